Source: an optimization exercise on an open RTL-to-GDS flow (aim: small area, a short achievable clock period and few clock cycles). Production flows keep margins and buffers that such runs may drop.
Where RTL was checked, it was by simulation tests only, not by an equivalence proof against the original.
The runs stand in the order in which they began. Some may have run side by side, so a run need not build on the results above it, and the first need not be the original design.
Not every run is shown, and edits may drop behaviour that the tests do not exercise.
The RTL of runs 2 to 4, 18, 23 and 24 was laid out without a check of its function.
No activity file was given, so power comes from the tool's default toggle rates.

`design/flow/constraint.sdc`:
```
create_clock -name core_clock -period 13.0 [get_ports {clk}]
set_input_delay 2.6000 -clock core_clock [delete_from_list [all_inputs] [get_ports {clk}]]
set_output_delay 2.6000 -clock core_clock [all_outputs]
set_load 0.01 [all_outputs]
```
`design/flow/run.sh`:
```
#!/bin/bash
# synth_recipe.tcl (not shown) runs the flow's synth.tcl, then flattens the netlist and writes it again
# the make line also repeats each setting of config.mk as NAME=value (left out here)
make -C /OpenROAD-flow-scripts/flow DESIGN_CONFIG=/design/flow/config.mk WORK_HOME=/design/flow/orfs CLKGATE_MAP_FILE= SYNTH_SCRIPT=/design/flow/synth_recipe.tcl finish
```
`design/flow/config.mk`:
```
export PLATFORM = sky130hd
export DESIGN_NAME = evt_agg_enc
export DESIGN_NICKNAME = evt_agg_enc
export VERILOG_FILES = /design/flow/design.v
export SDC_FILE = /design/flow/constraint.sdc
export NUM_CORES = 4
export LEC_CHECK = 0
export CAP_MARGIN = 20
export CORE_MARGIN = 2
export CORE_UTILIZATION = 40
export SLEW_MARGIN = 20
```
`design/flow/design.v`:
```
module evt_agg_enc (
    input  wire        clk,
    input  wire        rst,
    input  wire        cmd_valid,
    output wire        cmd_ready,
    input  wire [31:0] cmd,
    output reg         pkt_valid,
    output reg  [76:0] pkt
);
    localparam CAP = 64;            
    localparam CW  = 7;             
    wire is_set_mode = (cmd & 32'hFFFF_FFFC) == 32'h2000_0000;
    wire is_inject   = (cmd & 32'hFFFE_8080) == 32'h3000_0000;
    wire [1:0] new_mode = cmd[1:0];
    wire [6:0] ex       = cmd[6:0];
    wire [6:0] ey       = cmd[14:8];
    wire       ep       = cmd[16];
    assign cmd_ready = 1'b1;
    wire fire = cmd_valid & cmd_ready;
    reg  [1:0]  mode;
    reg  [CAP-1:0] occ;
    reg  [6:0]  sx [0:CAP-1];
    reg  [6:0]  sy [0:CAP-1];
    reg  [CAP-1:0] sp;
    wire [6:0] mask = 7'h7F << mode;
    reg  [CAP-1:0] match;
    reg  [CW-1:0]  cnt_all;    
    reg  [CW-1:0]  cnt_pos;    
    integer i;
    always @(*) begin
        cnt_all = 0;
        cnt_pos = 0;
        for (i = 0; i < CAP; i = i + 1) begin
            match[i] = occ[i] &&
                       (((sx[i] ^ ex) & mask) == 7'd0) &&
                       (((sy[i] ^ ey) & mask) == 7'd0);
            cnt_all = cnt_all + {{(CW-1){1'b0}}, match[i]};
            cnt_pos = cnt_pos + {{(CW-1){1'b0}}, match[i] & sp[i]};
        end
    end
    reg  [5:0] free_idx;
    integer k;
    always @(*) begin
        free_idx = 6'd0;
        for (k = CAP-1; k >= 0; k = k - 1)
            if (!occ[k]) free_idx = k[5:0];
    end
    wire full = &occ;
    wire [CW-1:0] tot = cnt_all + 1'b1;
    wire [CW-1:0] pos = cnt_pos + {{(CW-1){1'b0}}, ep};
    wire [CW-1:0] neg = tot - pos;
    reg  [CW-1:0] thresh;
    always @(*) begin
        case (mode)
            2'd1:    thresh = 7'd2;
            2'd2:    thresh = 7'd8;
            2'd3:    thresh = 7'd32;
            default: thresh = 7'd0;
        endcase
    end
    wire agg      = (mode != 2'd0);
    wire do_emit  = agg && !full && (tot >= thresh);
    wire do_store = agg && !full && !(tot >= thresh);
    wire       produce = fire && is_inject && (!agg || do_emit);
    wire [6:0] ox = agg ? (ex & mask) : ex;
    wire [6:0] oy = agg ? (ey & mask) : ey;
    wire       op = agg ? (pos > neg) : ep;
    function [6:0] sym;
        input [4:0] n;
        begin
            case (n)
                5'd0:  sym = 7'h11;
                5'd1:  sym = 7'h12;
                5'd2:  sym = 7'h14;
                5'd3:  sym = 7'h18;
                5'd4:  sym = 7'h21;
                5'd5:  sym = 7'h22;
                5'd6:  sym = 7'h24;
                5'd7:  sym = 7'h28;
                5'd8:  sym = 7'h41;
                5'd9:  sym = 7'h42;
                5'd10: sym = 7'h44;
                5'd11: sym = 7'h48;
                5'd12: sym = 7'h03;
                5'd13: sym = 7'h0C;
                5'd14: sym = 7'h30;
                5'd15: sym = 7'h50;
                default: sym = 7'h60;    
            endcase
        end
    endfunction
    localparam [6:0] HDR0 = 7'h11;
    localparam [6:0] HDR1 = 7'h12;
    localparam [7:0] ADDR_SRC_XOR = 8'h01 ^ 8'h02 ^ 8'h03 ^ 8'h04;
    localparam [6:0] ADDR_SYM0 = 7'h12;
    localparam [6:0] ADDR_SYM1 = 7'h14;
    localparam [6:0] ADDR_SYM2 = 7'h18;
    localparam [6:0] ADDR_SYM3 = 7'h21;
    reg [15:0] packed_xy;
    always @(*) begin
        case (mode)
            2'd0:    packed_xy = {2'b00, oy[6:0], ox[6:0]};
            2'd1:    packed_xy = {4'b0000, oy[6:1], ox[6:1]};
            2'd2:    packed_xy = {6'b000000, oy[6:2], ox[6:2]};
            default: packed_xy = {8'b00000000, oy[6:3], ox[6:3]};
        endcase
    end
    wire [15:0] payload = 16'h8000 | ({15'd0, op} << 14) | packed_xy;
    wire [7:0]  par_byte = ADDR_SRC_XOR ^ payload[7:0] ^ payload[15:8];
    wire        parity = ~(^par_byte);
    wire [76:0] packet = {
        sym(5'd16),
        ADDR_SYM0, ADDR_SYM1, ADDR_SYM2, ADDR_SYM3,
        sym({1'b0, payload[15:12]}),
        sym({1'b0, payload[11:8]}),
        sym({1'b0, payload[7:4]}),
        sym({1'b0, payload[3:0]}),
        sym(5'd0),
        parity ? HDR1 : HDR0
    };
    integer j;
    always @(posedge clk) begin
        if (rst) begin
            mode      <= 2'd0;
            occ       <= {CAP{1'b0}};
            pkt_valid <= 1'b0;
        end else begin
            pkt_valid <= produce;
            if (fire && is_set_mode) begin
                if (new_mode != mode)
                    occ <= {CAP{1'b0}};
                mode <= new_mode;
            end else if (fire && is_inject) begin
                if (do_emit) begin
                    occ <= occ & ~match;
                end else if (do_store) begin
                    occ[free_idx] <= 1'b1;
                end
            end
        end
    end
    always @(posedge clk) begin
        if (produce)
            pkt <= packet;
        if (!rst && fire && is_inject && do_store) begin
            for (j = 0; j < CAP; j = j + 1)
                if (free_idx == j[5:0]) begin
                    sx[j] <= ex;
                    sy[j] <= ey;
                    sp[j] <= ep;
                end
        end
    end
endmodule
```
==> reports/metrics.csv, run 1 <==
stage,metric,value,unit
pwr,powerDensity,124,nW/µm²
routing,drt-total-wl,134,mm
layout,fillers,11100,
hold_path,hold_depth,2,
routing,drc,0,
grt,first_global_vias,29600,
setup_path,max_stage_delay,0.70,ns
clock_network,clk_pin_slew_worst_paths,0.07,ns
timing,hold_viol,0,
logic_synthesis,synth_edf_count,990,
clock_network,cts_max_level,3,
floorplanning,core,125000,µm²
logic_synthesis,synth.yosys.warnings,3,
clock_network,clk_path_buf_depth,3,
floorplanning,pin_count,114,
setup_path,crit_type,in -> reg,
grt,grt_pass1_wl,200,mm
logic_synthesis,synth.most_common_cell,edfxtp_1,
setup_path,r2r_slack,2.51,ns
logic_synthesis,synth_top_cell_by_area,edfxtp_1,
logic_synthesis,synthTopCellsByCount,"edfxtp_1 (990), xor2_1 (519), xnor2_1 (414)",
logic_synthesis,synthesis.area,50400,µm²
timing,slew_headroom,32.9,%
grt,antenna_found_initial,1,
floorplanning,chipHeight,359,µm
placed_design,dp_hpwl,92.0,mm
setup_path,reg2reg_depth,36,
floorplanning,die-area,129000,µm²
hold_path,hold_end,occ[26],
setup_path,critPathArrivalTime,12.28,ns
logic_synthesis,synthTopCellsByArea,"edfxtp_1 (59%), xor2_1 (9.0%), xnor2_1 (7.2%), fa_1 (4.4%), dfxtp_1 (2.7%)",
routing,drt_pre_antenna_iters,6,
clock_network,clock-sinks,1057,
status,status,timing/DRC/antenna clean,
setup_path,cp-start-kind,input pin,
timing,fmax,84.2,MHz
clock_network,cts_hold_buf,0,
placed_design,port-buffer-count,65,
clock_network,cts_tree,done,
logic_synthesis,synth_top_area_share,59.0,%
grt,grt_overflow,0,
logic_synthesis,synth_fa_ha_area_share,5.56,%
setup_path,setup.worst_path.end_class,flip-flop,
setup_path,crit_fanout,37,
clock_network,cts_buffers,113,
placed_design,routabilityCongestion,0.978,
logic_synthesis,synth-simple-area-share,8.14,%
routing,routed_via_density,5.24,
timing,rsz0062_at_grt,no,
timing,timing.final.crit_period,11.87,ns
setup_path,required,13.41,ns
logic_synthesis,syn_inst,3688,
layout,nNetsFinal,4157,
timing,finalCritPeriodShare,91.3,%
layout,fin_area,58200,µm²
logic_synthesis,synth_compound_area_share,4.94,%
hold_path,holdCritStartpoint,occ[26],
clock_network,cts_resized,0,
timing,setup_tns,0,ns
logic_synthesis,synth_area_per_cell,13.7,µm²
timing,slew_violations,0,
routing,first_iter_violations,2724,
routing,num_vias,29900,
floorplanning,die_w,359,µm
layout,area_growth,15.5,%
floorplanning,num_rows,130,
grt,grt_start_max_net_pins,65,
run,drv_cap,0,
placed_design,dpl-instance-area,54600,µm²
logic_synthesis,synth_seq_cells,1057,
timing,finalClockSkew,0.0392,ns
grt,track_usage,20.8,%
layout,multiInputGateArea,18000,µm²
routing,ant_nets,0,
layout,seqCellArea,31100,µm²
floorplanning,start_util,40.2,%
hold_path,worstHoldPathType,reg -> reg,
timing,worstMarginPinSlew,1.01,ns
logic_synthesis,async_reset_ff_share,0,%
clock_network,ctsRootBufferMaster,clkbuf_16,
setup_path,worstReg2RegStart,mode[0],
timing,final-setup-viol-count,0,
logic_synthesis,muxShareOfSynthArea,0.378,%
setup_path,rr_endpoint,pkt[41],
routing,wire_per_inst,23.5,µm
setup_path,path_common_cell,fa_1,
logic_synthesis,synth_seq_area_share,61.7,%
pwr,peakVddDrop,103,µV
layout,drive_gt1_share,12.2,%
pwr,cellLeakagePower,19.4,nW
logic_synthesis,synthFlopType,edfxtp_1,
logic_synthesis,yosysUniqueCellTypes,87,
logic_synthesis,synth_xor_xnor_area_share,16.2,%
logic_synthesis,synth_comb_area_leader,XOR/XNOR gates,
layout,diodes,0,
clock_network,cts_setup_buffers,0,
setup_path,cp_slowest_cell,fa_1,
clock_network,clock_latency,0.75,ns
==> state kept, by name, summed over array words and instances, names as in the netlist <==
name / cells
pkt_valid: 1
pkt: 30
occ: 64
mode: 2
sy: 448
sx: 448
sp: 64
==> worst max-delay path by stage <==
stage	from	endpoint	slack (ns)	cells after the start
after floorplan	cmd[13]	sp[52]	0.20	30
after global placement	cmd[2]	sx[36][3]	0.51	32
after CTS	cmd[2]	sy[36][6]	1.19	32
after detailed placement	cmd[2]	sx[36][3]	0.45	32
final	cmd[2]	sy[36][4]	1.13	34
after global routing	cmd[2]	pkt[41]	0.62	34
==> area by class of cell <==
class,instances,area share [%]
inverter,138,0.890
clock inverter,66,0.912
clock buffer,144,5.17
multi-input combinational,2325,30.9
tap,1650,3.55
timing repair buffer,329,5.18
sequential,1057,53.4
==> worst max-delay path, delay by kind of cell <==
family | cells | cell delay (ns)
simple gates | 6 | 1.09
buf+inv | 11 | 1.84
compound gates | 5 | 1.03
xor+xnor | 1 | 0.07
fa+ha+maj | 11 | 5.53
==> kinds of logic (layout without fill, tap and decap cells) <==
kind of cell             after synthesis  count (layout)
AO/OA/AOI/OAI                        419             419
XOR/XNOR                             933             933
adder cells (fa/ha/maj)              158             158
buffers and inverters                352             677
flip-flops                          1057            1057
multiplexers                          15              15
other                                  2              48
AND/OR/NAND/NOR                      752             752
==> cells in the final DEF (no fill, tap or decap), drive strengths merged, types with 15 or more instances in the layout <==
| master | netlist | final |
|---|---|---|
| edfxtp | 990 | 990 |
| conb | 2 | 48 |
| nor2 | 124 | 124 |
| nor3 | 95 | 95 |
| xor2 | 519 | 519 |
| nand4 | 96 | 96 |
| nand3b | 61 | 61 |
| clkinv | 1 | 50 |
| a31oi | 39 | 39 |
| nand3 | 80 | 80 |
| buf | 126 | 280 |
| dfxtp | 67 | 67 |
| xnor2 | 414 | 414 |
| o21ai | 255 | 255 |
| inv | 137 | 142 |
| nor4 | 78 | 78 |
| clkbuf | 86 | 144 |
| clkdlybuf4s50 | 0 | 49 |
| nor2b | 21 | 21 |
| and2 | 26 | 26 |
| a21oi | 57 | 57 |
| ha | 48 | 48 |
| fa | 110 | 110 |
| nand2b | 15 | 15 |
| nand2 | 118 | 118 |
==> layer usage <==
layer  track usage, %  vias up  wire length, µm
met1             29.3    15200            61200
li1                 -    13600                -
met4             6.25        0             3550
met5                0        -                0
met3             2.83      200             6580
met2             33.5      857            62700
==> power by group <==
| part | switching [mW] | total, mW | leakage, nW | internal (mW) |
|---|---|---|---|---|
| registers | 0.000000146 | 3.72 | 9.42 | 3.72 |
| logic | 0.229 | 0.369 | 8.26 | 0.140 |
| clock network | 1.33 | 3.12 | 1.73 | 1.78 |
| total | 1.56 | 7.20 | 19.4 | 5.64 |
==> per-stage QoR <==
step	hold WS (ns)	util, %	power, mW	std cells	setup slack, ns
5_1_grt	0.578	46.5	7.43	5709	0.616
2_1_floorplan	0.488	-	4.01	3734	0.198
3_3_place_gp	0.544	43.6	4.16	5499	0.507
6_report	0.565	46.5	7.20	5709	1.13
4_1_cts	0.562	46.5	7.27	5709	1.19
3_5_place_dp	0.553	43.6	4.16	5499	0.448
Testbench counts, summed over its fixed seeds: cycles 10,328.
==> inputs of run 2 (changes only) <==
==> design/flow/design.v (replaced) <==
module evt_agg_enc (
    input  wire        clk,
    input  wire        rst,
    input  wire        cmd_valid,
    output wire        cmd_ready,
    input  wire [31:0] cmd,
    output reg         pkt_valid,
    output reg  [76:0] pkt
);
    localparam CAP = 64;
    localparam KW  = 12;            
    assign cmd_ready = 1'b1;
    wire is_set_mode = (cmd & 32'hFFFF_FFFC) == 32'h2000_0000;
    wire is_inject   = (cmd & 32'hFFFE_8080) == 32'h3000_0000;
    reg  [1:0] mode;                
    reg  [13:0] in_pack;
    always @(*) begin
        case (mode)
            2'd0:    in_pack = {cmd[14:8], cmd[6:0]};
            2'd1:    in_pack = {2'b00, cmd[14:9], cmd[6:1]};
            2'd2:    in_pack = {4'b0000, cmd[14:10], cmd[6:2]};
            default: in_pack = {6'b000000, cmd[14:11], cmd[6:3]};
        endcase
    end
    reg         r_inj, r_clr;
    reg  [1:0]  r_mode;
    reg  [13:0] r_pack;
    reg         r_p;
    always @(posedge clk) begin
        if (rst) begin
            mode  <= 2'd0;
            r_inj <= 1'b0;
            r_clr <= 1'b0;
        end else begin
            r_inj <= cmd_valid & is_inject;
            r_clr <= cmd_valid & is_set_mode & (cmd[1:0] != mode);
            if (cmd_valid & is_set_mode)
                mode <= cmd[1:0];
        end
        r_mode <= mode;
        r_pack <= in_pack;
        r_p    <= cmd[16];
    end
    reg  [CAP-1:0] occ;
    reg  [KW-1:0]  skey [0:CAP-1];
    reg  [CAP-1:0] sp;
    function [4:0] pop16;
        input [15:0] v;
        reg [1:0] a0, a1, a2, a3, a4, a5, a6, a7;
        reg [2:0] b0, b1, b2, b3;
        reg [3:0] c0, c1;
        begin
            a0 = v[0] + v[1];   a1 = v[2] + v[3];
            a2 = v[4] + v[5];   a3 = v[6] + v[7];
            a4 = v[8] + v[9];   a5 = v[10] + v[11];
            a6 = v[12] + v[13]; a7 = v[14] + v[15];
            b0 = a0 + a1; b1 = a2 + a3; b2 = a4 + a5; b3 = a6 + a7;
            c0 = b0 + b1; c1 = b2 + b3;
            pop16 = c0 + c1;
        end
    endfunction
    reg  [CAP-1:0] match;
    integer i;
    always @(*) begin
        for (i = 0; i < CAP; i = i + 1)
            match[i] = occ[i] & (skey[i] == r_pack[KW-1:0]);
    end
    wire [CAP-1:0] match_p = match & sp;
    function [5:0] lowest_zero;
        input [63:0] v;
        reg [7:0] grp;
        reg [2:0] gi, bi;
        reg [7:0] sel;
        integer g, b;
        begin
            for (g = 0; g < 8; g = g + 1)
                grp[g] = ~&v[8*g +: 8];
            gi = 3'd0;
            for (g = 7; g >= 0; g = g - 1)
                if (grp[g]) gi = g[2:0];
            sel = v[8*gi +: 8];
            bi = 3'd0;
            for (b = 7; b >= 0; b = b - 1)
                if (!sel[b]) bi = b[2:0];
            lowest_zero = {gi, bi};
        end
    endfunction
    function [63:0] rev64;
        input [63:0] v;
        integer b;
        begin
            for (b = 0; b < 64; b = b + 1)
                rev64[b] = v[63-b];
        end
    endfunction
    wire [5:0] free_lo = lowest_zero(occ);
    wire [5:0] free_hi = ~lowest_zero(rev64(occ));
    reg         c_inj, c_clr;
    reg  [1:0]  c_mode;
    reg  [13:0] c_pack;
    reg         c_p;
    reg  [CAP-1:0] c_match;
    reg  [4:0]  c_pa0, c_pa1, c_pa2, c_pa3;
    reg  [4:0]  c_pp0, c_pp1, c_pp2, c_pp3;
    reg         c_same;
    reg  [5:0]  c_fa, c_fb;
    always @(posedge clk) begin
        if (rst) begin
            c_inj <= 1'b0;
            c_clr <= 1'b0;
        end else begin
            c_inj <= r_inj;
            c_clr <= r_clr;
        end
        c_mode  <= r_mode;
        c_pack  <= r_pack;
        c_p     <= r_p;
        c_match <= match;
        c_pa0   <= pop16(match[15:0]);
        c_pa1   <= pop16(match[31:16]);
        c_pa2   <= pop16(match[47:32]);
        c_pa3   <= pop16(match[63:48]);
        c_pp0   <= pop16(match_p[15:0]);
        c_pp1   <= pop16(match_p[31:16]);
        c_pp2   <= pop16(match_p[47:32]);
        c_pp3   <= pop16(match_p[63:48]);
        c_same  <= (r_pack[KW-1:0] == c_pack[KW-1:0]);
        c_fa    <= free_lo;
        c_fb    <= free_hi;
    end
    reg        o_st, o_em, o_clr, o_p;
    reg  [5:0] o_slot;
    wire kill = o_clr | (c_same & o_em);    
    wire inc  = c_same & o_st;              
    wire [4:0] cnt = (c_pa0 + c_pa1) + (c_pa2 + c_pa3);
    wire [4:0] pcnt = (c_pp0 + c_pp1) + (c_pp2 + c_pp3);
    reg  ge1, ge2;
    always @(*) begin
        case (c_mode)
            2'd1:    begin ge1 = (cnt != 5'd0);  ge2 = 1'b1;         end
            2'd2:    begin ge1 = (cnt >= 5'd7);  ge2 = (cnt >= 5'd6);  end
            default: begin ge1 = (cnt == 5'd31); ge2 = (cnt >= 5'd30); end
        endcase
    end
    wire ge   = ~kill & (inc ? ge2 : ge1);
    wire full = &occ;
    wire agg  = (c_mode != 2'd0);
    wire act  = c_inj & agg & ~full;
    wire emit = act & ge;
    wire store = act & ~ge;
    wire [5:0] slot = o_clr ? 6'd0 :
                      (o_st && o_slot == c_fa) ? c_fb : c_fa;
    wire [CAP-1:0] slot_oh = {{(CAP-1){1'b0}}, 1'b1} << slot;
    wire [CAP-1:0] prev_oh = {{(CAP-1){1'b0}}, 1'b1} << o_slot;
    wire [CAP-1:0] cmask   = c_match | (inc ? prev_oh : {CAP{1'b0}});
    always @(posedge clk) begin
        if (rst) begin
            occ   <= {CAP{1'b0}};
            o_st  <= 1'b0;
            o_em  <= 1'b0;
            o_clr <= 1'b0;
        end else begin
            if (c_clr)
                occ <= {CAP{1'b0}};
            else
                occ <= (occ & ~(emit ? cmask : {CAP{1'b0}})) |
                       (store ? slot_oh : {CAP{1'b0}});
            o_st  <= store;
            o_em  <= emit;
            o_clr <= c_clr;
        end
        o_slot <= slot;
        o_p    <= c_p;
    end
    integer j;
    always @(posedge clk) begin
        for (j = 0; j < CAP; j = j + 1)
            if (!full && slot == j[5:0]) begin
                skey[j] <= c_pack[KW-1:0];
                sp[j]   <= c_p;
            end
    end
    function [6:0] sym;
        input [4:0] n;
        begin
            case (n)
                5'd0:  sym = 7'h11;
                5'd1:  sym = 7'h12;
                5'd2:  sym = 7'h14;
                5'd3:  sym = 7'h18;
                5'd4:  sym = 7'h21;
                5'd5:  sym = 7'h22;
                5'd6:  sym = 7'h24;
                5'd7:  sym = 7'h28;
                5'd8:  sym = 7'h41;
                5'd9:  sym = 7'h42;
                5'd10: sym = 7'h44;
                5'd11: sym = 7'h48;
                5'd12: sym = 7'h03;
                5'd13: sym = 7'h0C;
                5'd14: sym = 7'h30;
                5'd15: sym = 7'h50;
                default: sym = 7'h60;    
            endcase
        end
    endfunction
    localparam [6:0] HDR0 = 7'h11;
    localparam [6:0] HDR1 = 7'h12;
    localparam [7:0] ADDR_SRC_XOR = 8'h01 ^ 8'h02 ^ 8'h03 ^ 8'h04;
    localparam [6:0] ADDR_SYM0 = 7'h12;
    localparam [6:0] ADDR_SYM1 = 7'h14;
    localparam [6:0] ADDR_SYM2 = 7'h18;
    localparam [6:0] ADDR_SYM3 = 7'h21;
    wire [5:0] pos = (kill ? 6'd0 : {1'b0, pcnt} + {5'd0, inc & o_p}) + {5'd0, c_p};
    reg  op;
    always @(*) begin
        case (c_mode)
            2'd0:    op = c_p;
            2'd1:    op = (pos >= 6'd2);
            2'd2:    op = (pos >= 6'd5);
            default: op = (pos >= 6'd17);
        endcase
    end
    wire [15:0] payload  = {1'b1, op, c_pack};
    wire [7:0]  par_byte = ADDR_SRC_XOR ^ payload[7:0] ^ payload[15:8];
    wire        parity   = ~(^par_byte);
    wire [76:0] packet = {
        sym(5'd16),
        ADDR_SYM0, ADDR_SYM1, ADDR_SYM2, ADDR_SYM3,
        sym({1'b0, payload[15:12]}),
        sym({1'b0, payload[11:8]}),
        sym({1'b0, payload[7:4]}),
        sym({1'b0, payload[3:0]}),
        sym(5'd0),
        parity ? HDR1 : HDR0
    };
    always @(posedge clk) begin
        if (rst)
            pkt_valid <= 1'b0;
        else
            pkt_valid <= emit | (c_inj & ~agg);
        pkt <= packet;
    end
endmodule
==> reports/metrics.csv, run 2 <==
stage,metric,value,unit,change
status,status,timing/DRC/antenna clean,,
clock_network,clk_pin_slew_worst_paths,0.06,ns,about the same
layout,diodes,0,,unchanged
setup_path,crit_type,reg -> reg,,
logic_synthesis,synth.yosys.warnings,2,,-1
timing,finalClockSkew,0.0309,ns,-0.00830 ns
clock_network,cts_tree,done,,
clock_network,cts_hold_buf,0,,unchanged
logic_synthesis,synthTopCellsByCount,"edfxtp_1 (832), xnor2_1 (570), xor2_1 (272)",,
floorplanning,num_rows,127,,-2.3%
logic_synthesis,synthTopCellsByArea,"edfxtp_1 (52%), dfxtp_1 (11%), xnor2_1 (10%), xor2_1 (4.9%), fa_1 (4.0%)",,
pwr,powerDensity,136,nW/µm²,+9.5%
routing,routed_via_density,5.43,,+3.7%
clock_network,ctsRootBufferMaster,clkbuf_16,,
logic_synthesis,synth_top_area_share,51.7,%,-7.4 points
layout,top_register,skey,,
logic_synthesis,synth_top_cell_by_area,edfxtp_1,,
clock_network,cts_max_level,3,,unchanged
pwr,switching_share,22.2,%,+0.53 points
timing,hold_viol,0,,unchanged
grt,grt_start_max_net_pins,68,,+4.6%
routing,first_iter_violations,2912,,+6.9%
routing,wire_per_inst,27.0,µm,+15%
grt,grt_pass1_wl,210,mm,+5.2%
clock_network,cts_resized,0,,unchanged
timing,final-setup-viol-count,0,,unchanged
floorplanning,start_util,40.3,%,+0.096 points
clock_network,cts_buffers,114,,+0.88%
logic_synthesis,async_reset_ff_share,0,%,unchanged
setup_path,setup.worst_path.end_class,flip-flop,,
logic_synthesis,synthFlopType,edfxtp_1,,
grt,track_usage,23.7,%,+2.9 points
setup_path,cp-start-kind,flip-flop,,
clock_network,clock-sinks,1094,,+3.5%
run,drv_cap,0,,unchanged
layout,area_growth,13.5,%,
hold_path,worstHoldPathType,reg -> reg,,
floorplanning,die_w,352,µm,-2.0%
layout,nNetsFinal,3912,,-5.9%
grt,antenna_found_initial,10,,+9
layout,largest_reg_flops,768,,
layout,layout_commonest_cell,edfxtp_1,,
routing,drc,0,,unchanged
layout,drive_gt1_share,9.28,%,-3.0 points
grt,first_global_vias,28700,,-3.0%
pwr,cellLeakagePower,18.0,nW,-7.2%
floorplanning,core,120000,µm²,-4.2%
setup_path,crit_fanout,28,,-24%
setup_path,required,13.67,ns,+0.26 ns
pwr,total_power,7.44,mW,+3.3%
logic_synthesis,yosysUniqueCellTypes,70,,-20%
layout,layout_common_cells,"edfxtp_1 (832), xnor2_1 (570), xor2_1 (272)",,
grt,grt_overflow,0,,unchanged
pwr,intPower,5.79,mW,+2.6%
timing,finalCritPeriodShare,49.0,%,-42 points
timing,timing.final.crit_period,6.36,ns,-5.51 ns
timing,rsz0062_at_grt,no,,
logic_synthesis,synth_seq_cells,1094,,+3.5%
placed_design,routabilityCongestion,0.995,,+1.7%
logic_synthesis,synth_edf_count,832,,-16%
layout,instances_no_fill,5437,,-4.8%
pwr,seqPwrFrac,51.5,%,about the same
clock_network,clk_path_buf_depth,3,,unchanged
routing,drt-total-wl,147,mm,+9.7%
timing,slew_violations,0,,unchanged
routing,ant_nets,0,,unchanged
placed_design,dp_cells,5214,,-5.2%
clock_network,clock_latency,0.73,ns,-0.02 ns
placed_design,dp_hpwl,91.8,mm,-0.25%
timing,fmax,157,MHz,+87%
timing,whs,0.326,ns,-0.238 ns
floorplanning,chipHeight,352,µm,-2.0%
routing,drt_pre_antenna_iters,5,,-1
setup_path,critPathArrivalTime,7.03,ns,-5.25 ns
layout,fin_util,45.7,%,-0.71 points
timing,slew_headroom,15.3,%,-18 points
timing,setup_tns,0,ns,unchanged
timing,worstMarginPinSlew,1.27,ns,+0.260 ns
clock_network,cts_setup_buffers,0,,unchanged
pwr,pwr-share-clk,44.3,%,+1.0 points
pwr,peakVddDrop,113,µV,+10%
pwr,switchingPower,1.65,mW,+5.8%
logic_synthesis,syn_inst,3617,,-1.9%
routing,num_vias,29500,,-1.3%
floorplanning,die-area,124000,µm²,-3.9%
logic_synthesis,synth_seq_area_share,62.5,%,+0.82 points
logic_synthesis,synth.most_common_cell,edfxtp_1,,
placed_design,port-buffer-count,65,,unchanged
logic_synthesis,synthesis.area,48400,µm²,-4.0%
logic_synthesis,synth_area_per_cell,13.4,µm²,-2.1%
floorplanning,pin_count,114,,unchanged
pwr,combPwrFrac,4.3,%,-0.8 points
[run 2: area by class of cell]
class / instances / area (µm²)
multi-input cells: 2239 / 17000
clock buffers: 168 / 3330
clock inverters: 48 / 443
fillers: 10700 / 65100
repair buffers: 137 / 1200
well taps: 1612 / 2020
inverters: 139 / 522
flip-flops and latches: 1094 / 30300
[run 2: worst max-delay path, stage by stage (launching register included)]
cell	delay [ns]
dfxtp_4	0.57
buf_4	0.59
buf_4	0.72
xor2_1	0.14
nor4_1	0.34
nand3_1	0.12
nor3_1	0.40
nand2_1	0.15
fa_1	0.53
inv_1	0.05
fa_1	0.50
inv_1	0.06
fa_1	0.53
inv_1	0.06
fa_1	0.49
ha_1	0.19
inv_1	0.08
fa_1	0.47
nor2b_1	0.14
o21a_1	0.11
[run 2: logic make-up after synthesis]
| kind of cell | count (synthesis) | share of synthesized area, % |
|---|---|---|
| AO/OA/AOI/OAI | 357 | 4.34 |
| buffers and inverters | 330 | 2.95 |
| adder cells (fa/ha/maj) | 153 | 5.44 |
| multiplexers | 45 | 1.09 |
| other | 2 | 0.0155 |
| XOR/XNOR | 844 | 15.3 |
| flip-flops | 1094 | 62.5 |
| AND/OR/NAND/NOR | 792 | 8.33 |
[run 2: power groups by stage]
stage / registers, mW / clock network [mW] / logic (mW)
2_1_floorplan: 3.88 / 0 / 0.201
3_3_place_gp: 3.90 / 0 / 0.317
3_5_place_dp: 3.91 / 0 / 0.316
4_1_cts: 3.83 / 3.33 / 0.318
5_1_grt: 3.83 / 3.47 / 0.340
6_report: 3.83 / 3.30 / 0.317
[run 2: through the flow]
stage               cell area [µm²]  worst slack, ns
detailed placement            51000             6.70
global placement              50900             6.83
global route                  54900             6.39
CTS                           54700             6.67
floorplan                     48500             7.61
finish                        54900             6.64
[run 2: final timing paths]
path / startpoint / endpoint / slack, ns / cells past startpoint
setup reg to reg: r_pack[2] / c_pp0[4] / 6.64 / 19
hold / removal: r_p / c_p / 0.33 / 0
hold reg to reg: r_p / c_p / 0.33 / 0
setup / recovery: r_pack[2] / c_pp0[4] / 6.64 / 19
[run 2: per-layer routing]
metal  vias up  routed length [µm]  GRT usage [%]
met4         6                4400           6.90
met2      1202               68100           38.1
met3       246               10700           4.01
met1     15200               63800           32.9
met5         -                  36              0
li1      12900                   -              -
==> inputs of run 3 (changes only) <==
==> design/flow/flow/run.sh (new file) <==
#!/bin/bash
# Standard ORFS layout, with repair_timing asked to leave a larger setup
# margin than the 13 ns constraint needs, so that the design is optimised
# for speed. The SDC and every other setting stay the standard flow's own.
set -o pipefail
bash standard.sh SETUP_SLACK_MARGIN=9 finish > standard_flow.log 2>&1
==> design/flow/standard.sh (new file) <==
#!/bin/bash
# synth_recipe.tcl (not shown) runs the flow's synth.tcl, then flattens the netlist and writes it again
# the make line also repeats each setting of config.mk as NAME=value (left out here)
make -C /OpenROAD-flow-scripts/flow DESIGN_CONFIG=/design/flow/config.mk WORK_HOME=/design/flow/orfs CLKGATE_MAP_FILE= SYNTH_SCRIPT=/design/flow/synth_recipe.tcl "${@:-finish}"
removed: design/flow/run.sh
==> reports/metrics.csv, run 3 <==
stage,metric,value,unit,change
grt,grt_overflow,0,,unchanged
logic_synthesis,synthTopCellsByCount,"edfxtp_1 (832), xnor2_1 (570), xor2_1 (272)",,
layout,largest_reg_flops,768,,unchanged
logic_synthesis,synthesis.area,48400,µm²,unchanged
setup_path,rr_endpoint,c_pp3[1],,
timing,finalCritPeriodShare,37.1,%,-12 points
routing,first_iter_violations,3345,,+15%
routing,wire_per_inst,28.8,µm,+6.7%
grt,first_global_vias,29500,,+2.8%
grt,track_usage,26.0,%,+2.3 points
setup_path,cp-start-kind,flip-flop,,
timing,rsz0062_at_grt,yes,,
clock_network,ctsRootBufferMaster,clkbuf_16,,
clock_network,cts_max_level,3,,unchanged
timing,worstMarginPinSlew,1.23,ns,-0.0393 ns
clock_network,clk_path_buf_depth,3,,unchanged
layout,layout_common_cells,"edfxtp_1 (832), xnor2_1 (564), xor2_1 (265)",,
setup_path,critPathArrivalTime,5.45,ns,-1.58 ns
pwr,total_power,7.44,mW,about the same
hold_path,hold_end,c_pack[13],,
timing,fmax,207,MHz,+32%
run,drv_cap,0,,unchanged
logic_synthesis,synthFlopType,edfxtp_1,,
routing,num_vias,30800,,+4.2%
placed_design,routabilityCongestion,1.01,,+2.0%
logic_synthesis,synth_area_per_cell,13.4,µm²,unchanged
routing,top_layer,met5,,
setup_path,crit_type,reg -> reg,,
clock_network,cts_buffers,113,,-0.88%
setup_path,reg2reg_depth,17,,-2
pwr,cellLeakagePower,19.9,nW,+10%
routing,route.met3.wl,13.8,mm,+29%
logic_synthesis,synth_edf_count,832,,unchanged
pwr,peakVddDrop,103,µV,-8.6%
layout,instances_no_fill,5604,,+3.1%
placed_design,dp_cells,5224,,+0.19%
logic_synthesis,synth.most_common_cell,edfxtp_1,,
clock_network,clock_latency,0.75,ns,+0.02 ns
floorplanning,chipHeight,352,µm,unchanged
status,status,timing/DRC/antenna clean,,
logic_synthesis,synthTopCellsByArea,"edfxtp_1 (52%), dfxtp_1 (11%), xnor2_1 (10%), xor2_1 (4.9%), fa_1 (4.0%)",,
setup_path,worstReg2RegStart,r_pack[2],,
layout,top_register,skey,,
floorplanning,core,120000,µm²,unchanged
setup_path,required,13.62,ns,-0.05 ns
clock_network,cts_tree,done,,
logic_synthesis,async_reset_ff_share,0,%,unchanged
routing,drt-total-wl,162,mm,+9.9%
floorplanning,num_rows,127,,unchanged
hold_path,hold_depth,0,,unchanged
timing,timing.final.crit_period,4.82,ns,-1.54 ns
setup_path,crit_fanout,8,,-71%
layout,fin_util,48.9,%,+3.1 points
routing,drt_pre_antenna_iters,5,,unchanged
layout,drive_gt1_share,18.3,%,+9.1 points
floorplanning,start_util,40.3,%,unchanged
timing,slew_headroom,18.2,%,+2.9 points
clock_network,clock-sinks,1094,,unchanged
placed_design,port-buffer-count,65,,unchanged
routing,routed_via_density,5.49,,+1.1%
layout,area_growth,21.2,%,
clock_network,clk_pin_slew_worst_paths,0.06,ns,about the same
logic_synthesis,syn_inst,3617,,unchanged
hold_path,worstHoldPathType,reg -> reg,,
placed_design,dp_hpwl,95.2,mm,+3.7%
logic_synthesis,synth_top_area_share,51.7,%,unchanged
routing,ant_nets,0,,unchanged
grt,grt_start_max_net_pins,67,,-1.5%
timing,finalClockSkew,0.0747,ns,+0.0438 ns
floorplanning,die_w,352,µm,unchanged
hold_path,holdCritStartpoint,r_pack[13],,
floorplanning,pin_count,114,,unchanged
timing,hold_viol,0,,unchanged
logic_synthesis,yosysUniqueCellTypes,70,,unchanged
layout,nNetsFinal,4079,,+4.3%
logic_synthesis,synth_seq_cells,1094,,unchanged
routing,wl_met1,67.8,mm,+6.2%
timing,final-setup-viol-count,0,,unchanged
timing,slew_violations,0,,unchanged
floorplanning,die-area,124000,µm²,unchanged
grt,grt_pass1_wl,226,mm,+7.4%
grt,antenna_found_initial,9,,-1
timing,whs,0.326,ns,-0.0000560 ns
routing,wl_met2,73.6,mm,+8.1%
layout,layout_commonest_cell,edfxtp_1,,
pwr,powerDensity,127,nW/µm²,-6.3%
logic_synthesis,synth.yosys.warnings,2,,unchanged
routing,drc,0,,unchanged
setup_path,setup.worst_path.end_class,flip-flop,,
setup_path,r2r_slack,8.18,ns,+1.54 ns
logic_synthesis,synth_top_cell_by_area,edfxtp_1,,
logic_synthesis,synth_seq_area_share,62.5,%,unchanged
timing,setup_tns,0,ns,unchanged
## run 3: cell families (layout without fill, tap and decap cells)
logic type / count (synthesis) / in the layout / share of synthesized area (%)
buffers and inverters: 330 / 658 / 2.95
DFF: 1094 / 1094 / 62.5
and+or+nand+nor: 792 / 792 / 8.33
AOI/OAI and AO/OA: 357 / 357 / 4.34
other: 2 / 49 / 0.0155
xor gates and xnor gates: 844 / 844 / 15.3
adders and majority gates: 153 / 153 / 5.44
muxes: 45 / 45 / 1.09
## run 3: area by class of cell
class	count	area [µm²]
fill	10300	61400
multi-input combinational	2239	18500
inverter	139	526
clock inverter	58	495
clock buffer	156	3160
timing repair buffer	305	3620
tap	1612	2020
antenna	1	2.50
sequential	1094	30300
## run 3: timing repair
| item | CTS | global route |
|---|---|---|
| setup endpoints to repair | 830 | 854 |
| cloned | 14 | 3 |
| hold buffers | 0 | 0 |
| setup buffers | 98 | 50 |
| pin swaps | 69 | 104 |
| gates resized for setup | 347 | 120 |
## run 3: worst max-delay path by stage
stage               depth (start not counted)  endpoint  slack, ns       start
finish                                     17  c_pp3[1]       8.18   r_pack[2]
global route                               19  c_pp0[4]       8.07   r_pack[2]
CTS                                        15  c_pp3[1]       8.23  r_pack[10]
detailed placement                         17  c_pp3[1]       7.02   r_pack[5]
global placement                           17  c_pp0[1]       7.05   r_pack[7]
floorplan                                  16  c_pp0[1]       8.59   r_pack[7]
## run 3: routing by layer
layer	global-route usage, %	vias up
li1	-	13200
met3	5.22	321
met5	0	-
met2	41.1	1478
met4	9.00	6
met1	35.7	15700
## run 3: metrics by stage
step           setup WS (ns)  cell area (µm²)
2_1_floorplan           8.59            49200
3_3_place_gp            7.05            51200
3_5_place_dp            7.02            51200
4_1_cts                 8.23            57600
5_1_grt                 8.07            58600
6_report                8.18            58600
## run 3: critical path, stage by stage (launching register included)
cell     delay, ns
dfxtp_4       0.39
buf_12        0.16
buf_16        0.16
buf_4         0.15
xnor2_1       0.14
nand4_1       0.25
nor3_4        0.29
and2_1        0.18
fa_1          0.44
inv_1         0.09
fa_2          0.48
fa_2          0.59
inv_2         0.05
fa_2          0.57
ha_4          0.14
inv_2         0.04
fa_2          0.51
inv_1         0.03
## run 3: power breakdown
part	switching, mW	internal, mW	leakage (nW)
Combinational	0.260	0.177	8.46
Clock	1.40	1.80	1.76
Sequential	0.0354	3.77	9.64
==> inputs of run 4 (changes only) <==
==> design/flow/design.v (replaced) <==
module evt_agg_enc (
    input  wire        clk,
    input  wire        rst,
    input  wire        cmd_valid,
    output wire        cmd_ready,
    input  wire [31:0] cmd,
    output reg         pkt_valid,
    output reg  [76:0] pkt
);
    localparam CAP = 64;
    localparam KW  = 12;            
    assign cmd_ready = 1'b1;
    wire is_set_mode = (cmd & 32'hFFFF_FFFC) == 32'h2000_0000;
    wire is_inject   = (cmd & 32'hFFFE_8080) == 32'h3000_0000;
    reg  [1:0] mode;                
    reg  [13:0] in_pack;
    always @(*) begin
        case (mode)
            2'd0:    in_pack = {cmd[14:8], cmd[6:0]};
            2'd1:    in_pack = {2'b00, cmd[14:9], cmd[6:1]};
            2'd2:    in_pack = {4'b0000, cmd[14:10], cmd[6:2]};
            default: in_pack = {6'b000000, cmd[14:11], cmd[6:3]};
        endcase
    end
    reg         r_inj, r_clr;
    reg  [1:0]  r_mode;
    reg  [13:0] r_pack;
    reg         r_p;
    always @(posedge clk) begin
        if (rst) begin
            mode  <= 2'd0;
            r_inj <= 1'b0;
            r_clr <= 1'b0;
        end else begin
            r_inj <= cmd_valid & is_inject;
            r_clr <= cmd_valid & is_set_mode & (cmd[1:0] != mode);
            if (cmd_valid & is_set_mode)
                mode <= cmd[1:0];
        end
        r_mode <= mode;
        r_pack <= in_pack;
        r_p    <= cmd[16];
    end
    reg  [CAP-1:0] occ;
    reg  [KW-1:0]  skey [0:CAP-1];
    reg  [CAP-1:0] sp;
    function [3:0] pop8;
        input [7:0] v;
        reg [1:0] a0, a1, a2, a3;
        reg [2:0] b0, b1;
        begin
            a0 = v[0] + v[1]; a1 = v[2] + v[3];
            a2 = v[4] + v[5]; a3 = v[6] + v[7];
            b0 = a0 + a1; b1 = a2 + a3;
            pop8 = b0 + b1;
        end
    endfunction
    reg  [CAP-1:0] match;
    integer i;
    always @(*) begin
        for (i = 0; i < CAP; i = i + 1)
            match[i] = occ[i] & (skey[i] == r_pack[KW-1:0]);
    end
    wire [CAP-1:0] match_p = match & sp;
    reg         c1_inj, c1_clr;
    reg  [1:0]  c1_mode;
    reg  [13:0] c1_pack;
    reg         c1_p;
    reg  [CAP-1:0] c1_match;
    reg  [31:0] c1_na, c1_np;       
    reg         c1_s1, c1_s2;       
    reg         c2_inj, c2_clr;
    reg  [1:0]  c2_mode;
    reg  [13:0] c2_pack;
    reg         c2_p;
    reg  [CAP-1:0] c2_match;
    reg         c2_s1, c2_s2;
    reg  [2:0]  c2_g;               
    reg  [3:0]  c2_h;               
    reg  [5:0]  c2_fa, c2_fb;
    integer g;
    always @(posedge clk) begin
        if (rst) begin
            c1_inj <= 1'b0;
            c1_clr <= 1'b0;
        end else begin
            c1_inj <= r_inj;
            c1_clr <= r_clr;
        end
        c1_mode  <= r_mode;
        c1_pack  <= r_pack;
        c1_p     <= r_p;
        c1_match <= match;
        for (g = 0; g < 8; g = g + 1) begin
            c1_na[4*g +: 4] <= pop8(match[8*g +: 8]);
            c1_np[4*g +: 4] <= pop8(match_p[8*g +: 8]);
        end
        c1_s1 <= (r_pack[KW-1:0] == c1_pack[KW-1:0]);
        c1_s2 <= (r_pack[KW-1:0] == c2_pack[KW-1:0]);
    end
    function [4:0] sum8;
        input [31:0] v;
        begin
            sum8 = ((v[3:0] + v[7:4]) + (v[11:8] + v[15:12])) +
                   ((v[19:16] + v[23:20]) + (v[27:24] + v[31:28]));
        end
    endfunction
    wire [4:0] cnt  = sum8(c1_na);
    wire [4:0] pcnt = sum8(c1_np);
    reg [2:0] g_n;
    reg [3:0] h_n;
    always @(*) begin
        case (c1_mode)
            2'd1: begin
                g_n = {1'b1, 1'b1, cnt != 5'd0};
                h_n = {1'b1, 1'b1, pcnt != 5'd0, pcnt >= 5'd2};
            end
            2'd2: begin
                g_n = {cnt >= 5'd5, cnt >= 5'd6, cnt >= 5'd7};
                h_n = {pcnt >= 5'd2, pcnt >= 5'd3, pcnt >= 5'd4, pcnt >= 5'd5};
            end
            default: begin
                g_n = {cnt >= 5'd29, cnt >= 5'd30, cnt == 5'd31};
                h_n = {pcnt >= 5'd14, pcnt >= 5'd15, pcnt >= 5'd16, pcnt >= 5'd17};
            end
        endcase
    end
    function [5:0] lowest_zero;
        input [63:0] v;
        reg [7:0] grp;
        reg [2:0] gi, bi;
        reg [7:0] sel;
        integer gg, b;
        begin
            for (gg = 0; gg < 8; gg = gg + 1)
                grp[gg] = ~&v[8*gg +: 8];
            gi = 3'd0;
            for (gg = 7; gg >= 0; gg = gg - 1)
                if (grp[gg]) gi = gg[2:0];
            sel = v[8*gi +: 8];
            bi = 3'd0;
            for (b = 7; b >= 0; b = b - 1)
                if (!sel[b]) bi = b[2:0];
            lowest_zero = {gi, bi};
        end
    endfunction
    function [63:0] rev64;
        input [63:0] v;
        integer b;
        begin
            for (b = 0; b < 64; b = b + 1)
                rev64[b] = v[63-b];
        end
    endfunction
    always @(posedge clk) begin
        if (rst) begin
            c2_inj <= 1'b0;
            c2_clr <= 1'b0;
        end else begin
            c2_inj <= c1_inj;
            c2_clr <= c1_clr;
        end
        c2_mode  <= c1_mode;
        c2_pack  <= c1_pack;
        c2_p     <= c1_p;
        c2_match <= c1_match;
        c2_s1    <= c1_s1;
        c2_s2    <= c1_s2;
        c2_g     <= g_n;
        c2_h     <= h_n;
        c2_fa    <= lowest_zero(occ);
        c2_fb    <= ~lowest_zero(rev64(occ));
    end
    reg        o1_st, o1_em, o1_clr, o1_p;
    reg  [5:0] o1_slot;
    reg        o2_st, o2_em, o2_clr, o2_p;
    reg  [5:0] o2_slot;
    wire e1 = o1_clr | (c2_s1 & o1_em);     
    wire e2 = o2_clr | (c2_s2 & o2_em);     
    wire a1 = c2_s1 & o1_st;                
    wire a2 = c2_s2 & o2_st;                
    wire b1 = a1 & o1_p;
    wire b2 = a2 & o2_p;
    reg ge;
    always @(*) begin
        if (e1)
            ge = 1'b0;
        else if (e2)
            ge = a1 & (c2_mode == 2'd1);
        else case ({a2, a1})
            2'b00:   ge = c2_g[0];
            2'b11:   ge = c2_g[2];
            default: ge = c2_g[1];
        endcase
    end
    reg op_agg;
    always @(*) begin
        if (e1)
            op_agg = 1'b0;
        else if (e2)
            op_agg = (c2_mode == 2'd1) & b1 & c2_p;
        else case ({1'b0, b2} + {1'b0, b1} + {1'b0, c2_p})
            2'd0:    op_agg = c2_h[0];
            2'd1:    op_agg = c2_h[1];
            2'd2:    op_agg = c2_h[2];
            default: op_agg = c2_h[3];
        endcase
    end
    wire full  = &occ;
    wire agg   = (c2_mode != 2'd0);
    wire act   = c2_inj & agg & ~full;
    wire emit  = act & ge;
    wire store = act & ~ge;
    wire [5:0] slot = o1_clr ? 6'd0 :
                      (o1_st && o1_slot == c2_fa) ? c2_fb : c2_fa;
    wire [CAP-1:0] slot_oh = {{(CAP-1){1'b0}}, 1'b1} << slot;
    wire [CAP-1:0] oh1 = {{(CAP-1){1'b0}}, 1'b1} << o1_slot;
    wire [CAP-1:0] oh2 = {{(CAP-1){1'b0}}, 1'b1} << o2_slot;
    wire [CAP-1:0] cmask = (c2_match & {CAP{~e2}}) |
                           (a2 ? oh2 : {CAP{1'b0}}) |
                           (a1 ? oh1 : {CAP{1'b0}});
    always @(posedge clk) begin
        if (rst) begin
            occ    <= {CAP{1'b0}};
            o1_st  <= 1'b0;
            o1_em  <= 1'b0;
            o1_clr <= 1'b0;
            o2_st  <= 1'b0;
            o2_em  <= 1'b0;
            o2_clr <= 1'b0;
        end else begin
            if (c2_clr)
                occ <= {CAP{1'b0}};
            else
                occ <= (occ & ~(emit ? cmask : {CAP{1'b0}})) |
                       (store ? slot_oh : {CAP{1'b0}});
            o1_st  <= store;
            o1_em  <= emit;
            o1_clr <= c2_clr;
            o2_st  <= o1_st;
            o2_em  <= o1_em;
            o2_clr <= o1_clr;
        end
        o1_slot <= slot;
        o1_p    <= c2_p;
        o2_slot <= o1_slot;
        o2_p    <= o1_p;
    end
    integer j;
    always @(posedge clk) begin
        for (j = 0; j < CAP; j = j + 1)
            if (!full && slot == j[5:0]) begin
                skey[j] <= c2_pack[KW-1:0];
                sp[j]   <= c2_p;
            end
    end
    function [6:0] sym;
        input [4:0] n;
        begin
            case (n)
                5'd0:  sym = 7'h11;
                5'd1:  sym = 7'h12;
                5'd2:  sym = 7'h14;
                5'd3:  sym = 7'h18;
                5'd4:  sym = 7'h21;
                5'd5:  sym = 7'h22;
                5'd6:  sym = 7'h24;
                5'd7:  sym = 7'h28;
                5'd8:  sym = 7'h41;
                5'd9:  sym = 7'h42;
                5'd10: sym = 7'h44;
                5'd11: sym = 7'h48;
                5'd12: sym = 7'h03;
                5'd13: sym = 7'h0C;
                5'd14: sym = 7'h30;
                5'd15: sym = 7'h50;
                default: sym = 7'h60;    
            endcase
        end
    endfunction
    localparam [6:0] HDR0 = 7'h11;
    localparam [6:0] HDR1 = 7'h12;
    localparam [7:0] ADDR_SRC_XOR = 8'h01 ^ 8'h02 ^ 8'h03 ^ 8'h04;
    localparam [6:0] ADDR_SYM0 = 7'h12;
    localparam [6:0] ADDR_SYM1 = 7'h14;
    localparam [6:0] ADDR_SYM2 = 7'h18;
    localparam [6:0] ADDR_SYM3 = 7'h21;
    wire op = agg ? op_agg : c2_p;
    wire [15:0] payload  = {1'b1, op, c2_pack};
    wire [7:0]  par_byte = ADDR_SRC_XOR ^ payload[7:0] ^ payload[15:8];
    wire        parity   = ~(^par_byte);
    wire [76:0] packet = {
        sym(5'd16),
        ADDR_SYM0, ADDR_SYM1, ADDR_SYM2, ADDR_SYM3,
        sym({1'b0, payload[15:12]}),
        sym({1'b0, payload[11:8]}),
        sym({1'b0, payload[7:4]}),
        sym({1'b0, payload[3:0]}),
        sym(5'd0),
        parity ? HDR1 : HDR0
    };
    always @(posedge clk) begin
        if (rst)
            pkt_valid <= 1'b0;
        else
            pkt_valid <= emit | (c2_inj & ~agg);
        pkt <= packet;
    end
endmodule
==> design/flow/run.sh (new file) <==
#!/bin/bash
# synth_recipe.tcl (not shown) runs the flow's synth.tcl, then flattens the netlist and writes it again
# the make line also repeats each setting of config.mk as NAME=value (left out here)
make -C /OpenROAD-flow-scripts/flow DESIGN_CONFIG=/design/flow/config.mk WORK_HOME=/design/flow/orfs CLKGATE_MAP_FILE= SYNTH_SCRIPT=/design/flow/synth_recipe.tcl finish
removed: design/flow/flow/run.sh
removed: design/flow/standard.sh
==> reports/metrics.csv, run 4 <==
stage,metric,value,unit,change
logic_synthesis,synth_top_area_share,47.6,%,-4.1 points
logic_synthesis,synth_area_per_cell,13.1,µm²,-1.7%
logic_synthesis,yosysUniqueCellTypes,80,,+14%
setup_path,required,13.70,ns,+0.08 ns
grt,first_global_vias,31300,,+5.8%
timing,slew_headroom,19.8,%,+1.6 points
setup_path,crit_cells,15,,-2
layout,layout_commonest_cell,edfxtp_1,,
layout,layout_common_cells,"edfxtp_1 (832), xnor2_1 (565), dfxtp_1 (364)",,
floorplanning,pin_count,114,,unchanged
clock_network,cts_buffers,131,,+16%
floorplanning,core,130000,µm²,+8.2%
logic_synthesis,synth.most_common_cell,edfxtp_1,,
timing,finalClockSkew,0.0217,ns,-0.0530 ns
logic_synthesis,synthFlopType,edfxtp_1,,
layout,instances_no_fill,5978,,+6.7%
layout,top_register,skey,,
floorplanning,chipHeight,366,µm,+4.1%
layout,nNetsFinal,4330,,+6.2%
setup_path,cp_cell_sequence,buf_4 > buf_4 > xnor2_1 > nand4_1 > nor4_1 > and2_1 > fa_1 > inv_1 > fa_1 > inv_1 > fa_1 > ha_1 > inv_1 > fa_1 > inv_1,,
clock_network,cts_setup_buffers,0,,-100%
logic_synthesis,synth_seq_cells,1221,,+12%
grt,antenna_found_initial,6,,-3
logic_synthesis,synth_top_cell_by_area,edfxtp_1,,
routing,num_vias,32200,,+4.6%
timing,rsz0062_at_grt,no,,
pwr,total_power,8.34,mW,+12%
setup_path,cp-start-kind,flip-flop,,
routing,first_iter_violations,3372,,+0.81%
placed_design,port-buffer-count,65,,unchanged
grt,grt_start_max_net_pins,69,,+3.0%
logic_synthesis,async_reset_ff_share,0,%,unchanged
pwr,cellLeakagePower,20.0,nW,+0.86%
timing,final-setup-viol-count,0,,unchanged
placed_design,dp_hpwl,108,mm,+13%
grt,track_usage,23.8,%,-2.2 points
logic_synthesis,synth_seq_area_share,62.4,%,-0.077 points
routing,drc,0,,unchanged
logic_synthesis,synthTopCellsByArea,"edfxtp_1 (48%), dfxtp_1 (15%), xnor2_1 (9.4%), xor2_1 (4.7%), fa_1 (4.1%)",,
floorplanning,die-area,134000,µm²,+8.4%
setup_path,crit_type,reg -> reg,,
grt,grt_pass1_wl,230,mm,+2.0%
pwr,peakVddDrop,94.2,µV,-8.9%
logic_synthesis,synth_edf_count,832,,unchanged
floorplanning,die_w,366,µm,+4.1%
layout,drive_gt1_share,9.89,%,-8.4 points
clock_network,clock_latency,0.77,ns,+0.02 ns
timing,worstMarginPinSlew,1.19,ns,-0.0330 ns
setup_path,reg2reg_depth,15,,-2
logic_synthesis,syn_inst,3994,,+10%
grt,grt_overflow,0,,unchanged
floorplanning,start_util,40.4,%,+0.13 points
layout,fin_util,46.1,%,-2.7 points
clock_network,clock-sinks,1221,,+12%
setup_path,max_stage_delay,0.71,ns,+0.12 ns
logic_synthesis,synthesis.area,52500,µm²,+8.5%
setup_path,crit_fanout,26,,+18
routing,wire_per_inst,27.0,µm,-6.6%
clock_network,ctsRootBufferMaster,clkbuf_16,,
clock_network,cts_resized,0,,-100%
clock_network,cts_hold_buf,0,,unchanged
hold_path,hold_depth,0,,unchanged
timing,fmax,183,MHz,-12%
logic_synthesis,synth.yosys.warnings,2,,unchanged
layout,area_growth,14.0,%,
layout,largest_reg_flops,768,,unchanged
placed_design,dp_cells,5737,,+9.8%
clock_network,clk_pin_slew_worst_paths,0.06,ns,about the same
routing,ant_nets,0,,unchanged
hold_path,worstHoldPathType,reg -> reg,,
timing,setup_tns,0,ns,unchanged
setup_path,critPathArrivalTime,6.17,ns,+0.72 ns
routing,drt-total-wl,161,mm,-0.33%
setup_path,setup.worst_path.end_class,flip-flop,,
floorplanning,num_rows,132,,+3.9%
run,drv_cap,0,,unchanged
layout,fillers,11400,,+11%
logic_synthesis,synthTopCellsByCount,"edfxtp_1 (832), xnor2_1 (565), dfxtp_1 (389)",,
layout,diodes,0,,-1
placed_design,preCtsSetupSlack,7.60,ns,+0.575 ns
setup_path,crit_family,adder cells,,
pwr,powerDensity,139,nW/µm²,+9.7%
setup_path,path_buf_inv,6,,-1
status,status,timing/DRC/antenna clean,,
clock_network,clk_path_buf_depth,3,,unchanged
timing,timing.final.crit_period,5.47,ns,+0.645 ns
routing,routed_via_density,5.38,,-2.0%
placed_design,routabilityCongestion,1.02,,+0.71%
routing,drt_pre_antenna_iters,8,,+3
timing,finalCritPeriodShare,42.1,%,+5.0 points
clock_network,cts_tree,done,,
timing,slew_violations,0,,unchanged
clock_network,cts_max_level,4,,+1
timing,hold_viol,0,,unchanged
setup_path,cp_slowest_cell,dfxtp_4,,
timing,fin_ws,7.53,ns,-0.645 ns
## run 4: cell types whose count changed after synthesis, moves of 10 or more
| cell | delta |
|---|---|
| dfxtp_1 | +127 |
| inv_1 | +77 |
| a221oi_1 | +53 |
| nor2_1 | +49 |
| a31oi_1 | -29 |
| buf_1 | +19 |
| a21oi_1 | -15 |
| a21o_1 | -12 |
| and2_1 | +12 |
| fa_1 | +11 |
| nand4_1 | +11 |
| xor2_1 | +11 |
| o21ai_0 | -10 |
## run 4: metrics by stage
step                hold slack, ns  cell area [µm²]
floorplan                    0.310            52700
global placement             0.311            55400
detailed placement           0.312            55500
CTS                          0.320            59900
global route                 0.329            59900
finish                       0.323            59900
## run 4: cell families after synthesis
group | Yosys count | share of synthesized area (%)
flip-flops | 1221 | 62.4
AND/OR/NAND/NOR | 918 | 9.03
XOR/XNOR | 848 | 14.1
buffers and inverters | 443 | 3.57
AO/OA/AOI/OAI | 350 | 4.27
adder cells (fa/ha/maj) | 167 | 5.51
multiplexers | 45 | 1.04
other | 2 | 0.0143
## run 4: metal layers
metal | share of wire [%] | wire, µm | track usage [%] | vias up
li1 | - | - | - | 14100
met1 | 44 | 70200 | 33.1 | 16400
met2 | 46 | 74400 | 37.7 | 1328
met3 | 7.3 | 11700 | 4.38 | 263
met4 | 3.0 | 4870 | 7.67 | 2
met5 | 0.0062 | 10 | 0 | -
## run 4: final cells by class
cell class,count,area (µm²),area share (%)
sequential,1221,32900,54.9
multi-input combinational,2376,18100,30.3
clock buffer,176,3700,6.18
tap,1742,2180,3.64
timing repair buffer,179,1510,2.52
inverter,219,822,1.37
clock inverter,65,673,1.12
## run 4: final timing paths
kind,startpoint,endpoint,slack (ns)
setup / recovery,r_pack[6],c1_np[1],7.53
hold / removal,c1_match[20],c2_match[20],0.32
setup reg to reg,r_pack[6],c1_np[1],7.53
hold reg to reg,c1_match[20],c2_match[20],0.32
## run 4: report_power, final
part | leakage, nW | internal, mW | switching, mW | total (mW)
sequential | 10.7 | 4.16 | 0.0625 | 4.22
combinational | 7.23 | 0.123 | 0.193 | 0.317
clock | 2.14 | 2.23 | 1.57 | 3.80
total | 20.0 | 6.51 | 1.82 | 8.34
==> inputs of run 5 (changes only) <==
==> design/flow/design.v (replaced) <==
module evt_agg_enc (
    input  wire        clk,
    input  wire        rst,
    input  wire        cmd_valid,
    output wire        cmd_ready,
    input  wire [31:0] cmd,
    output reg         pkt_valid,
    output reg  [76:0] pkt
);
    localparam CAP = 64;
    localparam KW  = 12;            
    assign cmd_ready = 1'b1;
    wire is_set_mode = (cmd & 32'hFFFF_FFFC) == 32'h2000_0000;
    wire is_inject   = (cmd & 32'hFFFE_8080) == 32'h3000_0000;
    reg  [1:0] mode;                
    reg  [13:0] in_pack;
    always @(*) begin
        case (mode)
            2'd0:    in_pack = {cmd[14:8], cmd[6:0]};
            2'd1:    in_pack = {2'b00, cmd[14:9], cmd[6:1]};
            2'd2:    in_pack = {4'b0000, cmd[14:10], cmd[6:2]};
            default: in_pack = {6'b000000, cmd[14:11], cmd[6:3]};
        endcase
    end
    reg         r_inj, r_clr;
    reg  [1:0]  r_mode;
    reg  [13:0] r_pack;
    reg         r_p;
    always @(posedge clk) begin
        if (rst) begin
            mode  <= 2'd0;
            r_inj <= 1'b0;
            r_clr <= 1'b0;
        end else begin
            r_inj <= cmd_valid & is_inject;
            r_clr <= cmd_valid & is_set_mode & (cmd[1:0] != mode);
            if (cmd_valid & is_set_mode)
                mode <= cmd[1:0];
        end
        r_mode <= mode;
        r_pack <= in_pack;
        r_p    <= cmd[16];
    end
    reg  [CAP-1:0] occ;
    reg  [KW-1:0]  skey [0:CAP-1];
    reg  [CAP-1:0] sp;
    reg         k_inj, k_clr, q_inj, q_clr, d_inj, d_clr;
    reg  [1:0]  k_mode, q_mode, d_mode;
    reg  [13:0] k_pack, q_pack, d_pack;
    reg         k_p, q_p, d_p;
    reg  [CAP-1:0] k_match, q_match, d_match;
    reg  [2:0]  k_s, q_s, d_s;      
    reg  [CAP-1:0] match;
    integer i;
    always @(*) begin
        for (i = 0; i < CAP; i = i + 1)
            match[i] = occ[i] & (skey[i] == r_pack[KW-1:0]);
    end
    always @(posedge clk) begin
        if (rst) begin
            k_inj <= 1'b0;
            k_clr <= 1'b0;
        end else begin
            k_inj <= r_inj;
            k_clr <= r_clr;
        end
        k_mode  <= r_mode;
        k_pack  <= r_pack;
        k_p     <= r_p;
        k_match <= match;
        k_s     <= {r_pack[KW-1:0] == d_pack[KW-1:0],
                    r_pack[KW-1:0] == q_pack[KW-1:0],
                    r_pack[KW-1:0] == k_pack[KW-1:0]};
    end
    function [4:0] pop16;
        input [15:0] v;
        reg [1:0] a0, a1, a2, a3, a4, a5, a6, a7;
        reg [2:0] b0, b1, b2, b3;
        reg [3:0] c0, c1;
        begin
            a0 = v[0] + v[1];   a1 = v[2] + v[3];
            a2 = v[4] + v[5];   a3 = v[6] + v[7];
            a4 = v[8] + v[9];   a5 = v[10] + v[11];
            a6 = v[12] + v[13]; a7 = v[14] + v[15];
            b0 = a0 + a1; b1 = a2 + a3; b2 = a4 + a5; b3 = a6 + a7;
            c0 = b0 + b1; c1 = b2 + b3;
            pop16 = c0 + c1;
        end
    endfunction
    wire [CAP-1:0] k_match_p = k_match & sp;
    reg  [19:0] q_na, q_np;         
    integer g;
    always @(posedge clk) begin
        if (rst) begin
            q_inj <= 1'b0;
            q_clr <= 1'b0;
        end else begin
            q_inj <= k_inj;
            q_clr <= k_clr;
        end
        q_mode  <= k_mode;
        q_pack  <= k_pack;
        q_p     <= k_p;
        q_match <= k_match;
        q_s     <= k_s;
        for (g = 0; g < 4; g = g + 1) begin
            q_na[5*g +: 5] <= pop16(k_match[16*g +: 16]);
            q_np[5*g +: 5] <= pop16(k_match_p[16*g +: 16]);
        end
    end
    wire [4:0] cnt  = (q_na[4:0] + q_na[9:5]) + (q_na[14:10] + q_na[19:15]);
    wire [4:0] pcnt = (q_np[4:0] + q_np[9:5]) + (q_np[14:10] + q_np[19:15]);
    reg [3:0] g_n;
    reg [4:0] h_n;
    always @(*) begin
        case (q_mode)
            2'd1: begin
                g_n = {3'b111, cnt != 5'd0};
                h_n = {3'b111, pcnt != 5'd0, pcnt >= 5'd2};
            end
            2'd2: begin
                g_n = {cnt >= 5'd4, cnt >= 5'd5, cnt >= 5'd6, cnt >= 5'd7};
                h_n = {pcnt >= 5'd1, pcnt >= 5'd2, pcnt >= 5'd3, pcnt >= 5'd4, pcnt >= 5'd5};
            end
            default: begin
                g_n = {cnt >= 5'd28, cnt >= 5'd29, cnt >= 5'd30, cnt == 5'd31};
                h_n = {pcnt >= 5'd13, pcnt >= 5'd14, pcnt >= 5'd15, pcnt >= 5'd16, pcnt >= 5'd17};
            end
        endcase
    end
    function [5:0] lowest_zero;
        input [63:0] v;
        reg [7:0] grp;
        reg [2:0] gi, bi;
        reg [7:0] sel;
        integer gg, b;
        begin
            for (gg = 0; gg < 8; gg = gg + 1)
                grp[gg] = ~&v[8*gg +: 8];
            gi = 3'd0;
            for (gg = 7; gg >= 0; gg = gg - 1)
                if (grp[gg]) gi = gg[2:0];
            sel = v[8*gi +: 8];
            bi = 3'd0;
            for (b = 7; b >= 0; b = b - 1)
                if (!sel[b]) bi = b[2:0];
            lowest_zero = {gi, bi};
        end
    endfunction
    function [63:0] rev64;
        input [63:0] v;
        integer b;
        begin
            for (b = 0; b < 64; b = b + 1)
                rev64[b] = v[63-b];
        end
    endfunction
    reg  [3:0] d_g;
    reg  [4:0] d_h;
    reg  [5:0] d_fa, d_fb;
    always @(posedge clk) begin
        if (rst) begin
            d_inj <= 1'b0;
            d_clr <= 1'b0;
        end else begin
            d_inj <= q_inj;
            d_clr <= q_clr;
        end
        d_mode  <= q_mode;
        d_pack  <= q_pack;
        d_p     <= q_p;
        d_match <= q_match;
        d_s     <= q_s;
        d_g     <= g_n;
        d_h     <= h_n;
        d_fa    <= lowest_zero(occ);
        d_fb    <= ~lowest_zero(rev64(occ));
    end
    reg  [3:1] o_st, o_em, o_clr, o_p;
    reg  [5:0] o_slot1, o_slot2, o_slot3;
    wire [3:1] e = o_clr | (d_s & o_em);    
    wire [3:1] a = d_s & o_st;              
    wire [3:1] b = a & o_p;                 
    wire mode1 = (d_mode == 2'd1);
    wire [1:0] na = {1'b0, a[1]} + {1'b0, a[2]} + {1'b0, a[3]};
    wire [2:0] nb = {2'b0, b[1]} + {2'b0, b[2]} + {2'b0, b[3]} + {2'b0, d_p};
    reg ge;
    always @(*) begin
        if (e[1])
            ge = 1'b0;
        else if (e[2])
            ge = mode1 & a[1];
        else if (e[3])
            ge = mode1 & (a[1] | a[2]);
        else
            ge = d_g[na];
    end
    reg op_agg;
    always @(*) begin
        if (e[1])
            op_agg = 1'b0;
        else if (e[2])
            op_agg = b[1] & d_p;
        else if (e[3])
            op_agg = (b[1] & b[2]) | ((b[1] | b[2]) & d_p);
        else
            op_agg = d_h[nb];
    end
    wire full  = &occ;
    wire agg   = (d_mode != 2'd0);
    wire act   = d_inj & agg & ~full;
    wire emit  = act & ge;
    wire store = act & ~ge;
    wire [5:0] slot = o_clr[1] ? 6'd0 :
                      (o_st[1] && o_slot1 == d_fa) ? d_fb : d_fa;
    wire [CAP-1:0] slot_oh = {{(CAP-1){1'b0}}, 1'b1} << slot;
    wire [CAP-1:0] oh1 = {{(CAP-1){1'b0}}, 1'b1} << o_slot1;
    wire [CAP-1:0] oh2 = {{(CAP-1){1'b0}}, 1'b1} << o_slot2;
    wire [CAP-1:0] oh3 = {{(CAP-1){1'b0}}, 1'b1} << o_slot3;
    wire [CAP-1:0] cmask = (d_match & {CAP{~e[3] & ~e[2]}}) |
                           (a[3] & ~e[2] ? oh3 : {CAP{1'b0}}) |
                           (a[2] ? oh2 : {CAP{1'b0}}) |
                           (a[1] ? oh1 : {CAP{1'b0}});
    always @(posedge clk) begin
        if (rst) begin
            occ   <= {CAP{1'b0}};
            o_st  <= 3'b000;
            o_em  <= 3'b000;
            o_clr <= 3'b000;
        end else begin
            if (d_clr)
                occ <= {CAP{1'b0}};
            else
                occ <= (occ & ~(emit ? cmask : {CAP{1'b0}})) |
                       (store ? slot_oh : {CAP{1'b0}});
            o_st  <= {o_st[2:1], store};
            o_em  <= {o_em[2:1], emit};
            o_clr <= {o_clr[2:1], d_clr};
        end
        o_p     <= {o_p[2:1], d_p};
        o_slot1 <= slot;
        o_slot2 <= o_slot1;
        o_slot3 <= o_slot2;
    end
    integer j;
    always @(posedge clk) begin
        for (j = 0; j < CAP; j = j + 1)
            if (!full && slot == j[5:0]) begin
                skey[j] <= d_pack[KW-1:0];
                sp[j]   <= d_p;
            end
    end
    function [6:0] sym;
        input [4:0] n;
        begin
            case (n)
                5'd0:  sym = 7'h11;
                5'd1:  sym = 7'h12;
                5'd2:  sym = 7'h14;
                5'd3:  sym = 7'h18;
                5'd4:  sym = 7'h21;
                5'd5:  sym = 7'h22;
                5'd6:  sym = 7'h24;
                5'd7:  sym = 7'h28;
                5'd8:  sym = 7'h41;
                5'd9:  sym = 7'h42;
                5'd10: sym = 7'h44;
                5'd11: sym = 7'h48;
                5'd12: sym = 7'h03;
                5'd13: sym = 7'h0C;
                5'd14: sym = 7'h30;
                5'd15: sym = 7'h50;
                default: sym = 7'h60;    
            endcase
        end
    endfunction
    localparam [6:0] HDR0 = 7'h11;
    localparam [6:0] HDR1 = 7'h12;
    localparam [7:0] ADDR_SRC_XOR = 8'h01 ^ 8'h02 ^ 8'h03 ^ 8'h04;
    localparam [6:0] ADDR_SYM0 = 7'h12;
    localparam [6:0] ADDR_SYM1 = 7'h14;
    localparam [6:0] ADDR_SYM2 = 7'h18;
    localparam [6:0] ADDR_SYM3 = 7'h21;
    wire op = agg ? op_agg : d_p;
    wire [15:0] payload  = {1'b1, op, d_pack};
    wire [7:0]  par_byte = ADDR_SRC_XOR ^ payload[7:0] ^ payload[15:8];
    wire        parity   = ~(^par_byte);
    wire [76:0] packet = {
        sym(5'd16),
        ADDR_SYM0, ADDR_SYM1, ADDR_SYM2, ADDR_SYM3,
        sym({1'b0, payload[15:12]}),
        sym({1'b0, payload[11:8]}),
        sym({1'b0, payload[7:4]}),
        sym({1'b0, payload[3:0]}),
        sym(5'd0),
        parity ? HDR1 : HDR0
    };
    always @(posedge clk) begin
        if (rst)
            pkt_valid <= 1'b0;
        else
            pkt_valid <= emit | (d_inj & ~agg);
        pkt <= packet;
    end
endmodule
==> reports/metrics.csv, run 5 <==
stage,metric,value,unit,change
layout,top_register,skey,,
logic_synthesis,synthTopCellsByCount,"edfxtp_1 (832), xnor2_1 (586), dfxtp_1 (465)",,
setup_path,required,13.36,ns,-0.34 ns
logic_synthesis,synth_seq_cells,1297,,+6.2%
layout,largest_reg_flops,768,,unchanged
logic_synthesis,synth_top_cell_by_area,edfxtp_1,,
routing,first_iter_violations,3196,,-5.2%
setup_path,critPathArrivalTime,4.82,ns,-1.35 ns
logic_synthesis,synth_edf_count,832,,unchanged
logic_synthesis,syn_inst,4075,,+2.0%
floorplanning,pin_count,114,,unchanged
grt,antenna_found_initial,5,,-1
logic_synthesis,synth.yosys.warnings,2,,unchanged
grt,first_global_vias,31500,,+0.85%
hold_path,worstHoldPathType,reg -> reg,,
routing,ant_nets,0,,unchanged
timing,fin_ws,8.54,ns,+1.01 ns
layout,diodes,0,,unchanged
floorplanning,start_util,40.2,%,-0.28 points
clock_network,clock_latency,0.76,ns,about the same
layout,layout_commonest_cell,edfxtp_1,,
clock_network,cts_setup_buffers,0,,unchanged
grt,grt_overflow,0,,unchanged
setup_path,crit_family,simple AND/OR/NAND/NOR gates,,
routing,drt-total-wl,155,mm,-4.0%
status,status,timing/DRC/antenna clean,,
routing,drc,0,,unchanged
floorplanning,die_w,372,µm,+1.7%
layout,fin_area,61600,µm²,+2.8%
run,drv_cap,0,,unchanged
clock_network,cts_resized,0,,unchanged
placed_design,preCtsSetupSlack,8.17,ns,+0.572 ns
grt,grt_start_max_net_pins,67,,-2.9%
logic_synthesis,synth.most_common_cell,edfxtp_1,,
placed_design,port-buffer-count,65,,unchanged
clock_network,cts_hold_buf,0,,unchanged
clock_network,clk_pin_slew_worst_paths,0.06,ns,about the same
placed_design,dp_hpwl,98.8,mm,-8.5%
timing,hold_viol,0,,unchanged
setup_path,path_buf_inv,1,,-5
logic_synthesis,yosysUniqueCellTypes,76,,-5.0%
logic_synthesis,synth_top_area_share,46.0,%,-1.6 points
clock_network,cts_tree,done,,
routing,num_vias,32500,,+0.92%
logic_synthesis,synth_seq_area_share,63.2,%,+0.76 points
timing,rsz0062_at_grt,no,,
pwr,peakVddDrop,77.5,µV,-18%
clock_network,cts_buffers,136,,+3.8%
logic_synthesis,synthFlopType,edfxtp_1,,
logic_synthesis,async_reset_ff_share,0,%,unchanged
clock_network,cts_max_level,4,,unchanged
setup_path,setup.worst_path.end_class,flip-flop,,
timing,fmax,224,MHz,+23%
timing,timing.final.crit_period,4.46,ns,-1.01 ns
layout,layout_common_cells,"edfxtp_1 (832), xnor2_1 (586), dfxtp_1 (440)",,
timing,final-setup-viol-count,0,,unchanged
timing,finalClockSkew,0.0318,ns,+0.0102 ns
layout,nNetsFinal,4331,,+0.023%
logic_synthesis,synth_area_per_cell,13.3,µm²,+1.3%
timing,finalCritPeriodShare,34.3,%,-7.8 points
setup_path,crit_fanout,23,,-12%
layout,area_growth,13.4,%,
grt,grt_pass1_wl,223,mm,-3.1%
routing,drt_pre_antenna_iters,6,,-2
setup_path,cp-start-kind,flip-flop,,
timing,slew_headroom,25.6,%,+5.8 points
timing,setup_tns,0,ns,unchanged
grt,track_usage,22.3,%,-1.5 points
pwr,powerDensity,142,nW/µm²,+1.8%
floorplanning,chipHeight,372,µm,+1.7%
logic_synthesis,synthTopCellsByArea,"edfxtp_1 (46%), dfxtp_1 (17%), xnor2_1 (9.5%), xor2_1 (4.5%), fa_1 (3.6%)",,
setup_path,crit_type,reg -> reg,,
timing,slew_violations,0,,unchanged
layout,drive_gt1_share,9.21,%,-0.68 points
routing,routed_via_density,5.38,,about the same
placed_design,routabilityCongestion,0.980,,-4.1%
floorplanning,num_rows,135,,+2.3%
timing,whs,0.321,ns,-0.00215 ns
floorplanning,die-area,139000,µm²,+3.3%
routing,wire_per_inst,25.6,µm,-5.0%
setup_path,max_stage_delay,0.98,ns,+0.27 ns
timing,worstMarginPinSlew,1.10,ns,-0.0928 ns
clock_network,clock-sinks,1297,,+6.2%
logic_synthesis,synthesis.area,54300,µm²,+3.4%
clock_network,clk_path_buf_depth,3,,unchanged
placed_design,dpl-instance-area,56900,µm²,+2.5%
setup_path,cp_slowest_cell,nor2_1,,
floorplanning,core,135000,µm²,+4.1%
setup_path,cp_cell_sequence,xnor2_1 > nand4_1 > nor2_1 > mux2i_1 > nor2_1 > buf_4 > nor3_1 > nand3_1 > nor2_1,,
pwr,cellLeakagePower,20.4,nW,+1.7%
clock_network,ctsRootBufferMaster,clkbuf_16,,
layout,fillers,12000,,+5.2%
setup_path,path_common_cell,nor2_1,,
## run 5: changes by cell type after synthesis, moves of 10 or more
| cell | change |
|---|---|
| dfxtp_1 | +76 |
| a22o_1 | +63 |
| nor2_1 | -37 |
| clkbuf_1 | +35 |
| and2_1 | -27 |
| inv_1 | -27 |
| xnor2_1 | +21 |
| a21oi_1 | -19 |
| a21o_1 | +13 |
| nand3_1 | -13 |
| nor3_1 | -10 |
## run 5: stage by stage
step / instances / utilization [%] / power (mW)
after floorplan: 4121 / - / 4.73
after global routing: 6038 / 45.6 / 8.97
after detailed placement: 5787 / 42.1 / 4.87
after CTS: 6036 / 45.5 / 8.78
final: 6038 / 45.6 / 8.73
after global placement: 5787 / 42.1 / 4.87
## run 5: worst paths after layout
kind         cells after the start  slack, ns           to         from
min reg2reg                      0       0.32  d_match[51]  q_match[51]
min                              0       0.32  d_match[51]  q_match[51]
max reg2reg                      9       8.54  skey[44][7]   o_slot1[1]
max                              9       8.54  skey[44][7]   o_slot1[1]
## run 5: final cells by class
cell class	instances	area, µm²	area share (%)
clock inverters	67	657	1.07
inverters	185	694	1.13
well taps	1781	2230	3.62
multi-input cells	2396	18500	30.1
clock buffers	182	3950	6.42
flip-flops and latches	1297	34400	55.8
repair buffers	130	1140	1.85
## run 5: layer usage
layer	GRT usage (%)	part of all wire (%)	vias to the layer above
li1	-	-	14500
met3	3.70	6.9	253
met4	6.70	2.7	2
met2	35.3	46	1264
met5	0	0.0052	-
met1	31.6	44	16500
## run 5: power breakdown
group	switching, mW	internal (mW)
combinational	0.199	0.125
sequential	0.0595	4.40
clock	1.62	2.33
## run 5: cell families (layout without fill, tap and decap cells)
logic type | Yosys count | count (layout) | share of synthesized area (%)
AOI/OAI and AO/OA | 436 | 436 | 5.51
xor gates and xnor gates | 863 | 863 | 13.9
adders and majority gates | 150 | 150 | 4.81
buffers and inverters | 428 | 564 | 3.30
DFF | 1297 | 1297 | 63.2
muxes | 40 | 40 | 0.936
other | 2 | 48 | 0.0138
and+or+nand+nor | 859 | 859 | 8.31
## run 5: worst register-to-register path: cells and delay by family (launching register included)
kind | cells | cell delay (ns)
buf+inv | 1 | 0.23
mux | 1 | 0.29
flops | 1 | 0.52
xor+xnor | 1 | 0.17
simple gates | 6 | 2.86
Testbench counts for the RTL of run 5, summed over its fixed seeds: cycles 10,360.
==> inputs of run 6 (changes only) <==
==> design/flow/flow/run.sh (new file) <==
#!/bin/bash
# Standard ORFS layout, with repair_timing asked to leave a larger setup
# margin than the 13 ns constraint needs, so that the design is optimised
# for speed. The SDC and every other setting stay the standard flow's own.
set -o pipefail
bash standard.sh SETUP_SLACK_MARGIN=9.5 finish > standard_flow.log 2>&1
==> design/flow/standard.sh (new file) <==
#!/bin/bash
# synth_recipe.tcl (not shown) runs the flow's synth.tcl, then flattens the netlist and writes it again
# the make line also repeats each setting of config.mk as NAME=value (left out here)
make -C /OpenROAD-flow-scripts/flow DESIGN_CONFIG=/design/flow/config.mk WORK_HOME=/design/flow/orfs CLKGATE_MAP_FILE= SYNTH_SCRIPT=/design/flow/synth_recipe.tcl "${@:-finish}"
removed: design/flow/run.sh
==> reports/metrics.csv, run 6 <==
stage,metric,value,unit,change
pwr,pwr-share-clk,45.7,%,+0.5 points
clock_network,clk_pin_slew_worst_paths,0.06,ns,about the same
routing,drc,0,,unchanged
clock_network,clock-sinks,1297,,unchanged
setup_path,critPathArrivalTime,1.20,ns,-3.62 ns
grt,grt_pass1_wl,234,mm,+4.7%
logic_synthesis,yosysUniqueCellTypes,76,,unchanged
setup_path,cp_slowest_cell,dfxtp_2,,
layout,diodes,0,,unchanged
layout,top_register,skey,,
hold_path,worstHoldPathType,reg -> reg,,
grt,track_usage,23.6,%,+1.3 points
routing,drt_pre_antenna_iters,6,,unchanged
routing,routed_via_density,5.46,,+1.6%
setup_path,crit_type,reg -> out,,
floorplanning,num_rows,135,,unchanged
status,status,timing/DRC/antenna clean,,
grt,first_global_vias,32500,,+3.0%
layout,fin_area,64200,µm²,+4.3%
pwr,combPwrFrac,3.8,%,about the same
logic_synthesis,async_reset_ff_share,0,%,unchanged
layout,largest_reg_flops,768,,unchanged
pwr,seqPwrFrac,50.5,%,-0.5 points
logic_synthesis,synth.yosys.warnings,2,,unchanged
grt,antenna_found_initial,5,,unchanged
placed_design,dp_hpwl,103,mm,+4.8%
pwr,powerDensity,137,nW/µm²,-3.2%
grt,grt_overflow,0,,unchanged
timing,rsz0062_at_grt,yes,,
timing,timing.final.crit_period,3.80,ns,-0.656 ns
logic_synthesis,synthFlopType,edfxtp_1,,
run,drv_cap,0,,unchanged
routing,first_iter_violations,3647,,+14%
logic_synthesis,synth_seq_area_share,63.2,%,unchanged
layout,area_growth,18.3,%,
routing,drt-total-wl,165,mm,+6.7%
pwr,intPower,6.89,mW,+0.57%
floorplanning,start_util,40.2,%,unchanged
floorplanning,die_w,372,µm,unchanged
setup_path,max_stage_delay,0.32,ns,-0.66 ns
timing,hold_viol,0,,unchanged
placed_design,routabilityCongestion,1.05,,+7.5%
logic_synthesis,synthTopCellsByArea,"edfxtp_1 (46%), dfxtp_1 (17%), xnor2_1 (9.5%), xor2_1 (4.5%), fa_1 (3.6%)",,
timing,slew_violations,0,,unchanged
placed_design,preCtsSetupSlack,8.51,ns,+0.340 ns
clock_network,cts_max_level,4,,unchanged
setup_path,required,10.40,ns,-2.96 ns
floorplanning,die-area,139000,µm²,unchanged
timing,worstMarginPinSlew,1.20,ns,+0.0996 ns
logic_synthesis,synth_seq_cells,1297,,unchanged
routing,num_vias,33600,,+3.5%
clock_network,cts_buffers,138,,+1.5%
clock_network,ctsRootBufferMaster,clkbuf_16,,
routing,wire_per_inst,26.9,µm,+4.8%
layout,layout_common_cells,"edfxtp_1 (832), xnor2_1 (582), dfxtp_1 (378)",,
timing,final-setup-viol-count,0,,unchanged
logic_synthesis,synthTopCellsByCount,"edfxtp_1 (832), xnor2_1 (586), dfxtp_1 (465)",,
placed_design,dpl-instance-area,57000,µm²,+0.17%
layout,drive_gt1_share,17.4,%,+8.2 points
floorplanning,pin_count,114,,unchanged
routing,ant_nets,0,,unchanged
setup_path,cp-start-kind,flip-flop,,
clock_network,clk_path_buf_depth,3,,unchanged
logic_synthesis,synthesis.area,54300,µm²,unchanged
timing,fmax,263,MHz,+17%
layout,nNetsFinal,4434,,+2.4%
logic_synthesis,synth.most_common_cell,edfxtp_1,,
setup_path,setup.worst_path.end_class,output port,,
pwr,switchingPower,1.93,mW,+2.7%
floorplanning,core,135000,µm²,unchanged
timing,slew_headroom,19.4,%,-6.2 points
layout,layout_commonest_cell,edfxtp_1,,
logic_synthesis,synth_area_per_cell,13.3,µm²,unchanged
placed_design,port-buffer-count,65,,unchanged
grt,grt_start_max_net_pins,68,,+1.5%
logic_synthesis,synth_edf_count,832,,unchanged
logic_synthesis,synth_top_area_share,46.0,%,unchanged
floorplanning,chipHeight,372,µm,unchanged
timing,whs,0.318,ns,-0.00276 ns
pwr,cellLeakagePower,21.4,nW,+5.2%
pwr,total_power,8.82,mW,+1.0%
timing,setup_tns,0,ns,unchanged
pwr,peakVddDrop,91.4,µV,+18%
setup_path,path_buf_inv,1,,unchanged
pwr,switching_share,21.9,%,+0.35 points
clock_network,clock_latency,0.79,ns,+0.03 ns
timing,finalCritPeriodShare,29.3,%,-5.0 points
setup_path,crit_fanout,1,,-96%
clock_network,cts_tree,done,,
logic_synthesis,synth_top_cell_by_area,edfxtp_1,,
setup_path,cp_cell_sequence,buf_6,,
timing,fin_ws,9.20,ns,+0.656 ns
setup_path,crit_family,flip-flops,,
clock_network,cts_hold_buf,0,,unchanged
timing,finalClockSkew,0.0348,ns,+0.00301 ns
logic_synthesis,syn_inst,4075,,unchanged
-- run 6: cell types whose count changed in the layout (fill, tap and decap cells not counted), sizes merged, moves of 2 or more --
cell and change:
bufinv +2, dlymetal6s2s +12, clkinv -10, and3 +2
clkdlybuf4s50 -45, clkbuf +19, buf +128
-- run 6: worst paths after layout --
kind	from	endpoint	slack, ns	depth (start not counted)
setup / recovery	pkt[16]	pkt[16]	9.20	1
hold / removal	q_match[53]	d_match[53]	0.32	0
hold reg to reg	q_match[53]	d_match[53]	0.32	0
setup reg to reg	sp[45]	q_np[11]	9.33	10
-- run 6: cells by family after synthesis --
family	synth area share, %
AO/OA/AOI/OAI	5.51
other	0.0138
adder cells (fa/ha/maj)	4.81
XOR/XNOR	13.9
flip-flops	63.2
multiplexers	0.936
buffers and inverters	3.30
AND/OR/NAND/NOR	8.31
-- run 6: per-stage QoR --
stage          util [%]  std cells
2_1_floorplan         -       4121
3_5_place_dp       42.2       5791
3_3_place_gp       42.1       5791
5_1_grt            47.5       6147
6_report           47.5       6147
4_1_cts            46.6       6093
-- run 6: timing repair --
item | 4_1_cts | 5_1_grt
setup buffers | 42 | 50
cloned | 3 | 4
pin swaps | 65 | 104
gates resized for setup | 412 | 168
setup endpoints to repair | 973 | 878
-- run 6: layer usage --
layer	part of all wire [%]	GRT usage [%]
met1	42	32.1
met2	47	37.6
met3	7.5	4.19
met4	3.7	8.91
met5	0.060	0.490
-- run 6: power by group through the flow --
stage / clock network, mW / registers (mW) / logic [mW]
6_report: 4.03 / 4.45 / 0.338
5_1_grt: 4.24 / 4.45 / 0.363
3_5_place_dp: 0 / 4.54 / 0.336
3_3_place_gp: 0 / 4.54 / 0.334
2_1_floorplan: 0 / 4.52 / 0.210
4_1_cts: 4.08 / 4.45 / 0.337
-- run 6: final cells by class --
| class | count | area [µm²] |
|---|---|---|
| fill | 11700 | 70900 |
| sequential | 1297 | 34500 |
| multi-input combinational | 2399 | 19700 |
| clock buffer | 198 | 3970 |
| timing repair buffer | 228 | 2480 |
| tap | 1781 | 2230 |
| inverter | 185 | 711 |
| clock inverter | 59 | 689 |
==> inputs of run 7 (changes only) <==
--- a/design/flow/config.mk
+++ b/design/flow/config.mk
@@ -5,7 +5,9 @@
 export SDC_FILE = /design/flow/constraint.sdc
 export NUM_CORES = 4
 export LEC_CHECK = 0
-export CAP_MARGIN = 20
+export CAP_MARGIN = 30
 export CORE_MARGIN = 2
 export CORE_UTILIZATION = 40
+export CTS_BUF_LIST = sky130_fd_sc_hd__clkbuf_8
+export CTS_CLUSTER_SIZE = 25
 export SLEW_MARGIN = 20
==> reports/metrics.csv, run 7 <==
stage,metric,value,unit,change
clock_network,clock-sinks,1297,,unchanged
placed_design,port-buffer-count,65,,unchanged
logic_synthesis,synthesis.area,54300,µm²,unchanged
grt,track_usage,23.6,%,+0.037 points
clock_network,clock_latency,0.96,ns,+0.17 ns
logic_synthesis,synth_edf_count,832,,unchanged
setup_path,crit_cells,1,,unchanged
pwr,peakVddDrop,74.8,µV,-18%
setup_path,r2r_slack,9.33,ns,about the same
logic_synthesis,synth_top_area_share,46.0,%,unchanged
timing,timing.final.crit_period,3.99,ns,+0.186 ns
clock_network,ctsRootBufferMaster,clkbuf_8,,
setup_path,crit_family,flip-flops,,
setup_path,cp_cell_sequence,buf_2,,
setup_path,critPathArrivalTime,1.39,ns,+0.19 ns
routing,drt-total-wl,167,mm,+0.97%
setup_path,setup.worst_path.end_class,output port,,
floorplanning,die_w,372,µm,unchanged
setup_path,rr_endpoint,q_np[4],,
timing,fin_ws,9.01,ns,-0.186 ns
timing,finalCritPeriodShare,30.7,%,+1.4 points
clock_network,cts_buffers,206,,+49%
layout,top_register,skey,,
logic_synthesis,synth.yosys.warnings,2,,unchanged
logic_synthesis,synthTopCellsByCount,"edfxtp_1 (832), xnor2_1 (586), dfxtp_1 (465)",,
timing,hold_viol,0,,unchanged
logic_synthesis,synthTopCellsByArea,"edfxtp_1 (46%), dfxtp_1 (17%), xnor2_1 (9.5%), xor2_1 (4.5%), fa_1 (3.6%)",,
placed_design,dp_hpwl,104,mm,+0.90%
layout,layout_commonest_cell,edfxtp_1,,
routing,routed_via_density,5.40,,-1.2%
pwr,total_power,8.29,mW,-5.9%
clock_network,cts_tree,done,,
logic_synthesis,synth_seq_cells,1297,,unchanged
floorplanning,start_util,40.2,%,unchanged
layout,area_growth,16.8,%,
setup_path,max_stage_delay,0.31,ns,about the same
routing,drc,0,,unchanged
logic_synthesis,async_reset_ff_share,0,%,unchanged
routing,ant_nets,0,,unchanged
logic_synthesis,synth.most_common_cell,edfxtp_1,,
floorplanning,pin_count,114,,unchanged
setup_path,required,10.40,ns,about the same
routing,drt_pre_antenna_iters,6,,unchanged
grt,grt_start_max_net_pins,68,,unchanged
layout,instances_no_fill,6287,,+2.3%
clock_network,clk_path_buf_depth,3,,unchanged
routing,first_iter_violations,3146,,-14%
timing,worstMarginPinSlew,1.02,ns,-0.183 ns
run,drv_cap,0,,unchanged
timing,setup_tns,0,ns,unchanged
placed_design,preCtsSetupSlack,8.53,ns,+0.0192 ns
floorplanning,die-area,139000,µm²,unchanged
clock_network,cts_hold_buf,0,,unchanged
routing,num_vias,33900,,+1.0%
timing,finalClockSkew,0.0457,ns,+0.0109 ns
setup_path,crit_type,reg -> out,,
placed_design,routabilityCongestion,1.05,,unchanged
layout,largest_reg_flops,768,,unchanged
logic_synthesis,syn_inst,4075,,unchanged
timing,slew_headroom,31.2,%,+12 points
logic_synthesis,yosysUniqueCellTypes,76,,unchanged
layout,fillers,12000,,+2.0%
layout,nNetsFinal,4511,,+1.7%
logic_synthesis,synthFlopType,edfxtp_1,,
setup_path,crit_fanout,1,,unchanged
grt,grt_overflow,0,,unchanged
floorplanning,num_rows,135,,unchanged
setup_path,reg2reg_depth,12,,+2
clock_network,cts_max_level,4,,unchanged
timing,slew_violations,0,,unchanged
logic_synthesis,synth_seq_area_share,63.2,%,unchanged
setup_path,cp-start-kind,flip-flop,,
floorplanning,core,135000,µm²,unchanged
logic_synthesis,synth_area_per_cell,13.3,µm²,unchanged
setup_path,cp-endpoint,pkt[34],,
placed_design,dp_cells,5831,,+0.69%
timing,fmax,251,MHz,-4.7%
status,status,timing/DRC/antenna clean,,
pwr,cellLeakagePower,21.5,nW,+0.13%
layout,layout_common_cells,"edfxtp_1 (832), xnor2_1 (582), dfxtp_1 (381)",,
clock_network,clk_pin_slew_worst_paths,0.06,ns,about the same
hold_path,worstHoldPathType,reg -> reg,,
routing,wire_per_inst,26.5,µm,-1.3%
setup_path,worstReg2RegStart,sp[5],,
layout,fin_util,46.9,%,-0.63 points
pwr,powerDensity,131,nW/µm²,-4.7%
grt,first_global_vias,33100,,+1.7%
grt,antenna_found_initial,4,,-1
setup_path,path_buf_inv,1,,unchanged
timing,rsz0062_at_grt,yes,,
setup_path,cp_slowest_cell,dfxtp_1,,
setup_path,setup.worst_path.start,pkt[34],,
floorplanning,chipHeight,372,µm,unchanged
logic_synthesis,synth_top_cell_by_area,edfxtp_1,,
timing,final-setup-viol-count,0,,unchanged
layout,drive_gt1_share,18.8,%,+1.5 points
grt,grt_pass1_wl,235,mm,+0.53%
==> run 7: cell count changes in the layout (fill, tap and decap cells not counted), sizes merged, moves of 7 or more <==
cell           previous run  this run
inv                     193       268
clkinv                   35        42
clkdlybuf4s50            20        33
buf                     192       200
dlymetal6s2s             12         1
clkbuf                  202       247
==> run 7: stage by stage <==
| stage | hold WS, ns | instance area [µm²] |
|---|---|---|
| after floorplan | 0.310 | 54500 |
| after global placement | 0.311 | 56900 |
| after detailed placement | 0.312 | 57300 |
| after CTS | 0.284 | 62500 |
| after global routing | 0.303 | 63400 |
| final | 0.300 | 63400 |
==> run 7: kinds of logic after synthesis <==
family	share of synthesized area (%)
adder cells (fa/ha/maj)	4.81
flip-flops	63.2
AO/OA/AOI/OAI	5.51
buffers and inverters	3.30
XOR/XNOR	13.9
other	0.0138
multiplexers	0.936
AND/OR/NAND/NOR	8.31
==> run 7: worst min path at each step <==
stage	start	end	cells after the start
after floorplan	q_p	d_p	0
after global placement	q_match[61]	d_match[61]	0
after detailed placement	q_match[10]	d_match[10]	0
after CTS	q_match[4]	d_match[4]	0
after global routing	q_s[2]	d_s[2]	0
final	q_match[8]	d_match[8]	0
==> run 7: repair_timing <==
item,in CTS,in global routing
hold endpoints to repair,0,0
endpoints found under the setup margin,933,890
pin swaps,49,65
setup buffers,26,34
resized for setup,408,142
cloned,3,5
==> run 7: power by group <==
group / internal [mW] / switching (mW)
combinational: 0.127 / 0.212
clock: 1.84 / 1.66
sequential: 4.40 / 0.0579
total: 6.37 / 1.93
==> run 7: layout make-up <==
| type | instances | area [µm²] | area share (%) |
|---|---|---|---|
| Inverter | 185 | 712 | 1.12 |
| Antenna cell | 2 | 5.00 | 0.00790 |
| Clock buffer | 245 | 3370 | 5.32 |
| Multi-Input combinational cell | 2400 | 19600 | 31.0 |
| Timing Repair Buffer | 236 | 2080 | 3.29 |
| Tap cell | 1781 | 2230 | 3.52 |
| Sequential cell | 1297 | 34500 | 54.4 |
| Clock inverter | 141 | 852 | 1.34 |
==> run 7: per-layer routing <==
layer	track usage [%]	part of all wire [%]	vias up
met5	0	0.016	-
met4	9.04	3.3	4
met3	4.48	7.4	315
met2	37.7	47	1525
met1	31.9	43	17200
li1	-	-	14900
==> inputs of run 8 (changes only) <==
--- a/design/flow/config.mk
+++ b/design/flow/config.mk
@@ -8,6 +8,6 @@
 export CAP_MARGIN = 30
 export CORE_MARGIN = 2
 export CORE_UTILIZATION = 40
-export CTS_BUF_LIST = sky130_fd_sc_hd__clkbuf_8
-export CTS_CLUSTER_SIZE = 25
+export CTS_CLUSTER_DIAMETER = 60
+export CTS_CLUSTER_SIZE = 30
 export SLEW_MARGIN = 20
==> reports/metrics.csv, run 8 <==
stage,metric,value,unit,change
routing,wire_per_inst,26.9,µm,+1.6%
routing,drt_pre_antenna_iters,5,,-1
logic_synthesis,synth_area_per_cell,13.3,µm²,unchanged
timing,slew_violations,0,,unchanged
floorplanning,pin_count,114,,unchanged
run,drv_cap,0,,unchanged
floorplanning,core,135000,µm²,unchanged
setup_path,path_buf_inv,1,,unchanged
timing,finalClockSkew,0.0338,ns,-0.0119 ns
clock_network,cts_buffers,99,,-52%
routing,ant_nets,0,,unchanged
setup_path,required,10.40,ns,about the same
floorplanning,start_util,40.2,%,unchanged
layout,largest_reg_flops,768,,unchanged
timing,rsz0062_at_grt,yes,,
pwr,powerDensity,129,nW/µm²,-1.2%
logic_synthesis,synth_edf_count,832,,unchanged
clock_network,cts_max_level,3,,-1
timing,hold_viol,0,,unchanged
logic_synthesis,synthTopCellsByArea,"edfxtp_1 (46%), dfxtp_1 (17%), xnor2_1 (9.5%), xor2_1 (4.5%), fa_1 (3.6%)",,
setup_path,cp_slowest_cell,dfxtp_1,,
timing,setup_tns,0,ns,unchanged
layout,drive_gt1_share,17.7,%,-1.1 points
hold_path,worstHoldPathType,reg -> reg,,
setup_path,crit_fanout,1,,unchanged
floorplanning,num_rows,135,,unchanged
logic_synthesis,synth_seq_cells,1297,,unchanged
logic_synthesis,yosysUniqueCellTypes,76,,unchanged
logic_synthesis,async_reset_ff_share,0,%,unchanged
clock_network,clk_pin_slew_worst_paths,0.10,ns,+0.04 ns
floorplanning,chipHeight,372,µm,unchanged
setup_path,crit_type,reg -> out,,
logic_synthesis,synthFlopType,edfxtp_1,,
layout,diodes,0,,-2
layout,layout_commonest_cell,edfxtp_1,,
setup_path,cp_cell_sequence,buf_2,,
logic_synthesis,synth_top_area_share,46.0,%,unchanged
logic_synthesis,synth.yosys.warnings,2,,unchanged
setup_path,setup.worst_path.end_class,output port,,
timing,timing.final.crit_period,3.75,ns,-0.235 ns
routing,num_vias,33400,,-1.6%
floorplanning,die-area,139000,µm²,unchanged
layout,layout_common_cells,"edfxtp_1 (832), xnor2_1 (582), dfxtp_1 (375)",,
routing,drt-total-wl,164,mm,-1.4%
clock_network,clock_latency,0.72,ns,-0.24 ns
layout,area_growth,16.3,%,
timing,worstMarginPinSlew,1.11,ns,+0.0935 ns
timing,slew_headroom,25.3,%,-5.9 points
pwr,cellLeakagePower,21.0,nW,-2.0%
routing,drc,0,,unchanged
grt,grt_pass1_wl,232,mm,-1.2%
placed_design,dp_cells,5831,,unchanged
grt,grt_start_max_net_pins,68,,unchanged
placed_design,dp_hpwl,104,mm,unchanged
placed_design,routabilityCongestion,1.05,,unchanged
layout,top_register,skey,,
clock_network,cts_tree,done,,
setup_path,critPathArrivalTime,1.15,ns,-0.24 ns
grt,track_usage,23.3,%,-0.31 points
pwr,peakVddDrop,100,µV,+34%
grt,antenna_found_initial,7,,+3
clock_network,clock-sinks,1297,,unchanged
timing,fmax,266,MHz,+6.3%
routing,first_iter_violations,3356,,+6.7%
clock_network,clk_path_buf_depth,3,,unchanged
timing,finalCritPeriodShare,28.9,%,-1.8 points
layout,nNetsFinal,4415,,-2.1%
grt,grt_overflow,0,,unchanged
setup_path,cp-start-kind,flip-flop,,
routing,routed_via_density,5.48,,+1.5%
setup_path,max_stage_delay,0.31,ns,about the same
logic_synthesis,syn_inst,4075,,unchanged
clock_network,ctsRootBufferMaster,clkbuf_16,,
logic_synthesis,synth_top_cell_by_area,edfxtp_1,,
placed_design,port-buffer-count,65,,unchanged
status,status,timing/DRC/antenna clean,,
setup_path,crit_family,flip-flops,,
grt,first_global_vias,32000,,-3.3%
timing,final-setup-viol-count,0,,unchanged
layout,instances_no_fill,6097,,-3.0%
logic_synthesis,synthesis.area,54300,µm²,unchanged
logic_synthesis,synth_seq_area_share,63.2,%,unchanged
clock_network,cts_hold_buf,0,,unchanged
floorplanning,die_w,372,µm,unchanged
logic_synthesis,synth.most_common_cell,edfxtp_1,,
logic_synthesis,synthTopCellsByCount,"edfxtp_1 (832), xnor2_1 (586), dfxtp_1 (465)",,
==> run 8: cell counts after synthesis <==
No cell type changed its count.
==> run 8: path summary, 6_finish.rpt <==
kind                    start          end  slack (ns)  cells past startpoint
setup / recovery    pkt_valid    pkt_valid        9.25                      1
hold / removal    q_match[27]  d_match[27]        0.33                      0
setup reg to reg        sp[7]      q_np[4]        9.38                     12
hold reg to reg   q_match[27]  d_match[27]        0.33                      0
==> run 8: routing by layer <==
metal  GRT usage, %  routed length [µm]
met5              0                  42
met4           7.88                5170
met3           3.71               12100
met2           37.7               77100
met1           31.9               69800
==> run 8: report_power, final <==
part           switching, mW  internal, mW  leakage [nW]  total (mW)
clock                   1.72          1.65          1.77        3.37
sequential            0.0580          4.39          11.3        4.45
combinational          0.212         0.127          7.94       0.339
total                   1.99          6.16          21.0        8.16
==> run 8: kinds of logic after synthesis <==
kind of cell / Yosys count / synth area share, %
xor gates and xnor gates: 863 / 13.9
and+or+nand+nor: 859 / 8.31
adders and majority gates: 150 / 4.81
muxes: 40 / 0.936
AOI/OAI and AO/OA: 436 / 5.51
DFF: 1297 / 63.2
buffers and inverters: 428 / 3.30
other: 2 / 0.0138
==> run 8: final cells by class <==
class | instances | area [µm²]
clock buffer | 108 | 2570
fill | 11900 | 72000
multi-input combinational | 2399 | 19700
sequential | 1297 | 34500
inverter | 185 | 708
tap | 1781 | 2230
timing repair buffer | 248 | 2300
clock inverter | 79 | 1080
==> run 8: metrics by stage <==
step | utilization [%] | hold slack (ns) | instance area, µm² | total power, mW | setup slack (ns)
2_1_floorplan | - | 0.310 | 54500 | 4.73 | 9.26
3_3_place_gp | 42.1 | 0.311 | 56900 | 4.88 | 8.54
3_5_place_dp | 42.4 | 0.312 | 57300 | 4.88 | 8.53
4_1_cts | 45.9 | 0.324 | 62000 | 8.21 | 9.19
5_1_grt | 46.7 | 0.332 | 63100 | 8.40 | 9.19
6_report | 46.7 | 0.328 | 63100 | 8.16 | 9.25
==> run 8: what timing repair did <==
| item | 4_1_cts | 5_1_grt |
|---|---|---|
| setup endpoints to repair | 935 | 798 |
| setup buffers | 29 | 43 |
| cloned | 3 | 4 |
| pin swaps | 56 | 89 |
| gates resized for setup | 424 | 181 |
==> inputs of run 9 (changes only) <==
--- a/design/flow/config.mk
+++ b/design/flow/config.mk
@@ -8,6 +8,7 @@
 export CAP_MARGIN = 30
 export CORE_MARGIN = 2
 export CORE_UTILIZATION = 40
+export CTS_BUF_LIST = sky130_fd_sc_hd__clkbuf_16
 export CTS_CLUSTER_DIAMETER = 60
-export CTS_CLUSTER_SIZE = 30
+export CTS_CLUSTER_SIZE = 40
 export SLEW_MARGIN = 20
==> reports/metrics.csv, run 9 <==
stage,metric,value,unit,change
status,status,timing/DRC/antenna clean,,
layout,nNetsFinal,4409,,-0.14%
timing,fin_ws,9.24,ns,-0.00336 ns
logic_synthesis,synthesis.area,54300,µm²,unchanged
logic_synthesis,synth.most_common_cell,edfxtp_1,,
grt,first_global_vias,31900,,-0.013%
layout,drive_gt1_share,17.5,%,-0.28 points
setup_path,crit_type,reg -> out,,
placed_design,dp_hpwl,104,mm,unchanged
logic_synthesis,yosysUniqueCellTypes,76,,unchanged
timing,fmax,266,MHz,about the same
floorplanning,die_w,372,µm,unchanged
grt,grt_start_max_net_pins,68,,unchanged
routing,routed_via_density,5.48,,about the same
pwr,powerDensity,129,nW/µm²,about the same
logic_synthesis,synth_xor_xnor_area_share,13.9,%,unchanged
logic_synthesis,synth_area_per_cell,13.3,µm²,unchanged
routing,drc,0,,unchanged
routing,top_layer,met5,,
layout,fin_util,46.6,%,-0.11 points
logic_synthesis,synthFlopType,edfxtp_1,,
timing,slew_violations,0,,unchanged
timing,slew_headroom,31.9,%,+6.6 points
logic_synthesis,synth_seq_cells,1297,,unchanged
logic_synthesis,synthTopCellsByCount,"edfxtp_1 (832), xnor2_1 (586), dfxtp_1 (465)",,
routing,drt-total-wl,164,mm,-0.28%
layout,largest_reg_flops,768,,unchanged
layout,area_growth,16.0,%,
logic_synthesis,synth_fa_ha_area_share,4.81,%,unchanged
layout,layout_common_cells,"edfxtp_1 (832), xnor2_1 (582), dfxtp_1 (375)",,
clock_network,cts_hold_buf,0,,unchanged
logic_synthesis,synthTopCellsByArea,"edfxtp_1 (46%), dfxtp_1 (17%), xnor2_1 (9.5%), xor2_1 (4.5%), fa_1 (3.6%)",,
placed_design,preCtsSetupSlack,8.53,ns,unchanged
setup_path,path_buf_inv,1,,unchanged
logic_synthesis,synth-simple-area-share,8.31,%,unchanged
timing,setup_tns,0,ns,unchanged
logic_synthesis,synth_seq_area_share,63.2,%,unchanged
timing,worstMarginPinSlew,1.01,ns,-0.0993 ns
run,drv_cap,0,,unchanged
placed_design,routabilityCongestion,1.05,,unchanged
routing,num_vias,33400,,-0.11%
floorplanning,num_rows,135,,unchanged
routing,route.met3.wl,11.5,mm,-5.3%
grt,grt_overflow,0,,unchanged
timing,finalClockSkew,0.0373,ns,+0.00355 ns
floorplanning,die-area,139000,µm²,unchanged
logic_synthesis,syn_inst,4075,,unchanged
layout,fin_area,63000,µm²,-0.23%
layout,top_register,skey,,
logic_synthesis,synth_compound_area_share,5.51,%,unchanged
logic_synthesis,synth_top_area_share,46.0,%,unchanged
setup_path,setup.worst_path.end_class,output port,,
floorplanning,core,135000,µm²,unchanged
placed_design,dpl-instance-area,57300,µm²,unchanged
timing,final-setup-viol-count,0,,unchanged
logic_synthesis,muxShareOfSynthArea,0.936,%,unchanged
logic_synthesis,synth_top_cell_by_area,edfxtp_1,,
clock_network,clock_latency,0.72,ns,about the same
setup_path,max_stage_delay,0.33,ns,+0.02 ns
clock_network,clock-sinks,1297,,unchanged
routing,wl_met1,70.3,mm,+0.64%
clock_network,cts_tree,done,,
timing,whs,0.328,ns,-0.000132 ns
layout,fillers,12000,,+0.13%
floorplanning,chipHeight,372,µm,unchanged
grt,track_usage,23.3,%,about the same
grt,antenna_found_initial,5,,-2
routing,first_iter_violations,3329,,-0.80%
clock_network,clk_path_buf_depth,3,,unchanged
floorplanning,start_util,40.2,%,unchanged
timing,finalCritPeriodShare,28.9,%,about the same
logic_synthesis,synth_edf_count,832,,unchanged
setup_path,cp_cell_sequence,buf_6,,
placed_design,dp_cells,5831,,unchanged
hold_path,worstHoldPathType,reg -> reg,,
logic_synthesis,async_reset_ff_share,0,%,unchanged
clock_network,cts_max_level,3,,unchanged
setup_path,required,10.40,ns,about the same
timing,hold_viol,0,,unchanged
placed_design,port-buffer-count,65,,unchanged
setup_path,crit_fanout,1,,unchanged
logic_synthesis,synth_comb_area_leader,XOR/XNOR gates,,
setup_path,crit_family,flip-flops,,
setup_path,cp-start-kind,flip-flop,,
layout,instances_no_fill,6094,,-0.049%
routing,ant_nets,0,,unchanged
clock_network,ctsRootBufferMaster,clkbuf_16,,
routing,drt_pre_antenna_iters,6,,+1
pwr,cellLeakagePower,21.0,nW,about the same
setup_path,critPathArrivalTime,1.16,ns,about the same
pwr,total_power,8.13,mW,-0.32%
setup_path,cp_slowest_cell,dfxtp_2,,
routing,wire_per_inst,26.9,µm,-0.23%
grt,grt_pass1_wl,232,mm,about the same
logic_synthesis,synth.yosys.warnings,2,,unchanged
layout,layout_commonest_cell,edfxtp_1,,
routing,wl_met2,76.8,mm,-0.40%
clock_network,cts_buffers,99,,unchanged
timing,rsz0062_at_grt,yes,,
setup_path,r2r_slack,9.37,ns,about the same
pwr,peakVddDrop,99.2,µV,-1.1%
timing,timing.final.crit_period,3.76,ns,+0.00336 ns
clock_network,clk_pin_slew_worst_paths,0.09,ns,about the same
floorplanning,pin_count,114,,unchanged
-- run 9: cell counts after synthesis --
Identical to the previous run, type by type.
-- run 9: path summary, 6_finish.rpt --
| path | start | to | depth (start not counted) |
|---|---|---|---|
| max reg2reg | sp[7] | q_np[4] | 12 |
| max | pkt[20] | pkt[20] | 1 |
| min reg2reg | q_match[27] | d_match[27] | 0 |
| min | q_match[27] | d_match[27] | 0 |
-- run 9: what timing repair did --
item,CTS,global route
setup endpoints to repair,935,798
gates cloned,3,4
gates resized for setup,424,172
pin swaps,56,77
setup buffers,29,37
endpoints found under the hold margin,0,0
-- run 9: area by class of cell --
class	count	area, µm²	share of cell area (%)
Sequential cell	1297	34500	54.8
Multi-Input combinational cell	2399	19700	31.2
Clock buffer	100	2500	3.97
Tap cell	1781	2230	3.54
Timing Repair Buffer	242	2220	3.53
Clock inverter	87	1110	1.77
Inverter	185	708	1.12
Antenna cell	3	7.51	0.0119
-- run 9: per-layer routing --
metal / track usage [%] / vias to the layer above
met1: 32.0 / 17100
met4: 7.82 / 6
met5: 0 / -
met2: 37.8 / 1363
met3: 3.63 / 280
li1: - / 14600
-- run 9: cells by family (layout without fill, tap and decap cells) --
| family | count (synthesis) | count (layout) |
|---|---|---|
| fa+ha+maj | 150 | 150 |
| simple gates | 859 | 861 |
| xor+xnor | 863 | 863 |
| other cells | 2 | 51 |
| mux | 40 | 40 |
| buf+inv | 428 | 614 |
| compound gates | 436 | 437 |
| flops | 1297 | 1297 |
-- run 9: report_power, final --
group	switching (mW)	internal, mW
clock network	1.73	1.62
logic	0.211	0.127
registers	0.0578	4.39
==> inputs of run 10 (changes only) <==
--- a/design/flow/config.mk
+++ b/design/flow/config.mk
@@ -5,6 +5,7 @@
 export SDC_FILE = /design/flow/constraint.sdc
 export NUM_CORES = 4
 export LEC_CHECK = 0
+export ABC_AREA = 1
 export CAP_MARGIN = 30
 export CORE_MARGIN = 2
 export CORE_UTILIZATION = 40
==> reports/metrics.csv, run 10 <==
stage,metric,value,unit,change
placed_design,routabilityCongestion,1.07,,+1.6%
timing,fin_ws,9.21,ns,-0.0337 ns
hold_path,holdCritStartpoint,q_match[53],,
setup_path,worstReg2RegStart,k_match[31],,
floorplanning,die_w,377,µm,+1.2%
routing,wire_per_inst,28.6,µm,+6.5%
timing,slew_headroom,31.3,%,-0.69 points
clock_network,cts_buffers,94,,-5.1%
timing,setup_tns,0,ns,unchanged
timing,finalCritPeriodShare,29.2,%,+0.26 points
layout,layout_common_cells,"edfxtp_1 (832), nand2_1 (595), inv_1 (393)",,
status,status,timing/DRC/antenna clean,,
timing,fmax,264,MHz,-0.89%
setup_path,cp-start-kind,flip-flop,,
setup_path,cp_cell_sequence,buf_6,,
placed_design,dp_hpwl,130,mm,+24%
floorplanning,num_rows,136,,+0.74%
clock_network,clock_latency,0.79,ns,+0.07 ns
timing,finalClockSkew,0.0537,ns,+0.0164 ns
setup_path,rr_endpoint,q_na[6],,
logic_synthesis,synthTopCellsByCount,"edfxtp_1 (832), nand2_1 (613), dfxtp_1 (465)",,
timing,worstMarginPinSlew,1.03,ns,+0.0197 ns
grt,grt_pass1_wl,280,mm,+21%
timing,final-setup-viol-count,0,,unchanged
setup_path,crit_family,flip-flops,,
clock_network,clk_pin_slew_worst_paths,0.09,ns,about the same
grt,grt_start_max_net_pins,66,,-2.9%
floorplanning,start_util,40.4,%,+0.20 points
hold_path,hold_depth,0,,unchanged
logic_synthesis,synth_top_area_share,44.9,%,-1.1 points
setup_path,setup.worst_path.end_class,output port,,
logic_synthesis,syn_inst,4941,,+21%
logic_synthesis,synth_seq_area_share,61.6,%,-1.5 points
grt,antenna_found_initial,10,,+5
setup_path,path_buf_inv,1,,unchanged
layout,largest_reg_flops,768,,unchanged
floorplanning,pin_count,114,,unchanged
setup_path,max_stage_delay,0.33,ns,about the same
floorplanning,core,138000,µm²,+2.0%
pwr,cellLeakagePower,21.8,nW,+3.9%
logic_synthesis,synthesis.area,55600,µm²,+2.5%
setup_path,critPathArrivalTime,1.19,ns,+0.03 ns
hold_path,hold_end,d_match[53],,
hold_path,worstHoldPathType,reg -> reg,,
layout,top_register,skey,,
placed_design,preCtsSetupSlack,8.55,ns,+0.0210 ns
clock_network,cts_hold_buf,0,,unchanged
timing,slew_violations,0,,unchanged
logic_synthesis,synthTopCellsByArea,"edfxtp_1 (45%), dfxtp_1 (17%), nand2_1 (4.1%), fa_1 (3.5%), xnor2_1 (3.0%)",,
layout,nNetsFinal,5223,,+18%
run,drv_cap,0,,unchanged
logic_synthesis,synth.yosys.warnings,2,,unchanged
grt,track_usage,27.5,%,+4.2 points
layout,drive_gt1_share,15.2,%,-2.3 points
clock_network,cts_max_level,3,,unchanged
routing,routed_via_density,5.90,,+7.7%
setup_path,crit_type,reg -> out,,
logic_synthesis,synth_seq_cells,1297,,unchanged
floorplanning,chipHeight,377,µm,+1.2%
placed_design,port-buffer-count,65,,unchanged
placed_design,dpl-instance-area,58700,µm²,+2.5%
clock_network,clk_path_buf_depth,3,,unchanged
routing,ant_nets,0,,unchanged
layout,fin_area,63900,µm²,+1.5%
timing,hold_viol,0,,unchanged
logic_synthesis,yosysUniqueCellTypes,66,,-13%
grt,first_global_vias,38700,,+21%
timing,timing.final.crit_period,3.79,ns,+0.0337 ns
logic_synthesis,synth.most_common_cell,edfxtp_1,,
routing,num_vias,40900,,+22%
logic_synthesis,synthFlopType,edfxtp_1,,
setup_path,crit_cells,1,,unchanged
clock_network,ctsRootBufferMaster,clkbuf_16,,
routing,drc,0,,unchanged
routing,drt-total-wl,198,mm,+21%
routing,drt_pre_antenna_iters,7,,+1
layout,area_growth,14.9,%,
setup_path,crit_fanout,1,,unchanged
setup_path,cp_slowest_cell,dfxtp_2,,
setup_path,required,10.40,ns,about the same
setup_path,reg2reg_depth,13,,+1
logic_synthesis,synth_edf_count,832,,unchanged
layout,fin_util,46.4,%,-0.22 points
grt,grt_overflow,0,,unchanged
pwr,total_power,8.11,mW,-0.21%
pwr,powerDensity,127,nW/µm²,-1.7%
clock_network,cts_tree,done,,
pwr,peakVddDrop,112,µV,+13%
clock_network,clock-sinks,1297,,unchanged
floorplanning,die-area,142000,µm²,+2.5%
routing,first_iter_violations,6113,,+84%
timing,rsz0062_at_grt,yes,,
logic_synthesis,async_reset_ff_share,0,%,unchanged
logic_synthesis,synth_top_cell_by_area,edfxtp_1,,
setup_path,r2r_slack,9.27,ns,-0.10 ns
logic_synthesis,synth_area_per_cell,11.3,µm²,-15%
layout,layout_commonest_cell,edfxtp_1,,
-- run 10: cell count changes after synthesis, moves of 42 or more --
cell / before / now
a2111oi_0: 5 / 47
a211oi_1: 11 / 55
a221oi_1: 66 / 130
a22o_1: 65 / 17
inv_1: 185 / 428
nand2_1: 164 / 613
nand3_1: 127 / 183
nor2_1: 146 / 325
o21ai_0: 108 / 276
o22ai_1: 1 / 157
or2_2: 7 / 57
xnor2_1: 586 / 191
xor2_1: 277 / 146
-- run 10: layout make-up --
class	instances	area (µm²)
Fill cell	12400	73900
Sequential cell	1297	34500
Multi-Input combinational cell	2948	19500
Clock buffer	96	2400
Timing Repair Buffer	235	2360
Tap cell	1794	2240
Inverter	462	1760
Clock inverter	81	1110
Antenna cell	18	45.0
-- run 10: layer usage --
metal | GRT usage, % | part of all wire, % | vias to the layer above
met5 | 0 | 0.029 | -
met4 | 13.4 | 5.5 | 8
met3 | 6.30 | 11 | 501
met2 | 42.9 | 45 | 2421
met1 | 36.1 | 39 | 20300
li1 | - | - | 17600
-- run 10: how the worst max path moves through the flow --
stage	slack [ns]	startpoint	end
final	9.21	pkt[16]	pkt[16]
after global routing	9.16	pkt[29]	pkt[29]
after CTS	9.15	pkt[16]	pkt[16]
after detailed placement	8.55	rst	occ[5]
after global placement	8.53	cmd[11]	mode[0]
after floorplan	9.30	cmd[30]	r_clr
-- run 10: repair_timing --
action	CTS	global route
resized for setup	303	122
cloned	0	0
pin swaps	81	59
setup buffers	43	21
setup endpoints to repair	941	744
-- run 10: per-stage QoR --
stage          instances  hold WS (ns)
2_1_floorplan       4987         0.310
3_3_place_gp        6648         0.310
4_1_cts             6890         0.297
3_5_place_dp        6670         0.312
6_report            6931         0.298
5_1_grt             6929         0.315
-- run 10: cells by family after synthesis --
group / synth area share [%]
simple gates: 12.2
xor+xnor: 5.30
flops: 61.6
fa+ha+maj: 4.70
buf+inv: 5.47
other cells: 0.0135
compound gates: 10.7
-- run 10: power by group --
part | internal [mW] | switching (mW) | leakage (nW)
clock | 1.57 | 1.75 | 1.71
sequential | 4.39 | 0.0599 | 11.3
combinational | 0.0995 | 0.244 | 8.81
==> inputs of run 11 (changes only) <==
--- a/design/flow/config.mk
+++ b/design/flow/config.mk
@@ -5,10 +5,9 @@
 export SDC_FILE = /design/flow/constraint.sdc
 export NUM_CORES = 4
 export LEC_CHECK = 0
-export ABC_AREA = 1
 export CAP_MARGIN = 30
 export CORE_MARGIN = 2
-export CORE_UTILIZATION = 40
+export CORE_UTILIZATION = 60
 export CTS_BUF_LIST = sky130_fd_sc_hd__clkbuf_16
 export CTS_CLUSTER_DIAMETER = 60
 export CTS_CLUSTER_SIZE = 40
==> reports/metrics.csv, run 11 <==
stage,metric,value,unit,change
status,status,timing/DRC/antenna clean,,
timing,fmax,268,MHz,+1.6%
grt,grt_overflow,0,,unchanged
routing,drc,0,,unchanged
pwr,peakVddDrop,127,µV,+14%
setup_path,critPathArrivalTime,1.13,ns,-0.06 ns
timing,finalClockSkew,0.0366,ns,-0.0171 ns
layout,largest_reg_flops,768,,unchanged
logic_synthesis,synthTopCellsByArea,"edfxtp_1 (46%), dfxtp_1 (17%), xnor2_1 (9.5%), xor2_1 (4.5%), fa_1 (3.6%)",,
timing,rsz0062_at_grt,yes,,
layout,fin_util,68.6,%,+22 points
logic_synthesis,async_reset_ff_share,0,%,unchanged
hold_path,worstHoldPathType,reg -> reg,,
floorplanning,chipHeight,305,µm,-19%
routing,drt-total-wl,161,mm,-19%
timing,finalCritPeriodShare,28.7,%,-0.45 points
logic_synthesis,synthTopCellsByCount,"edfxtp_1 (832), xnor2_1 (586), dfxtp_1 (465)",,
pwr,powerDensity,129,nW/µm²,+1.7%
floorplanning,pin_count,114,,unchanged
logic_synthesis,syn_inst,4075,,-18%
setup_path,required,10.40,ns,about the same
grt,first_global_vias,33000,,-15%
logic_synthesis,synthesis.area,54300,µm²,-2.4%
placed_design,dp_hpwl,103,mm,-21%
setup_path,max_stage_delay,0.33,ns,about the same
logic_synthesis,synth_seq_cells,1297,,unchanged
placed_design,dp_cells,5196,,-22%
layout,top_register,skey,,
floorplanning,die_w,305,µm,-19%
placed_design,preCtsSetupSlack,8.52,ns,-0.0301 ns
timing,slew_violations,0,,unchanged
routing,num_vias,33900,,-17%
floorplanning,num_rows,110,,-19%
logic_synthesis,synth_seq_area_share,63.2,%,+1.5 points
run,drv_cap,0,,unchanged
routing,wl_met2,73.9,mm,-17%
placed_design,routabilityCongestion,1.05,,-1.9%
floorplanning,die-area,92900,µm²,-35%
setup_path,crit_family,flip-flops,,
routing,routed_via_density,6.23,,+5.7%
clock_network,cts_buffers,92,,-2.1%
timing,fin_ws,9.27,ns,+0.0585 ns
floorplanning,start_util,60.4,%,+20 points
logic_synthesis,synth_top_cell_by_area,edfxtp_1,,
setup_path,crit_fanout,1,,unchanged
setup_path,crit_type,reg -> out,,
logic_synthesis,synth_edf_count,832,,unchanged
layout,nNetsFinal,4365,,-16%
grt,track_usage,34.3,%,+6.8 points
clock_network,clk_path_buf_depth,3,,unchanged
routing,first_iter_violations,4222,,-31%
grt,antenna_found_initial,5,,-5
setup_path,crit_cells,1,,unchanged
clock_network,clock-sinks,1297,,unchanged
grt,grt_start_max_net_pins,68,,+3.0%
layout,layout_commonest_cell,edfxtp_1,,
layout,layout_common_cells,"edfxtp_1 (832), xnor2_1 (582), dfxtp_1 (349)",,
routing,wl_met1,65.1,mm,-16%
timing,setup_tns,0,ns,unchanged
setup_path,setup.worst_path.end_class,output port,,
logic_synthesis,synth_top_area_share,46.0,%,+1.1 points
layout,instances_no_fill,5437,,-22%
logic_synthesis,synth_area_per_cell,13.3,µm²,+18%
layout,area_growth,13.6,%,
timing,timing.final.crit_period,3.73,ns,-0.0585 ns
clock_network,clk_pin_slew_worst_paths,0.09,ns,about the same
placed_design,dpl-instance-area,56300,µm²,-4.2%
routing,route.met3.wl,15.7,mm,-26%
routing,wire_per_inst,29.6,µm,+3.3%
clock_network,cts_tree,done,,
logic_synthesis,synthFlopType,edfxtp_1,,
setup_path,cp_slowest_cell,dfxtp_2,,
timing,slew_headroom,31.9,%,+0.66 points
clock_network,cts_max_level,3,,unchanged
setup_path,cp-start-kind,flip-flop,,
setup_path,reg2reg_depth,11,,-2
clock_network,clock_latency,0.70,ns,-0.09 ns
floorplanning,core,89900,µm²,-35%
routing,top_layer,met5,,
hold_path,hold_depth,0,,unchanged
pwr,cellLeakagePower,20.7,nW,-5.0%
placed_design,port-buffer-count,65,,unchanged
layout,fin_area,61700,µm²,-3.5%
routing,ant_nets,0,,unchanged
routing,drt_pre_antenna_iters,8,,+1
layout,drive_gt1_share,17.5,%,+2.3 points
logic_synthesis,yosysUniqueCellTypes,76,,+15%
timing,hold_viol,0,,unchanged
clock_network,ctsRootBufferMaster,clkbuf_16,,
logic_synthesis,synth.most_common_cell,edfxtp_1,,
setup_path,cp_cell_sequence,buf_6,,
logic_synthesis,synth.yosys.warnings,2,,unchanged
setup_path,path_buf_inv,1,,unchanged
clock_network,cts_hold_buf,0,,unchanged
grt,grt_pass1_wl,229,mm,-18%
timing,final-setup-viol-count,0,,unchanged
timing,worstMarginPinSlew,1.01,ns,-0.0192 ns
==> run 11: cell types whose count changed after synthesis, sizes merged, moves of 56 or more <==
cell    change
nand2     -472
o21ai     -191
nor2      -195
o22ai     -156
inv       -273
nand3      -56
xor2      +131
a221oi     -65
xnor2     +395
==> run 11: per-layer routing <==
layer / track usage, % / vias to the layer above
met5: 0 / -
met4: 12.2 / 2
met3: 6.93 / 360
met2: 53.8 / 1787
met1: 48.0 / 17200
li1: - / 14500
==> run 11: cells by family (layout without fill, tap and decap cells) <==
group                      after synthesis  count (layout)  share of synthesized area, %
DFF                                   1297            1297                          63.2
xor gates and xnor gates               863             863                          13.9
and+or+nand+nor                        859             859                          8.31
AOI/OAI and AO/OA                      436             437                          5.51
buffers and inverters                  428             564                          3.30
adders and majority gates              150             150                          4.81
muxes                                   40              40                         0.936
other                                    2              51                        0.0138
==> run 11: power by group <==
| group | leakage (nW) | internal, mW | total [mW] | switching, mW |
|---|---|---|---|---|
| sequential | 11.3 | 4.39 | 4.46 | 0.0699 |
| combinational | 7.75 | 0.126 | 0.333 | 0.207 |
| clock | 1.66 | 1.54 | 3.18 | 1.64 |
| total | 20.7 | 6.05 | 7.97 | 1.91 |
==> run 11: repair_timing <==
| item | in CTS | in global routing |
|---|---|---|
| gates resized for setup | 443 | 201 |
| setup endpoints to repair | 971 | 818 |
| setup buffers | 31 | 31 |
| gates cloned | 1 | 2 |
| pin swaps | 69 | 85 |
==> run 11: cell type report <==
| class | instances | area (µm²) |
|---|---|---|
| Inverter | 185 | 706 |
| Clock buffer | 98 | 2450 |
| Timing Repair Buffer | 207 | 1910 |
| Sequential cell | 1297 | 34500 |
| Clock inverter | 74 | 920 |
| Multi-Input combinational cell | 2397 | 19700 |
| Tap cell | 1176 | 1470 |
| Antenna cell | 3 | 7.51 |
| Fill cell | 6316 | 28200 |
==> run 11: worst paths after layout <==
check | startpoint | to | slack, ns
max | pkt[20] | pkt[20] | 9.27
max reg2reg | sp[19] | q_np[6] | 9.31
min | q_match[50] | d_match[50] | 0.33
min reg2reg | q_match[50] | d_match[50] | 0.33
==> run 11: per-stage QoR <==
stage	total power, mW	hold slack, ns
2_1_floorplan	4.73	0.310
3_3_place_gp	4.87	0.311
3_5_place_dp	4.88	0.312
4_1_cts	7.99	0.329
5_1_grt	8.17	0.330
6_report	7.97	0.328
==> inputs of run 12 (changes only) <==
--- a/design/flow/config.mk
+++ b/design/flow/config.mk
@@ -7,7 +7,7 @@
 export LEC_CHECK = 0
 export CAP_MARGIN = 30
 export CORE_MARGIN = 2
-export CORE_UTILIZATION = 60
+export CORE_UTILIZATION = 70
 export CTS_BUF_LIST = sky130_fd_sc_hd__clkbuf_16
 export CTS_CLUSTER_DIAMETER = 60
 export CTS_CLUSTER_SIZE = 40
==> reports/metrics.csv, run 12 <==
stage,metric,value,unit,change
setup_path,crit_type,reg -> reg,,
logic_synthesis,syn_inst,4075,,unchanged
grt,antenna_found_initial,4,,-1
timing,finalClockSkew,0.0459,ns,+0.00932 ns
clock_network,clock-sinks,1297,,unchanged
setup_path,setup.worst_path.start,k_match[31],,
run,drv_cap,0,,unchanged
setup_path,max_stage_delay,0.72,ns,+0.39 ns
layout,drive_gt1_share,15.9,%,-1.6 points
timing,slew_violations,0,,unchanged
logic_synthesis,synth_area_per_cell,13.3,µm²,unchanged
logic_synthesis,synthFlopType,edfxtp_1,,
layout,diodes,0,,-3
logic_synthesis,yosysUniqueCellTypes,76,,unchanged
routing,num_vias,34300,,+1.3%
timing,setup_tns,0,ns,unchanged
clock_network,cts_max_level,3,,unchanged
timing,slew_headroom,27.4,%,-4.5 points
routing,first_iter_violations,5143,,+22%
clock_network,cts_buffers,75,,-18%
clock_network,clk_path_buf_depth,3,,unchanged
grt,grt_start_max_net_pins,68,,unchanged
floorplanning,die_w,282,µm,-7.3%
layout,layout_commonest_cell,edfxtp_1,,
clock_network,cts_hold_buf,0,,unchanged
hold_path,worstHoldPathType,reg -> reg,,
routing,drc,0,,unchanged
logic_synthesis,synth.yosys.warnings,2,,unchanged
floorplanning,chipHeight,282,µm,-7.3%
hold_path,holdCritStartpoint,q_match[60],,
routing,routed_via_density,6.52,,+4.7%
layout,fillers,4398,,-30%
logic_synthesis,synthesis.area,54300,µm²,unchanged
setup_path,critPathArrivalTime,4.39,ns,+3.26 ns
logic_synthesis,synthTopCellsByCount,"edfxtp_1 (832), xnor2_1 (586), dfxtp_1 (465)",,
placed_design,port-buffer-count,65,,unchanged
timing,timing.final.crit_period,3.80,ns,+0.0663 ns
routing,drt_pre_antenna_iters,6,,-2
timing,fin_ws,9.20,ns,-0.0663 ns
grt,grt_pass1_wl,223,mm,-2.6%
setup_path,crit_fanout,2,,+1
timing,final-setup-viol-count,0,,unchanged
floorplanning,pin_count,114,,unchanged
routing,ant_nets,0,,unchanged
logic_synthesis,synth.most_common_cell,edfxtp_1,,
grt,track_usage,39.3,%,+4.9 points
routing,wire_per_inst,30.0,µm,+1.4%
timing,worstMarginPinSlew,1.08,ns,+0.0692 ns
setup_path,crit_family,adder cells,,
layout,area_growth,12.2,%,
timing,rsz0062_at_grt,yes,,
layout,top_register,skey,,
floorplanning,num_rows,102,,-7.3%
timing,hold_viol,0,,unchanged
clock_network,ctsRootBufferMaster,clkbuf_16,,
logic_synthesis,synth_seq_cells,1297,,unchanged
setup_path,cp_cell_sequence,nand2_2 > fa_1 > inv_2 > fa_2 > inv_2 > fa_2 > fa_2 > inv_2 > ha_4 > inv_2 > fa_2 > nor2b_2 > o21a_1,,
pwr,powerDensity,125,nW/µm²,-3.3%
logic_synthesis,synth_seq_area_share,63.2,%,unchanged
placed_design,preCtsSetupSlack,8.46,ns,-0.0569 ns
setup_path,cp-start-kind,flip-flop,,
pwr,peakVddDrop,128,µV,+1.2%
placed_design,dp_hpwl,98.9,mm,-3.8%
setup_path,setup.worst_path.end_class,flip-flop,,
setup_path,path_buf_inv,4,,+3
floorplanning,start_util,70.4,%,+10 points
floorplanning,die-area,79800,µm²,-14%
setup_path,required,13.59,ns,+3.19 ns
logic_synthesis,synth_top_area_share,46.0,%,unchanged
floorplanning,core,77100,µm²,-14%
clock_network,cts_tree,done,,
layout,layout_common_cells,"edfxtp_1 (832), xnor2_1 (580), dfxtp_1 (373)",,
grt,first_global_vias,33500,,+1.4%
timing,fmax,263,MHz,-1.7%
layout,largest_reg_flops,768,,unchanged
logic_synthesis,synth_top_cell_by_area,edfxtp_1,,
logic_synthesis,synth_edf_count,832,,unchanged
logic_synthesis,async_reset_ff_share,0,%,unchanged
clock_network,clk_pin_slew_worst_paths,0.10,ns,about the same
setup_path,worstReg2RegStart,k_match[31],,
logic_synthesis,synthTopCellsByArea,"edfxtp_1 (46%), dfxtp_1 (17%), xnor2_1 (9.5%), xor2_1 (4.5%), fa_1 (3.6%)",,
placed_design,routabilityCongestion,1.09,,+3.8%
pwr,cellLeakagePower,20.3,nW,-2.1%
timing,finalCritPeriodShare,29.2,%,+0.51 points
setup_path,cp_slowest_cell,fa_2,,
routing,drt-total-wl,158,mm,-1.9%
grt,grt_overflow,0,,unchanged
clock_network,clock_latency,0.67,ns,-0.03 ns
status,status,timing/DRC/antenna clean,,
layout,nNetsFinal,4342,,-0.53%
[run 12: layout make-up]
type                       instances  area (µm²)  area share [%]
sequential                      1297       34500            56.7
clock buffer                      78        1950            3.21
timing repair buffer             201        1890            3.11
tap                             1040        1300            2.14
clock inverter                    62         848            1.39
inverter                         185         708            1.16
multi-input combinational       2397       19700            32.3
[run 12: worst reg2reg max path: stages (launching register included)]
cell	delay, ns
dfxtp_4	0.37
nand2_2	0.06
fa_1	0.55
inv_2	0.04
fa_2	0.58
inv_2	0.05
fa_2	0.72
fa_2	0.50
inv_2	0.08
ha_4	0.13
inv_2	0.04
fa_2	0.38
nor2b_2	0.11
o21a_1	0.12
[run 12: where the power goes]
part	internal, mW	total [mW]	switching, mW
combinational	0.124	0.330	0.206
sequential	4.39	4.45	0.0655
clock	1.29	2.82	1.53
total	5.80	7.60	1.80
[run 12: worst paths after layout]
path	endpoint	depth (start not counted)	slack, ns
min	d_match[60]	0	0.32
max	q_np[9]	13	9.20
max reg2reg	q_np[9]	13	9.20
min reg2reg	d_match[60]	0	0.32
[run 12: cell families (layout without fill, tap and decap cells)]
kind of cell | count (synthesis) | after routing | synth area share (%)
AO/OA/AOI/OAI | 436 | 436 | 5.51
XOR/XNOR | 863 | 863 | 13.9
adder cells (fa/ha/maj) | 150 | 150 | 4.81
buffers and inverters | 428 | 526 | 3.30
flip-flops | 1297 | 1297 | 63.2
multiplexers | 40 | 40 | 0.936
other | 2 | 48 | 0.0138
AND/OR/NAND/NOR | 859 | 860 | 8.31
[run 12: layer usage]
layer	global-route usage, %	share of wire, %
met1	54.2	38
met2	60.6	46
met3	8.52	12
met4	17.4	4.3
met5	0	0.0070
[run 12: metrics by stage]
stage | hold slack, ns | util [%] | area, µm² | cells | power, mW
global route | 0.323 | 79.0 | 60900 | 5260 | 7.78
finish | 0.325 | 79.0 | 60900 | 5260 | 7.60
CTS | 0.318 | 77.8 | 60000 | 5223 | 7.60
global placement | 0.310 | 72.5 | 55900 | 5037 | 4.86
floorplan | 0.310 | - | 54500 | 4121 | 4.73
detailed placement | 0.312 | 72.7 | 56100 | 5054 | 4.87
[run 12: what timing repair did]
item	4_1_cts	5_1_grt
resized for setup	445	160
pin swaps	80	83
gates cloned	1	1
endpoints found under the setup margin	950	926
setup buffers	28	34
==> inputs of run 13 (changes only) <==
==> design/flow/flow/run.sh (replaced) <==
#!/bin/bash
# Standard ORFS layout, with repair_timing asked to leave a larger setup
# margin than the 13 ns constraint needs, so that the design is optimised
# for speed. The SDC and every other setting stay the standard flow's own.
set -o pipefail
bash standard.sh SETUP_SLACK_MARGIN=9.3 finish > standard_flow.log 2>&1
--- a/design/flow/config.mk
+++ b/design/flow/config.mk
@@ -7,7 +7,7 @@
 export LEC_CHECK = 0
 export CAP_MARGIN = 30
 export CORE_MARGIN = 2
-export CORE_UTILIZATION = 70
+export CORE_UTILIZATION = 60
 export CTS_BUF_LIST = sky130_fd_sc_hd__clkbuf_16
 export CTS_CLUSTER_DIAMETER = 60
 export CTS_CLUSTER_SIZE = 40
==> reports/metrics.csv, run 13 <==
stage,metric,value,unit,change
status,status,timing/DRC/antenna clean,,
floorplanning,die-area,92900,µm²,+16%
logic_synthesis,async_reset_ff_share,0,%,unchanged
timing,slew_violations,0,,unchanged
timing,worstMarginPinSlew,1.09,ns,+0.00792 ns
timing,final-setup-viol-count,0,,unchanged
logic_synthesis,synth_area_per_cell,13.3,µm²,unchanged
grt,first_global_vias,33200,,-0.85%
grt,track_usage,34.4,%,-4.8 points
layout,layout_commonest_cell,edfxtp_1,,
layout,top_register,skey,,
setup_path,path_buf_inv,1,,-3
placed_design,routabilityCongestion,1.06,,-2.4%
setup_path,crit_fanout,1,,-1
clock_network,cts_hold_buf,0,,unchanged
setup_path,required,10.40,ns,-3.19 ns
setup_path,cp_slowest_cell,dfxtp_2,,
logic_synthesis,synthTopCellsByArea,"edfxtp_1 (46%), dfxtp_1 (17%), xnor2_1 (9.5%), xor2_1 (4.5%), fa_1 (3.6%)",,
layout,drive_gt1_share,13.8,%,-2.0 points
logic_synthesis,yosysUniqueCellTypes,76,,unchanged
clock_network,cts_tree,done,,
routing,first_iter_violations,3987,,-22%
logic_synthesis,synth_seq_cells,1297,,unchanged
grt,grt_start_max_net_pins,68,,unchanged
clock_network,cts_buffers,95,,+27%
setup_path,cp_cell_sequence,buf_6,,
routing,ant_nets,0,,unchanged
logic_synthesis,synthesis.area,54300,µm²,unchanged
floorplanning,chipHeight,305,µm,+7.9%
routing,drt_pre_antenna_iters,7,,+1
logic_synthesis,synth_top_cell_by_area,edfxtp_1,,
setup_path,crit_family,flip-flops,,
logic_synthesis,synth_seq_area_share,63.2,%,unchanged
timing,fmax,264,MHz,+0.18%
setup_path,crit_type,reg -> out,,
layout,area_growth,12.4,%,
clock_network,ctsRootBufferMaster,clkbuf_16,,
routing,wire_per_inst,29.5,µm,-1.7%
hold_path,worstHoldPathType,reg -> reg,,
pwr,powerDensity,132,nW/µm²,+5.4%
timing,hold_viol,0,,unchanged
setup_path,setup.worst_path.end_class,output port,,
clock_network,cts_max_level,3,,unchanged
timing,rsz0062_at_grt,yes,,
clock_network,clock-sinks,1297,,unchanged
logic_synthesis,synth.most_common_cell,edfxtp_1,,
grt,antenna_found_initial,3,,-1
timing,setup_tns,0,ns,unchanged
pwr,cellLeakagePower,20.3,nW,about the same
logic_synthesis,synth_top_area_share,46.0,%,unchanged
routing,routed_via_density,6.23,,-4.5%
timing,timing.final.crit_period,3.79,ns,-0.00670 ns
layout,layout_common_cells,"edfxtp_1 (832), xnor2_1 (585), dfxtp_1 (384)",,
logic_synthesis,synth.yosys.warnings,2,,unchanged
routing,num_vias,33700,,-1.8%
setup_path,max_stage_delay,0.38,ns,-0.34 ns
setup_path,cp-start-kind,flip-flop,,
pwr,peakVddDrop,136,µV,+5.8%
placed_design,port-buffer-count,65,,unchanged
routing,drc,0,,unchanged
timing,finalCritPeriodShare,29.2,%,-0.052 points
floorplanning,start_util,60.4,%,-10 points
layout,nNetsFinal,4334,,-0.18%
logic_synthesis,syn_inst,4075,,unchanged
floorplanning,num_rows,110,,+7.8%
run,drv_cap,0,,unchanged
placed_design,dp_hpwl,102,mm,+3.2%
clock_network,clk_pin_slew_worst_paths,0.09,ns,about the same
grt,grt_pass1_wl,230,mm,+3.0%
grt,grt_overflow,0,,unchanged
timing,slew_headroom,27.1,%,-0.24 points
floorplanning,die_w,305,µm,+7.9%
layout,largest_reg_flops,768,,unchanged
routing,drt-total-wl,159,mm,+1.1%
logic_synthesis,synth_edf_count,832,,unchanged
clock_network,clock_latency,0.72,ns,+0.05 ns
clock_network,clk_path_buf_depth,3,,unchanged
floorplanning,core,89900,µm²,+17%
pwr,total_power,8.03,mW,+5.6%
setup_path,critPathArrivalTime,1.19,ns,-3.20 ns
logic_synthesis,synthTopCellsByCount,"edfxtp_1 (832), xnor2_1 (586), dfxtp_1 (465)",,
timing,finalClockSkew,0.0325,ns,-0.0133 ns
floorplanning,pin_count,114,,unchanged
logic_synthesis,synthFlopType,edfxtp_1,,
[run 13: final timing paths]
path / from / to / slack, ns / cells past startpoint
max: pkt_valid / pkt_valid / 9.21 / 1
min reg2reg: q_match[20] / d_match[20] / 0.32 / 0
min: q_match[20] / d_match[20] / 0.32 / 0
max reg2reg: sp[31] / q_np[6] / 9.30 / 12
[run 13: final cells by class]
class,instances,area (µm²)
fillers,6264,28900
diodes,1,2.50
repair buffers,174,1630
clock inverters,84,1100
multi-input cells,2396,19200
inverters,185,706
flip-flops and latches,1297,34500
clock buffers,96,2400
well taps,1176,1470
[run 13: metal layers]
metal / part of all wire, % / vias to the layer above / GRT usage, %
li1: - / 14500 / -
met1: 41 / 17200 / 47.6
met2: 46 / 1679 / 54.4
met3: 9.1 / 344 / 7.45
met4: 3.8 / 2 / 11.8
met5: 0.0075 / - / 0
[run 13: kinds of logic (layout without fill, tap and decap cells)]
| kind of cell | count (synthesis) | after routing | synth area share [%] |
|---|---|---|---|
| compound gates | 436 | 436 | 5.51 |
| xor+xnor | 863 | 863 | 13.9 |
| fa+ha+maj | 150 | 150 | 4.81 |
| buf+inv | 428 | 539 | 3.30 |
| flops | 1297 | 1297 | 63.2 |
| mux | 40 | 40 | 0.936 |
| other cells | 2 | 49 | 0.0138 |
| simple gates | 859 | 859 | 8.31 |
[run 13: power by group]
group | total [mW] | switching, mW | internal, mW
clock | 3.24 | 1.70 | 1.54
combinational | 0.326 | 0.200 | 0.125
sequential | 4.46 | 0.0695 | 4.39
total | 8.03 | 1.97 | 6.05
[run 13: stage by stage]
step | worst slack [ns] | std cells | util (%) | cell area [µm²] | hold slack, ns
after floorplan | 9.26 | 4121 | - | 54500 | 0.310
after global placement | 8.46 | 5172 | 62.4 | 56100 | 0.310
after detailed placement | 8.13 | 5186 | 62.6 | 56200 | 0.312
after CTS | 8.98 | 5384 | 67.1 | 60300 | 0.322
after global routing | 9.16 | 5408 | 67.9 | 61000 | 0.317
final | 9.21 | 5409 | 67.9 | 61000 | 0.320
[run 13: timing repair]
action / 4_1_cts / 5_1_grt
endpoints found under the setup margin: 889 / 824
cloned: 0 / 1
pin swaps: 23 / 34
gates resized for setup: 325 / 101
setup buffers: 18 / 20
==> inputs of run 14 (changes only) <==
==> design/flow/flow/run.sh (replaced) <==
#!/bin/bash
# Standard ORFS layout, with repair_timing asked to leave a larger setup
# margin than the 13 ns constraint needs, so that the design is optimised
# for speed, and clock tree synthesis without dummy balancing loads.
# The SDC and every other setting stay the standard flow's own.
set -o pipefail
bash standard.sh SETUP_SLACK_MARGIN=9.5 \
  "CTS_ARGS=-sink_clustering_enable -repair_clock_nets -sink_clustering_size 30 -sink_clustering_max_diameter 50 -buf_list sky130_fd_sc_hd__clkbuf_16 -dont_use_dummy_load" \
  finish > standard_flow.log 2>&1
==> reports/metrics.csv, run 14 <==
stage,metric,value,unit,change
routing,drt-total-wl,161,mm,+1.3%
hold_path,worstHoldPathType,reg -> reg,,
timing,finalCritPeriodShare,29.0,%,-0.15 points
grt,antenna_found_initial,3,,unchanged
setup_path,crit_type,reg -> out,,
setup_path,crit_fanout,1,,unchanged
floorplanning,start_util,60.4,%,unchanged
setup_path,r2r_slack,9.31,ns,about the same
setup_path,reg2reg_depth,10,,-2
floorplanning,core,89900,µm²,unchanged
logic_synthesis,synth_edf_count,832,,unchanged
pwr,pwr-share-clk,40.0,%,-0.4 points
logic_synthesis,synth_seq_area_share,63.2,%,unchanged
logic_synthesis,syn_inst,4075,,unchanged
timing,rsz0062_at_grt,yes,,
floorplanning,pin_count,114,,unchanged
setup_path,cp_cell_sequence,buf_6,,
logic_synthesis,synth.yosys.warnings,2,,unchanged
pwr,peakVddDrop,145,µV,+6.5%
placed_design,dp_hpwl,103,mm,+0.74%
grt,grt_overflow,0,,unchanged
pwr,switchingPower,1.69,mW,-15%
grt,grt_use_met3,7.59,%,+0.14 points
hold_path,hold_depth,0,,unchanged
pwr,combPwrFrac,4.2,%,about the same
layout,top_register,skey,,
grt,grt_start_max_net_pins,68,,unchanged
layout,largest_reg_flops,768,,unchanged
timing,timing.final.crit_period,3.77,ns,-0.0193 ns
clock_network,clock_latency,0.74,ns,+0.02 ns
clock_network,clk_path_buf_depth,3,,unchanged
routing,drt_pre_antenna_iters,6,,-1
timing,slew_violations,0,,unchanged
floorplanning,die_w,305,µm,unchanged
setup_path,crit_cells,1,,unchanged
floorplanning,die-area,92900,µm²,unchanged
timing,whs,0.315,ns,-0.00449 ns
setup_path,rr_endpoint,q_np[1],,
logic_synthesis,synth_area_per_cell,13.3,µm²,unchanged
setup_path,critPathArrivalTime,1.17,ns,-0.02 ns
logic_synthesis,synth_top_area_share,46.0,%,unchanged
logic_synthesis,synthFlopType,edfxtp_1,,
timing,slew_headroom,32.3,%,+5.2 points
pwr,seqPwrFrac,55.8,%,+0.3 points
routing,first_iter_violations,4186,,+5.0%
floorplanning,chipHeight,305,µm,unchanged
layout,area_growth,13.3,%,
clock_network,cts_max_level,4,,+1
layout,drive_gt1_share,15.9,%,+2.0 points
floorplanning,num_rows,110,,unchanged
setup_path,cp-start-kind,flip-flop,,
setup_path,cp_slowest_cell,dfxtp_2,,
setup_path,path_buf_inv,1,,unchanged
setup_path,required,10.40,ns,about the same
grt,use_met1,48.0,%,+0.35 points
clock_network,cts_hold_buf,0,,unchanged
clock_network,cts_tree,done,,
setup_path,setup.worst_path.end_class,output port,,
grt,grt_pass1_wl,230,mm,about the same
placed_design,dp_cells,5196,,+0.19%
timing,setup_tns,0,ns,unchanged
grt,grt-busiest-layer,met2,,
pwr,intPower,6.31,mW,+4.2%
timing,hold_viol,0,,unchanged
run,drv_cap,0,,unchanged
hold_path,holdCritStartpoint,q_match[24],,
clock_network,ctsRootBufferMaster,clkbuf_16,,
timing,worstMarginPinSlew,1.02,ns,-0.0734 ns
logic_synthesis,synthesis.area,54300,µm²,unchanged
layout,instances_no_fill,5386,,-0.43%
hold_path,hold_end,d_match[24],,
placed_design,routabilityCongestion,1.05,,-1.3%
clock_network,clk_pin_slew_worst_paths,0.08,ns,about the same
pwr,cellLeakagePower,20.6,nW,+1.7%
setup_path,max_stage_delay,0.33,ns,-0.05 ns
logic_synthesis,synth_seq_cells,1297,,unchanged
logic_synthesis,synth_top_cell_by_area,edfxtp_1,,
logic_synthesis,synth.most_common_cell,edfxtp_1,,
clock_network,cts_buffers,133,,+40%
routing,ant_nets,0,,unchanged
routing,routed_via_density,6.26,,+0.53%
routing,wire_per_inst,30.0,µm,+1.7%
timing,fmax,265,MHz,+0.51%
layout,layout_commonest_cell,edfxtp_1,,
timing,final-setup-viol-count,0,,unchanged
status,status,timing/DRC/antenna clean,,
grt,first_global_vias,33300,,+0.21%
layout,layout_common_cells,"edfxtp_1 (832), xnor2_1 (582), dfxtp_1 (365)",,
setup_path,crit_family,flip-flops,,
logic_synthesis,yosysUniqueCellTypes,76,,unchanged
pwr,switching_share,21.1,%,-3.5 points
logic_synthesis,synthTopCellsByArea,"edfxtp_1 (46%), dfxtp_1 (17%), xnor2_1 (9.5%), xor2_1 (4.5%), fa_1 (3.6%)",,
pwr,powerDensity,130,nW/µm²,-1.3%
routing,drc,0,,unchanged
routing,num_vias,33700,,+0.098%
logic_synthesis,async_reset_ff_share,0,%,unchanged
logic_synthesis,synthTopCellsByCount,"edfxtp_1 (832), xnor2_1 (586), dfxtp_1 (465)",,
grt,use_met2,54.1,%,-0.32 points
clock_network,clock-sinks,1297,,unchanged
setup_path,worstReg2RegStart,sp[13],,
layout,nNetsFinal,4396,,+1.4%
placed_design,port-buffer-count,65,,unchanged
grt,track_usage,34.6,%,+0.12 points
timing,finalClockSkew,0.0551,ns,+0.0226 ns
==> run 14: cell count changes in the layout (fill, tap and decap cells not counted), moves of 11 or more <==
cell	before	now
a21oi_2	1	12
buf_4	89	101
clkbuf_16	96	135
clkdlybuf4s50_1	34	13
clkinv_8	17	0
dfxtp_1	384	365
dfxtp_4	32	45
dlymetal6s2s_1	0	17
fa_1	84	64
fa_2	14	34
inv_1	173	150
inv_2	12	32
inv_8	19	0
==> run 14: power by group through the flow <==
stage          sequential [mW]  combinational (mW)  clock, mW
6_report                  4.47               0.335       3.20
5_1_grt                   4.46               0.356       3.38
4_1_cts                   4.47               0.330       3.23
3_5_place_dp              4.55               0.328          0
3_3_place_gp              4.55               0.320          0
2_1_floorplan             4.52               0.210          0
==> run 14: layout make-up <==
type	count	area, µm²
Timing Repair Buffer	197	1920
Fill cell	6290	28300
Antenna cell	1	2.50
Tap cell	1176	1470
Sequential cell	1297	34500
Multi-Input combinational cell	2397	19600
Clock buffer	133	3330
Inverter	185	706
==> run 14: layer usage <==
metal / part of all wire [%] / wire [µm] / vias to the layer above
met3: 9.8 / 15700 / 355
met2: 46 / 74400 / 1738
li1: - / - / 14500
met5: 0 / 0 / -
met4: 3.6 / 5750 / 0
met1: 41 / 65500 / 17200
==> run 14: worst max-delay path by stage <==
stage,from,endpoint,slack [ns]
floorplan,cmd[6],mode[1],9.26
global placement,cmd[6],mode[0],8.51
detailed placement,o_slot1[0],skey[61][7],8.52
CTS,pkt[20],pkt[20],9.17
global route,pkt[20],pkt[20],9.19
finish,pkt[23],pkt[23],9.23
==> run 14: stage by stage <==
stage	setup WS, ns	power [mW]	area [µm²]	util (%)
after global routing	9.19	8.20	61500	68.5
after floorplan	9.26	4.73	54500	-
after global placement	8.51	4.87	56100	62.4
after CTS	9.17	8.02	60800	67.7
after detailed placement	8.52	4.88	56300	62.6
final	9.23	8.00	61500	68.5
==> run 14: worst reg2reg max path, delay by kind of cell, from the launching register on <==
family	cells	cell delay [ns]
fa+ha+maj	6	2.84
simple gates	1	0.10
flops	1	0.45
buf+inv	3	0.18
==> run 14: kinds of logic after synthesis <==
group	count (synthesis)	synth area share, %
AOI/OAI and AO/OA	436	5.51
adders and majority gates	150	4.81
and+or+nand+nor	859	8.31
other	2	0.0138
xor gates and xnor gates	863	13.9
DFF	1297	63.2
buffers and inverters	428	3.30
muxes	40	0.936
==> run 14: repair_timing <==
item,in CTS,in global routing
gates cloned,1,3
hold endpoints to repair,0,0
resized for setup,446,152
setup buffers,30,22
pin swaps,70,73
endpoints found under the setup margin,971,803
==> inputs of run 15 (changes only) <==
==> design/flow/flow/run.sh (replaced) <==
#!/bin/bash
# Standard ORFS layout, with repair_timing asked to leave a larger setup
# margin than the 13 ns constraint needs, so that the design is optimised
# for speed, and clock tree synthesis without dummy balancing loads.
# The SDC and every other setting stay the standard flow's own.
set -o pipefail
bash standard.sh SETUP_SLACK_MARGIN=9.5 \
  "CTS_ARGS=-sink_clustering_enable -repair_clock_nets -sink_clustering_size 40 -sink_clustering_max_diameter 60 -buf_list sky130_fd_sc_hd__clkbuf_16 -dont_use_dummy_load" \
  finish > standard_flow.log 2>&1
--- a/design/flow/config.mk
+++ b/design/flow/config.mk
@@ -7,7 +7,7 @@
 export LEC_CHECK = 0
 export CAP_MARGIN = 30
 export CORE_MARGIN = 2
-export CORE_UTILIZATION = 60
+export CORE_UTILIZATION = 65
 export CTS_BUF_LIST = sky130_fd_sc_hd__clkbuf_16
 export CTS_CLUSTER_DIAMETER = 60
 export CTS_CLUSTER_SIZE = 40
==> reports/metrics.csv, run 15 <==
stage,metric,value,unit,change
status,status,timing/DRC/antenna clean,,
timing,worstMarginPinSlew,1.04,ns,+0.0266 ns
layout,top_register,skey,,
clock_network,cts_buffers,82,,-38%
logic_synthesis,synthTopCellsByArea,"edfxtp_1 (46%), dfxtp_1 (17%), xnor2_1 (9.5%), xor2_1 (4.5%), fa_1 (3.6%)",,
clock_network,cts_tree,done,,
routing,route.met3.wl,17.2,mm,+9.2%
layout,area_growth,10.4,%,
logic_synthesis,yosysUniqueCellTypes,76,,unchanged
layout,nNetsFinal,4343,,-1.2%
floorplanning,pin_count,114,,unchanged
clock_network,cts_max_level,3,,-1
placed_design,routabilityCongestion,1.03,,-2.1%
logic_synthesis,async_reset_ff_share,0,%,unchanged
grt,grt_start_max_net_pins,68,,unchanged
layout,layout_commonest_cell,edfxtp_1,,
setup_path,critPathArrivalTime,4.30,ns,+3.13 ns
clock_network,clk_pin_slew_worst_paths,0.10,ns,+0.02 ns
routing,top_layer,met5,,
setup_path,crit_fanout,2,,+1
layout,layout_common_cells,"edfxtp_1 (832), xnor2_1 (586), dfxtp_1 (364)",,
grt,grt_overflow,0,,unchanged
logic_synthesis,synth.yosys.warnings,2,,unchanged
layout,drive_gt1_share,14.3,%,-1.6 points
routing,wire_per_inst,30.0,µm,+0.26%
hold_path,hold_end,d_match[50],,
logic_synthesis,synthFlopType,edfxtp_1,,
logic_synthesis,synthTopCellsByCount,"edfxtp_1 (832), xnor2_1 (586), dfxtp_1 (465)",,
layout,diodes,0,,-1
grt,first_global_vias,33000,,-0.62%
pwr,peakVddDrop,152,µV,+4.8%
pwr,switchingPower,1.53,mW,-9.3%
logic_synthesis,synth_seq_cells,1297,,unchanged
run,drv_cap,0,,unchanged
logic_synthesis,synth_top_cell_by_area,edfxtp_1,,
pwr,cellLeakagePower,19.9,nW,-3.7%
timing,slew_violations,0,,unchanged
floorplanning,core,82400,µm²,-8.3%
logic_synthesis,synth_area_per_cell,13.3,µm²,unchanged
pwr,powerDensity,120,nW/µm²,-8.0%
grt,track_usage,36.2,%,+1.7 points
placed_design,port-buffer-count,65,,unchanged
routing,wl_met1,61.5,mm,-6.2%
pwr,combPwrFrac,4.5,%,+0.3 points
logic_synthesis,synthesis.area,54300,µm²,unchanged
floorplanning,chipHeight,293,µm,-3.9%
clock_network,cts_hold_buf,0,,unchanged
timing,timing.final.crit_period,3.73,ns,-0.0435 ns
routing,ant_nets,0,,unchanged
timing,setup_tns,0,ns,unchanged
hold_path,holdCritStartpoint,q_match[50],,
pwr,switching_share,21.4,%,+0.27 points
clock_network,clk_path_buf_depth,3,,unchanged
clock_network,ctsRootBufferMaster,clkbuf_16,,
placed_design,preCtsSetupSlack,8.32,ns,-0.198 ns
floorplanning,start_util,65.9,%,+5.5 points
setup_path,required,13.57,ns,+3.17 ns
timing,rsz0062_at_grt,yes,,
timing,final-setup-viol-count,0,,unchanged
placed_design,dp_hpwl,100,mm,-2.7%
setup_path,cp-start-kind,flip-flop,,
pwr,pwr-share-clk,33.2,%,-6.8 points
setup_path,setup.worst_path.end_class,flip-flop,,
routing,drt_pre_antenna_iters,6,,unchanged
timing,slew_headroom,29.5,%,-2.8 points
routing,wl_met2,71.6,mm,-3.7%
logic_synthesis,synth.most_common_cell,edfxtp_1,,
pwr,intPower,5.63,mW,-11%
timing,finalCritPeriodShare,28.7,%,-0.33 points
timing,fmax,268,MHz,+1.2%
routing,first_iter_violations,4228,,+1.0%
setup_path,rr_endpoint,q_np[14],,
setup_path,crit_type,reg -> reg,,
grt,antenna_found_initial,4,,+1
timing,hold_viol,0,,unchanged
logic_synthesis,synth_top_area_share,46.0,%,unchanged
clock_network,clock_latency,0.68,ns,-0.06 ns
floorplanning,num_rows,105,,-4.5%
hold_path,hold_depth,0,,unchanged
logic_synthesis,syn_inst,4075,,unchanged
logic_synthesis,synth_edf_count,832,,unchanged
hold_path,worstHoldPathType,reg -> reg,,
pwr,seqPwrFrac,62.3,%,+6.5 points
routing,routed_via_density,6.44,,+2.8%
placed_design,dp_cells,5085,,-2.1%
setup_path,r2r_slack,9.27,ns,-0.04 ns
layout,instances_no_fill,5226,,-3.0%
logic_synthesis,synth_seq_area_share,63.2,%,unchanged
floorplanning,die_w,293,µm,-3.9%
timing,finalClockSkew,0.0766,ns,+0.0215 ns
setup_path,worstReg2RegStart,sp[41],,
routing,num_vias,33700,,-0.22%
floorplanning,die-area,85800,µm²,-7.6%
timing,fin_ws,9.27,ns,+0.0435 ns
routing,drt-total-wl,157,mm,-2.7%
setup_path,reg2reg_depth,12,,+2
layout,largest_reg_flops,768,,unchanged
clock_network,clock-sinks,1297,,unchanged
grt,grt_pass1_wl,223,mm,-2.9%
routing,drc,0,,unchanged
## run 15: changes by cell type in the layout (fill, tap and decap cells not counted), moves of 4 or more
cell,previous run,this run
buf_12,15,9
clkbuf_16,135,85
dfxtp_2,55,61
dfxtp_4,45,40
fa_1,64,70
fa_2,34,28
nand2_4,7,3
nor2_4,49,53
nor4b_1,2,6
nor4b_2,6,1
xnor2_1,582,586
xnor2_2,4,0
## run 15: worst max-delay path, stage by stage, from the launching register on
cell and delay (ns):
edfxtp_1 0.45, and2_4 0.20, fa_2 0.63, inv_2 0.05, fa_2 0.54, fa_1 0.45, fa_1 0.44, inv_1 0.07
ha_2 0.19, inv_2 0.04, fa_2 0.34, nor2b_1 0.14, o21a_1 0.12
## run 15: how the worst max path moves through the flow
| stage | startpoint | end | cells past startpoint |
|---|---|---|---|
| after floorplan | cmd[6] | mode[1] | 5 |
| after global placement | o_slot1[1] | skey[50][4] | 8 |
| after detailed placement | o_slot1[0] | skey[14][2] | 7 |
| after CTS | pkt[38] | pkt[38] | 1 |
| after global routing | sp[41] | q_np[14] | 12 |
| final | sp[41] | q_np[14] | 12 |
## run 15: area by class of cell
cell class                      count  area (µm²)
Clock buffer                       82        2050
Fill cell                        5299       22500
Inverter                          185         698
Multi-Input combinational cell   2396       19400
Sequential cell                  1297       34500
Tap cell                         1070        1340
Timing Repair Buffer              196        1860
## run 15: metrics by stage
stage	area, µm²	hold slack [ns]	utilization [%]	power [mW]
global route	59900	0.275	72.7	7.33
CTS	59200	0.278	71.9	7.17
finish	59900	0.289	72.7	7.16
detailed placement	56100	0.312	68.1	4.87
global placement	55900	0.311	67.9	4.86
floorplan	54500	0.310	-	4.73
## run 15: layer usage
layer / vias to the layer above / global-route usage, %
met2: 1908 / 55.9
met1: 17000 / 51.0
li1: 14400 / -
met3: 359 / 7.59
met4: 2 / 13.9
met5: - / 0
## run 15: cells by family after synthesis
kind of cell / share of synthesized area (%)
buf+inv: 3.30
xor+xnor: 13.9
fa+ha+maj: 4.81
simple gates: 8.31
mux: 0.936
flops: 63.2
compound gates: 5.51
other cells: 0.0138
## run 15: what timing repair did
| action | in CTS | in global routing |
|---|---|---|
| setup buffers | 26 | 29 |
| gates cloned | 0 | 3 |
| pin swaps | 80 | 67 |
| endpoints found under the setup margin | 970 | 919 |
| resized for setup | 430 | 138 |
## run 15: power by group through the flow
stage	logic, mW	registers, mW	clock network, mW
5_1_grt	0.345	4.46	2.53
4_1_cts	0.317	4.46	2.39
6_report	0.326	4.46	2.38
3_3_place_gp	0.309	4.55	0
2_1_floorplan	0.210	4.52	0
3_5_place_dp	0.316	4.55	0
==> inputs of run 16 (changes only) <==
--- a/design/flow/config.mk
+++ b/design/flow/config.mk
@@ -7,7 +7,7 @@
 export LEC_CHECK = 0
 export CAP_MARGIN = 30
 export CORE_MARGIN = 2
-export CORE_UTILIZATION = 65
+export CORE_UTILIZATION = 60
 export CTS_BUF_LIST = sky130_fd_sc_hd__clkbuf_16
 export CTS_CLUSTER_DIAMETER = 60
 export CTS_CLUSTER_SIZE = 40
==> reports/metrics.csv, run 16 <==
stage,metric,value,unit,change
status,status,timing/DRC/antenna clean,,
clock_network,clk_pin_slew_worst_paths,0.08,ns,-0.02 ns
clock_network,ctsRootBufferMaster,clkbuf_16,,
layout,seqCellArea,34500,µm²,about the same
setup_path,setup.worst_path.end_class,output port,,
floorplanning,die-area,92900,µm²,+8.2%
hold_path,hold_depth,0,,unchanged
run,drv_cap,0,,unchanged
clock_network,cts_tree,done,,
grt,grt_overflow,0,,unchanged
pwr,powerDensity,121,nW/µm²,+1.1%
clock_network,clk_path_buf_depth,3,,unchanged
routing,wire_per_inst,30.0,µm,about the same
clock_network,cts_buffers,92,,+12%
timing,slew_headroom,28.0,%,-1.5 points
clock_network,clock_latency,0.70,ns,+0.02 ns
hold_path,worstHoldPathType,reg -> reg,,
routing,first_iter_violations,4045,,-4.3%
layout,instances_no_fill,5357,,+2.5%
grt,first_global_vias,32900,,-0.58%
logic_synthesis,synth.most_common_cell,edfxtp_1,,
setup_path,required,10.40,ns,-3.17 ns
setup_path,crit_cells,1,,-11
floorplanning,chipHeight,305,µm,+4.0%
hold_path,holdCritStartpoint,q_match[24],,
setup_path,crit_fanout,1,,-1
placed_design,routabilityCongestion,1.05,,+2.1%
routing,top_layer,met4,,
logic_synthesis,synth_seq_cells,1297,,unchanged
timing,slew_violations,0,,unchanged
logic_synthesis,yosysUniqueCellTypes,76,,unchanged
timing,worstMarginPinSlew,1.07,ns,+0.0272 ns
floorplanning,start_util,60.4,%,-5.5 points
floorplanning,die_w,305,µm,+4.0%
routing,num_vias,33700,,+0.10%
logic_synthesis,synth.yosys.warnings,2,,unchanged
layout,multiInputGateArea,19700,µm²,+1.3%
layout,largest_reg_flops,768,,unchanged
routing,routed_via_density,6.29,,-2.3%
placed_design,dp_cells,5196,,+2.2%
placed_design,port-buffer-count,65,,unchanged
routing,wl_met2,74.1,mm,+3.5%
logic_synthesis,synth_edf_count,832,,unchanged
layout,top_register,skey,,
setup_path,cp-start-kind,flip-flop,,
logic_synthesis,synth_area_per_cell,13.3,µm²,unchanged
logic_synthesis,synthFlopType,edfxtp_1,,
timing,rsz0062_at_grt,yes,,
floorplanning,core,89900,µm²,+9.1%
timing,setup_tns,0,ns,unchanged
setup_path,cp_cell_sequence,buf_6,,
layout,layout_common_cells,"edfxtp_1 (832), xnor2_1 (582), dfxtp_1 (352)",,
logic_synthesis,synth_top_area_share,46.0,%,unchanged
layout,nNetsFinal,4367,,+0.55%
clock_network,clock-sinks,1297,,unchanged
pwr,total_power,7.34,mW,+2.4%
setup_path,crit_type,reg -> out,,
grt,antenna_found_initial,2,,-2
grt,grt_start_max_net_pins,68,,unchanged
timing,whs,0.320,ns,+0.0318 ns
layout,fillers,6389,,+21%
logic_synthesis,async_reset_ff_share,0,%,unchanged
pwr,peakVddDrop,120,µV,-21%
timing,final-setup-viol-count,0,,unchanged
timing,finalCritPeriodShare,28.5,%,-0.16 points
logic_synthesis,syn_inst,4075,,unchanged
floorplanning,pin_count,114,,unchanged
pwr,cellLeakagePower,20.3,nW,+2.1%
logic_synthesis,synthTopCellsByArea,"edfxtp_1 (46%), dfxtp_1 (17%), xnor2_1 (9.5%), xor2_1 (4.5%), fa_1 (3.6%)",,
layout,layout_commonest_cell,edfxtp_1,,
routing,ant_nets,0,,unchanged
setup_path,setup.worst_path.start,pkt[20],,
setup_path,path_buf_inv,1,,-2
clock_network,cts_hold_buf,0,,unchanged
floorplanning,num_rows,110,,+4.8%
grt,track_usage,34.2,%,-2.0 points
timing,timing.final.crit_period,3.71,ns,-0.0214 ns
logic_synthesis,synth_top_cell_by_area,edfxtp_1,,
clock_network,cts_max_level,3,,unchanged
routing,drt_pre_antenna_iters,5,,-1
logic_synthesis,synthTopCellsByCount,"edfxtp_1 (832), xnor2_1 (586), dfxtp_1 (465)",,
routing,route.met3.wl,15.3,mm,-11%
setup_path,max_stage_delay,0.33,ns,-0.30 ns
routing,wl_met1,65.2,mm,+6.1%
layout,drive_gt1_share,16.0,%,+1.7 points
layout,area_growth,11.8,%,
routing,drt-total-wl,161,mm,+2.5%
timing,finalClockSkew,0.0661,ns,-0.0105 ns
timing,fmax,270,MHz,+0.58%
setup_path,worstReg2RegStart,sp[13],,
setup_path,cp_slowest_cell,dfxtp_2,,
timing,hold_viol,0,,unchanged
grt,grt_pass1_wl,228,mm,+2.3%
placed_design,dp_hpwl,103,mm,+2.7%
logic_synthesis,synth_seq_area_share,63.2,%,unchanged
routing,drc,0,,unchanged
setup_path,critPathArrivalTime,1.11,ns,-3.19 ns
setup_path,reg2reg_depth,11,,-1
logic_synthesis,synthesis.area,54300,µm²,unchanged
setup_path,crit_family,flip-flops,,
-- run 16: cell counts after synthesis --
Identical to the previous run, type by type.
-- run 16: layout make-up --
cell class,count,area share [%]
tap,1176,2.43
multi-input combinational,2397,32.5
sequential,1297,56.9
antenna,1,0.00413
clock buffer,92,3.80
inverter,185,1.16
timing repair buffer,209,3.20
-- run 16: worst paths after layout --
path	endpoint	slack [ns]
worst max-delay path	pkt[20]	9.29
worst min-delay path	d_match[24]	0.32
worst max register to register	q_np[4]	9.36
worst min register to register	d_match[24]	0.32
-- run 16: power by group --
group          switching, mW  internal [mW]  leakage [nW]
clock                   1.29           1.25          1.13
sequential            0.0694           4.39          11.3
combinational          0.209          0.127          7.83
total                   1.57           5.76          20.3
-- run 16: metrics by stage --
stage               instance area, µm²  util [%]  setup WS, ns
finish                           60700      67.5          9.29
global route                     60700      67.5          9.26
detailed placement               56300      62.6          8.52
CTS                              59700      66.4          9.25
floorplan                        54500         -          9.26
global placement                 56100      62.4          8.51
-- run 16: timing repair --
item | 4_1_cts | 5_1_grt
pin swaps | 69 | 80
setup endpoints to repair | 971 | 753
gates cloned | 1 | 3
setup buffers | 29 | 34
gates resized for setup | 451 | 193
-- run 16: per-layer routing --
metal | global-route usage [%] | vias to the layer above
met3 | 6.69 | 354
li1 | - | 14400
met2 | 53.7 | 1682
met1 | 48.0 | 17200
met5 | 0 | -
met4 | 12.1 | 0
-- run 16: logic make-up after synthesis --
kind of cell	after synthesis	share of synthesized area [%]
compound gates	436	5.51
xor+xnor	863	13.9
fa+ha+maj	150	4.81
buf+inv	428	3.30
flops	1297	63.2
mux	40	0.936
other cells	2	0.0138
simple gates	859	8.31
==> inputs of run 17 (changes only) <==
--- a/design/flow/config.mk
+++ b/design/flow/config.mk
@@ -7,7 +7,7 @@
 export LEC_CHECK = 0
 export CAP_MARGIN = 30
 export CORE_MARGIN = 2
-export CORE_UTILIZATION = 60
+export CORE_UTILIZATION = 55
 export CTS_BUF_LIST = sky130_fd_sc_hd__clkbuf_16
 export CTS_CLUSTER_DIAMETER = 60
 export CTS_CLUSTER_SIZE = 40
==> reports/metrics.csv, run 17 <==
stage,metric,value,unit,change
grt,first_global_vias,31800,,-3.3%
routing,first_iter_violations,3383,,-16%
clock_network,cts_buffers,95,,+3.3%
floorplanning,start_util,55.3,%,-5.1 points
logic_synthesis,synth_fa_ha_area_share,4.81,%,unchanged
layout,nNetsFinal,4387,,+0.46%
logic_synthesis,synthesis.area,54300,µm²,unchanged
logic_synthesis,yosysUniqueCellTypes,76,,unchanged
timing,finalClockSkew,0.0686,ns,+0.00250 ns
grt,track_usage,31.8,%,-2.5 points
routing,ant_nets,0,,unchanged
logic_synthesis,synth_comb_area_leader,XOR/XNOR gates,,
floorplanning,core,98100,µm²,+9.2%
routing,wl_met2,74.9,mm,+1.0%
logic_synthesis,synth_top_area_share,46.0,%,unchanged
setup_path,setup.worst_path.end_class,output port,,
setup_path,worstReg2RegStart,k_match[31],,
hold_path,hold_depth,0,,unchanged
logic_synthesis,async_reset_ff_share,0,%,unchanged
logic_synthesis,synthTopCellsByArea,"edfxtp_1 (46%), dfxtp_1 (17%), xnor2_1 (9.5%), xor2_1 (4.5%), fa_1 (3.6%)",,
setup_path,rr_endpoint,q_np[6],,
pwr,cellLeakagePower,20.4,nW,+0.60%
layout,layout_common_cells,"edfxtp_1 (832), xnor2_1 (585), dfxtp_1 (376)",,
floorplanning,pin_count,114,,unchanged
pwr,powerDensity,121,nW/µm²,+0.31%
routing,top_layer,met5,,
layout,area_growth,12.3,%,
logic_synthesis,synth_compound_area_share,5.51,%,unchanged
clock_network,ctsRootBufferMaster,clkbuf_16,,
layout,layout_commonest_cell,edfxtp_1,,
clock_network,cts_tree,done,,
logic_synthesis,synth_top_cell_by_area,edfxtp_1,,
timing,slew_violations,0,,unchanged
routing,drc,0,,unchanged
routing,num_vias,33000,,-2.1%
timing,rsz0062_at_grt,yes,,
layout,instances_no_fill,5491,,+2.5%
grt,grt_start_max_net_pins,68,,unchanged
floorplanning,num_rows,115,,+4.5%
run,drv_cap,0,,unchanged
floorplanning,die-area,101000,µm²,+9.0%
setup_path,r2r_slack,9.33,ns,-0.03 ns
logic_synthesis,synth_xor_xnor_area_share,13.9,%,unchanged
logic_synthesis,synth_seq_area_share,63.2,%,unchanged
setup_path,path_buf_inv,1,,unchanged
setup_path,reg2reg_depth,12,,+1
logic_synthesis,synth_area_per_cell,13.3,µm²,unchanged
layout,fillers,7616,,+19%
routing,routed_via_density,6.01,,-4.5%
setup_path,cp_cell_sequence,buf_6,,
timing,hold_viol,0,,unchanged
layout,top_register,skey,,
layout,drive_gt1_share,15.5,%,-0.46 points
setup_path,crit_family,flip-flops,,
clock_network,clock_latency,0.70,ns,about the same
timing,fmax,269,MHz,-0.14%
routing,wire_per_inst,29.6,µm,-1.3%
floorplanning,chipHeight,318,µm,+4.4%
logic_synthesis,synth.yosys.warnings,2,,unchanged
timing,setup_tns,0,ns,unchanged
status,status,timing/DRC/antenna clean,,
clock_network,clock-sinks,1297,,unchanged
placed_design,dp_cells,5325,,+2.5%
routing,wl_met1,70.0,mm,+7.4%
logic_synthesis,synthTopCellsByCount,"edfxtp_1 (832), xnor2_1 (586), dfxtp_1 (465)",,
logic_synthesis,synth-simple-area-share,8.31,%,unchanged
clock_network,cts_max_level,3,,unchanged
timing,finalCritPeriodShare,28.6,%,+0.040 points
logic_synthesis,synthFlopType,edfxtp_1,,
placed_design,dp_hpwl,103,mm,about the same
pwr,peakVddDrop,128,µV,+6.7%
grt,grt_overflow,0,,unchanged
setup_path,cp-start-kind,flip-flop,,
setup_path,crit_fanout,1,,unchanged
placed_design,port-buffer-count,65,,unchanged
routing,drt-total-wl,163,mm,+1.1%
timing,worstMarginPinSlew,1.03,ns,-0.0354 ns
layout,fin_util,62.1,%,-5.4 points
timing,final-setup-viol-count,0,,unchanged
clock_network,clk_path_buf_depth,3,,unchanged
hold_path,holdCritStartpoint,q_pack[13],,
layout,largest_reg_flops,768,,unchanged
setup_path,required,10.40,ns,about the same
grt,antenna_found_initial,5,,+3
timing,timing.final.crit_period,3.71,ns,+0.00523 ns
setup_path,critPathArrivalTime,1.11,ns,about the same
setup_path,max_stage_delay,0.35,ns,+0.02 ns
setup_path,cp_slowest_cell,dfxtp_2,,
logic_synthesis,synth.most_common_cell,edfxtp_1,,
grt,grt_pass1_wl,230,mm,+0.90%
clock_network,cts_hold_buf,0,,unchanged
logic_synthesis,synth_seq_cells,1297,,unchanged
routing,drt_pre_antenna_iters,5,,unchanged
timing,slew_headroom,30.5,%,+2.5 points
logic_synthesis,syn_inst,4075,,unchanged
clock_network,clk_pin_slew_worst_paths,0.08,ns,about the same
routing,route.met3.wl,12.3,mm,-20%
placed_design,routabilityCongestion,1.04,,-1.2%
logic_synthesis,synth_edf_count,832,,unchanged
setup_path,crit_type,reg -> out,,
logic_synthesis,muxShareOfSynthArea,0.936,%,unchanged
hold_path,hold_end,d_pack[13],,
hold_path,worstHoldPathType,reg -> reg,,
floorplanning,die_w,318,µm,+4.4%
## run 17: cell counts after synthesis
Identical to the previous run, type by type.
## run 17: cell families after synthesis
group | Yosys count
other | 2
xor gates and xnor gates | 863
and+or+nand+nor | 859
DFF | 1297
buffers and inverters | 428
adders and majority gates | 150
AOI/OAI and AO/OA | 436
muxes | 40
## run 17: layout make-up
class                           instances  area [µm²]  area share, %
Inverter                              185         706           1.16
Timing Repair Buffer                  226        2100           3.44
Multi-Input combinational cell       2397       19700           32.2
Sequential cell                      1297       34500           56.6
Tap cell                             1287        1610           2.64
Clock buffer                           95        2380           3.90
Antenna cell                            4        10.0         0.0164
## run 17: repair_timing
item,in CTS,in global routing
gates resized for setup,424,165
pin swaps,74,81
setup buffers,36,26
gates cloned,2,2
setup endpoints to repair,952,572
## run 17: power breakdown
group          switching (mW)  leakage, nW  internal [mW]  total, mW
combinational           0.206         7.93          0.128      0.334
clock                    1.32         1.17           1.28       2.60
sequential             0.0692         11.3           4.39       4.46
## run 17: how the worst max path moves through the flow
stage,start,endpoint,slack [ns],depth (start not counted)
global route,pkt[21],pkt[21],9.24,1
CTS,pkt_valid,pkt_valid,9.24,1
finish,pkt_valid,pkt_valid,9.29,1
detailed placement,o_slot1[1],skey[58][2],8.50,9
floorplan,cmd[6],mode[1],9.26,5
global placement,cmd[6],mode[0],8.56,6
## run 17: stage by stage
stage / setup WS [ns] / hold slack (ns) / total power [mW] / instance area, µm²
final: 9.29 / 0.304 / 7.39 / 61000
after global routing: 9.24 / 0.303 / 7.60 / 61000
after CTS: 9.24 / 0.299 / 7.43 / 60200
after detailed placement: 8.50 / 0.312 / 4.88 / 56600
after global placement: 8.56 / 0.310 / 4.88 / 56300
after floorplan: 9.26 / 0.310 / 4.73 / 54500
## run 17: metal layers
metal | vias up | global-route usage [%]
met4 | 2 | 9.55
met3 | 291 | 4.98
met1 | 16800 | 45.6
li1 | 14500 | -
met2 | 1416 | 50.2
met5 | - | 0
==> inputs of run 18 (changes only) <==
--- a/design/flow/design.v
+++ b/design/flow/design.v
@@ -44,12 +44,12 @@
     reg  [CAP-1:0] occ;
     reg  [KW-1:0]  skey [0:CAP-1];
     reg  [CAP-1:0] sp;
-    reg         k_inj, k_clr, q_inj, q_clr, d_inj, d_clr;
-    reg  [1:0]  k_mode, q_mode, d_mode;
-    reg  [13:0] k_pack, q_pack, d_pack;
-    reg         k_p, q_p, d_p;
-    reg  [CAP-1:0] k_match, q_match, d_match;
-    reg  [2:0]  k_s, q_s, d_s;      
+    reg         k_inj, k_clr, d_inj, d_clr;
+    reg  [1:0]  k_mode, d_mode;
+    reg  [13:0] k_pack, d_pack;
+    reg         k_p, d_p;
+    reg  [CAP-1:0] k_match, d_match;
+    reg  [1:0]  k_s, d_s;           
     reg  [CAP-1:0] match;
     integer i;
     always @(*) begin
@@ -69,7 +69,6 @@
         k_p     <= r_p;
         k_match <= match;
         k_s     <= {r_pack[KW-1:0] == d_pack[KW-1:0],
-                    r_pack[KW-1:0] == q_pack[KW-1:0],
                     r_pack[KW-1:0] == k_pack[KW-1:0]};
     end
     function [4:0] pop16;
@@ -88,46 +87,7 @@
         end
     endfunction
     wire [CAP-1:0] k_match_p = k_match & sp;
-    reg  [19:0] q_na, q_np;         
-    integer g;
-    always @(posedge clk) begin
-        if (rst) begin
-            q_inj <= 1'b0;
-            q_clr <= 1'b0;
-        end else begin
-            q_inj <= k_inj;
-            q_clr <= k_clr;
-        end
-        q_mode  <= k_mode;
-        q_pack  <= k_pack;
-        q_p     <= k_p;
-        q_match <= k_match;
-        q_s     <= k_s;
-        for (g = 0; g < 4; g = g + 1) begin
-            q_na[5*g +: 5] <= pop16(k_match[16*g +: 16]);
-            q_np[5*g +: 5] <= pop16(k_match_p[16*g +: 16]);
-        end
-    end
-    wire [4:0] cnt  = (q_na[4:0] + q_na[9:5]) + (q_na[14:10] + q_na[19:15]);
-    wire [4:0] pcnt = (q_np[4:0] + q_np[9:5]) + (q_np[14:10] + q_np[19:15]);
-    reg [3:0] g_n;
-    reg [4:0] h_n;
-    always @(*) begin
-        case (q_mode)
-            2'd1: begin
-                g_n = {3'b111, cnt != 5'd0};
-                h_n = {3'b111, pcnt != 5'd0, pcnt >= 5'd2};
-            end
-            2'd2: begin
-                g_n = {cnt >= 5'd4, cnt >= 5'd5, cnt >= 5'd6, cnt >= 5'd7};
-                h_n = {pcnt >= 5'd1, pcnt >= 5'd2, pcnt >= 5'd3, pcnt >= 5'd4, pcnt >= 5'd5};
-            end
-            default: begin
-                g_n = {cnt >= 5'd28, cnt >= 5'd29, cnt >= 5'd30, cnt == 5'd31};
-                h_n = {pcnt >= 5'd13, pcnt >= 5'd14, pcnt >= 5'd15, pcnt >= 5'd16, pcnt >= 5'd17};
-            end
-        endcase
-    end
+    reg  [5:0] d_fa, d_fb;
     function [5:0] lowest_zero;
         input [63:0] v;
         reg [7:0] grp;
@@ -155,45 +115,65 @@
                 rev64[b] = v[63-b];
         end
     endfunction
-    reg  [3:0] d_g;
-    reg  [4:0] d_h;
-    reg  [5:0] d_fa, d_fb;
+    reg  [19:0] d_na, d_np;         
+    integer g;
     always @(posedge clk) begin
         if (rst) begin
             d_inj <= 1'b0;
             d_clr <= 1'b0;
         end else begin
-            d_inj <= q_inj;
-            d_clr <= q_clr;
-        end
-        d_mode  <= q_mode;
-        d_pack  <= q_pack;
-        d_p     <= q_p;
-        d_match <= q_match;
-        d_s     <= q_s;
-        d_g     <= g_n;
-        d_h     <= h_n;
+            d_inj <= k_inj;
+            d_clr <= k_clr;
+        end
+        d_mode  <= k_mode;
+        d_pack  <= k_pack;
+        d_p     <= k_p;
+        d_match <= k_match;
+        d_s     <= k_s;
+        for (g = 0; g < 4; g = g + 1) begin
+            d_na[5*g +: 5] <= pop16(k_match[16*g +: 16]);
+            d_np[5*g +: 5] <= pop16(k_match_p[16*g +: 16]);
+        end
         d_fa    <= lowest_zero(occ);
         d_fb    <= ~lowest_zero(rev64(occ));
     end
-    reg  [3:1] o_st, o_em, o_clr, o_p;
-    reg  [5:0] o_slot1, o_slot2, o_slot3;
-    wire [3:1] e = o_clr | (d_s & o_em);    
-    wire [3:1] a = d_s & o_st;              
-    wire [3:1] b = a & o_p;                 
+    wire [4:0] cnt  = (d_na[4:0] + d_na[9:5]) + (d_na[14:10] + d_na[19:15]);
+    wire [4:0] pcnt = (d_np[4:0] + d_np[9:5]) + (d_np[14:10] + d_np[19:15]);
+    reg [2:0] d_g;
+    reg [3:0] d_h;
+    always @(*) begin
+        case (d_mode)
+            2'd1: begin
+                d_g = {2'b11, cnt != 5'd0};
+                d_h = {2'b11, pcnt != 5'd0, pcnt >= 5'd2};
+            end
+            2'd2: begin
+                d_g = {cnt >= 5'd5, cnt >= 5'd6, cnt >= 5'd7};
+                d_h = {pcnt >= 5'd2, pcnt >= 5'd3, pcnt >= 5'd4, pcnt >= 5'd5};
+            end
+            default: begin
+                d_g = {cnt >= 5'd29, cnt >= 5'd30, cnt == 5'd31};
+                d_h = {pcnt >= 5'd14, pcnt >= 5'd15, pcnt >= 5'd16, pcnt >= 5'd17};
+            end
+        endcase
+    end
+    reg  [2:1] o_st, o_em, o_clr, o_p;
+    reg  [5:0] o_slot1, o_slot2;
+    wire [2:1] e = o_clr | (d_s & o_em);    
+    wire [2:1] a = d_s & o_st;              
+    wire [2:1] b = a & o_p;                 
     wire mode1 = (d_mode == 2'd1);
-    wire [1:0] na = {1'b0, a[1]} + {1'b0, a[2]} + {1'b0, a[3]};
-    wire [2:0] nb = {2'b0, b[1]} + {2'b0, b[2]} + {2'b0, b[3]} + {2'b0, d_p};
     reg ge;
     always @(*) begin
         if (e[1])
             ge = 1'b0;
         else if (e[2])
             ge = mode1 & a[1];
-        else if (e[3])
-            ge = mode1 & (a[1] | a[2]);
-        else
-            ge = d_g[na];
+        else case (a)
+            2'b00:   ge = d_g[0];
+            2'b11:   ge = d_g[2];
+            default: ge = d_g[1];
+        endcase
     end
     reg op_agg;
     always @(*) begin
@@ -201,10 +181,12 @@
             op_agg = 1'b0;
         else if (e[2])
             op_agg = b[1] & d_p;
-        else if (e[3])
-            op_agg = (b[1] & b[2]) | ((b[1] | b[2]) & d_p);
-        else
-            op_agg = d_h[nb];
+        else case ({1'b0, b[2]} + {1'b0, b[1]} + {1'b0, d_p})
+            2'd0:    op_agg = d_h[0];
+            2'd1:    op_agg = d_h[1];
+            2'd2:    op_agg = d_h[2];
+            default: op_agg = d_h[3];
+        endcase
     end
     wire full  = &occ;
     wire agg   = (d_mode != 2'd0);
@@ -216,31 +198,28 @@
     wire [CAP-1:0] slot_oh = {{(CAP-1){1'b0}}, 1'b1} << slot;
     wire [CAP-1:0] oh1 = {{(CAP-1){1'b0}}, 1'b1} << o_slot1;
     wire [CAP-1:0] oh2 = {{(CAP-1){1'b0}}, 1'b1} << o_slot2;
-    wire [CAP-1:0] oh3 = {{(CAP-1){1'b0}}, 1'b1} << o_slot3;
-    wire [CAP-1:0] cmask = (d_match & {CAP{~e[3] & ~e[2]}}) |
-                           (a[3] & ~e[2] ? oh3 : {CAP{1'b0}}) |
+    wire [CAP-1:0] cmask = (d_match & {CAP{~e[2]}}) |
                            (a[2] ? oh2 : {CAP{1'b0}}) |
                            (a[1] ? oh1 : {CAP{1'b0}});
     always @(posedge clk) begin
         if (rst) begin
             occ   <= {CAP{1'b0}};
-            o_st  <= 3'b000;
-            o_em  <= 3'b000;
-            o_clr <= 3'b000;
+            o_st  <= 2'b00;
+            o_em  <= 2'b00;
+            o_clr <= 2'b00;
         end else begin
             if (d_clr)
                 occ <= {CAP{1'b0}};
             else
                 occ <= (occ & ~(emit ? cmask : {CAP{1'b0}})) |
                        (store ? slot_oh : {CAP{1'b0}});
-            o_st  <= {o_st[2:1], store};
-            o_em  <= {o_em[2:1], emit};
-            o_clr <= {o_clr[2:1], d_clr};
-        end
-        o_p     <= {o_p[2:1], d_p};
+            o_st  <= {o_st[1], store};
+            o_em  <= {o_em[1], emit};
+            o_clr <= {o_clr[1], d_clr};
+        end
+        o_p     <= {o_p[1], d_p};
         o_slot1 <= slot;
         o_slot2 <= o_slot1;
-        o_slot3 <= o_slot2;
     end
     integer j;
     always @(posedge clk) begin
--- a/design/flow/config.mk
+++ b/design/flow/config.mk
@@ -7,7 +7,7 @@
 export LEC_CHECK = 0
 export CAP_MARGIN = 30
 export CORE_MARGIN = 2
-export CORE_UTILIZATION = 55
+export CORE_UTILIZATION = 60
 export CTS_BUF_LIST = sky130_fd_sc_hd__clkbuf_16
 export CTS_CLUSTER_DIAMETER = 60
 export CTS_CLUSTER_SIZE = 40
==> reports/metrics.csv, run 18 <==
stage,metric,value,unit,change
status,status,timing/DRC/antenna clean,,
timing,slew_violations,0,,unchanged
setup_path,crit_cells,15,,+14
pwr,powerDensity,126,nW/µm²,+4.1%
timing,hold_viol,0,,unchanged
floorplanning,pin_count,114,,unchanged
setup_path,crit_family,adder cells,,
layout,area_growth,13.1,%,
clock_network,clock-sinks,1190,,-8.2%
grt,first_global_vias,32900,,+3.7%
timing,slew_headroom,25.7,%,-4.9 points
logic_synthesis,synth_edf_count,832,,unchanged
logic_synthesis,synthTopCellsByCount,"edfxtp_1 (832), xnor2_1 (576), dfxtp_1 (358)",,
logic_synthesis,synth_seq_area_share,61.7,%,-1.5 points
logic_synthesis,synth.most_common_cell,edfxtp_1,,
clock_network,clock_latency,0.67,ns,-0.03 ns
floorplanning,core,86500,µm²,-12%
floorplanning,die-area,89300,µm²,-12%
layout,top_register,skey,,
pwr,pwr-share-clk,30.2,%,-5.0 points
setup_path,max_stage_delay,0.58,ns,+0.23 ns
setup_path,setup.worst_path.end_class,flip-flop,,
timing,final-setup-viol-count,0,,unchanged
logic_synthesis,syn_inst,3972,,-2.5%
pwr,intPower,5.54,mW,-4.5%
pwr,total_power,7.45,mW,+0.68%
clock_network,cts_max_level,3,,unchanged
routing,wire_per_inst,30.2,µm,+2.0%
hold_path,worstHoldPathType,reg -> reg,,
pwr,peakVddDrop,141,µV,+10%
logic_synthesis,async_reset_ff_share,0,%,unchanged
routing,first_iter_violations,4204,,+24%
layout,nNetsFinal,4279,,-2.5%
logic_synthesis,yosysUniqueCellTypes,86,,+13%
placed_design,routabilityCongestion,1.07,,+2.9%
logic_synthesis,synth.yosys.warnings,2,,unchanged
routing,routed_via_density,6.38,,+6.1%
setup_path,cp_cell_sequence,inv_2 > fa_1 > fa_1 > inv_2 > ha_4 > fa_2 > and3_4 > a21oi_2 > or4_1 > o211ai_1 > buf_4 > buf_12 > buf_12 > buf_16 > o31ai_2,,
routing,drt-total-wl,159,mm,-2.5%
floorplanning,start_util,60.3,%,+5.0 points
timing,timing.final.crit_period,3.93,ns,+0.219 ns
clock_network,cts_tree,done,,
logic_synthesis,synth_top_cell_by_area,edfxtp_1,,
logic_synthesis,synth_area_per_cell,13.1,µm²,-1.5%
routing,ant_nets,0,,unchanged
floorplanning,num_rows,108,,-6.1%
clock_network,clk_path_buf_depth,3,,unchanged
grt,grt_start_max_net_pins,69,,+1.5%
layout,drive_gt1_share,17.3,%,+1.8 points
logic_synthesis,synthTopCellsByArea,"edfxtp_1 (48%), dfxtp_1 (14%), xnor2_1 (9.7%), xor2_1 (4.5%), fa_1 (3.7%)",,
pwr,combPwrFrac,11.2,%,+6.7 points
logic_synthesis,synthesis.area,52100,µm²,-3.9%
pwr,cellLeakagePower,19.8,nW,-3.2%
timing,rsz0062_at_grt,yes,,
grt,grt_overflow,0,,unchanged
logic_synthesis,synth_seq_cells,1190,,-8.2%
pwr,switching_share,25.5,%,+4.0 points
placed_design,port-buffer-count,65,,unchanged
routing,drc,0,,unchanged
grt,track_usage,35.4,%,+3.6 points
setup_path,crit_fanout,8,,+7
hold_path,hold_depth,0,,unchanged
clock_network,clk_pin_slew_worst_paths,0.08,ns,about the same
logic_synthesis,synthFlopType,edfxtp_1,,
floorplanning,chipHeight,299,µm,-6.1%
clock_network,cts_buffers,79,,-17%
setup_path,path_buf_inv,6,,+5
timing,fmax,254,MHz,-5.6%
run,drv_cap,0,,unchanged
pwr,seqPwrFrac,58.7,%,-1.6 points
pwr,switchingPower,1.90,mW,+19%
clock_network,ctsRootBufferMaster,clkbuf_16,,
grt,grt_pass1_wl,227,mm,-1.6%
floorplanning,die_w,299,µm,-6.1%
setup_path,cp_slowest_cell,fa_2,,
layout,layout_commonest_cell,edfxtp_1,,
layout,layout_common_cells,"edfxtp_1 (832), xnor2_1 (569), xor2_1 (268)",,
setup_path,reg2reg_depth,15,,+3
layout,largest_reg_flops,768,,unchanged
routing,num_vias,33500,,+1.4%
setup_path,crit_type,reg -> reg,,
timing,setup_tns,0,ns,unchanged
placed_design,dp_hpwl,100,mm,-2.8%
grt,antenna_found_initial,5,,unchanged
timing,worstMarginPinSlew,1.11,ns,+0.0789 ns
clock_network,cts_hold_buf,0,,unchanged
routing,drt_pre_antenna_iters,6,,+1
timing,finalClockSkew,0.0865,ns,+0.0179 ns
logic_synthesis,synth_top_area_share,47.9,%,+1.9 points
setup_path,cp-start-kind,flip-flop,,
setup_path,required,13.51,ns,+3.11 ns
timing,finalCritPeriodShare,30.2,%,+1.7 points
setup_path,critPathArrivalTime,4.44,ns,+3.33 ns
[run 18: path summary, 6_finish.rpt]
check / from / endpoint / slack [ns]
hold / removal: k_s[1] / d_s[1] / 0.32
setup reg to reg: d_na[11] / occ[49] / 9.07
hold reg to reg: k_s[1] / d_s[1] / 0.32
setup / recovery: d_na[11] / occ[49] / 9.07
[run 18: cell type report]
type | instances | area, µm²
Clock buffer | 79 | 1980
Timing Repair Buffer | 234 | 2450
Sequential cell | 1190 | 32400
Tap cell | 1155 | 1450
Multi-Input combinational cell | 2409 | 20100
Fill cell | 5955 | 27500
Inverter | 180 | 684
Antenna cell | 1 | 2.50
[run 18: cell families (layout without fill, tap and decap cells)]
kind of cell	Yosys count	after routing	synth area share (%)
buffers and inverters	420	493	3.48
muxes	43	43	0.958
adders and majority gates	150	150	5.00
and+or+nand+nor	871	872	8.70
other	2	49	0.0144
DFF	1190	1190	61.7
xor gates and xnor gates	849	849	14.3
AOI/OAI and AO/OA	447	447	5.84
[run 18: power by group through the flow]
stage | registers, mW | clock network, mW | logic [mW]
6_report | 4.37 | 2.25 | 0.831
5_1_grt | 4.37 | 2.39 | 0.875
4_1_cts | 4.36 | 2.27 | 0.778
3_5_place_dp | 4.44 | 0 | 0.703
3_3_place_gp | 4.44 | 0 | 0.682
2_1_floorplan | 4.33 | 0 | 0.483
[run 18: repair_timing]
action | 4_1_cts | 5_1_grt
gates resized for setup | 519 | 144
gates cloned | 18 | 1
setup buffers | 54 | 12
endpoints found under the setup margin | 975 | 693
hold endpoints to repair | 0 | 0
pin swaps | 104 | 57
[run 18: metrics by stage]
| step | utilization [%] | instance area [µm²] | hold WS [ns] | cells | setup slack [ns] |
|---|---|---|---|---|---|
| floorplan | - | 52500 | 0.310 | 4018 | 9.26 |
| global placement | 62.4 | 54000 | 0.315 | 5057 | 7.52 |
| detailed placement | 62.7 | 54200 | 0.315 | 5079 | 7.54 |
| CTS | 67.3 | 58200 | 0.324 | 5230 | 9.21 |
| global route | 68.2 | 59000 | 0.332 | 5247 | 8.99 |
| finish | 68.2 | 59000 | 0.323 | 5248 | 9.07 |
[run 18: worst register-to-register path, stage by stage, from the launching register on]
cell	delay, ns
dfxtp_2	0.33
inv_2	0.04
fa_1	0.49
fa_1	0.52
inv_2	0.05
ha_4	0.16
fa_2	0.58
and3_4	0.21
a21oi_2	0.05
or4_1	0.48
o211ai_1	0.24
buf_4	0.19
buf_12	0.15
buf_12	0.13
buf_16	0.13
o31ai_2	0.06
[run 18: metal layers]
metal / track usage, % / routed length (µm)
met3: 7.02 / 16000
met5: 0 / 25
met4: 13.5 / 6100
met1: 50.1 / 64200
met2: 54.5 / 72300
==> inputs of run 19 (changes only) <==
==> design/flow/design.v: back to that of run 5 <==
--- a/design/flow/config.mk
+++ b/design/flow/config.mk
@@ -11,4 +11,5 @@
 export CTS_BUF_LIST = sky130_fd_sc_hd__clkbuf_16
 export CTS_CLUSTER_DIAMETER = 60
 export CTS_CLUSTER_SIZE = 40
+export GPL_TIMING_DRIVEN = 0
 export SLEW_MARGIN = 20
==> reports/metrics.csv, run 19 <==
stage,metric,value,unit,change
timing,finalClockSkew,0.102,ns,+0.0156 ns
pwr,peakVddDrop,129,µV,-8.5%
routing,ant_nets,0,,unchanged
logic_synthesis,synth_top_cell_by_area,edfxtp_1,,
logic_synthesis,yosysUniqueCellTypes,76,,-12%
pwr,powerDensity,117,nW/µm²,-7.5%
layout,fin_area,63200,µm²,+7.2%
floorplanning,die-area,92900,µm²,+4.0%
logic_synthesis,synth_edf_count,832,,unchanged
status,status,timing/DRC/antenna clean,,
logic_synthesis,synth.most_common_cell,edfxtp_1,,
logic_synthesis,synth.yosys.warnings,2,,unchanged
floorplanning,core,89900,µm²,+3.9%
timing,slew_headroom,14.5,%,-11 points
setup_path,reg2reg_depth,11,,-4
routing,drt_pre_antenna_iters,6,,unchanged
routing,drt-total-wl,184,mm,+16%
setup_path,crit_type,reg -> reg,,
layout,layout_common_cells,"edfxtp_1 (832), xnor2_1 (579), dfxtp_1 (351)",,
clock_network,clock-sinks,1297,,+9.0%
layout,largest_reg_flops,768,,unchanged
clock_network,cts_buffers,91,,+15%
layout,drive_gt1_share,21.0,%,+3.7 points
logic_synthesis,synthTopCellsByCount,"edfxtp_1 (832), xnor2_1 (586), dfxtp_1 (465)",,
grt,antenna_found_initial,11,,+6
floorplanning,start_util,60.4,%,+0.11 points
layout,nNetsFinal,4660,,+8.9%
timing,finalCritPeriodShare,28.6,%,-1.6 points
grt,grt_start_max_net_pins,64,,-7.2%
clock_network,clk_pin_slew_worst_paths,0.10,ns,+0.02 ns
placed_design,dp_cells,5441,,+7.1%
setup_path,required,13.58,ns,+0.07 ns
logic_synthesis,synth_seq_area_share,63.2,%,+1.5 points
layout,layout_commonest_cell,edfxtp_1,,
hold_path,worstHoldPathType,reg -> reg,,
layout,area_growth,16.5,%,
clock_network,cts_max_level,3,,unchanged
timing,fmax,269,MHz,+5.7%
timing,slew_violations,0,,unchanged
routing,routed_via_density,6.26,,-1.9%
hold_path,holdCritStartpoint,q_match[54],,
logic_synthesis,synthFlopType,edfxtp_1,,
logic_synthesis,synth_seq_cells,1297,,+9.0%
setup_path,setup.worst_path.end_class,flip-flop,,
timing,worstMarginPinSlew,1.28,ns,+0.166 ns
grt,track_usage,39.2,%,+3.8 points
grt,first_global_vias,33000,,+0.26%
routing,drc,0,,unchanged
placed_design,port-buffer-count,65,,unchanged
logic_synthesis,async_reset_ff_share,0,%,unchanged
logic_synthesis,synthesis.area,54300,µm²,+4.1%
routing,wire_per_inst,32.5,µm,+7.5%
setup_path,setup.worst_path.start,k_match[3],,
layout,top_register,skey,,
clock_network,ctsRootBufferMaster,clkbuf_16,,
floorplanning,die_w,305,µm,+2.0%
timing,timing.final.crit_period,3.72,ns,-0.213 ns
grt,grt_overflow,0,,unchanged
setup_path,worstReg2RegStart,k_match[3],,
timing,hold_viol,0,,unchanged
placed_design,routabilityCongestion,0.988,,-7.5%
timing,rsz0062_at_grt,yes,,
logic_synthesis,synthTopCellsByArea,"edfxtp_1 (46%), dfxtp_1 (17%), xnor2_1 (9.5%), xor2_1 (4.5%), fa_1 (3.6%)",,
setup_path,critPathArrivalTime,4.30,ns,-0.14 ns
timing,setup_tns,0,ns,unchanged
logic_synthesis,synth_top_area_share,46.0,%,-1.9 points
clock_network,clk_path_buf_depth,3,,unchanged
timing,final-setup-viol-count,0,,unchanged
clock_network,cts_tree,done,,
grt,grt_pass1_wl,250,mm,+10%
setup_path,cp-start-kind,flip-flop,,
clock_network,clock_latency,0.73,ns,+0.06 ns
placed_design,dp_hpwl,126,mm,+26%
routing,num_vias,35400,,+5.7%
pwr,cellLeakagePower,21.6,nW,+9.4%
floorplanning,num_rows,110,,+1.9%
logic_synthesis,synth_area_per_cell,13.3,µm²,+1.5%
routing,first_iter_violations,5278,,+26%
placed_design,dpl-instance-area,57900,µm²,+6.8%
floorplanning,pin_count,114,,unchanged
setup_path,crit_fanout,3,,-5
hold_path,hold_depth,0,,unchanged
run,drv_cap,0,,unchanged
layout,instances_no_fill,5653,,+7.7%
clock_network,cts_hold_buf,0,,unchanged
logic_synthesis,syn_inst,4075,,+2.6%
floorplanning,chipHeight,305,µm,+2.0%
[run 19: path summary, 6_finish.rpt]
path	to	slack [ns]
max reg2reg	q_np[4]	9.28
min	d_match[54]	0.31
max	q_np[4]	9.28
min reg2reg	d_match[54]	0.31
[run 19: layer usage]
metal  share of wire (%)  vias to the layer above  global-route usage (%)
met5               0.017                        -                       0
met4                 6.4                        6                    20.7
met3                  13                      510                    10.5
met2                  44                     2308                    58.8
met1                  37                    17500                    52.5
li1                    -                    15000                       -
[run 19: critical path: stages (launching register included)]
cell,delay [ns]
dfxtp_2,0.40
nand2_1,0.12
fa_1,0.66
fa_2,0.48
fa_1,0.55
fa_1,0.42
inv_2,0.08
ha_4,0.14
inv_2,0.04
fa_2,0.39
nor2b_1,0.15
o21a_2,0.21
[run 19: what timing repair did]
item	CTS	global route
pin swaps	131	80
gates cloned	4	0
setup endpoints to repair	974	914
setup buffers	52	58
gates resized for setup	601	206
[run 19: kinds of logic after synthesis]
kind of cell,count (synthesis),share of synthesized area [%]
mux,40,0.936
xor+xnor,863,13.9
buf+inv,428,3.30
fa+ha+maj,150,4.81
simple gates,859,8.31
compound gates,436,5.51
flops,1297,63.2
other cells,2,0.0138
[run 19: where the power goes]
part / internal, mW / switching (mW)
sequential: 4.39 / 0.0405
combinational: 0.151 / 0.270
clock: 1.23 / 1.30
[run 19: layout make-up]
cell class,instances,area (µm²)
Buffer,243,1330
Sequential cell,1297,34600
Inverter,185,698
Multi-Input combinational cell,2396,20000
Tap cell,1176,1470
Antenna cell,4,10.0
Timing Repair Buffer,261,2840
Fill cell,6251,26600
Clock buffer,91,2280
[run 19: per-stage QoR]
step	worst slack (ns)	total power [mW]	hold WS, ns	utilization, %
2_1_floorplan	9.26	4.73	0.310	-
4_1_cts	9.26	7.38	0.310	69.1
5_1_grt	9.24	7.54	0.306	70.3
3_3_place_gp	7.92	4.92	0.310	63.0
3_5_place_dp	8.00	4.94	0.312	64.4
6_report	9.28	7.38	0.311	70.3
Testbench counts for the RTL of run 19, summed over its fixed seeds: cycles 10,360.
==> inputs of run 20 (changes only) <==
==> design/flow/flow/run.sh (replaced) <==
#!/bin/bash
# Standard ORFS layout, with repair_timing asked to leave a larger setup
# margin than the 13 ns constraint needs, so that the design is optimised
# for speed, and clock tree synthesis without dummy balancing loads.
# The SDC and every other setting stay the standard flow's own.
set -o pipefail
bash standard.sh SETUP_SLACK_MARGIN=9.5 \
  "CTS_ARGS=-sink_clustering_enable -repair_clock_nets -sink_clustering_size 35 -sink_clustering_max_diameter 68 -buf_list sky130_fd_sc_hd__clkbuf_16 -dont_use_dummy_load" \
  finish > standard_flow.log 2>&1
--- a/design/flow/config.mk
+++ b/design/flow/config.mk
@@ -11,5 +11,4 @@
 export CTS_BUF_LIST = sky130_fd_sc_hd__clkbuf_16
 export CTS_CLUSTER_DIAMETER = 60
 export CTS_CLUSTER_SIZE = 40
-export GPL_TIMING_DRIVEN = 0
 export SLEW_MARGIN = 20
==> reports/metrics.csv, run 20 <==
stage,metric,value,unit,change
timing,fin_ws,9.31,ns,+0.0256 ns
layout,diodes,0,,-4
pwr,total_power,6.95,mW,-5.9%
routing,num_vias,33500,,-5.3%
timing,slew_violations,0,,unchanged
hold_path,hold_depth,0,,unchanged
pwr,peakVddDrop,118,µV,-9.0%
setup_path,cp-start-kind,flip-flop,,
layout,area_growth,10.6,%,
timing,fmax,271,MHz,+0.69%
layout,top_register,skey,,
routing,ant_nets,0,,unchanged
floorplanning,start_util,60.4,%,unchanged
setup_path,cp_slowest_cell,dfxtp_2,,
clock_network,cts_buffers,68,,-25%
run,drv_cap,0,,unchanged
timing,finalCritPeriodShare,28.4,%,-0.20 points
logic_synthesis,synth.yosys.warnings,2,,unchanged
routing,wl_met2,73.6,mm,-8.5%
setup_path,crit_fanout,1,,-2
timing,slew_headroom,15.2,%,+0.67 points
placed_design,routabilityCongestion,1.05,,+6.3%
grt,grt_overflow,0,,unchanged
logic_synthesis,synth_top_area_share,46.0,%,unchanged
logic_synthesis,synth_seq_cells,1297,,unchanged
setup_path,crit_cells,1,,-10
placed_design,dp_hpwl,103,mm,-19%
routing,drt-total-wl,160,mm,-13%
floorplanning,core,89900,µm²,unchanged
layout,drive_gt1_share,15.3,%,-5.6 points
layout,nNetsFinal,4337,,-6.9%
timing,worstMarginPinSlew,1.25,ns,-0.0243 ns
pwr,powerDensity,116,nW/µm²,-0.83%
setup_path,crit_family,flip-flops,,
logic_synthesis,async_reset_ff_share,0,%,unchanged
logic_synthesis,synthTopCellsByCount,"edfxtp_1 (832), xnor2_1 (586), dfxtp_1 (465)",,
grt,track_usage,34.1,%,-5.1 points
logic_synthesis,syn_inst,4075,,unchanged
grt,grt_pass1_wl,227,mm,-9.1%
clock_network,clk_path_buf_depth,3,,unchanged
hold_path,worstHoldPathType,reg -> reg,,
setup_path,path_buf_inv,1,,-1
floorplanning,pin_count,114,,unchanged
routing,drc,0,,unchanged
logic_synthesis,synth_seq_area_share,63.2,%,unchanged
timing,hold_viol,0,,unchanged
layout,layout_common_cells,"edfxtp_1 (832), xnor2_1 (581), dfxtp_1 (349)",,
routing,routed_via_density,6.29,,+0.54%
grt,antenna_found_initial,3,,-8
timing,setup_tns,0,ns,unchanged
grt,grt_start_max_net_pins,68,,+6.3%
routing,route.met3.wl,14.8,mm,-38%
placed_design,port-buffer-count,65,,unchanged
clock_network,cts_max_level,3,,unchanged
logic_synthesis,synth_edf_count,832,,unchanged
logic_synthesis,synthesis.area,54300,µm²,unchanged
logic_synthesis,yosysUniqueCellTypes,76,,unchanged
floorplanning,num_rows,110,,unchanged
logic_synthesis,synth.most_common_cell,edfxtp_1,,
floorplanning,chipHeight,305,µm,unchanged
routing,top_layer,met4,,
setup_path,critPathArrivalTime,1.09,ns,-3.21 ns
routing,first_iter_violations,3947,,-25%
layout,layout_commonest_cell,edfxtp_1,,
timing,final-setup-viol-count,0,,unchanged
routing,wl_met1,65.5,mm,-3.4%
logic_synthesis,synth_area_per_cell,13.3,µm²,unchanged
timing,timing.final.crit_period,3.69,ns,-0.0256 ns
logic_synthesis,synthTopCellsByArea,"edfxtp_1 (46%), dfxtp_1 (17%), xnor2_1 (9.5%), xor2_1 (4.5%), fa_1 (3.6%)",,
layout,largest_reg_flops,768,,unchanged
setup_path,max_stage_delay,0.34,ns,-0.32 ns
floorplanning,die_w,305,µm,unchanged
setup_path,r2r_slack,9.31,ns,+0.03 ns
grt,first_global_vias,32600,,-1.3%
setup_path,required,10.40,ns,-3.18 ns
logic_synthesis,synth_top_cell_by_area,edfxtp_1,,
timing,rsz0062_at_grt,yes,,
status,status,timing/DRC/antenna clean,,
placed_design,dpl-instance-area,56300,µm²,-2.8%
routing,wire_per_inst,30.0,µm,-7.5%
timing,finalClockSkew,0.0886,ns,-0.0136 ns
setup_path,crit_type,reg -> out,,
pwr,cellLeakagePower,20.0,nW,-7.7%
setup_path,cp_cell_sequence,buf_6,,
clock_network,clock-sinks,1297,,unchanged
layout,fin_area,60000,µm²,-5.1%
clock_network,clock_latency,0.69,ns,-0.04 ns
placed_design,preCtsSetupSlack,8.52,ns,+0.515 ns
clock_network,cts_tree,done,,
floorplanning,die-area,92900,µm²,unchanged
clock_network,cts_hold_buf,0,,unchanged
clock_network,clk_pin_slew_worst_paths,0.12,ns,+0.02 ns
logic_synthesis,synthFlopType,edfxtp_1,,
setup_path,reg2reg_depth,11,,unchanged
setup_path,setup.worst_path.end_class,output port,,
clock_network,ctsRootBufferMaster,clkbuf_16,,
routing,drt_pre_antenna_iters,5,,-1
## run 20: cell counts after synthesis
No cell type changed its count.
## run 20: logic make-up (layout without fill, tap and decap cells)
kind of cell	Yosys count	count (layout)	synth area share, %
AO/OA/AOI/OAI	436	437	5.51
XOR/XNOR	863	863	13.9
adder cells (fa/ha/maj)	150	150	4.81
buffers and inverters	428	456	3.30
flip-flops	1297	1297	63.2
multiplexers	40	40	0.936
other	2	48	0.0138
AND/OR/NAND/NOR	859	859	8.31
## run 20: path summary, 6_finish.rpt
| kind | startpoint | endpoint |
|---|---|---|
| min reg2reg | q_match[2] | d_match[2] |
| max | pkt[20] | pkt[20] |
| max reg2reg | sp[16] | q_np[6] |
| min | q_match[2] | d_match[2] |
## run 20: area by class of cell
type,instances,area [µm²]
Clock buffer,68,1700
Fill cell,6448,29800
Inverter,185,706
Multi-Input combinational cell,2397,19700
Sequential cell,1297,34500
Tap cell,1176,1470
Timing Repair Buffer,203,1930
## run 20: routing by layer
metal,up-vias,GRT usage [%]
met4,0,11.9
met5,-,0
li1,14400,-
met1,17100,48.1
met2,1693,53.5
met3,333,6.38
## run 20: where the power goes
part	internal (mW)	switching [mW]	total [mW]
combinational	0.126	0.208	0.335
clock	0.936	1.22	2.16
sequential	4.39	0.0695	4.46
total	5.45	1.50	6.95
## run 20: metrics by stage
stage               hold WS, ns  std cells  util (%)
finish                    0.271       5326      66.8
CTS                       0.267       5298      65.8
floorplan                 0.310       4121         -
global route              0.263       5326      66.8
detailed placement        0.312       5196      62.6
global placement          0.311       5177      62.4
## run 20: repair_timing
action	4_1_cts	5_1_grt
setup buffers	33	24
endpoints found under the setup margin	970	748
pin swaps	75	94
resized for setup	451	189
gates cloned	1	4
==> inputs of run 21 (changes only) <==
==> design/flow/flow/run.sh (replaced) <==
#!/bin/bash
# Standard ORFS layout, with repair_timing asked to leave a larger setup
# margin than the 13 ns constraint needs, so that the design is optimised
# for speed, and clock tree synthesis without dummy balancing loads.
# The SDC and every other setting stay the standard flow's own.
set -o pipefail
bash standard.sh SETUP_SLACK_MARGIN=9.65 \
  "CTS_ARGS=-sink_clustering_enable -repair_clock_nets -sink_clustering_size 40 -sink_clustering_max_diameter 60 -buf_list sky130_fd_sc_hd__clkbuf_16 -dont_use_dummy_load" \
  finish > standard_flow.log 2>&1
==> reports/metrics.csv, run 21 <==
stage,metric,value,unit,change
status,status,timing/DRC/antenna clean,,
floorplanning,pin_count,114,,unchanged
logic_synthesis,async_reset_ff_share,0,%,unchanged
routing,top_layer,met4,,
clock_network,clk_path_buf_depth,3,,unchanged
clock_network,cts_buffers,88,,+29%
logic_synthesis,synth.yosys.warnings,2,,unchanged
layout,area_growth,14.5,%,
setup_path,setup.worst_path.end_class,flip-flop,,
logic_synthesis,synth_area_per_cell,13.3,µm²,unchanged
hold_path,worstHoldPathType,reg -> reg,,
layout,largest_reg_flops,768,,unchanged
timing,rsz0062_at_grt,yes,,
routing,drt-total-wl,173,mm,+7.9%
layout,instances_no_fill,5407,,+1.5%
placed_design,routabilityCongestion,1.13,,+7.3%
timing,final-setup-viol-count,0,,unchanged
grt,grt_overflow,0,,unchanged
floorplanning,die_w,305,µm,unchanged
routing,ant_nets,0,,unchanged
routing,num_vias,34600,,+3.2%
logic_synthesis,synthTopCellsByCount,"edfxtp_1 (832), xnor2_1 (586), dfxtp_1 (465)",,
floorplanning,die-area,92900,µm²,unchanged
setup_path,cp_slowest_cell,fa_2,,
layout,fin_area,62200,µm²,+3.6%
floorplanning,core,89900,µm²,unchanged
setup_path,path_buf_inv,3,,+2
pwr,peakVddDrop,146,µV,+24%
layout,drive_gt1_share,20.0,%,+4.7 points
logic_synthesis,synth_top_area_share,46.0,%,unchanged
placed_design,dpl-instance-area,56400,µm²,+0.17%
placed_design,dp_cells,5189,,-0.13%
timing,setup_tns,0,ns,unchanged
routing,routed_via_density,6.40,,+1.7%
placed_design,dp_hpwl,110,mm,+6.7%
clock_network,clock-sinks,1297,,unchanged
layout,layout_common_cells,"edfxtp_1 (832), xnor2_1 (576), dfxtp_1 (366)",,
clock_network,clock_latency,0.70,ns,about the same
pwr,total_power,7.30,mW,+5.0%
pwr,cellLeakagePower,20.9,nW,+4.9%
logic_synthesis,synth_seq_area_share,63.2,%,unchanged
routing,wl_met1,66.8,mm,+2.1%
grt,antenna_found_initial,6,,+3
logic_synthesis,synth_top_cell_by_area,edfxtp_1,,
timing,worstMarginPinSlew,0.999,ns,-0.256 ns
timing,hold_viol,0,,unchanged
logic_synthesis,synthFlopType,edfxtp_1,,
layout,layout_commonest_cell,edfxtp_1,,
setup_path,crit_type,reg -> reg,,
floorplanning,chipHeight,305,µm,unchanged
layout,top_register,skey,,
clock_network,cts_max_level,3,,unchanged
pwr,powerDensity,117,nW/µm²,+1.4%
setup_path,crit_family,adder cells,,
layout,nNetsFinal,4417,,+1.8%
setup_path,cp_cell_sequence,and2_4 > fa_1 > inv_2 > fa_1 > fa_2 > fa_1 > inv_2 > ha_4 > inv_2 > fa_2 > nor2b_1 > o21a_1,,
run,drv_cap,0,,unchanged
routing,route.met3.wl,19.6,mm,+33%
timing,finalCritPeriodShare,29.7,%,+1.3 points
routing,wl_met2,78.3,mm,+6.3%
timing,slew_headroom,32.8,%,+18 points
logic_synthesis,synth_seq_cells,1297,,unchanged
setup_path,critPathArrivalTime,4.47,ns,+3.38 ns
grt,first_global_vias,33800,,+3.6%
placed_design,port-buffer-count,65,,unchanged
clock_network,clk_pin_slew_worst_paths,0.10,ns,-0.02 ns
logic_synthesis,syn_inst,4075,,unchanged
setup_path,max_stage_delay,0.68,ns,+0.34 ns
timing,timing.final.crit_period,3.86,ns,+0.167 ns
logic_synthesis,synth_edf_count,832,,unchanged
routing,first_iter_violations,4699,,+19%
floorplanning,start_util,60.4,%,unchanged
logic_synthesis,synthTopCellsByArea,"edfxtp_1 (46%), dfxtp_1 (17%), xnor2_1 (9.5%), xor2_1 (4.5%), fa_1 (3.6%)",,
logic_synthesis,yosysUniqueCellTypes,76,,unchanged
routing,drt_pre_antenna_iters,7,,+2
logic_synthesis,synth.most_common_cell,edfxtp_1,,
floorplanning,num_rows,110,,unchanged
logic_synthesis,synthesis.area,54300,µm²,unchanged
timing,fmax,259,MHz,-4.3%
setup_path,crit_fanout,2,,+1
setup_path,cp-start-kind,flip-flop,,
timing,finalClockSkew,0.0647,ns,-0.0239 ns
grt,grt_start_max_net_pins,67,,-1.5%
clock_network,ctsRootBufferMaster,clkbuf_16,,
routing,drc,0,,unchanged
grt,track_usage,36.6,%,+2.5 points
grt,grt_pass1_wl,241,mm,+6.0%
clock_network,cts_tree,done,,
setup_path,required,13.61,ns,+3.21 ns
timing,slew_violations,0,,unchanged
routing,wire_per_inst,31.9,µm,+6.3%
clock_network,cts_hold_buf,0,,unchanged
-- run 21: per-stage QoR --
| stage | util (%) | setup WS (ns) | hold WS (ns) |
|---|---|---|---|
| floorplan | - | 9.26 | 0.310 |
| detailed placement | 62.7 | 8.42 | 0.312 |
| CTS | 67.7 | 9.11 | 0.292 |
| global placement | 62.4 | 8.50 | 0.311 |
| global route | 69.2 | 9.10 | 0.295 |
| finish | 69.2 | 9.14 | 0.291 |
-- run 21: cell type report --
cell class	instances	area, µm²
well taps	1176	1470
clock buffers	88	2200
diodes	1	2.50
multi-input cells	2399	20400
flip-flops and latches	1297	34500
repair buffers	261	2830
inverters	185	717
fillers	6238	27700
-- run 21: cells by family after synthesis --
logic type,after synthesis,share of synthesized area (%)
other,2,0.0138
adder cells (fa/ha/maj),150,4.81
buffers and inverters,428,3.30
AO/OA/AOI/OAI,436,5.51
multiplexers,40,0.936
flip-flops,1297,63.2
AND/OR/NAND/NOR,859,8.31
XOR/XNOR,863,13.9
-- run 21: where the power goes --
| group | total [mW] | switching [mW] | internal (mW) |
|---|---|---|---|
| sequential | 4.46 | 0.0706 | 4.39 |
| clock | 2.48 | 1.29 | 1.19 |
| combinational | 0.353 | 0.219 | 0.134 |
| total | 7.30 | 1.58 | 5.72 |
-- run 21: final timing paths --
check	from	to	slack, ns	cells past startpoint
max	sp[17]	q_np[9]	9.14	12
min	q_match[15]	d_match[15]	0.29	0
max reg2reg	sp[17]	q_np[9]	9.14	12
min reg2reg	q_match[15]	d_match[15]	0.29	0
-- run 21: layer usage --
metal	global-route usage (%)	vias to the layer above
li1	-	14500
met1	50.5	17500
met2	57.0	2132
met3	8.14	448
met4	14.2	0
met5	0	-
-- run 21: repair_timing --
action,CTS,global route
gates resized for setup,554,263
cloned,6,5
endpoints found under the hold margin,0,0
endpoints found under the setup margin,980,864
pin swaps,148,146
setup buffers,80,37
==> inputs of run 22 (changes only) <==
--- a/design/flow/flow/run.sh
+++ b/design/flow/flow/run.sh
@@ -4,6 +4,6 @@
 # for speed, and clock tree synthesis without dummy balancing loads.
 # The SDC and every other setting stay the standard flow's own.
 set -o pipefail
-bash standard.sh SETUP_SLACK_MARGIN=9.65 \
+bash standard.sh SETUP_SLACK_MARGIN=9.4 \
   "CTS_ARGS=-sink_clustering_enable -repair_clock_nets -sink_clustering_size 40 -sink_clustering_max_diameter 60 -buf_list sky130_fd_sc_hd__clkbuf_16 -dont_use_dummy_load" \
   finish > standard_flow.log 2>&1
==> reports/metrics.csv, run 22 <==
stage,metric,value,unit,change
status,status,timing/DRC/antenna clean,,
setup_path,reg2reg_depth,11,,-1
pwr,peakVddDrop,108,µV,-26%
routing,drt_pre_antenna_iters,5,,-2
routing,num_vias,33500,,-3.2%
grt,use_met2,54.5,%,-2.5 points
clock_network,clock-sinks,1297,,unchanged
logic_synthesis,yosysUniqueCellTypes,76,,unchanged
grt,grt_pass1_wl,229,mm,-5.0%
setup_path,path_buf_inv,1,,-2
setup_path,critPathArrivalTime,1.16,ns,-3.31 ns
placed_design,routabilityCongestion,1.06,,-5.6%
logic_synthesis,synth_top_area_share,46.0,%,unchanged
timing,final-setup-viol-count,0,,unchanged
logic_synthesis,synth_seq_cells,1297,,unchanged
floorplanning,num_rows,110,,unchanged
routing,drt-total-wl,160,mm,-7.6%
grt,grt-busiest-layer,met2,,
floorplanning,chipHeight,305,µm,unchanged
setup_path,crit_type,reg -> out,,
setup_path,crit_cells,1,,-11
logic_synthesis,synth.most_common_cell,edfxtp_1,,
logic_synthesis,synth_top_cell_by_area,edfxtp_1,,
timing,hold_viol,0,,unchanged
timing,timing.final.crit_period,3.76,ns,-0.104 ns
logic_synthesis,synth.yosys.warnings,2,,unchanged
routing,wire_per_inst,29.9,µm,-6.4%
run,drv_cap,0,,unchanged
placed_design,dpl-instance-area,56200,µm²,-0.27%
hold_path,hold_depth,0,,unchanged
setup_path,setup.worst_path.end_class,output port,,
layout,area_growth,11.0,%,
layout,drive_gt1_share,13.5,%,-6.5 points
clock_network,clk_pin_slew_worst_paths,0.10,ns,about the same
layout,fillers,6373,,+2.2%
setup_path,cp_cell_sequence,buf_6,,
placed_design,dp_hpwl,102,mm,-6.9%
logic_synthesis,synthTopCellsByArea,"edfxtp_1 (46%), dfxtp_1 (17%), xnor2_1 (9.5%), xor2_1 (4.5%), fa_1 (3.6%)",,
setup_path,max_stage_delay,0.37,ns,-0.31 ns
grt,grt_overflow,0,,unchanged
logic_synthesis,synthFlopType,edfxtp_1,,
placed_design,dp_cells,5186,,-0.058%
logic_synthesis,synth_seq_area_share,63.2,%,unchanged
timing,slew_violations,0,,unchanged
layout,largest_reg_flops,768,,unchanged
timing,whs,0.303,ns,+0.0124 ns
timing,rsz0062_at_grt,yes,,
layout,layout_commonest_cell,edfxtp_1,,
clock_network,cts_tree,done,,
logic_synthesis,synth_edf_count,832,,unchanged
routing,routed_via_density,6.28,,-1.9%
floorplanning,die-area,92900,µm²,unchanged
setup_path,cp_slowest_cell,dfxtp_2,,
setup_path,crit_fanout,1,,-1
routing,drc,0,,unchanged
setup_path,cp-start-kind,flip-flop,,
logic_synthesis,synth_area_per_cell,13.3,µm²,unchanged
clock_network,cts_buffers,95,,+8.0%
layout,top_register,skey,,
routing,ant_nets,0,,unchanged
placed_design,port-buffer-count,65,,unchanged
routing,first_iter_violations,3804,,-19%
timing,slew_headroom,27.1,%,-5.7 points
layout,layout_common_cells,"edfxtp_1 (832), xnor2_1 (583), dfxtp_1 (379)",,
timing,worstMarginPinSlew,1.08,ns,+0.0797 ns
clock_network,clk_path_buf_depth,3,,unchanged
clock_network,cts_max_level,3,,unchanged
timing,fmax,266,MHz,+2.8%
layout,nNetsFinal,4346,,-1.6%
pwr,powerDensity,122,nW/µm²,+4.2%
grt,grt_use_met3,6.96,%,-1.2 points
timing,finalCritPeriodShare,28.9,%,-0.80 points
setup_path,crit_family,flip-flops,,
grt,antenna_found_initial,5,,-1
pwr,cellLeakagePower,20.0,nW,-4.7%
hold_path,worstHoldPathType,reg -> reg,,
timing,setup_tns,0,ns,unchanged
logic_synthesis,async_reset_ff_share,0,%,unchanged
logic_synthesis,synthesis.area,54300,µm²,unchanged
floorplanning,core,89900,µm²,unchanged
floorplanning,start_util,60.4,%,unchanged
timing,finalClockSkew,0.0620,ns,-0.00271 ns
grt,track_usage,34.4,%,-2.2 points
grt,grt_start_max_net_pins,68,,+1.5%
layout,fin_area,60300,µm²,-3.0%
logic_synthesis,synthTopCellsByCount,"edfxtp_1 (832), xnor2_1 (586), dfxtp_1 (465)",,
grt,first_global_vias,33100,,-2.0%
clock_network,ctsRootBufferMaster,clkbuf_16,,
grt,use_met1,47.4,%,-3.1 points
layout,instances_no_fill,5337,,-1.3%
floorplanning,pin_count,114,,unchanged
logic_synthesis,syn_inst,4075,,unchanged
clock_network,clock_latency,0.71,ns,about the same
setup_path,required,10.40,ns,-3.21 ns
floorplanning,die_w,305,µm,unchanged
[run 22: cell counts after synthesis]
No cell type changed its count.
[run 22: worst paths after layout]
path | end | slack [ns] | from
worst min register to register | q_p | 0.30 | k_p
worst max register to register | q_np[6] | 9.27 | sp[19]
worst min-delay path | q_p | 0.30 | k_p
worst max-delay path | pkt_valid | 9.24 | pkt_valid
[run 22: final cells by class]
type                       count  area, µm²  area share, %
inverter                     185        706           1.17
timing repair buffer         185       1850           3.07
antenna                        2       5.00        0.00830
sequential                  1297      34500           57.2
tap                         1176       1470           2.44
clock buffer                  95       2380           3.94
multi-input combinational   2397      19400           32.1
[run 22: routing by layer]
metal	up-vias	part of all wire (%)
li1	14400	-
met1	17100	41
met2	1634	46
met3	382	9.1
met4	2	4.2
met5	-	0.0056
[run 22: logic make-up (layout without fill, tap and decap cells)]
logic type               count (synthesis)  in the layout  share of synthesized area [%]
flip-flops                            1297           1297                           63.2
multiplexers                            40             40                          0.936
adder cells (fa/ha/maj)                150            150                           4.81
other                                    2             50                         0.0138
buffers and inverters                  428            465                           3.30
AND/OR/NAND/NOR                        859            859                           8.31
AO/OA/AOI/OAI                          436            437                           5.51
XOR/XNOR                               863            863                           13.9
[run 22: report_power, final]
group          internal [mW]  switching [mW]  total (mW)
Clock                   1.28            1.30        2.58
Combinational          0.126           0.201       0.327
Sequential              4.39          0.0695        4.46
Total                   5.80            1.57        7.37
[run 22: worst register-to-register path, stage by stage (launching register included)]
cell	delay, ns
edfxtp_1	0.37
and2_4	0.15
fa_1	0.53
inv_1	0.05
fa_1	0.49
fa_2	0.66
fa_1	0.46
inv_1	0.09
ha_2	0.18
inv_2	0.04
fa_2	0.55
inv_2	0.03
[run 22: metrics by stage]
| stage | utilization [%] | worst slack, ns | power (mW) |
|---|---|---|---|
| floorplan | - | 9.26 | 4.73 |
| global placement | 62.4 | 8.46 | 4.87 |
| detailed placement | 62.6 | 8.13 | 4.88 |
| CTS | 66.1 | 9.08 | 7.39 |
| global route | 67.1 | 9.13 | 7.56 |
| finish | 67.1 | 9.24 | 7.37 |
[run 22: timing repair]
item	in CTS	in global routing
cloned	1	1
hold buffers	0	0
pin swaps	38	66
setup endpoints to repair	927	886
gates resized for setup	381	122
setup buffers	19	31
==> inputs of run 23 (changes only) <==
--- a/design/flow/design.v
+++ b/design/flow/design.v
@@ -44,12 +44,12 @@
     reg  [CAP-1:0] occ;
     reg  [KW-1:0]  skey [0:CAP-1];
     reg  [CAP-1:0] sp;
-    reg         k_inj, k_clr, q_inj, q_clr, d_inj, d_clr;
-    reg  [1:0]  k_mode, q_mode, d_mode;
-    reg  [13:0] k_pack, q_pack, d_pack;
-    reg         k_p, q_p, d_p;
-    reg  [CAP-1:0] k_match, q_match, d_match;
-    reg  [2:0]  k_s, q_s, d_s;      
+    reg         k_inj, k_clr, d_inj, d_clr;
+    reg  [1:0]  k_mode, d_mode;
+    reg  [13:0] k_pack, d_pack;
+    reg         k_p, d_p;
+    reg  [CAP-1:0] k_match, d_match;
+    reg  [1:0]  k_s, d_s;           
     reg  [CAP-1:0] match;
     integer i;
     always @(*) begin
@@ -69,7 +69,6 @@
         k_p     <= r_p;
         k_match <= match;
         k_s     <= {r_pack[KW-1:0] == d_pack[KW-1:0],
-                    r_pack[KW-1:0] == q_pack[KW-1:0],
                     r_pack[KW-1:0] == k_pack[KW-1:0]};
     end
     function [4:0] pop16;
@@ -88,46 +87,7 @@
         end
     endfunction
     wire [CAP-1:0] k_match_p = k_match & sp;
-    reg  [19:0] q_na, q_np;         
-    integer g;
-    always @(posedge clk) begin
-        if (rst) begin
-            q_inj <= 1'b0;
-            q_clr <= 1'b0;
-        end else begin
-            q_inj <= k_inj;
-            q_clr <= k_clr;
-        end
-        q_mode  <= k_mode;
-        q_pack  <= k_pack;
-        q_p     <= k_p;
-        q_match <= k_match;
-        q_s     <= k_s;
-        for (g = 0; g < 4; g = g + 1) begin
-            q_na[5*g +: 5] <= pop16(k_match[16*g +: 16]);
-            q_np[5*g +: 5] <= pop16(k_match_p[16*g +: 16]);
-        end
-    end
-    wire [4:0] cnt  = (q_na[4:0] + q_na[9:5]) + (q_na[14:10] + q_na[19:15]);
-    wire [4:0] pcnt = (q_np[4:0] + q_np[9:5]) + (q_np[14:10] + q_np[19:15]);
-    reg [3:0] g_n;
-    reg [4:0] h_n;
-    always @(*) begin
-        case (q_mode)
-            2'd1: begin
-                g_n = {3'b111, cnt != 5'd0};
-                h_n = {3'b111, pcnt != 5'd0, pcnt >= 5'd2};
-            end
-            2'd2: begin
-                g_n = {cnt >= 5'd4, cnt >= 5'd5, cnt >= 5'd6, cnt >= 5'd7};
-                h_n = {pcnt >= 5'd1, pcnt >= 5'd2, pcnt >= 5'd3, pcnt >= 5'd4, pcnt >= 5'd5};
-            end
-            default: begin
-                g_n = {cnt >= 5'd28, cnt >= 5'd29, cnt >= 5'd30, cnt == 5'd31};
-                h_n = {pcnt >= 5'd13, pcnt >= 5'd14, pcnt >= 5'd15, pcnt >= 5'd16, pcnt >= 5'd17};
-            end
-        endcase
-    end
+    reg  [5:0] d_fa, d_fb;
     function [5:0] lowest_zero;
         input [63:0] v;
         reg [7:0] grp;
@@ -155,45 +115,83 @@
                 rev64[b] = v[63-b];
         end
     endfunction
-    reg  [3:0] d_g;
-    reg  [4:0] d_h;
-    reg  [5:0] d_fa, d_fb;
+    reg  [19:0] d_na, d_np;         
+    integer g;
     always @(posedge clk) begin
         if (rst) begin
             d_inj <= 1'b0;
             d_clr <= 1'b0;
         end else begin
-            d_inj <= q_inj;
-            d_clr <= q_clr;
+            d_inj <= k_inj;
+            d_clr <= k_clr;
+        end
+        d_mode  <= k_mode;
+        d_pack  <= k_pack;
+        d_p     <= k_p;
+        d_match <= k_match;
+        d_s     <= k_s;
+        for (g = 0; g < 4; g = g + 1) begin
+            d_na[5*g +: 5] <= pop16(k_match[16*g +: 16]);
+            d_np[5*g +: 5] <= pop16(k_match_p[16*g +: 16]);
         end
-        d_mode  <= q_mode;
-        d_pack  <= q_pack;
-        d_p     <= q_p;
-        d_match <= q_match;
-        d_s     <= q_s;
-        d_g     <= g_n;
-        d_h     <= h_n;
         d_fa    <= lowest_zero(occ);
         d_fb    <= ~lowest_zero(rev64(occ));
     end
-    reg  [3:1] o_st, o_em, o_clr, o_p;
-    reg  [5:0] o_slot1, o_slot2, o_slot3;
-    wire [3:1] e = o_clr | (d_s & o_em);    
-    wire [3:1] a = d_s & o_st;              
-    wire [3:1] b = a & o_p;                 
+    wire [4:0] pcnt = (d_np[4:0] + d_np[9:5]) + (d_np[14:10] + d_np[19:15]);
+    wire [4:0] na0 = d_na[4:0],   na1 = d_na[9:5];
+    wire [4:0] na2 = d_na[14:10], na3 = d_na[19:15];
+    wire [4:0] cs1_s = na0 ^ na1 ^ na2;
+    wire [4:0] cs1_c = (na0 & na1) | (na2 & (na0 ^ na1));
+    wire [6:0] cs2_a = {2'b00, cs1_s};
+    wire [6:0] cs2_b = {1'b0, cs1_c, 1'b0};
+    wire [6:0] cs2_d = {2'b00, na3};
+    wire [6:0] cnt_x = cs2_a ^ cs2_b ^ cs2_d;
+    wire [6:0] cnt_y = {(cs2_a[5:0] & cs2_b[5:0]) | (cs2_d[5:0] & (cs2_a[5:0] ^ cs2_b[5:0])), 1'b0};
+    function at_least;
+        input [6:0] x, y;
+        input [6:0] k;
+        reg [7:0] t;
+        begin
+            t = {1'b0, x} + {1'b0, y} + (8'd128 - {1'b0, k});
+            at_least = t[7];
+        end
+    endfunction
+    reg [6:0] k0, k1, k2;
+    always @(*) begin
+        case (d_mode)
+            2'd1:    begin k0 = 7'd1;  k1 = 7'd0;  k2 = 7'd0;  end
+            2'd2:    begin k0 = 7'd7;  k1 = 7'd6;  k2 = 7'd5;  end
+            default: begin k0 = 7'd31; k1 = 7'd30; k2 = 7'd29; end
+        endcase
+    end
+    wire [2:0] d_g = {at_least(cnt_x, cnt_y, k2),
+                      at_least(cnt_x, cnt_y, k1),
+                      at_least(cnt_x, cnt_y, k0)};
+    reg [3:0] d_h;
+    always @(*) begin
+        case (d_mode)
+            2'd1:    d_h = {2'b11, pcnt != 5'd0, pcnt >= 5'd2};
+            2'd2:    d_h = {pcnt >= 5'd2, pcnt >= 5'd3, pcnt >= 5'd4, pcnt >= 5'd5};
+            default: d_h = {pcnt >= 5'd14, pcnt >= 5'd15, pcnt >= 5'd16, pcnt >= 5'd17};
+        endcase
+    end
+    reg  [2:1] o_st, o_em, o_clr, o_p;
+    reg  [5:0] o_slot1, o_slot2;
+    wire [2:1] e = o_clr | (d_s & o_em);    
+    wire [2:1] a = d_s & o_st;              
+    wire [2:1] b = a & o_p;                 
     wire mode1 = (d_mode == 2'd1);
-    wire [1:0] na = {1'b0, a[1]} + {1'b0, a[2]} + {1'b0, a[3]};
-    wire [2:0] nb = {2'b0, b[1]} + {2'b0, b[2]} + {2'b0, b[3]} + {2'b0, d_p};
     reg ge;
     always @(*) begin
         if (e[1])
             ge = 1'b0;
         else if (e[2])
             ge = mode1 & a[1];
-        else if (e[3])
-            ge = mode1 & (a[1] | a[2]);
-        else
-            ge = d_g[na];
+        else case (a)
+            2'b00:   ge = d_g[0];
+            2'b11:   ge = d_g[2];
+            default: ge = d_g[1];
+        endcase
     end
     reg op_agg;
     always @(*) begin
@@ -201,10 +199,12 @@
             op_agg = 1'b0;
         else if (e[2])
             op_agg = b[1] & d_p;
-        else if (e[3])
-            op_agg = (b[1] & b[2]) | ((b[1] | b[2]) & d_p);
-        else
-            op_agg = d_h[nb];
+        else case ({1'b0, b[2]} + {1'b0, b[1]} + {1'b0, d_p})
+            2'd0:    op_agg = d_h[0];
+            2'd1:    op_agg = d_h[1];
+            2'd2:    op_agg = d_h[2];
+            default: op_agg = d_h[3];
+        endcase
     end
     wire full  = &occ;
     wire agg   = (d_mode != 2'd0);
@@ -216,31 +216,28 @@
     wire [CAP-1:0] slot_oh = {{(CAP-1){1'b0}}, 1'b1} << slot;
     wire [CAP-1:0] oh1 = {{(CAP-1){1'b0}}, 1'b1} << o_slot1;
     wire [CAP-1:0] oh2 = {{(CAP-1){1'b0}}, 1'b1} << o_slot2;
-    wire [CAP-1:0] oh3 = {{(CAP-1){1'b0}}, 1'b1} << o_slot3;
-    wire [CAP-1:0] cmask = (d_match & {CAP{~e[3] & ~e[2]}}) |
-                           (a[3] & ~e[2] ? oh3 : {CAP{1'b0}}) |
+    wire [CAP-1:0] cmask = (d_match & {CAP{~e[2]}}) |
                            (a[2] ? oh2 : {CAP{1'b0}}) |
                            (a[1] ? oh1 : {CAP{1'b0}});
     always @(posedge clk) begin
         if (rst) begin
             occ   <= {CAP{1'b0}};
-            o_st  <= 3'b000;
-            o_em  <= 3'b000;
-            o_clr <= 3'b000;
+            o_st  <= 2'b00;
+            o_em  <= 2'b00;
+            o_clr <= 2'b00;
         end else begin
             if (d_clr)
                 occ <= {CAP{1'b0}};
             else
                 occ <= (occ & ~(emit ? cmask : {CAP{1'b0}})) |
                        (store ? slot_oh : {CAP{1'b0}});
-            o_st  <= {o_st[2:1], store};
-            o_em  <= {o_em[2:1], emit};
-            o_clr <= {o_clr[2:1], d_clr};
+            o_st  <= {o_st[1], store};
+            o_em  <= {o_em[1], emit};
+            o_clr <= {o_clr[1], d_clr};
         end
-        o_p     <= {o_p[2:1], d_p};
+        o_p     <= {o_p[1], d_p};
         o_slot1 <= slot;
         o_slot2 <= o_slot1;
-        o_slot3 <= o_slot2;
     end
     integer j;
     always @(posedge clk) begin
--- a/design/flow/flow/run.sh
+++ b/design/flow/flow/run.sh
@@ -4,6 +4,6 @@
 # for speed, and clock tree synthesis without dummy balancing loads.
 # The SDC and every other setting stay the standard flow's own.
 set -o pipefail
-bash standard.sh SETUP_SLACK_MARGIN=9.4 \
+bash standard.sh SETUP_SLACK_MARGIN=9.5 \
   "CTS_ARGS=-sink_clustering_enable -repair_clock_nets -sink_clustering_size 40 -sink_clustering_max_diameter 60 -buf_list sky130_fd_sc_hd__clkbuf_16 -dont_use_dummy_load" \
   finish > standard_flow.log 2>&1
==> reports/metrics.csv, run 23 <==
stage,metric,value,unit,change
logic_synthesis,synthTopCellsByArea,"edfxtp_1 (49%), dfxtp_1 (14%), xnor2_1 (9.8%), xor2_1 (4.7%), fa_1 (3.9%)",,
clock_network,cts_tree,done,,
layout,fin_util,68.8,%,+1.8 points
floorplanning,chipHeight,296,µm,-2.9%
grt,track_usage,36.2,%,+1.8 points
clock_network,ctsRootBufferMaster,clkbuf_16,,
pwr,combPwrFrac,4.4,%,about the same
status,status,timing/DRC/antenna clean,,
routing,wire_per_inst,31.2,µm,+4.3%
timing,rsz0062_at_grt,yes,,
logic_synthesis,synth_seq_cells,1190,,-8.2%
placed_design,port-buffer-count,65,,unchanged
grt,grt_pass1_wl,223,mm,-2.7%
floorplanning,start_util,60.3,%,-0.12 points
logic_synthesis,synth_top_area_share,48.8,%,+2.8 points
floorplanning,core,84900,µm²,-5.6%
routing,drt_pre_antenna_iters,9,,+4
floorplanning,pin_count,114,,unchanged
clock_network,clk_path_buf_depth,3,,unchanged
timing,slew_violations,0,,unchanged
logic_synthesis,synth_seq_area_share,62.8,%,-0.34 points
timing,finalCritPeriodShare,32.1,%,+3.2 points
floorplanning,die-area,87600,µm²,-5.7%
setup_path,cp-start-kind,flip-flop,,
routing,first_iter_violations,3822,,+0.47%
grt,first_global_vias,31300,,-5.5%
clock_network,cts_buffers,88,,-7.4%
logic_synthesis,synth.yosys.warnings,2,,unchanged
pwr,powerDensity,117,nW/µm²,-4.4%
logic_synthesis,async_reset_ff_share,0,%,unchanged
placed_design,preCtsSetupSlack,8.24,ns,+0.103 ns
routing,drc,0,,unchanged
layout,layout_common_cells,"edfxtp_1 (832), xnor2_1 (564), xor2_1 (273)",,
logic_synthesis,synth_area_per_cell,13.6,µm²,+2.0%
pwr,pwr-share-clk,35.0,%,about the same
logic_synthesis,synth_edf_count,832,,unchanged
pwr,total_power,6.83,mW,-7.3%
layout,largest_reg_flops,768,,unchanged
timing,worstMarginPinSlew,1.17,ns,+0.0891 ns
layout,fillers,5845,,-8.3%
pwr,seqPwrFrac,60.5,%,about the same
clock_network,clock-sinks,1190,,-8.2%
routing,num_vias,32200,,-3.9%
timing,fin_ws,8.83,ns,-0.415 ns
grt,grt_overflow,0,,unchanged
logic_synthesis,synth.most_common_cell,edfxtp_1,,
setup_path,setup.worst_path.end_class,flip-flop,,
timing,final-setup-viol-count,0,,unchanged
run,drv_cap,0,,unchanged
clock_network,cts_max_level,3,,unchanged
pwr,intPower,5.37,mW,-7.5%
clock_network,clock_latency,0.68,ns,-0.03 ns
timing,hold_viol,0,,unchanged
layout,top_register,skey,,
routing,drt-total-wl,159,mm,-0.58%
setup_path,cp-endpoint,occ[25],,
logic_synthesis,syn_inst,3767,,-7.6%
setup_path,critPathArrivalTime,4.70,ns,+3.54 ns
timing,finalClockSkew,0.107,ns,+0.0453 ns
pwr,cellLeakagePower,19.3,nW,-3.2%
placed_design,routabilityCongestion,1.01,,-5.3%
routing,routed_via_density,6.33,,+0.81%
pwr,peakVddDrop,143,µV,+32%
setup_path,required,13.52,ns,+3.12 ns
layout,nNetsFinal,4134,,-4.9%
logic_synthesis,synthesis.area,51200,µm²,-5.7%
setup_path,setup.worst_path.start,d_na[12],,
timing,setup_tns,0,ns,unchanged
hold_path,worstHoldPathType,reg -> reg,,
pwr,switchingPower,1.46,mW,-6.7%
grt,grt_start_max_net_pins,72,,+5.9%
logic_synthesis,synthTopCellsByCount,"edfxtp_1 (832), xnor2_1 (572), dfxtp_1 (358)",,
routing,ant_nets,0,,unchanged
setup_path,crit_type,reg -> reg,,
clock_network,clk_pin_slew_worst_paths,0.09,ns,about the same
logic_synthesis,synthFlopType,edfxtp_1,,
timing,whs,0.285,ns,-0.0184 ns
logic_synthesis,synth_top_cell_by_area,edfxtp_1,,
layout,layout_commonest_cell,edfxtp_1,,
placed_design,dp_hpwl,99.9,mm,-2.2%
setup_path,r2r_slack,8.83,ns,-0.44 ns
clock_network,cts_hold_buf,0,,unchanged
logic_synthesis,yosysUniqueCellTypes,83,,+9.2%
grt,antenna_found_initial,8,,+3
setup_path,worstReg2RegStart,d_na[12],,
timing,timing.final.crit_period,4.17,ns,+0.415 ns
pwr,switching_share,21.4,%,+0.15 points
setup_path,rr_endpoint,occ[25],,
floorplanning,num_rows,107,,-2.7%
timing,slew_headroom,21.6,%,-5.5 points
floorplanning,die_w,296,µm,-2.9%
layout,area_growth,14.2,%,
layout,drive_gt1_share,18.9,%,+5.5 points
setup_path,crit_fanout,8,,+7
setup_path,reg2reg_depth,16,,+5
timing,fmax,240,MHz,-9.9%
[run 23: cell types whose count changed after synthesis, moves of 40 or more]
cell      change
a221oi_1     -66
a222oi_1     +48
o211ai_1     +41
a22o_1       -62
nand2_1      -40
dfxtp_1     -107
a21oi_1      -48
[run 23: power groups by stage]
| stage | sequential, mW | combinational [mW] | clock, mW |
|---|---|---|---|
| 3_5_place_dp | 4.22 | 0.307 | 0 |
| 3_3_place_gp | 4.22 | 0.300 | 0 |
| 5_1_grt | 4.14 | 0.325 | 2.55 |
| 6_report | 4.13 | 0.303 | 2.39 |
| 2_1_floorplan | 4.18 | 0.208 | 0 |
| 4_1_cts | 4.14 | 0.302 | 2.41 |
[run 23: worst max-delay path, stage by stage, from the launching register on]
cell      delay (ns)
dfxtp_2         0.33
fa_1            0.56
fa_1            0.44
ha_1            0.29
a21o_1          0.17
a21oi_2         0.15
xnor2_1         0.13
ha_1            0.26
a2111o_1        0.37
o32a_1          0.16
o21a_1          0.21
o21ai_4         0.23
buf_12          0.16
buf_4           0.12
nand2b_4        0.26
o211ai_1        0.14
o21ai_1         0.11
[run 23: area by class of cell]
cell class / instances / area, µm² / area share (%)
diodes: 2 / 5.00 / 0.00857
clock buffers: 88 / 2200 / 3.77
inverters: 160 / 616 / 1.05
multi-input cells: 2256 / 19200 / 32.9
flip-flops and latches: 1190 / 32400 / 55.5
well taps: 1144 / 1430 / 2.45
repair buffers: 245 / 2560 / 4.38
[run 23: what timing repair did]
item / 4_1_cts / 5_1_grt
endpoints found under the setup margin: 978 / 978
pin swaps: 122 / 117
cloned: 4 / 1
gates resized for setup: 514 / 218
setup buffers: 67 / 52
[run 23: worst min-delay path by stage]
| stage | start | endpoint | cells past startpoint |
|---|---|---|---|
| 2_1_floorplan | k_mode[0] | d_mode[0] | 0 |
| 3_3_place_gp | k_pack[13] | d_pack[13] | 0 |
| 3_5_place_dp | r_pack[13] | k_pack[13] | 0 |
| 4_1_cts | k_mode[1] | d_mode[1] | 0 |
| 5_1_grt | k_mode[0] | d_mode[0] | 0 |
| 6_report | k_mode[1] | d_mode[1] | 0 |
[run 23: logic make-up (layout without fill, tap and decap cells)]
kind of cell,Yosys count,in the layout,synth area share (%)
fa+ha+maj,158,158,5.32
other cells,2,50,0.0147
simple gates,801,805,8.12
buf+inv,371,493,3.14
compound gates,348,348,4.88
flops,1190,1190,62.8
xor+xnor,847,847,14.5
mux,50,50,1.18
[run 23: layer usage]
metal | track usage (%) | vias to the layer above | share of wire (%) | wire length [µm]
met1 | 50.4 | 16400 | 39 | 62600
met3 | 6.18 | 377 | 9.9 | 15700
met4 | 13.4 | 4 | 4.1 | 6500
li1 | - | 13600 | - | -
met5 | 0 | - | 0.016 | 26
met2 | 57.4 | 1835 | 47 | 73800
[run 23: metrics by stage]
stage	cell area, µm²	instances
CTS	57200	5029
finish	58400	5085
detailed placement	53100	4870
global placement	53000	4862
global route	58400	5083
floorplan	51500	3813
==> inputs of run 24 (changes only) <==
--- a/design/flow/design.v
+++ b/design/flow/design.v
@@ -137,16 +137,23 @@
         d_fa    <= lowest_zero(occ);
         d_fb    <= ~lowest_zero(rev64(occ));
     end
-    wire [4:0] pcnt = (d_np[4:0] + d_np[9:5]) + (d_np[14:10] + d_np[19:15]);
-    wire [4:0] na0 = d_na[4:0],   na1 = d_na[9:5];
-    wire [4:0] na2 = d_na[14:10], na3 = d_na[19:15];
-    wire [4:0] cs1_s = na0 ^ na1 ^ na2;
-    wire [4:0] cs1_c = (na0 & na1) | (na2 & (na0 ^ na1));
-    wire [6:0] cs2_a = {2'b00, cs1_s};
-    wire [6:0] cs2_b = {1'b0, cs1_c, 1'b0};
-    wire [6:0] cs2_d = {2'b00, na3};
-    wire [6:0] cnt_x = cs2_a ^ cs2_b ^ cs2_d;
-    wire [6:0] cnt_y = {(cs2_a[5:0] & cs2_b[5:0]) | (cs2_d[5:0] & (cs2_a[5:0] ^ cs2_b[5:0])), 1'b0};
+    function [13:0] csa4;           
+        input [4:0] a, b, c, d;
+        reg [4:0] s1, c1;
+        reg [6:0] p, q, r;
+        begin
+            s1 = a ^ b ^ c;
+            c1 = (a & b) | (c & (a ^ b));
+            p = {2'b00, s1};
+            q = {1'b0, c1, 1'b0};
+            r = {2'b00, d};
+            csa4 = {p ^ q ^ r, {(p[5:0] & q[5:0]) | (r[5:0] & (p[5:0] ^ q[5:0])), 1'b0}};
+        end
+    endfunction
+    wire [13:0] cs_n = csa4(d_na[4:0], d_na[9:5], d_na[14:10], d_na[19:15]);
+    wire [13:0] cs_p = csa4(d_np[4:0], d_np[9:5], d_np[14:10], d_np[19:15]);
+    wire [6:0] cnt_x = cs_n[13:7], cnt_y = cs_n[6:0];
+    wire [6:0] pos_x = cs_p[13:7], pos_y = cs_p[6:0];
     function at_least;
         input [6:0] x, y;
         input [6:0] k;
@@ -167,14 +174,18 @@
     wire [2:0] d_g = {at_least(cnt_x, cnt_y, k2),
                       at_least(cnt_x, cnt_y, k1),
                       at_least(cnt_x, cnt_y, k0)};
-    reg [3:0] d_h;
+    reg [6:0] j0, j1, j2, j3;
     always @(*) begin
         case (d_mode)
-            2'd1:    d_h = {2'b11, pcnt != 5'd0, pcnt >= 5'd2};
-            2'd2:    d_h = {pcnt >= 5'd2, pcnt >= 5'd3, pcnt >= 5'd4, pcnt >= 5'd5};
-            default: d_h = {pcnt >= 5'd14, pcnt >= 5'd15, pcnt >= 5'd16, pcnt >= 5'd17};
+            2'd1:    begin j0 = 7'd2;  j1 = 7'd1;  j2 = 7'd0;  j3 = 7'd0;  end
+            2'd2:    begin j0 = 7'd5;  j1 = 7'd4;  j2 = 7'd3;  j3 = 7'd2;  end
+            default: begin j0 = 7'd17; j1 = 7'd16; j2 = 7'd15; j3 = 7'd14; end
         endcase
     end
+    wire [3:0] d_h = {at_least(pos_x, pos_y, j3),
+                      at_least(pos_x, pos_y, j2),
+                      at_least(pos_x, pos_y, j1),
+                      at_least(pos_x, pos_y, j0)};
     reg  [2:1] o_st, o_em, o_clr, o_p;
     reg  [5:0] o_slot1, o_slot2;
     wire [2:1] e = o_clr | (d_s & o_em);    
==> reports/metrics.csv, run 24 <==
stage,metric,value,unit,change
floorplanning,num_rows,107,,unchanged
floorplanning,chipHeight,298,µm,+0.58%
hold_path,holdCritStartpoint,k_match[8],,
grt,antenna_found_initial,5,,-3
layout,drive_gt1_share,17.6,%,-1.4 points
routing,drt_pre_antenna_iters,11,,+2
clock_network,clock-sinks,1190,,unchanged
clock_network,clk_pin_slew_worst_paths,0.09,ns,about the same
pwr,total_power,6.79,mW,-0.63%
logic_synthesis,synth_top_area_share,48.3,%,-0.57 points
routing,ant_nets,0,,unchanged
routing,drc,0,,unchanged
timing,slew_violations,0,,unchanged
logic_synthesis,synthesis.area,51800,µm²,+1.2%
clock_network,cts_hold_buf,0,,unchanged
timing,finalCritPeriodShare,31.4,%,-0.69 points
logic_synthesis,synthTopCellsByArea,"edfxtp_1 (48%), dfxtp_1 (14%), xnor2_1 (9.6%), xor2_1 (4.6%), fa_1 (3.9%)",,
layout,fillers,5941,,+1.6%
floorplanning,die_w,298,µm,+0.58%
setup_path,max_stage_delay,0.55,ns,about the same
grt,track_usage,35.7,%,-0.44 points
logic_synthesis,synth.yosys.warnings,2,,unchanged
layout,top_register,skey,,
logic_synthesis,async_reset_ff_share,0,%,unchanged
logic_synthesis,yosysUniqueCellTypes,89,,+7.2%
grt,grt_start_max_net_pins,72,,unchanged
floorplanning,core,85300,µm²,+0.47%
pwr,cellLeakagePower,19.4,nW,+0.40%
clock_network,clock_latency,0.69,ns,about the same
logic_synthesis,synth.most_common_cell,edfxtp_1,,
placed_design,routabilityCongestion,0.975,,-3.2%
setup_path,worstReg2RegStart,d_na[11],,
grt,grt_pass1_wl,226,mm,+1.6%
pwr,peakVddDrop,122,µV,-15%
setup_path,cp_cell_sequence,inv_2 > fa_1 > fa_1 > inv_2 > ha_4 > fa_2 > ha_4 > a31o_4 > a21oi_2 > o211ai_1 > buf_4 > buf_4 > a32o_4 > buf_6 > a21o_4 > o21ai_2,,
setup_path,crit_family,adder cells,,
clock_network,cts_max_level,3,,unchanged
setup_path,setup.worst_path.end_class,flip-flop,,
timing,hold_viol,0,,unchanged
routing,wire_per_inst,31.3,µm,+0.40%
setup_path,r2r_slack,8.92,ns,+0.09 ns
clock_network,clk_path_buf_depth,3,,unchanged
timing,worstMarginPinSlew,1.17,ns,-0.000756 ns
run,drv_cap,0,,unchanged
layout,multiInputGateArea,19600,µm²,+2.0%
floorplanning,die-area,88600,µm²,+1.2%
logic_synthesis,synthFlopType,edfxtp_1,,
status,status,timing/DRC/antenna clean,,
layout,largest_reg_flops,768,,unchanged
placed_design,dp_hpwl,102,mm,+2.2%
routing,routed_via_density,6.41,,+1.2%
routing,first_iter_violations,4377,,+15%
layout,layout_commonest_cell,edfxtp_1,,
layout,area_growth,12.9,%,
timing,setup_tns,0,ns,unchanged
layout,seqCellArea,32400,µm²,about the same
setup_path,cp-start-kind,flip-flop,,
logic_synthesis,synth_area_per_cell,13.5,µm²,-0.33%
setup_path,crit_cells,16,,unchanged
logic_synthesis,synthTopCellsByCount,"edfxtp_1 (832), xnor2_1 (568), dfxtp_1 (358)",,
timing,timing.final.crit_period,4.08,ns,-0.0900 ns
hold_path,worstHoldPathType,reg -> reg,,
logic_synthesis,synth_seq_area_share,62.1,%,-0.73 points
setup_path,critPathArrivalTime,4.63,ns,-0.07 ns
clock_network,ctsRootBufferMaster,clkbuf_16,,
clock_network,cts_tree,done,,
pwr,powerDensity,116,nW/µm²,-0.62%
setup_path,cp_slowest_cell,fa_2,,
routing,drt-total-wl,159,mm,+0.50%
routing,num_vias,32600,,+1.3%
setup_path,crit_type,reg -> reg,,
timing,fmax,245,MHz,+2.2%
timing,rsz0062_at_grt,yes,,
grt,grt_overflow,0,,unchanged
logic_synthesis,synth_seq_cells,1190,,unchanged
layout,layout_common_cells,"edfxtp_1 (832), xnor2_1 (565), xor2_1 (270)",,
setup_path,reg2reg_depth,16,,unchanged
setup_path,cp-endpoint,occ[39],,
logic_synthesis,synth_top_cell_by_area,edfxtp_1,,
layout,nNetsFinal,4149,,+0.36%
timing,final-setup-viol-count,0,,unchanged
clock_network,cts_buffers,84,,-4.5%
setup_path,rr_endpoint,occ[39],,
timing,finalClockSkew,0.100,ns,-0.00684 ns
placed_design,port-buffer-count,65,,unchanged
logic_synthesis,synth_edf_count,832,,unchanged
setup_path,crit_fanout,8,,unchanged
logic_synthesis,syn_inst,3824,,+1.5%
setup_path,setup.worst_path.start,d_na[11],,
setup_path,required,13.54,ns,+0.02 ns
timing,slew_headroom,21.6,%,+0.051 points
setup_path,path_buf_inv,5,,+3
floorplanning,start_util,60.7,%,+0.42 points
grt,first_global_vias,32500,,+3.9%
floorplanning,pin_count,114,,unchanged
-- run 24: what timing repair did --
| item | 4_1_cts | 5_1_grt |
|---|---|---|
| pin swaps | 100 | 84 |
| gates resized for setup | 488 | 213 |
| setup buffers | 42 | 38 |
| gates cloned | 10 | 0 |
| endpoints found under the setup margin | 876 | 817 |
-- run 24: through the flow --
stage | setup WS, ns | hold slack [ns] | std cells | util, % | area (µm²)
6_report | 8.92 | 0.291 | 5090 | 68.5 | 58400
5_1_grt | 8.75 | 0.288 | 5089 | 68.5 | 58400
4_1_cts | 9.03 | 0.285 | 5051 | 67.3 | 57400
3_5_place_dp | 8.35 | 0.314 | 4915 | 63.1 | 53800
3_3_place_gp | 8.36 | 0.316 | 4897 | 62.9 | 53600
2_1_floorplan | 9.26 | 0.310 | 3870 | - | 52200
-- run 24: metal layers --
layer / part of all wire, % / vias up / GRT usage (%)
li1: - / 13800 / -
met4: 4.2 / 4 / 13.5
met1: 39 / 16600 / 49.0
met2: 46 / 1821 / 55.9
met3: 11 / 407 / 8.20
met5: 0.021 / - / 0
-- run 24: worst min-delay path by stage --
stage,end,slack [ns],depth (start not counted)
after floorplan,d_p,0.31,0
after global placement,k_pack[13],0.32,0
after detailed placement,d_mode[1],0.31,0
after CTS,d_match[8],0.29,0
after global routing,d_match[8],0.29,0
final,d_match[8],0.29,0
-- run 24: power breakdown --
group	internal [mW]	total (mW)	switching (mW)
sequential	4.06	4.13	0.0679
combinational	0.129	0.331	0.203
clock	1.14	2.33	1.19
total	5.33	6.79	1.46
-- run 24: area by class of cell --
| type | count | area share, % |
|---|---|---|
| repair buffers | 219 | 3.73 |
| well taps | 1144 | 2.45 |
| flip-flops and latches | 1190 | 55.4 |
| multi-input cells | 2258 | 33.5 |
| inverters | 194 | 1.27 |
| clock buffers | 84 | 3.60 |
| diodes | 1 | 0.00428 |
-- run 24: kinds of logic after synthesis --
family / synth area share [%]
AOI/OAI and AO/OA: 5.59
xor gates and xnor gates: 14.3
adders and majority gates: 5.50
buffers and inverters: 3.53
DFF: 62.1
muxes: 0.812
other: 0.0145
and+or+nand+nor: 8.17

-- what the ideal ports hide --
The results above use ideal ports. As a check the final layouts listed here were re-extracted and re-timed, cells and wires unchanged.
Step 1: set_driving_cell puts a clkbuf_16 on clk and a buf_2 on each other input, an assumption about the parent block.
Step 2, shift: input delay + t, output delay - t, t = (earliest + latest rising clock arrival at the registers) / 2. This alone moves slack from input paths to output paths.
Slacks: ideal / step 1 / step 2; pairs: ideal / step 1.
run | t, ns | setup WS [ns] | worst setup path at the end | clock arrival spread, ns | worst data-port slew with drivers (ns)
run 1 | 0.805 | 1.130 / 1.166 / 0.360 | input to register | 0.039 / 0.039 | 0.13
run 2 | 0.790 | 6.636 / 6.636 / 6.636 | register to register | 0.031 / 0.031 | 0.04
run 3 | 0.786 | 8.176 / 8.176 / 8.176 | register to register | 0.075 / 0.075 | 0.05
run 4 | 0.832 | 7.531 / 7.531 / 7.531 | register to register | 0.024 / 0.024 | 0.08
run 5 | 0.816 | 8.541 / 8.541 / 8.094 | input to register | 0.032 / 0.033 | 0.03
run 6 | 0.843 | 9.197 / 9.123 / 8.751 | input to register | 0.036 / 0.036 | 0.04
run 7 | 1.004 | 9.011 / 8.943 / 8.650 | input to register | 0.053 / 0.053 | 0.04
run 8 | 0.779 | 9.246 / 9.171 / 8.832 | input to register | 0.034 / 0.034 | 0.04
run 9 | 0.782 | 9.243 / 9.167 / 8.830 | input to register | 0.038 / 0.037 | 0.04
run 10 | 0.840 | 9.209 / 9.129 / 8.787 | input to register | 0.053 / 0.054 | 0.04
run 11 | 0.760 | 9.267 / 9.189 / 8.827 | input to register | 0.037 / 0.037 | 0.04
run 12 | 0.724 | 9.201 / 9.201 / 8.802 | input to register | 0.046 / 0.046 | 0.04
run 13 | 0.772 | 9.208 / 9.137 / 8.657 | input to register | 0.033 / 0.033 | 0.04
run 14 | 0.789 | 9.227 / 9.153 / 8.833 | input to register | 0.061 / 0.062 | 0.04
run 15 | 0.714 | 9.271 / 9.207 / 8.802 | input to register | 0.076 / 0.076 | 0.05
run 16 | 0.742 | 9.292 / 9.218 / 8.856 | input to register | 0.066 / 0.066 | 0.04
run 17 | 0.744 | 9.287 / 9.211 / 8.840 | input to register | 0.071 / 0.070 | 0.04
run 18 | 0.695 | 9.068 / 9.068 / 8.579 | input to register | 0.087 / 0.087 | 0.04
run 19 | 0.746 | 9.281 / 9.225 / 8.815 | input to register | 0.106 / 0.107 | 0.05
run 20 | 0.714 | 9.306 / 9.234 / 8.890 | input to register | 0.089 / 0.088 | 0.04
run 21 | 0.740 | 9.140 / 9.140 / 9.017 | input to register | 0.069 / 0.069 | 0.05
run 22 | 0.742 | 9.243 / 9.172 / 8.750 | input to register | 0.074 / 0.074 | 0.04
run 23 | 0.703 | 8.828 / 8.828 / 8.260 | input to register | 0.108 / 0.108 | 0.05
run 24 | 0.718 | 8.918 / 8.918 / 8.247 | input to register | 0.101 / 0.101 | 0.04
After both steps every run listed still meets setup and hold. The setup slack of run 1, which loses most, moves by +0.036 ns with the drivers and by -0.770 ns with both steps.
